This design comes from an exercise in tuning for small area, a short achievable clock period and few clock cycles per item on the open sky130 flow, not from production work.
At most, simulation tests tie the RTL to the original design; equivalence was not proved.
Order is by start time. A run may have started before the one above it ended, and the first run may already hold edits.
Not every run is shown, and edits may drop behaviour that the tests do not exercise.
For runs 6 and 7, only the layout was checked, not whether the RTL still works.
Power and IR drop assume default switching activity.

**flow/design.v**
```verilog
module bope_geom (
    input  wire        clk,
    input  wire        rst,         
    input  wire        in_valid,
    output wire        in_ready,
    input  wire [1:0]  in_op,       
    input  wire [31:0] in_arg0,     
    input  wire [31:0] in_arg1,     
    input  wire [31:0] in_arg2,     
    input  wire [31:0] in_arg3,     
    input  wire [31:0] in_arg4,     
    output reg         out_valid,
    input  wire        out_ready,
    output reg  [3:0]  out_err,
    output reg  [31:0] out_res0,
    output reg  [31:0] out_res1,
    output reg  [31:0] out_res2
);
    localparam OP_VALIDATE  = 2'd0;
    localparam OP_GEOM      = 2'd1;
    localparam OP_PIXADDR   = 2'd2;
    localparam OP_BYTEXFORM = 2'd3;
    localparam ERR_NONE        = 4'd0;
    localparam ERR_INVALID_FMT = 4'd1;
    localparam ERR_UNSUPPORTED = 4'd5;
    localparam ERR_CONTRACT    = 4'd7;
    localparam ERR_ILLEGAL     = 4'd8;
    wire [5:0] f_depth  = in_arg0[5:0];
    wire       f_bo_msb = in_arg0[6];
    wire       f_bi_msb = in_arg0[7];
    wire [5:0] f_bpp    = in_arg0[13:8];
    wire [1:0] f_family = in_arg0[15:14];
    wire [5:0] f_unit   = in_arg0[21:16];
    wire [5:0] f_pad    = in_arg0[29:24];
    wire       fmt_reserved_bad = (in_arg0[23:22] != 2'd0) || (in_arg0[31:30] != 2'd0);
    wire       fmt_unsupported  = f_family[1];
    wire       is_pk           = (f_family == 2'd1);
    reg [5:0] def_unit;
    always @(*) begin
        if (!is_pk)            def_unit = 6'd32;
        else if (f_bpp == 6'd1) def_unit = 6'd32;
        else if (f_bpp < 6'd8)  def_unit = 6'd8;
        else                    def_unit = f_bpp;
    end
    wire [5:0] unit_d = (f_unit == 6'd0) ? def_unit : f_unit;
    function validate;
        input [5:0] depth;
        input [5:0] bpp;
        input [5:0] unit;
        input       is_packed;
        input [5:0] pad;
        reg ok_common, ok_planar, ok_packed;
        begin
            ok_common = (depth <= bpp) && (bpp <= unit) &&
                        (pad == 6'd8 || pad == 6'd16 || pad == 6'd32);
            ok_planar = (unit == 6'd8 || unit == 6'd16 || unit == 6'd32) && (pad >= bpp);
            ok_packed = (bpp == 6'd4 && unit == 6'd8) ||
                        ((bpp == 6'd8 || bpp == 6'd16 || bpp == 6'd24 || bpp == 6'd32) &&
                         unit == bpp);
            validate = ok_common && (is_packed ? ok_packed : ok_planar);
        end
    endfunction
    wire valid_raw = validate(f_depth, f_bpp, f_unit,  is_pk, f_pad);
    wire valid_def = validate(f_depth, f_bpp, unit_d, is_pk, f_pad);
    wire [15:0] width  = in_arg1[15:0];
    wire [15:0] height = in_arg1[31:16];
    wire [21:0] line_bits = is_pk ? (width * f_bpp) : {6'd0, width};
    reg [18:0] stride;
    always @(*) begin
        case (f_pad)
            6'd8:    stride = (line_bits + 22'd7)  >> 3;
            6'd16:   stride = ((line_bits + 22'd15) >> 4) << 1;
            default: stride = ((line_bits + 22'd31) >> 5) << 2;
        endcase
    end
    wire [33:0] rows_bytes = height * stride;           
    wire [33:0] size       = is_pk ? rows_bytes : rows_bytes * f_depth;
    wire [31:0] px = in_arg2;
    wire [31:0] py = in_arg3;
    wire [31:0] pk = in_arg4;
    wire in_bounds = (px < {16'd0, width}) && (py < {16'd0, height});
    wire plane_ok  = (pk < {26'd0, f_depth});
    reg [1:0] fmask;
    always @(*) begin
        if (!f_bo_msb)             fmask = 2'd0;
        else if (unit_d == 6'd16)  fmask = 2'd1;
        else if (unit_d == 6'd32)  fmask = 2'd3;
        else                       fmask = 2'd0;
    end
    wire [33:0] row_base   = py[15:0] * stride;
    wire [31:0] plane_base = pk[5:0] * rows_bytes;      
    wire [12:0] pl_byte    = px[15:3] ^ {11'd0, fmask};
    wire [31:0] pl_offset  = plane_base + row_base[31:0] + {19'd0, pl_byte};
    wire [2:0]  pl_bitpos  = f_bi_msb ? (3'd7 - px[2:0]) : px[2:0];
    wire [5:0]  pl_planebit = f_bi_msb ? (f_depth - 6'd1 - pk[5:0]) : pk[5:0];
    wire        pk_nibble  = (f_bpp == 6'd4);
    wire [2:0]  pk_nbytes  = f_bpp[5:3];
    wire [17:0] pk_xbytes  = pk_nibble ? {3'd0, px[15:1]} : (px[15:0] * pk_nbytes);
    wire [31:0] pk_offset  = row_base[31:0] + {14'd0, pk_xbytes};
    wire        pk_hi      = (px[0] == 1'b0) == f_bo_msb;
    wire [2:0]  pk_shift   = (pk_nibble && pk_hi) ? 3'd4 : 3'd0;
    wire [2:0]  pk_count   = pk_nibble ? 3'd1 : pk_nbytes;
    wire [7:0] xb  = in_arg0[7:0];
    wire [7:0] xb1 = in_arg0[8] ? {xb[0], xb[1], xb[2], xb[3], xb[4], xb[5], xb[6], xb[7]} : xb;
    wire [7:0] xb2 = in_arg0[9] ? {xb1[3:0], xb1[7:4]} : xb1;
    reg [3:0]  r_err;
    reg [31:0] r_res0, r_res1, r_res2;
    always @(*) begin
        r_err  = ERR_NONE;
        r_res0 = 32'd0;
        r_res1 = 32'd0;
        r_res2 = 32'd0;
        case (in_op)
            OP_VALIDATE: begin
                if (fmt_reserved_bad)     r_err = ERR_ILLEGAL;
                else if (fmt_unsupported) r_err = ERR_UNSUPPORTED;
                else                      r_res0 = {31'd0, valid_raw};
            end
            OP_GEOM: begin
                if (fmt_reserved_bad)     r_err = ERR_ILLEGAL;
                else if (fmt_unsupported) r_err = ERR_UNSUPPORTED;
                else if (!valid_def)      r_err = ERR_INVALID_FMT;
                else begin
                    r_res0 = {13'd0, stride};
                    r_res1 = size[31:0];
                    r_res2 = {30'd0, size[33:32]};
                end
            end
            OP_PIXADDR: begin
                if (fmt_reserved_bad)             r_err = ERR_ILLEGAL;
                else if (fmt_unsupported)         r_err = ERR_UNSUPPORTED;
                else if (!valid_def)              r_err = ERR_INVALID_FMT;
                else if (!in_bounds)              r_err = ERR_CONTRACT;
                else if (!is_pk && !plane_ok)    r_err = ERR_CONTRACT;
                else if (!is_pk) begin
                    r_res0 = pl_offset;
                    r_res1 = {23'd0, 1'b1, 5'd0, pl_bitpos};
                    r_res2 = {26'd0, pl_planebit};
                end else begin
                    r_res0 = pk_offset;
                    r_res1 = {21'd0, pk_count, 5'd0, pk_shift};
                end
            end
            default: begin  
                if (in_arg0[31:10] != 22'd0) r_err = ERR_ILLEGAL;
                else                         r_res0 = {24'd0, xb2};
            end
        endcase
    end
    assign in_ready = !out_valid || out_ready;
    always @(posedge clk) begin
        if (rst) begin
            out_valid <= 1'b0;
        end else if (in_ready) begin
            out_valid <= in_valid;
        end
    end
    always @(posedge clk) begin
        if (in_valid && in_ready) begin
            out_err  <= r_err;
            out_res0 <= r_res0;
            out_res1 <= r_res1;
            out_res2 <= r_res2;
        end
    end
endmodule
```
**flow/run.sh**
```bash
#!/bin/bash
# synth_recipe.tcl (not shown) runs the flow's synth.tcl, then flattens the netlist and writes it again
# the make line also repeats each setting of config.mk as NAME=value (left out here)
make -C /OpenROAD-flow-scripts/flow DESIGN_CONFIG=/design/flow/config.mk WORK_HOME=/design/flow/orfs CLKGATE_MAP_FILE= SYNTH_SCRIPT=/design/flow/synth_recipe.tcl finish
```
**flow/config.mk**
```make
export PLATFORM = sky130hd
export DESIGN_NAME = bope_geom
export DESIGN_NICKNAME = bope_geom
export VERILOG_FILES = /design/flow/design.v
export SDC_FILE = /design/flow/constraint.sdc
export NUM_CORES = 4
export LEC_CHECK = 0
export CAP_MARGIN = 20
export CORE_MARGIN = 2
export CORE_UTILIZATION = 40
export SLEW_MARGIN = 20
```
**flow/constraint.sdc**
```tcl
create_clock -name core_clock -period 22.0 [get_ports {clk}]
set_input_delay 4.4000 -clock core_clock [delete_from_list [all_inputs] [get_ports {clk}]]
set_output_delay 4.4000 -clock core_clock [all_outputs]
set_load 0.01 [all_outputs]
```
==> results of run 1 <==
flip-flops by register name, indices dropped and copies added (netlist names):
| register | flops |
|---|---|
| out_valid | 1 |
| out_res0 | 32 |
| out_err | 4 |
| out_res2 | 6 |
| out_res1 | 32 |
final timing paths:
| path | start | to |
|---|---|---|
| setup / recovery | in_arg0[10] | out_res2[1]$_DFFE_PP_ |
| hold reg to reg | out_valid$_SDFFE_PP0N_ | out_valid$_SDFFE_PP0N_ |
| hold / removal | out_valid$_SDFFE_PP0N_ | out_valid$_SDFFE_PP0N_ |
| setup reg to reg | out_valid$_SDFFE_PP0N_ | out_res1[2]$_DFFE_PP_ |
cell usage in the layout (no fill, tap or decap), types with 37 or more instances in the layout:
cell type        synthesis  routed
xnor2_1                132     128
o21a_1                  51      51
nand2b_1                48      47
nand3_1                 49      49
o21ai_0                102     102
inv_1                 1011    1011
a21o_1                  83      83
clkdlybuf4s50_1          0     241
fa_1                   810     810
nor2_1                 282     280
edfxtp_1                74      74
xor2_1                  51      51
nor3_1                  76      75
and2_1                 341     340
a211oi_1                38      37
ha_1                   420     420
and3_1                  37      37
nand2_1                794     794
buf_4                   26     118
a21oi_1                204     202
worst max-delay path, delay by kind of cell:
| family | cells | cell delay (ps) |
|---|---|---|
| multiplexers | 1 | 80 |
| AO/OA/AOI/OAI | 16 | 4940 |
| buffers and inverters | 9 | 1310 |
| XOR/XNOR | 2 | 750 |
| AND/OR/NAND/NOR | 12 | 2540 |
| adder cells (fa/ha/maj) | 15 | 6970 |
kinds of logic after synthesis:
| family | count (synthesis) | share of synthesized area |
|---|---|---|
| simple gates | 1797 | 0.195 |
| buf+inv | 1289 | 0.113 |
| xor+xnor | 187 | 0.0388 |
| fa+ha+maj | 1230 | 0.491 |
| compound gates | 681 | 0.103 |
| mux | 29 | 0.00679 |
| other cells | 1 | 0.0000858 |
| flops | 75 | 0.0513 |
metal layers:
layer | vias up | part of all wire
met3 | 269 | 0.071
li1 | 16700 | -
met2 | 1424 | 0.46
met4 | 4 | 0.051
met5 | - | 0.00012
met1 | 18900 | 0.42
layout make-up:
class                           count  area, um2
Antenna cell                        3       7.51
Fill cell                       10800      60400
Clock buffer                        9        225
Timing Repair Buffer              359       3300
Sequential cell                    75       2240
Clock inverter                      7       43.8
Multi-Input combinational cell   3950      36700
Inverter                         1018       3820
Tap cell                         1414       1770
through the flow:
| step | cells | setup slack (ps) |
|---|---|---|
| finish | 6835 | 1140 |
| global route | 6834 | 200 |
| CTS | 6832 | 1200 |
| detailed placement | 6816 | 841 |
| global placement | 6816 | 995 |
| floorplan | 5314 | 2110 |
==> qor.yml, run 1 <==
global_routing:
  overflow: 0
  grt_antenna_before_repair: 5
  grt_pass1_vias: 38500
  met2_usage: 0.432
  grt_use_met3: 0.0348
  grt_pass1_wl_mm: 228
  grt-busiest-layer: "met2"
  use_met1: 0.353
  gr-usage-all-layers: 0.265
  grt_max_degree: 60
logic_synthesis:
  yosys_warnings: 1
  synthArstFlopShare: 0
  synth-main-ff-cell: "edfxtp_1"
  yosysTopAreaCell: "fa_1"
  synth-edff-count: 74
  synth_common_cells: "inv_1, fa_1, nand2_1"
  yosysMostFrequentCell: "inv_1"
  yosysSeqAreaShare: 0.0513
  ys_ff_latch: 75
  syn_area_mm2: 0.0437
  synth_top_area_frac: 0.371
  ys_top_cells_by_area: "fa_1, ha_1, inv_1"
  postSynthCellCount: 5289
  synth_area_per_cell_um2: 8.26
  yosysUniqueCellTypes: 92
clock_network:
  cts_setup_buffers: 0
  cts_tree: "done"
  clockBufferDepth: 2
  clk_latency_ps: 410
  ctsHoldBuffers: 0
  htreeDepth: 3
  cts-resized-gates: 0
  cts_sinks: 75
  clockRootBuffer: "clkbuf_16"
  clkTransAtPathRegs_ps: 80
  cts_buffers: 9
sta:
  fin_skew_ps: 22.4
  fin_setup_tns_ps: 0
  slew_headroom: 0.264
  max_freq_mhz: 47.9
  rsz0062_at_grt: "false"
  tightest_slew_ps: 1100
  period_minus_slack_ps: 20860
  hold-worst-slack_ps: 525
  setup_viol: 0
  post-route-period-util: 0.948
  slew_viol_final: 0
  finalHoldViolCount: 0
routing:
  wirelength_mm: 145
  post_drt_wl_per_cell_um: 21.3
  drtAntennaViolNets: 0
  drt-initial-drc-count: 2757
  vias_per_cell: 5.46
  dr.pass1.iters: 6
  vias: 37300
  drc_errors: 0
min_path:
  min_path_type: "register to register"
  holdPathStages: 2
layout:
  area_growth_pct: 10.2
  fin_area_mm2: 0.0481
  finish.utilization: 0.444
  final_nets: 6809
  layout-drive-gt1-share: 0.0365
floorplanning:
  core-area_mm2: 0.109
  rows: 121
  fp.dieW_um: 335
  ios: 268
  dieArea_mm2: 0.112
  initial_utilization: 0.403
  die-height_um: 335
setup_path:
  cpMaxStageDelayCell: "a2111oi_0"
  worstSetupPathType: "input port to register"
  crit_fanout: 17
  r2r.worst_path.cells: 3
  slowest_delay_ps: 720
  cp-start-kind: "input port"
  critical_path_required_ps: 22160
  endpoint_kind: "register"
  crit_top_cell: "fa_1"
  r2r_setup_slack_ps: 20020
  worstPathArrival_ps: 21020
job:
  maxCapViolCount: 0
placed_design:
  port_buffers: 241
  post-dp-hpwl_mm: 119
  placed_cell_area_mm2: 0.0479
  gp_congestion: 0.969
status:
  status: "timing/DRC/antenna clean"
Testbench counts, summed over its fixed seeds: cycles 24,008, items 24,000.
Power of run 1 is not shown: default switching activity piles up to over one toggle a cycle in this logic, so the estimate is an artifact.
==> run 2: changes to the inputs <==
==> flow/design.v (replaced) <==
module bope_geom (
    input  wire        clk,
    input  wire        rst,         
    input  wire        in_valid,
    output wire        in_ready,
    input  wire [1:0]  in_op,       
    input  wire [31:0] in_arg0,     
    input  wire [31:0] in_arg1,     
    input  wire [31:0] in_arg2,     
    input  wire [31:0] in_arg3,     
    input  wire [31:0] in_arg4,     
    output reg         out_valid,
    input  wire        out_ready,
    output reg  [3:0]  out_err,
    output reg  [31:0] out_res0,
    output reg  [31:0] out_res1,
    output reg  [31:0] out_res2
);
    localparam OP_VALIDATE  = 2'd0;
    localparam OP_GEOM      = 2'd1;
    localparam OP_PIXADDR   = 2'd2;
    localparam OP_BYTEXFORM = 2'd3;
    localparam ERR_NONE        = 4'd0;
    localparam ERR_INVALID_FMT = 4'd1;
    localparam ERR_UNSUPPORTED = 4'd5;
    localparam ERR_CONTRACT    = 4'd7;
    localparam ERR_ILLEGAL     = 4'd8;
    wire [5:0] f_depth  = in_arg0[5:0];
    wire       f_bo_msb = in_arg0[6];
    wire       f_bi_msb = in_arg0[7];
    wire [5:0] f_bpp    = in_arg0[13:8];
    wire [1:0] f_family = in_arg0[15:14];
    wire [5:0] f_unit   = in_arg0[21:16];
    wire [5:0] f_pad    = in_arg0[29:24];
    wire       fmt_reserved_bad = (in_arg0[23:22] != 2'd0) || (in_arg0[31:30] != 2'd0);
    wire       fmt_unsupported  = f_family[1];
    wire       is_pk            = f_family[0];    
    reg [5:0] def_unit;
    always @(*) begin
        if (!is_pk)             def_unit = 6'd32;
        else if (f_bpp == 6'd1) def_unit = 6'd32;
        else if (f_bpp < 6'd8)  def_unit = 6'd8;
        else                    def_unit = f_bpp;
    end
    wire [5:0] unit_d = (f_unit == 6'd0) ? def_unit : f_unit;
    function validate;
        input [5:0] depth;
        input [5:0] bpp;
        input [5:0] unit;
        input       is_packed;
        input [5:0] pad;
        reg ok_common, ok_planar, ok_packed;
        begin
            ok_common = (depth <= bpp) && (bpp <= unit) &&
                        (pad == 6'd8 || pad == 6'd16 || pad == 6'd32);
            ok_planar = (unit == 6'd8 || unit == 6'd16 || unit == 6'd32) && (pad >= bpp);
            ok_packed = (bpp == 6'd4 && unit == 6'd8) ||
                        ((bpp == 6'd8 || bpp == 6'd16 || bpp == 6'd24 || bpp == 6'd32) &&
                         unit == bpp);
            validate = ok_common && (is_packed ? ok_packed : ok_planar);
        end
    endfunction
    wire valid_raw = validate(f_depth, f_bpp, f_unit, is_pk, f_pad);
    wire valid_def = validate(f_depth, f_bpp, unit_d, is_pk, f_pad);
    wire [15:0] width  = in_arg1[15:0];
    wire [15:0] height = in_arg1[31:16];
    wire pk_b4  = f_bpp[2];
    wire pk_b24 = f_bpp[4] & f_bpp[3];
    wire pk_b8  = f_bpp[3] & ~f_bpp[4];
    wire pk_b16 = f_bpp[4] & ~f_bpp[3];
    reg [20:0] line_bits;
    always @(*) begin
        if (!is_pk)      line_bits = {5'd0, width};
        else if (pk_b4)  line_bits = {3'd0, width, 2'd0};
        else if (pk_b8)  line_bits = {2'd0, width, 3'd0};
        else if (pk_b16) line_bits = {1'd0, width, 4'd0};
        else if (pk_b24) line_bits = {1'd0, width, 4'd0} + {2'd0, width, 3'd0};
        else             line_bits = {width, 5'd0};
    end
    wire        pad16 = f_pad[4];
    wire        pad32 = f_pad[5];
    wire [20:0] lb_up = line_bits + {16'd0, pad32, pad32 | pad16, 3'b111};
    wire [17:0] stride = {lb_up[20:5], lb_up[4] & ~pad32, lb_up[3] & ~(pad16 | pad32)};
    wire [31:0] px = in_arg2;
    wire [31:0] py = in_arg3;
    wire [31:0] pk = in_arg4;
    wire in_bounds = (px < {16'd0, width}) && (py < {16'd0, height});
    wire plane_ok  = (pk < {26'd0, f_depth});
    reg [1:0] fmask;
    always @(*) begin
        if (!f_bo_msb)             fmask = 2'd0;
        else if (unit_d == 6'd16)  fmask = 2'd1;
        else if (unit_d == 6'd32)  fmask = 2'd3;
        else                       fmask = 2'd0;
    end
    wire [2:0]  pl_bitpos   = f_bi_msb ? (3'd7 - px[2:0]) : px[2:0];
    wire [5:0]  pl_planebit = f_bi_msb ? (f_depth - 6'd1 - pk[5:0]) : pk[5:0];
    wire        pk_hi       = (px[0] == 1'b0) == f_bo_msb;
    reg [17:0] x_bytes;
    always @(*) begin
        if (!is_pk)      x_bytes = {5'd0, px[15:5], px[4:3] ^ fmask};
        else if (pk_b4)  x_bytes = {3'd0, px[15:1]};
        else if (pk_b8)  x_bytes = {2'd0, px[15:0]};
        else if (pk_b16) x_bytes = {1'd0, px[15:0], 1'b0};
        else if (pk_b24) x_bytes = {1'd0, px[15:0], 1'b0} + {2'd0, px[15:0]};
        else             x_bytes = {px[15:0], 2'd0};
    end
    wire [7:0] xb  = in_arg0[7:0];
    wire [7:0] xb1 = in_arg0[8] ? {xb[0], xb[1], xb[2], xb[3], xb[4], xb[5], xb[6], xb[7]} : xb;
    wire [7:0] xb2 = in_arg0[9] ? {xb1[3:0], xb1[7:4]} : xb1;
    reg  [3:0]  s_err;
    reg         s_use;       
    reg  [17:0] s_c;
    reg  [5:0]  s_d;         
    reg         s_a;         
    reg  [5:0]  s_r1;        
    reg  [5:0]  s_r2;        
    always @(*) begin
        s_err = ERR_NONE;
        s_use = 1'b0;
        s_c   = 18'd0;
        s_d   = 6'd0;
        s_a   = 1'b0;
        s_r1  = 6'd0;
        s_r2  = 6'd0;
        case (in_op)
            OP_VALIDATE: begin
                if (fmt_reserved_bad)     s_err = ERR_ILLEGAL;
                else if (fmt_unsupported) s_err = ERR_UNSUPPORTED;
                else                      s_c   = {17'd0, valid_raw};
            end
            OP_GEOM: begin
                if (fmt_reserved_bad)     s_err = ERR_ILLEGAL;
                else if (fmt_unsupported) s_err = ERR_UNSUPPORTED;
                else if (!valid_def)      s_err = ERR_INVALID_FMT;
                else begin
                    s_use = 1'b1;
                    s_d   = is_pk ? 6'd1 : f_depth;
                end
            end
            OP_PIXADDR: begin
                if (fmt_reserved_bad)             s_err = ERR_ILLEGAL;
                else if (fmt_unsupported)         s_err = ERR_UNSUPPORTED;
                else if (!valid_def)              s_err = ERR_INVALID_FMT;
                else if (!in_bounds)              s_err = ERR_CONTRACT;
                else if (!is_pk && !plane_ok)     s_err = ERR_CONTRACT;
                else begin
                    s_use = 1'b1;
                    s_a   = 1'b1;
                    s_c   = x_bytes;
                    if (!is_pk) begin
                        s_d  = {1'b0, pk[4:0]};
                        s_r1 = {3'b001, pl_bitpos};
                        s_r2 = pl_planebit;
                    end else if (pk_b4) begin
                        s_r1 = {3'b001, pk_hi, 2'b00};
                    end else begin
                        s_r1 = {f_bpp[5:3], 3'b000};
                    end
                end
            end
            default: begin  
                if (in_arg0[31:10] != 22'd0) s_err = ERR_ILLEGAL;
                else                         s_c   = {10'd0, xb2};
            end
        endcase
    end
    wire [17:0] s_s = s_use ? stride : 18'd0;
    wire [20:0] s_m = height * s_d + (s_a ? {5'd0, py[15:0]} : 21'd0);
    assign in_ready = !out_valid || out_ready;
    reg        v1;
    reg [3:0]  r_err;
    reg        r_geom;
    reg [17:0] r_s;
    reg [20:0] r_m;
    reg [17:0] r_c;
    reg [5:0]  r_r1;
    reg [5:0]  r_r2;
    always @(posedge clk) begin
        if (rst) begin
            v1 <= 1'b0;
        end else if (in_ready) begin
            v1 <= in_valid;
        end
    end
    always @(posedge clk) begin
        if (in_ready) begin
            r_err  <= s_err;
            r_geom <= (in_op == OP_GEOM);
            r_s    <= s_s;
            r_m    <= s_m;
            r_c    <= s_c;
            r_r1   <= s_r1;
            r_r2   <= s_r2;
        end
    end
    wire [19:0] p_hi = r_s[17:14] * r_m[15:0];
    wire [33:0] p = r_s[13:0] * r_m + {p_hi, 14'd0} + {16'd0, r_c};
    always @(posedge clk) begin
        if (rst) begin
            out_valid <= 1'b0;
        end else if (in_ready) begin
            out_valid <= v1;
        end
    end
    always @(posedge clk) begin
        if (in_ready) begin
            out_err  <= r_err;
            out_res0 <= r_geom ? {14'd0, r_s} : p[31:0];
            out_res1 <= r_geom ? p[31:0] : {21'd0, r_r1[5:3], 5'd0, r_r1[2:0]};
            out_res2 <= r_geom ? {30'd0, p[33:32]} : {26'd0, r_r2};
        end
    end
endmodule
==> run 2 against run 1 <==
  * Still clean on timing, DRC and antenna
  * Flip-flop and latch count up 75
  * Count of clock-buffer cells in the layout up 9
  * Utilization up 1.5 points
  * Wire length down 48%
  * Global-route usage down 4.3 points
  * Cell area down 37%
  * Sequential share of layout area up 10 points
  * Non-clock buffer count down 105
  * Register-to-register slack worse by 7200 ps
  * Setup slack better by 8000 ps
  * Maximum frequency up 62%
  * Critical endpoint is now r_m[20]$_DFFE_PP_
==> qor.yml, run 2 <==
global_routing:
  overflow: 0
  grt_max_degree: 65
  gr-usage-all-layers: 0.222
  grt_pass1_vias: 21900
  grt_antenna_before_repair: 5
  grt_pass1_wl_mm: 120
layout:
  final_nets: 3896
  area_growth_pct: 13.3
  layout_common_cells: "inv_1, fa_1, nand2_1"
  top_regs: "out_res0 (32), out_res1 (32), r_m (21)"
  final_common_cell: "inv_1"
  layout-drive-gt1-share: 0.0379
  finalNonFillerCells: 3984
  fin_area_mm2: 0.0303
routing:
  wirelength_mm: 74.9
  post_drt_wl_per_cell_um: 18.8
  vias_per_cell: 5.25
  vias: 20900
  drc_errors: 0
  drtAntennaViolNets: 0
  drt-initial-drc-count: 1319
  dr.pass1.iters: 5
sta:
  setup_viol: 0
  post-route-period-util: 0.587
  hold-worst-slack_ps: 427
  max_freq_mhz: 77.5
  fin_skew_ps: 18.1
  fin_setup_tns_ps: 0
  slew_viol_final: 0
  tightest_slew_ps: 915
  setup_slack_ps: 9100
  rsz0062_at_grt: "false"
  slew_headroom: 0.382
  finalHoldViolCount: 0
  period_minus_slack_ps: 12900
logic_synthesis:
  synth_common_cells: "inv_1, fa_1, nand2_1"
  synth_top_area_frac: 0.271
  synthArstFlopShare: 0
  postSynthCellCount: 2943
  ys_ff_latch: 150
  yosys_warnings: 1
  synth-edff-count: 148
  ys_top_cells_by_area: "fa_1, edfxtp_1, ha_1"
  yosysUniqueCellTypes: 95
  yosysTopAreaCell: "fa_1"
  syn_area_mm2: 0.0267
  synth_area_per_cell_um2: 9.07
  yosysSeqAreaShare: 0.168
  synth-main-ff-cell: "edfxtp_1"
  yosysMostFrequentCell: "inv_1"
placed_design:
  port_buffers: 241
  post-dp-hpwl_mm: 61.7
  placed_cell_area_mm2: 0.0297
  pre_cts_ws_ps: 8690
  gp_congestion: 0.912
  dp.cells: 3948
setup_path:
  worstPathArrival_ps: 13150
  crit_fanout: 23
  slowest_delay_ps: 580
  cp-start-kind: "input port"
  endpoint_kind: "register"
  cpMaxStageDelayCell: "nor3_1"
  worstSetupPathType: "input port to register"
  critical_path_required_ps: 22240
  r2r_setup_slack_ps: 12840
floorplanning:
  rows: 94
  core-area_mm2: 0.0660
  fp.dieW_um: 262
  initial_utilization: 0.405
  ios: 268
  die-height_um: 262
  dieArea_mm2: 0.0688
clock_network:
  clockRootBuffer: "clkbuf_16"
  cts_buffers: 17
  htreeDepth: 4
  clockBufferDepth: 2
  cts_tree: "done"
  cts-resized-gates: 0
  clkTransAtPathRegs_ps: 80
  cts_sinks: 150
  ctsHoldBuffers: 0
  clk_latency_ps: 490
  cts_setup_buffers: 0
status:
  status: "timing/DRC/antenna clean"
job:
  maxCapViolCount: 0
min_path:
  min_path_type: "register to register"
power:
  cellPowerDensity_mw_per_mm2: 29.9
  vdd_drop_max_v: 0.0000479
  p_leak_nw: 14.5
## run 2: cell count changes in the layout (fill, tap and decap cells not counted), moves of 35 or more
cell / before / now
a21o_1: 83 / 42
nand2_1: 794 / 337
and2_1: 340 / 196
ha_1: 420 / 265
nor2_1: 280 / 184
inv_1: 1011 / 481
o21a_1: 51 / 16
fa_1: 810 / 362
a21oi_1: 202 / 127
buf_4: 118 / 13
edfxtp_1: 74 / 148
xnor2_1: 128 / 76
## run 2: cell type report
class                   instances  area, um2
well taps                     864       1080
multi-input cells            2195      19800
repair buffers                254       2490
diodes                          4       10.0
flip-flops and latches        150       4480
clock buffers                  18        429
inverters                     485       1820
fillers                      6309      35700
clock inverters                14        115
## run 2: logic make-up after synthesis
family	after synthesis	synth area share
mux	54	0.0274
xor+xnor	110	0.0361
fa+ha+maj	627	0.396
compound gates	425	0.106
simple gates	953	0.174
other cells	1	0.000140
buf+inv	623	0.0933
flops	150	0.168
## run 2: routing by layer
layer / routed length (um) / global-route usage / up-vias
li1: - / - / 9884
met1: 33200 / 0.290 / 10400
met2: 35800 / 0.373 / 601
met3: 4130 / 0.0387 / 78
met4: 1870 / 0.0730 / 0
met5: 0 / 0 / -
## run 2: path summary, 6_finish.rpt
check                                        start                    end  depth (start not counted)
worst max-delay path                   in_arg0[18]      r_m[20]$_DFFE_PP_                         34
worst min register to register  r_err[1]$_DFFE_PP_   out_err[1]$_DFFE_PP_                          0
worst max register to register    r_m[0]$_DFFE_PP_  out_res2[1]$_DFFE_PP_                         27
worst min-delay path            r_err[1]$_DFFE_PP_   out_err[1]$_DFFE_PP_                          0
## run 2: where the power goes
group	switching, W	total [W]	leakage, nW	internal, W
Sequential	0.0000190	0.000349	1.77	0.000330
Combinational	0.000147	0.000268	12.5	0.000121
Clock	0.000140	0.000286	0.266	0.000147
Total	0.000306	0.000904	14.5	0.000598
## run 2: critical path, delay by kind of cell
kind | cells | cell delay, ps
AO/OA/AOI/OAI | 15 | 3080
adder cells (fa/ha/maj) | 6 | 2600
XOR/XNOR | 1 | 80
AND/OR/NAND/NOR | 7 | 2320
buffers and inverters | 5 | 650
## run 2: metrics by stage
step	power, W	util
after floorplan	0.000511	-
after global placement	0.000618	0.450
after detailed placement	0.000622	0.450
after CTS	0.000915	0.459
after global routing	0.000954	0.459
final	0.000904	0.459
Testbench counts for the RTL of run 2, summed over its fixed seeds: cycles 24,016, items 24,000.
==> run 3: changes to the inputs <==
--- a/flow/design.v
+++ b/flow/design.v
@@ -76,8 +76,9 @@
         else if (pk_b16) line_bits = {1'd0, width, 4'd0};
-        else if (pk_b24) line_bits = {1'd0, width, 4'd0} + {2'd0, width, 3'd0};
+        else if (pk_b24) line_bits = {1'd0, width, 4'd0};
         else             line_bits = {width, 5'd0};
     end
+    wire [20:0] line_b24 = (is_pk & pk_b24) ? {2'd0, width, 3'd0} : 21'd0;
     wire        pad16 = f_pad[4];
     wire        pad32 = f_pad[5];
-    wire [20:0] lb_up = line_bits + {16'd0, pad32, pad32 | pad16, 3'b111};
+    wire [20:0] lb_up = line_bits + line_b24 + {16'd0, pad32, pad32 | pad16, 3'b111};
     wire [17:0] stride = {lb_up[20:5], lb_up[4] & ~pad32, lb_up[3] & ~(pad16 | pad32)};
@@ -113,4 +114,2 @@
     reg  [17:0] s_c;
-    reg  [5:0]  s_d;         
-    reg         s_a;         
     reg  [5:0]  s_r1;        
@@ -121,4 +120,2 @@
         s_c   = 18'd0;
-        s_d   = 6'd0;
-        s_a   = 1'b0;
         s_r1  = 6'd0;
@@ -135,6 +132,3 @@
                 else if (!valid_def)      s_err = ERR_INVALID_FMT;
-                else begin
-                    s_use = 1'b1;
-                    s_d   = is_pk ? 6'd1 : f_depth;
-                end
+                else                      s_use = 1'b1;
             end
@@ -148,6 +142,4 @@
                     s_use = 1'b1;
-                    s_a   = 1'b1;
                     s_c   = x_bytes;
                     if (!is_pk) begin
-                        s_d  = {1'b0, pk[4:0]};
                         s_r1 = {3'b001, pl_bitpos};
@@ -168,3 +160,19 @@
     wire [17:0] s_s = s_use ? stride : 18'd0;
-    wire [20:0] s_m = height * s_d + (s_a ? {5'd0, py[15:0]} : 21'd0);
+    wire        op_geom = (in_op == OP_GEOM);
+    wire [4:0]  s_d  = op_geom ? (is_pk ? 5'd1 : f_depth[4:0]) : (is_pk ? 5'd0 : pk[4:0]);
+    wire        d_32 = op_geom & ~is_pk & f_depth[5];
+    wire [20:0] s_a  = d_32 ? {height, 5'd0} : (op_geom ? 21'd0 : {5'd0, py[15:0]});
+    wire [20:0] mr0 = s_d[0] ? {5'd0, height}       : 21'd0;
+    wire [20:0] mr1 = s_d[1] ? {4'd0, height, 1'd0} : 21'd0;
+    wire [20:0] mr2 = s_d[2] ? {3'd0, height, 2'd0} : 21'd0;
+    wire [20:0] mr3 = s_d[3] ? {2'd0, height, 3'd0} : 21'd0;
+    wire [20:0] mr4 = s_d[4] ? {1'd0, height, 4'd0} : 21'd0;
+    wire [20:0] ms1 = mr0 ^ mr1 ^ mr2;
+    wire [20:0] mc1 = {(mr0[19:0] & mr1[19:0]) | (mr0[19:0] & mr2[19:0]) | (mr1[19:0] & mr2[19:0]), 1'b0};
+    wire [20:0] ms2 = mr3 ^ mr4 ^ s_a;
+    wire [20:0] mc2 = {(mr3[19:0] & mr4[19:0]) | (mr3[19:0] & s_a[19:0]) | (mr4[19:0] & s_a[19:0]), 1'b0};
+    wire [20:0] ms3 = ms1 ^ mc1 ^ ms2;
+    wire [20:0] mc3 = {(ms1[19:0] & mc1[19:0]) | (ms1[19:0] & ms2[19:0]) | (mc1[19:0] & ms2[19:0]), 1'b0};
+    wire [20:0] s_ms = ms3 ^ mc3 ^ mc2;
+    wire [20:0] s_mc = {(ms3[19:0] & mc3[19:0]) | (ms3[19:0] & mc2[19:0]) | (mc3[19:0] & mc2[19:0]), 1'b0};
     assign in_ready = !out_valid || out_ready;
@@ -174,3 +182,3 @@
     reg [17:0] r_s;
-    reg [20:0] r_m;
+    reg [20:0] r_ms, r_mc;
     reg [17:0] r_c;
@@ -188,5 +196,6 @@
             r_err  <= s_err;
-            r_geom <= (in_op == OP_GEOM);
+            r_geom <= op_geom;
             r_s    <= s_s;
-            r_m    <= s_m;
+            r_ms   <= s_ms;
+            r_mc   <= s_mc;
             r_c    <= s_c;
@@ -196,4 +205,5 @@
     end
-    wire [19:0] p_hi = r_s[17:14] * r_m[15:0];
-    wire [33:0] p = r_s[13:0] * r_m + {p_hi, 14'd0} + {16'd0, r_c};
+    wire [20:0] r_m = r_ms + r_mc;
+    wire [33:0] p;
+    booth_mac #(.NA(18), .NB(21), .NC(18), .W(34)) u_p (.a(r_s), .b(r_m), .c(r_c), .p(p));
     always @(posedge clk) begin
@@ -214 +224,40 @@
 endmodule
+module booth_mac #(parameter NA = 16, NB = 16, NC = 16, W = 32) (
+    input  wire [NA-1:0] a,
+    input  wire [NB-1:0] b,
+    input  wire [NC-1:0] c,
+    output wire [W-1:0]  p
+);
+    localparam ND = (NB + 2) / 2;
+    wire [2*ND:0] bx = {{(2*ND-NB){1'b0}}, b, 1'b0};
+    wire [W-1:0]  acc [0:ND];
+    function [W-1:0] kconst;
+        input dummy;
+        integer j;
+        reg [W+2*ND+NA+2:0] k;
+        begin
+            k = 0;
+            for (j = 0; j < ND; j = j + 1)
+                k = k + ({{(W+2*ND+NA+2){1'b0}}, 1'b1} << (NA + 1 + 2*j));
+            kconst = -k[W-1:0];
+        end
+    endfunction
+    genvar i;
+    generate
+        for (i = 0; i < ND; i = i + 1) begin : g_row
+            wire bl  = bx[2*i];
+            wire bm  = bx[2*i+1];
+            wire bh  = bx[2*i+2];
+            wire neg = bh & ~(bm & bl);
+            wire one = bm ^ bl;
+            wire two = (bh & ~bm & ~bl) | (~bh & bm & bl);
+            wire [NA:0]   x   = ({(NA+1){one}} & {1'b0, a}) | ({(NA+1){two}} & {a, 1'b0});
+            wire [NA+1:0] row = {~neg, x ^ {(NA+1){neg}}};
+            wire [W+NA+2*ND:0] rs = {{(W+2*ND){1'b0}}, row} << (2*i);
+            wire [W+2*ND:0]    ns = {{(W+2*ND){1'b0}}, neg} << (2*i);
+            assign acc[i+1] = acc[i] + rs[W-1:0] + ns[W-1:0];
+        end
+    endgenerate
+    assign acc[0] = kconst(1'b0) + c;
+    assign p = acc[ND];
+endmodule
==> run 3 against run 2 <==
  * Highest routed layer unchanged
  * Setup slack gained 2700 ps
  * Utilization grew 0.51 points
  * Count of clock-buffer cells in the layout shrank 1
  * Still clean
  * Sequential share of layout area grew 3.3 points
  * Critical endpoint is now in_ready
  * Critical path type is now input port to output pin
==> qor.yml, run 3 <==
logic_synthesis:
  postSynthCellCount: 2623
  yosysSeqAreaShare: 0.208
  synth_area_per_cell_um2: 9.26
  synth-main-ff-cell: "edfxtp_1"
  synthArstFlopShare: 0
  yosysMostFrequentCell: "inv_1"
  yosysTopAreaCell: "edfxtp_1"
  yosysUniqueCellTypes: 87
  yosys_warnings: 2
  synth-edff-count: 167
  syn_area_mm2: 0.0243
  ys_top_cells_by_area: "edfxtp_1, fa_1, ha_1"
  synth_top_area_frac: 0.206
  ys_ff_latch: 169
  synth_common_cells: "inv_1, ha_1, fa_1"
setup_path:
  critPathBufInv: 2
  worstSetupPathType: "input port to output pin"
  critical_path_required_ps: 17600
  crit_fanout: 23
  path_cells: "clkdlybuf4s50_1, nand2b_4, clkdlybuf4s50_1"
  cpMaxStageDelayCell: "clkdlybuf4s50_1"
  endpoint_kind: "output pin"
  slowest_delay_ps: 610
  cp-start-kind: "input port"
  crit_top_cell: "clkdlybuf4s50_1"
  worstPathArrival_ps: 5790
  crit_family: "buffers and inverters"
layout:
  final_nets: 3398
  fin_area_mm2: 0.0279
  num-fill-cells: 5694
  layout_common_cells: "inv_1, ha_1, clkdlybuf4s50_1"
  area_growth_pct: 15.0
  multi_input_area_mm2: 0.0174
  final-seq-area_mm2: 0.00505
  final_common_cell: "inv_1"
  top_regs: "out_res0 (32), out_res1 (32), r_ms (21)"
  layout-drive-gt1-share: 0.0489
placed_design:
  placed_cell_area_mm2: 0.0273
  gp_congestion: 0.898
  pre_cts_ws_ps: 11780
  port_buffers: 241
  post-dp-hpwl_mm: 54.3
floorplanning:
  initial_utilization: 0.403
  fp.dieW_um: 250
  core-area_mm2: 0.0602
  ios: 268
  dieArea_mm2: 0.0627
  die-height_um: 250
  rows: 90
clock_network:
  cts_buffers: 17
  cts-resized-gates: 0
  clockBufferDepth: 2
  htreeDepth: 4
  cts_tree: "done"
  cts_sinks: 169
  cts_setup_buffers: 0
  clkTransAtPathRegs_ps: 90
  ctsHoldBuffers: 0
  clockRootBuffer: "clkbuf_16"
  clk_latency_ps: 460
routing:
  drtAntennaViolNets: 0
  wirelength_mm: 70.8
  drt-initial-drc-count: 1673
  drc_errors: 0
  dr.pass1.iters: 6
  vias: 19800
  vias_per_cell: 5.57
  post_drt_wl_per_cell_um: 19.9
sta:
  fin_skew_ps: 19.5
  rsz0062_at_grt: "false"
  slew_headroom: 0.253
  slew_viol_final: 0
  tightest_slew_ps: 1120
  finalHoldViolCount: 0
  post-route-period-util: 0.463
  period_minus_slack_ps: 10190
  fin_setup_tns_ps: 0
  max_freq_mhz: 98.1
  setup_slack_ps: 11810
  hold-worst-slack_ps: 426
  setup_viol: 0
status:
  status: "timing/DRC/antenna clean"
global_routing:
  overflow: 0
  gr-usage-all-layers: 0.225
  grt_max_degree: 92
  grt_pass1_vias: 20300
  grt_pass1_wl_mm: 112
  grt_antenna_before_repair: 0
min_path:
  min_path_type: "register to register"
job:
  maxCapViolCount: 0
==> run 3: per-stage QoR <==
| stage | cells | util |
|---|---|---|
| after global routing | 3561 | 0.464 |
| after floorplan | 2648 | - |
| after global placement | 3529 | 0.453 |
| after CTS | 3561 | 0.464 |
| final | 3562 | 0.464 |
| after detailed placement | 3529 | 0.453 |
==> run 3: worst paths after layout <==
kind / from / to / slack (ps) / depth (start not counted)
worst max-delay path: out_ready / in_ready / 11810 / 3
worst min-delay path: r_err[3]$_DFFE_PP_ / out_err[3]$_DFFE_PP_ / 430 / 0
worst max register to register: r_ms[3]$_DFFE_PP_ / out_res2[1]$_DFFE_PP_ / 12600 / 28
worst min register to register: r_err[3]$_DFFE_PP_ / out_err[3]$_DFFE_PP_ / 430 / 0
==> run 3: cells by family after synthesis <==
kind of cell	share of synthesized area
mux	0.0277
flops	0.208
simple gates	0.120
fa+ha+maj	0.308
xor+xnor	0.0925
other cells	0.000154
compound gates	0.163
buf+inv	0.0805
==> run 3: area by class of cell <==
| class | count | area share |
|---|---|---|
| inverter | 318 | 0.0427 |
| clock buffer | 17 | 0.0152 |
| antenna | 1 | 0.0000896 |
| sequential | 169 | 0.181 |
| multi-input combinational | 1987 | 0.624 |
| tap | 782 | 0.0350 |
| timing repair buffer | 273 | 0.0944 |
| clock inverter | 15 | 0.00775 |
==> run 3: routing by layer <==
| layer | GRT usage | vias to the layer above | routed length (um) |
|---|---|---|---|
| li1 | - | 9328 | - |
| met2 | 0.370 | 820 | 33100 |
| met1 | 0.309 | 9604 | 31500 |
| met4 | 0.0659 | 0 | 1600 |
| met3 | 0.0296 | 97 | 4590 |
| met5 | 0 | - | 0 |
Testbench counts for the RTL of run 3, summed over its fixed seeds: cycles 24,016, items 24,000.
Power of run 3 is not shown: default switching activity piles up to over one toggle a cycle in this logic, so the estimate is an artifact.
==> run 4: changes to the inputs <==
--- a/flow/design.v
+++ b/flow/design.v
@@ -14,5 +14,5 @@
     output reg  [3:0]  out_err,
-    output reg  [31:0] out_res0,
-    output reg  [31:0] out_res1,
-    output reg  [31:0] out_res2
+    output wire [31:0] out_res0,
+    output wire [31:0] out_res1,
+    output wire [31:0] out_res2
 );
@@ -215,10 +215,16 @@
     end
+    reg        o_geom;
+    reg [33:0] o_p;
+    reg [17:0] o_x;
     always @(posedge clk) begin
         if (in_ready) begin
-            out_err  <= r_err;
-            out_res0 <= r_geom ? {14'd0, r_s} : p[31:0];
-            out_res1 <= r_geom ? p[31:0] : {21'd0, r_r1[5:3], 5'd0, r_r1[2:0]};
-            out_res2 <= r_geom ? {30'd0, p[33:32]} : {26'd0, r_r2};
-        end
-    end
+            out_err <= r_err;
+            o_geom  <= r_geom;
+            o_p     <= p;
+            o_x     <= r_geom ? r_s : {6'd0, r_r2, r_r1};
+        end
+    end
+    assign out_res0 = o_geom ? {14'd0, o_x} : o_p[31:0];
+    assign out_res1 = o_geom ? o_p[31:0] : {21'd0, o_x[5:3], 5'd0, o_x[2:0]};
+    assign out_res2 = o_geom ? {30'd0, o_p[33:32]} : {26'd0, o_x[11:6]};
 endmodule
==> run 4 against run 3 <==
  * Count of clock-buffer cells in the layout grew 1
  * Critical endpoint unchanged
  * Largest cell class unchanged
  * Clock skew is 1.1 ps higher
  * First-iteration DRC count shrank 6.7%
  * Critical path type unchanged
  * Worst hold slack gained 3.4 ps
  * Sequential share of layout area shrank 2.0 points
  * Non-clock buffer count is 7 higher
  * Maximum frequency grew 2.4%
  * Utilization fell by 0.43 points
  * Register-to-register slack gained 440 ps
  * Wire length rose by 1.1%
  * Final cell count up 0.36%
==> qor.yml, run 4 <==
global_routing:
  gr-usage-all-layers: 0.225
  met2_usage: 0.363
  grt-busiest-layer: "met2"
  grt_max_degree: 88
  grt_use_met3: 0.0247
  grt_pass1_vias: 20400
  use_met1: 0.311
  grt_pass1_wl_mm: 114
  grt_antenna_before_repair: 1
  overflow: 0
floorplanning:
  ios: 268
  die-height_um: 252
  rows: 91
  core-area_mm2: 0.0614
  initial_utilization: 0.402
  fp.dieW_um: 252
  dieArea_mm2: 0.0637
logic_synthesis:
  yosys_warnings: 2
  synthArstFlopShare: 0
  synth_top_area_frac: 0.183
  yosysMostFrequentCell: "inv_1"
  synth_area_per_cell_um2: 9.41
  ys_ff_latch: 152
  syn_area_mm2: 0.0247
  yosysTopAreaCell: "edfxtp_1"
  yosysSeqAreaShare: 0.184
  synth_comb_area_leader: "adder cells"
  synth_compound_area_frac: 0.165
  synth_mux_area_frac: 0.0422
  ys_top_cells_by_area: "edfxtp_1, fa_1, ha_1"
  post_synth_and_or_nand_nor_area_fraction: 0.126
  yosysUniqueCellTypes: 108
  synth-edff-count: 150
  synth-main-ff-cell: "edfxtp_1"
  synth_common_cells: "inv_1, ha_1, fa_1"
  synth-xor-area-share: 0.0972
  postSynthCellCount: 2622
  synth_fa_ha_area_frac: 0.304
layout:
  top_register: "o_p"
  final_common_cell: "inv_1"
  antenna_cells: 0
  top_regs: "o_p (34), r_ms (21), r_mc (19)"
  layout-drive-gt1-share: 0.0758
  largest_reg_flops: 34
  layout_common_cells: "inv_1, ha_1, clkdlybuf4s50_1"
  fin_area_mm2: 0.0282
  area_growth_pct: 14.3
  final_nets: 3405
sta:
  max_freq_mhz: 100
  fin_skew_ps: 20.6
  fin_setup_tns_ps: 0
  finalHoldViolCount: 0
  tightest_slew_ps: 1090
  setup_viol: 0
  rsz0062_at_grt: "false"
  post-route-period-util: 0.452
  slew_headroom: 0.273
  period_minus_slack_ps: 9950
  slew_viol_final: 0
clock_network:
  cts_buffers: 17
  clockRootBuffer: "clkbuf_16"
  htreeDepth: 4
  cts_tree: "done"
  cts_sinks: 152
  clkTransAtPathRegs_ps: 60
  cts-resized-gates: 0
  cts_setup_buffers: 0
  clk_latency_ps: 460
  clockBufferDepth: 2
  ctsHoldBuffers: 0
placed_design:
  placed_cell_area_mm2: 0.0277
  gp_congestion: 0.887
  port_buffers: 241
  post-dp-hpwl_mm: 56.5
routing:
  vias_per_cell: 5.59
  dr.pass1.iters: 6
  wirelength_mm: 71.6
  drt-initial-drc-count: 1561
  drtAntennaViolNets: 0
  drc_errors: 0
  vias: 20000
  post_drt_wl_per_cell_um: 20.0
job:
  maxCapViolCount: 0
setup_path:
  crit_family: "buffers and inverters"
  worstSetupPathType: "input port to output pin"
  worstPathArrival_ps: 5550
  critical_path_required_ps: 17600
  endpoint_kind: "output pin"
  crit_top_cell: "clkdlybuf4s50_1"
  cpMaxStageDelayCell: "clkdlybuf4s50_1"
  path_cells: "clkdlybuf4s50_1, nand2b_4, clkdlybuf4s50_1"
  slowest_delay_ps: 540
  crit_fanout: 4
  cp-start-kind: "input port"
  critPathBufInv: 2
status:
  status: "timing/DRC/antenna clean"
min_path:
  min_path_type: "register to register"
==> run 4: metal layers <==
layer,part of all wire,vias up
met5,0,-
met4,0.030,0
met3,0.061,89
met2,0.46,769
met1,0.44,9764
li1,-,9357
==> run 4: area by class of cell <==
type	count	area, um2
Inverter	317	1190
Clock inverter	13	96.3
Clock buffer	18	429
Multi-Input combinational cell	2005	18300
Fill cell	5787	33200
Timing Repair Buffer	280	2700
Tap cell	790	988
Sequential cell	152	4540
==> run 4: cells by family after synthesis <==
group | count (synthesis)
compound gates | 585
simple gates | 572
buf+inv | 490
fa+ha+maj | 466
xor+xnor | 269
flops | 152
mux | 87
other cells | 1
==> run 4: stage by stage <==
stage / setup WS (ps) / cells / utilization / hold WS, ps
2_1_floorplan: 9470 / 2647 / - / 400
3_3_place_gp: 12010 / 3544 / 0.451 / 402
3_5_place_dp: 12030 / 3544 / 0.451 / 411
4_1_cts: 12030 / 3575 / 0.459 / 424
5_1_grt: 11990 / 3575 / 0.460 / 426
6_report: 12050 / 3575 / 0.460 / 429
==> run 4: path summary, 6_finish.rpt <==
kind              cells after the start  slack, ps               start                   end
setup / recovery                      3      12050           out_ready              in_ready
hold / removal                        0        430  r_err[3]$_DFFE_PP_  out_err[3]$_DFFE_PP_
setup reg to reg                     27      13040   r_ms[8]$_DFFE_PP_     o_p[30]$_DFFE_PP_
hold reg to reg                       0        430  r_err[3]$_DFFE_PP_  out_err[3]$_DFFE_PP_
Testbench counts for the RTL of run 4, summed over its fixed seeds: cycles 24,016, items 24,000.
Power of run 4 is left out for the same reason.
==> run 5: changes to the inputs <==
--- a/flow/design.v
+++ b/flow/design.v
@@ -27,12 +27,46 @@
     localparam ERR_ILLEGAL     = 4'd8;
-    wire [5:0] f_depth  = in_arg0[5:0];
-    wire       f_bo_msb = in_arg0[6];
-    wire       f_bi_msb = in_arg0[7];
-    wire [5:0] f_bpp    = in_arg0[13:8];
-    wire [1:0] f_family = in_arg0[15:14];
-    wire [5:0] f_unit   = in_arg0[21:16];
-    wire [5:0] f_pad    = in_arg0[29:24];
-    wire       fmt_reserved_bad = (in_arg0[23:22] != 2'd0) || (in_arg0[31:30] != 2'd0);
-    wire       fmt_unsupported  = f_family[1];
-    wire       is_pk            = f_family[0];    
+    reg  k_v;                        
+    wire adv = !k_v;                 
+    assign in_ready = adv;
+    reg         q_v;
+    reg  [1:0]  q_op;
+    reg  [21:0] q_a0;                
+    reg         q_bad;               
+    reg         q_pad8, q_pad16, q_pad32;
+    reg  [15:0] q_w, q_h;
+    reg  [15:0] q_x, q_y;
+    reg         q_xhi, q_yhi;        
+    reg  [5:0]  q_k;
+    reg         q_khi;               
+    always @(posedge clk) begin
+        if (rst)      q_v <= 1'b0;
+        else if (adv) q_v <= in_valid;
+    end
+    always @(posedge clk) begin
+        if (adv) begin
+            q_op    <= in_op;
+            q_a0    <= in_arg0[21:0];
+            q_bad   <= (in_op == OP_BYTEXFORM) ? (in_arg0[31:10] != 22'd0)
+                                               : ((in_arg0[23:22] != 2'd0) || (in_arg0[31:30] != 2'd0));
+            q_pad8  <= (in_arg0[29:24] == 6'd8);
+            q_pad16 <= (in_arg0[29:24] == 6'd16);
+            q_pad32 <= (in_arg0[29:24] == 6'd32);
+            q_w     <= in_arg1[15:0];
+            q_h     <= in_arg1[31:16];
+            q_x     <= in_arg2[15:0];
+            q_xhi   <= (in_arg2[31:16] != 16'd0);
+            q_y     <= in_arg3[15:0];
+            q_yhi   <= (in_arg3[31:16] != 16'd0);
+            q_k     <= in_arg4[5:0];
+            q_khi   <= (in_arg4[31:6] != 26'd0);
+        end
+    end
+    wire [5:0] f_depth  = q_a0[5:0];
+    wire       f_bo_msb = q_a0[6];
+    wire       f_bi_msb = q_a0[7];
+    wire [5:0] f_bpp    = q_a0[13:8];
+    wire [1:0] f_family = q_a0[15:14];
+    wire [5:0] f_unit   = q_a0[21:16];
+    wire       fmt_unsupported = f_family[1];
+    wire       is_pk           = f_family[0];    
     reg [5:0] def_unit;
@@ -45,2 +79,5 @@
     wire [5:0] unit_d = (f_unit == 6'd0) ? def_unit : f_unit;
+    wire pad_ok     = q_pad8 | q_pad16 | q_pad32;
+    wire pad_ge_bpp = (q_pad8 & (f_bpp <= 6'd8)) | (q_pad16 & (f_bpp <= 6'd16)) |
+                      (q_pad32 & (f_bpp <= 6'd32));
     function validate;
@@ -50,8 +87,6 @@
         input       is_packed;
-        input [5:0] pad;
         reg ok_common, ok_planar, ok_packed;
         begin
-            ok_common = (depth <= bpp) && (bpp <= unit) &&
-                        (pad == 6'd8 || pad == 6'd16 || pad == 6'd32);
-            ok_planar = (unit == 6'd8 || unit == 6'd16 || unit == 6'd32) && (pad >= bpp);
+            ok_common = (depth <= bpp) && (bpp <= unit) && pad_ok;
+            ok_planar = (unit == 6'd8 || unit == 6'd16 || unit == 6'd32) && pad_ge_bpp;
             ok_packed = (bpp == 6'd4 && unit == 6'd8) ||
@@ -62,6 +97,6 @@
     endfunction
-    wire valid_raw = validate(f_depth, f_bpp, f_unit, is_pk, f_pad);
-    wire valid_def = validate(f_depth, f_bpp, unit_d, is_pk, f_pad);
-    wire [15:0] width  = in_arg1[15:0];
-    wire [15:0] height = in_arg1[31:16];
+    wire valid_raw = validate(f_depth, f_bpp, f_unit, is_pk);
+    wire valid_def = validate(f_depth, f_bpp, unit_d, is_pk);
+    wire [15:0] width  = q_w;
+    wire [15:0] height = q_h;
     wire pk_b4  = f_bpp[2];
@@ -80,11 +115,11 @@
     wire [20:0] line_b24 = (is_pk & pk_b24) ? {2'd0, width, 3'd0} : 21'd0;
-    wire        pad16 = f_pad[4];
-    wire        pad32 = f_pad[5];
+    wire        pad16 = q_pad16;
+    wire        pad32 = q_pad32;
     wire [20:0] lb_up = line_bits + line_b24 + {16'd0, pad32, pad32 | pad16, 3'b111};
     wire [17:0] stride = {lb_up[20:5], lb_up[4] & ~pad32, lb_up[3] & ~(pad16 | pad32)};
-    wire [31:0] px = in_arg2;
-    wire [31:0] py = in_arg3;
-    wire [31:0] pk = in_arg4;
-    wire in_bounds = (px < {16'd0, width}) && (py < {16'd0, height});
-    wire plane_ok  = (pk < {26'd0, f_depth});
+    wire [15:0] px = q_x;
+    wire [15:0] py = q_y;
+    wire [5:0]  pk = q_k;
+    wire in_bounds = !q_xhi && (px < width) && !q_yhi && (py < height);
+    wire plane_ok  = !q_khi && (pk < f_depth);
     reg [1:0] fmask;
@@ -97,3 +132,3 @@
     wire [2:0]  pl_bitpos   = f_bi_msb ? (3'd7 - px[2:0]) : px[2:0];
-    wire [5:0]  pl_planebit = f_bi_msb ? (f_depth - 6'd1 - pk[5:0]) : pk[5:0];
+    wire [5:0]  pl_planebit = f_bi_msb ? (f_depth - 6'd1 - pk) : pk;
     wire        pk_hi       = (px[0] == 1'b0) == f_bo_msb;
@@ -103,10 +138,10 @@
         else if (pk_b4)  x_bytes = {3'd0, px[15:1]};
-        else if (pk_b8)  x_bytes = {2'd0, px[15:0]};
-        else if (pk_b16) x_bytes = {1'd0, px[15:0], 1'b0};
-        else if (pk_b24) x_bytes = {1'd0, px[15:0], 1'b0} + {2'd0, px[15:0]};
-        else             x_bytes = {px[15:0], 2'd0};
-    end
-    wire [7:0] xb  = in_arg0[7:0];
-    wire [7:0] xb1 = in_arg0[8] ? {xb[0], xb[1], xb[2], xb[3], xb[4], xb[5], xb[6], xb[7]} : xb;
-    wire [7:0] xb2 = in_arg0[9] ? {xb1[3:0], xb1[7:4]} : xb1;
+        else if (pk_b8)  x_bytes = {2'd0, px};
+        else if (pk_b16) x_bytes = {1'd0, px, 1'b0};
+        else if (pk_b24) x_bytes = {1'd0, px, 1'b0} + {2'd0, px};
+        else             x_bytes = {px, 2'd0};
+    end
+    wire [7:0] xb  = q_a0[7:0];
+    wire [7:0] xb1 = q_a0[8] ? {xb[0], xb[1], xb[2], xb[3], xb[4], xb[5], xb[6], xb[7]} : xb;
+    wire [7:0] xb2 = q_a0[9] ? {xb1[3:0], xb1[7:4]} : xb1;
     reg  [3:0]  s_err;
@@ -122,5 +157,5 @@
         s_r2  = 6'd0;
-        case (in_op)
+        case (q_op)
             OP_VALIDATE: begin
-                if (fmt_reserved_bad)     s_err = ERR_ILLEGAL;
+                if (q_bad)                s_err = ERR_ILLEGAL;
                 else if (fmt_unsupported) s_err = ERR_UNSUPPORTED;
@@ -129,3 +164,3 @@
             OP_GEOM: begin
-                if (fmt_reserved_bad)     s_err = ERR_ILLEGAL;
+                if (q_bad)                s_err = ERR_ILLEGAL;
                 else if (fmt_unsupported) s_err = ERR_UNSUPPORTED;
@@ -135,3 +170,3 @@
             OP_PIXADDR: begin
-                if (fmt_reserved_bad)             s_err = ERR_ILLEGAL;
+                if (q_bad)                        s_err = ERR_ILLEGAL;
                 else if (fmt_unsupported)         s_err = ERR_UNSUPPORTED;
@@ -154,4 +189,4 @@
             default: begin  
-                if (in_arg0[31:10] != 22'd0) s_err = ERR_ILLEGAL;
-                else                         s_c   = {10'd0, xb2};
+                if (q_bad)                s_err = ERR_ILLEGAL;
+                else                      s_c   = {10'd0, xb2};
             end
@@ -160,20 +195,7 @@
     wire [17:0] s_s = s_use ? stride : 18'd0;
-    wire        op_geom = (in_op == OP_GEOM);
+    wire        op_geom = (q_op == OP_GEOM);
     wire [4:0]  s_d  = op_geom ? (is_pk ? 5'd1 : f_depth[4:0]) : (is_pk ? 5'd0 : pk[4:0]);
     wire        d_32 = op_geom & ~is_pk & f_depth[5];
-    wire [20:0] s_a  = d_32 ? {height, 5'd0} : (op_geom ? 21'd0 : {5'd0, py[15:0]});
-    wire [20:0] mr0 = s_d[0] ? {5'd0, height}       : 21'd0;
-    wire [20:0] mr1 = s_d[1] ? {4'd0, height, 1'd0} : 21'd0;
-    wire [20:0] mr2 = s_d[2] ? {3'd0, height, 2'd0} : 21'd0;
-    wire [20:0] mr3 = s_d[3] ? {2'd0, height, 3'd0} : 21'd0;
-    wire [20:0] mr4 = s_d[4] ? {1'd0, height, 4'd0} : 21'd0;
-    wire [20:0] ms1 = mr0 ^ mr1 ^ mr2;
-    wire [20:0] mc1 = {(mr0[19:0] & mr1[19:0]) | (mr0[19:0] & mr2[19:0]) | (mr1[19:0] & mr2[19:0]), 1'b0};
-    wire [20:0] ms2 = mr3 ^ mr4 ^ s_a;
-    wire [20:0] mc2 = {(mr3[19:0] & mr4[19:0]) | (mr3[19:0] & s_a[19:0]) | (mr4[19:0] & s_a[19:0]), 1'b0};
-    wire [20:0] ms3 = ms1 ^ mc1 ^ ms2;
-    wire [20:0] mc3 = {(ms1[19:0] & mc1[19:0]) | (ms1[19:0] & ms2[19:0]) | (mc1[19:0] & ms2[19:0]), 1'b0};
-    wire [20:0] s_ms = ms3 ^ mc3 ^ mc2;
-    wire [20:0] s_mc = {(ms3[19:0] & mc3[19:0]) | (ms3[19:0] & mc2[19:0]) | (mc3[19:0] & mc2[19:0]), 1'b0};
-    assign in_ready = !out_valid || out_ready;
+    wire [20:0] s_a  = d_32 ? {height, 5'd0} : (op_geom ? 21'd0 : {5'd0, py});
+    wire [20:0] s_m  = height * s_d + s_a;
     reg        v1;
@@ -182,15 +204,11 @@
     reg [17:0] r_s;
-    reg [20:0] r_ms, r_mc;
+    reg [20:0] r_m;
     reg [17:0] r_c;
-    reg [5:0]  r_r1;
-    reg [5:0]  r_r2;
-    always @(posedge clk) begin
-        if (rst) begin
-            v1 <= 1'b0;
-        end else if (in_ready) begin
-            v1 <= in_valid;
-        end
-    end
-    always @(posedge clk) begin
-        if (in_ready) begin
+    reg [11:0] r_sm;         
+    always @(posedge clk) begin
+        if (rst)      v1 <= 1'b0;
+        else if (adv) v1 <= q_v;
+    end
+    always @(posedge clk) begin
+        if (adv) begin
             r_err  <= s_err;
@@ -198,17 +216,25 @@
             r_s    <= s_s;
-            r_ms   <= s_ms;
-            r_mc   <= s_mc;
+            r_m    <= s_m;
             r_c    <= s_c;
-            r_r1   <= s_r1;
-            r_r2   <= s_r2;
-        end
-    end
-    wire [20:0] r_m = r_ms + r_mc;
+            r_sm   <= {s_r2, s_r1};
+        end
+    end
     wire [33:0] p;
     booth_mac #(.NA(18), .NB(21), .NC(18), .W(34)) u_p (.a(r_s), .b(r_m), .c(r_c), .p(p));
-    always @(posedge clk) begin
-        if (rst) begin
-            out_valid <= 1'b0;
-        end else if (in_ready) begin
-            out_valid <= v1;
+    wire [17:0] x = r_geom ? r_s : {6'd0, r_sm};
+    wire out_free = !out_valid || out_ready;
+    reg        k_geom;
+    reg [3:0]  k_err;
+    reg [33:0] k_p;
+    reg [17:0] k_x;
+    always @(posedge clk) begin
+        if (rst) k_v <= 1'b0;
+        else     k_v <= !out_free && (k_v || v1);
+    end
+    always @(posedge clk) begin
+        if (adv) begin
+            k_geom <= r_geom;
+            k_err  <= r_err;
+            k_p    <= p;
+            k_x    <= x;
         end
@@ -219,7 +245,11 @@
     always @(posedge clk) begin
-        if (in_ready) begin
-            out_err <= r_err;
-            o_geom  <= r_geom;
-            o_p     <= p;
-            o_x     <= r_geom ? r_s : {6'd0, r_r2, r_r1};
+        if (rst)           out_valid <= 1'b0;
+        else if (out_free) out_valid <= k_v || v1;
+    end
+    always @(posedge clk) begin
+        if (out_free) begin
+            o_geom  <= k_v ? k_geom : r_geom;
+            out_err <= k_v ? k_err  : r_err;
+            o_p     <= k_v ? k_p    : p;
+            o_x     <= k_v ? k_x    : x;
         end
==> flow/flow/run.sh (new file) <==
#!/bin/bash
# The standard layout, with plain buf_1 cells as the port buffers
# instead of the delay cells buffer_ports picks on its own.
set -o pipefail
export BUFFER_PORTS_ARGS="-buffer_cell sky130_fd_sc_hd__buf_1"
bash standard.sh > standard.log 2>&1
==> flow/standard.sh (new file) <==
#!/bin/bash
# synth_recipe.tcl (not shown) runs the flow's synth.tcl, then flattens the netlist and writes it again
# the make line also repeats each setting of config.mk as NAME=value (left out here)
make -C /OpenROAD-flow-scripts/flow DESIGN_CONFIG=/design/flow/config.mk WORK_HOME=/design/flow/orfs CLKGATE_MAP_FILE= SYNTH_SCRIPT=/design/flow/synth_recipe.tcl "${@:-finish}"
removed: flow/run.sh
==> run 5 against run 4 <==
  * Die area is 14% higher
  * Maximum frequency is 41% higher
  * Wire length is 1.1% lower
  * Count of clock-buffer cells in the layout is 29 higher
  * Final cell count is 11% higher
  * Worst hold slack better by 37 ps
  * Cell area is 10% higher
  * Register-to-register slack better by 1900 ps
  * Non-clock buffer count is 2 higher
  * Clock skew is 10 ps higher
  * Highest routed layer unchanged
==> qor.yml, run 5 <==
status:
  status: "timing/DRC/antenna clean"
job:
  maxCapViolCount: 0
sta:
  slew_viol_final: 0
  fin_setup_tns_ps: 0
  period_minus_slack_ps: 7040
  tightest_slew_ps: 1200
  post-route-period-util: 0.320
  rsz0062_at_grt: "false"
  slew_headroom: 0.201
  finalHoldViolCount: 0
  setup_viol: 0
  fin_skew_ps: 30.7
  max_freq_mhz: 142
setup_path:
  crit_family: "adder cells"
  worstPathArrival_ps: 7290
  slowest_delay_ps: 870
  r2r_start: "r_m[1]$_DFFE_PN_"
  reg2reg_to: "o_p[25]$_DFFE_PP_"
  cpMaxStageDelayCell: "ha_1"
  worstSetupPathType: "register to register"
  crit_fanout: 24
  r2r.worst_path.cells: 20
  critPathBufInv: 1
  r2r_setup_slack_ps: 14960
  cp-start-kind: "register"
  critical_path_required_ps: 22260
  endpoint_kind: "register"
  path_cells: "ha_1, a22oi_1, xnor2_1, fa_1, inv_1, fa_1, fa_1, ha_1, ha_1, ha_1, fa_1, a211o_1, nor3b_1, o311a_1, nor2_1, o21ai_0, a21o_1, a21oi_1, xor2_1, o21ai_0"
floorplanning:
  dieArea_mm2: 0.0728
  initial_utilization: 0.404
  ios: 268
  core-area_mm2: 0.0700
  rows: 97
  fp.dieW_um: 270
  die-height_um: 270
layout:
  num-fill-cells: 6791
  area_growth_pct: 10.2
  final_common_cell: "inv_1"
  layout_common_cells: "inv_1, buf_1, nand2_1"
  final_nets: 3626
  antenna_cells: 0
  top_regs: "k_p (34), o_p (34), q_a0 (22)"
  layout-drive-gt1-share: 0.0625
clock_network:
  clockBufferDepth: 3
  clk_latency_ps: 560
  cts-resized-gates: 0
  cts_tree: "done"
  cts_sinks: 293
  htreeDepth: 2
  ctsHoldBuffers: 0
  clockRootBuffer: "clkbuf_16"
  clkTransAtPathRegs_ps: 70
  cts_setup_buffers: 0
  cts_buffers: 35
logic_synthesis:
  yosysUniqueCellTypes: 84
  synth_area_per_cell_um2: 9.95
  synth_top_area_frac: 0.246
  synth-main-ff-cell: "edfxtp_1"
  yosysTopAreaCell: "edfxtp_1"
  yosysSeqAreaShare: 0.290
  ys_ff_latch: 293
  yosys_warnings: 2
  synth-edff-count: 232
  syn_area_mm2: 0.0283
  synthArstFlopShare: 0
  ys_top_cells_by_area: "edfxtp_1, fa_1, ha_1"
  postSynthCellCount: 2841
  yosysMostFrequentCell: "inv_1"
  synth_common_cells: "inv_1, nand2_1, ha_1"
min_path:
  holdPathStages: 2
  min_path_type: "register to register"
  min_from: "k_p[29]$_DFF_P_"
  hold_end: "k_p[29]$_DFF_P_"
routing:
  vias_per_cell: 5.20
  dr.pass1.iters: 7
  vias: 20600
  drc_errors: 0
  drt-initial-drc-count: 1452
  post_drt_wl_per_cell_um: 17.8
  drtAntennaViolNets: 0
  wirelength_mm: 70.8
placed_design:
  post-dp-hpwl_mm: 53.9
  gp_congestion: 0.862
  port_buffers: 241
global_routing:
  grt_pass1_wl_mm: 113
  grt_antenna_before_repair: 0
  overflow: 0
  grt_max_degree: 71
  grt_pass1_vias: 20200
  gr-usage-all-layers: 0.191
-- run 5: cell count changes in the layout (fill, tap and decap cells not counted), moves of 59 or more --
| cell | before | now |
|---|---|---|
| nand2_1 | 135 | 240 |
| buf_1 | 0 | 241 |
| clkdlybuf4s50_1 | 239 | 0 |
| xnor2_1 | 204 | 145 |
| a21oi_1 | 161 | 88 |
| edfxtp_1 | 150 | 232 |
-- run 5: metrics by stage --
step	hold WS, ps	cell area, um2	setup WS (ps)	utilization	instances
finish	466	31200	14960	0.445	3966
global placement	446	30000	15120	0.428	3903
global route	490	31200	14560	0.445	3966
floorplan	423	28400	13450	-	2866
CTS	470	31200	14970	0.445	3966
detailed placement	455	30000	15020	0.428	3903
-- run 5: kinds of logic after synthesis --
logic type,synth area share
DFF,0.290
muxes,0.0499
other,0.000133
and+or+nand+nor,0.113
AOI/OAI and AO/OA,0.138
buffers and inverters,0.0683
xor gates and xnor gates,0.0787
adders and majority gates,0.262
-- run 5: tightest hold or removal path, delay by kind of cell, from the launching register on --
family          cells  cell delay, ps
compound gates      1              80
flops               1             300
simple gates        1              40
-- run 5: cell type report --
type	instances	area, um2	area share
multi-input cells	2087	18300	0.587
flip-flops and latches	293	8190	0.263
repair buffers	282	1210	0.0389
well taps	940	1180	0.0377
inverters	301	1130	0.0364
clock buffers	47	1000	0.0322
clock inverters	16	156	0.00502
-- run 5: worst max path at each step --
stage / startpoint / endpoint / slack [ps] / cells past startpoint
4_1_cts: r_m[1]$_DFFE_PN_ / o_p[25]$_DFFE_PP_ / 14970 / 20
5_1_grt: r_m[1]$_DFFE_PN_ / o_p[25]$_DFFE_PP_ / 14560 / 20
3_3_place_gp: r_m[1]$_DFFE_PN_ / o_p[25]$_DFFE_PP_ / 15120 / 20
2_1_floorplan: k_v$_SDFF_PP0_ / in_ready / 13450 / 3
3_5_place_dp: r_m[1]$_DFFE_PN_ / o_p[25]$_DFFE_PP_ / 15020 / 20
6_report: r_m[1]$_DFFE_PN_ / o_p[25]$_DFFE_PP_ / 14960 / 20
-- run 5: layer usage --
metal	share of wire	global-route usage	vias up
li1	-	-	10200
met1	0.47	0.277	9756
met4	0.022	0.0480	0
met2	0.45	0.301	627
met5	0	0	-
met3	0.058	0.0277	70
Testbench counts for the RTL of run 5, summed over its fixed seeds: cycles 24,024, items 24,000.
Power of run 5 is left out for the same reason.
==> run 6: changes to the inputs <==
--- a/flow/design.v
+++ b/flow/design.v
@@ -29,3 +29,3 @@
     wire adv = !k_v;                 
-    assign in_ready = adv;
+    assign in_ready = rdy;
     reg         q_v;
@@ -40,2 +40,8 @@
     reg         q_khi;               
+    reg  [4:0]  q_d;                 
+    reg         q_d32;               
+    wire       in_geom = (in_op == OP_GEOM);
+    wire       in_pk   = in_arg0[14];
+    wire [4:0] d_in    = in_geom ? (in_pk ? 5'd1 : in_arg0[4:0]) : (in_pk ? 5'd0 : in_arg4[4:0]);
+    wire       d32_in  = in_geom & ~in_pk & in_arg0[5];
     always @(posedge clk) begin
@@ -61,2 +67,4 @@
             q_khi   <= (in_arg4[31:6] != 26'd0);
+            q_d     <= d_in;
+            q_d32   <= d32_in;
         end
@@ -196,6 +204,6 @@
     wire        op_geom = (q_op == OP_GEOM);
-    wire [4:0]  s_d  = op_geom ? (is_pk ? 5'd1 : f_depth[4:0]) : (is_pk ? 5'd0 : pk[4:0]);
-    wire        d_32 = op_geom & ~is_pk & f_depth[5];
-    wire [20:0] s_a  = d_32 ? {height, 5'd0} : (op_geom ? 21'd0 : {5'd0, py});
-    wire [20:0] s_m  = height * s_d + s_a;
+    wire [20:0] s_a  = q_d32 ? {height, 5'd0} : (op_geom ? 21'd0 : {5'd0, py});
+    wire [20:0] s_m  = height * q_d + s_a;
+    wire [10:0] m_neg, m_one, m_two;
+    booth_enc #(.NB(21)) u_enc (.b(s_m), .neg(m_neg), .one(m_one), .two(m_two));
     reg        v1;
@@ -204,3 +212,3 @@
     reg [17:0] r_s;
-    reg [20:0] r_m;
+    reg [10:0] r_neg, r_one, r_two;      
     reg [17:0] r_c;
@@ -216,3 +224,5 @@
             r_s    <= s_s;
-            r_m    <= s_m;
+            r_neg  <= m_neg;
+            r_one  <= m_one;
+            r_two  <= m_two;
             r_c    <= s_c;
@@ -222,12 +232,23 @@
     wire [33:0] p;
-    booth_mac #(.NA(18), .NB(21), .NC(18), .W(34)) u_p (.a(r_s), .b(r_m), .c(r_c), .p(p));
-    wire [17:0] x = r_geom ? r_s : {6'd0, r_sm};
+    booth_mac #(.NA(18), .ND(11), .NC(18), .W(34)) u_p (.a(r_s), .neg(r_neg), .one(r_one), .two(r_two),
+                                                      .c(r_c), .p(p));
+    wire [31:0] f_res0 = r_geom ? {14'd0, r_s} : p[31:0];
+    wire [31:0] f_res1 = r_geom ? p[31:0] : {21'd0, r_sm[5:3], 5'd0, r_sm[2:0]};
+    wire [5:0]  f_res2 = r_geom ? {4'd0, p[33:32]} : r_sm[11:6];
     wire out_free = !out_valid || out_ready;
-    reg        k_geom;
+    wire k_v_next = !out_free && (k_v || v1);
+    reg        rdy;              
     reg [3:0]  k_err;
-    reg [33:0] k_p;
-    reg [17:0] k_x;
+    reg [31:0] k_res0, k_res1;
+    reg [5:0]  k_res2;
+    reg [31:0] o_res0, o_res1;
+    reg [5:0]  o_res2;
     always @(posedge clk) begin
-        if (rst) k_v <= 1'b0;
-        else     k_v <= !out_free && (k_v || v1);
+        if (rst) begin
+            k_v <= 1'b0;
+            rdy <= 1'b1;
+        end else begin
+            k_v <= k_v_next;
+            rdy <= !k_v_next;
+        end
     end
@@ -235,11 +256,8 @@
         if (adv) begin
-            k_geom <= r_geom;
             k_err  <= r_err;
-            k_p    <= p;
-            k_x    <= x;
+            k_res0 <= f_res0;
+            k_res1 <= f_res1;
+            k_res2 <= f_res2;
         end
     end
-    reg        o_geom;
-    reg [33:0] o_p;
-    reg [17:0] o_x;
     always @(posedge clk) begin
@@ -250,15 +268,36 @@
         if (out_free) begin
-            o_geom  <= k_v ? k_geom : r_geom;
             out_err <= k_v ? k_err  : r_err;
-            o_p     <= k_v ? k_p    : p;
-            o_x     <= k_v ? k_x    : x;
+            o_res0  <= k_v ? k_res0 : f_res0;
+            o_res1  <= k_v ? k_res1 : f_res1;
+            o_res2  <= k_v ? k_res2 : f_res2;
         end
     end
-    assign out_res0 = o_geom ? {14'd0, o_x} : o_p[31:0];
-    assign out_res1 = o_geom ? o_p[31:0] : {21'd0, o_x[5:3], 5'd0, o_x[2:0]};
-    assign out_res2 = o_geom ? {30'd0, o_p[33:32]} : {26'd0, o_x[11:6]};
+    assign out_res0 = o_res0;
+    assign out_res1 = o_res1;
+    assign out_res2 = {26'd0, o_res2};
 endmodule
-module booth_mac #(parameter NA = 16, NB = 16, NC = 16, W = 32) (
-    input  wire [NA-1:0] a,
+module booth_enc #(parameter NB = 16, ND = (NB + 2) / 2) (
     input  wire [NB-1:0] b,
+    output wire [ND-1:0] neg,
+    output wire [ND-1:0] one,
+    output wire [ND-1:0] two
+);
+    wire [2*ND:0] bx = {{(2*ND-NB){1'b0}}, b, 1'b0};
+    genvar i;
+    generate
+        for (i = 0; i < ND; i = i + 1) begin : g_dig
+            wire bl = bx[2*i];
+            wire bm = bx[2*i+1];
+            wire bh = bx[2*i+2];
+            assign neg[i] = bh & ~(bm & bl);
+            assign one[i] = bm ^ bl;
+            assign two[i] = (bh & ~bm & ~bl) | (~bh & bm & bl);
+        end
+    endgenerate
+endmodule
+module booth_mac #(parameter NA = 16, ND = 8, NC = 16, W = 32) (
+    input  wire [NA-1:0] a,
+    input  wire [ND-1:0] neg,
+    input  wire [ND-1:0] one,
+    input  wire [ND-1:0] two,
     input  wire [NC-1:0] c,
@@ -266,5 +305,3 @@
 );
-    localparam ND = (NB + 2) / 2;
-    wire [2*ND:0] bx = {{(2*ND-NB){1'b0}}, b, 1'b0};
-    wire [W-1:0]  acc [0:ND];
+    wire [W-1:0] acc [0:ND];
     function [W-1:0] kconst;
@@ -283,12 +320,6 @@
         for (i = 0; i < ND; i = i + 1) begin : g_row
-            wire bl  = bx[2*i];
-            wire bm  = bx[2*i+1];
-            wire bh  = bx[2*i+2];
-            wire neg = bh & ~(bm & bl);
-            wire one = bm ^ bl;
-            wire two = (bh & ~bm & ~bl) | (~bh & bm & bl);
-            wire [NA:0]   x   = ({(NA+1){one}} & {1'b0, a}) | ({(NA+1){two}} & {a, 1'b0});
-            wire [NA+1:0] row = {~neg, x ^ {(NA+1){neg}}};
+            wire [NA:0]   x   = ({(NA+1){one[i]}} & {1'b0, a}) | ({(NA+1){two[i]}} & {a, 1'b0});
+            wire [NA+1:0] row = {~neg[i], x ^ {(NA+1){neg[i]}}};
             wire [W+NA+2*ND:0] rs = {{(W+2*ND){1'b0}}, row} << (2*i);
-            wire [W+2*ND:0]    ns = {{(W+2*ND){1'b0}}, neg} << (2*i);
+            wire [W+2*ND:0]    ns = {{(W+2*ND){1'b0}}, neg[i]} << (2*i);
             assign acc[i+1] = acc[i] + rs[W-1:0] + ns[W-1:0];
==> run 6 against run 5 <==
  * Still clean
  * Maximum frequency is 0.41% higher
  * Wire length is 7.3% higher
  * Setup slack better by 28 ps
==> qor.yml, run 6 <==
setup_path:
  cpMaxStageDelayCell: "edfxtp_1"
  reg2reg_to: "o_res0[31]$_DFFE_PP_"
  r2r.worst_path.cells: 19
  r2r_setup_slack_ps: 14990
  crit_family: "adder cells"
  worstPathArrival_ps: 7310
  critical_path_required_ps: 22300
  crit_end: "o_res0[31]$_DFFE_PP_"
  r2r_start: "r_s[9]$_SDFFCE_PN0N_"
  crit_fanout: 23
  path_cells: "a22oi_1, xnor2_1, fa_1, fa_1, fa_1, fa_1, inv_1, fa_1, inv_1, ha_1, nand2_1, nor4_1, o2111ai_1, a31oi_1, nor2_1, a31oi_1, a31oi_1, xnor2_1, a22o_1"
  worstSetupStartpoint: "r_s[9]$_SDFFCE_PN0N_"
  cp-start-kind: "register"
  worstSetupPathType: "register to register"
  critPathBufInv: 2
  worst-path-stages: 19
  slowest_delay_ps: 1010
  endpoint_kind: "register"
  crit_top_cell: "fa_1"
logic_synthesis:
  ys_top_cells_by_area: "edfxtp_1, fa_1, ha_1"
  ys_ff_latch: 345
  postSynthCellCount: 2842
  synthArstFlopShare: 0
  synth_common_cells: "inv_1, edfxtp_1, ha_1"
  yosys_warnings: 2
  yosysUniqueCellTypes: 83
  synth-edff-count: 266
  synth-main-ff-cell: "edfxtp_1"
  synth_top_area_frac: 0.272
  synth_area_per_cell_um2: 10.4
  yosysMostFrequentCell: "inv_1"
  syn_area_mm2: 0.0294
  yosysTopAreaCell: "edfxtp_1"
  yosysSeqAreaShare: 0.325
floorplanning:
  fp.dieW_um: 275
  dieArea_mm2: 0.0757
  rows: 99
  core-area_mm2: 0.0728
  ios: 268
  die-height_um: 275
  initial_utilization: 0.404
routing:
  wirelength_mm: 75.9
  drc_errors: 0
  vias_per_cell: 5.41
  drtAntennaViolNets: 0
  drt-initial-drc-count: 1998
  post_drt_wl_per_cell_um: 19.1
  dr.pass1.iters: 6
  vias: 21400
global_routing:
  overflow: 0
  grt_pass1_vias: 21200
  gr-usage-all-layers: 0.201
  grt_antenna_before_repair: 1
  grt_max_degree: 119
  grt_pass1_wl_mm: 121
layout:
  layout_common_cells: "inv_1, edfxtp_1, buf_1"
  final_common_cell: "inv_1"
  final-seq-area_mm2: 0.00957
  finish.utilization: 0.442
  antenna_cells: 0
  finalNonFillerCells: 3965
  num-fill-cells: 7038
  final_nets: 3602
  multi_input_area_mm2: 0.0180
  layout-drive-gt1-share: 0.0446
  area_growth_pct: 9.47
sta:
  tightest_slew_ps: 1070
  fin_setup_tns_ps: 0
  finalHoldViolCount: 0
  max_freq_mhz: 143
  slew_headroom: 0.287
  period_minus_slack_ps: 7010
  setup_viol: 0
  rsz0062_at_grt: "false"
  post-route-period-util: 0.319
  slew_viol_final: 0
  hold-worst-slack_ps: 460
  fin_skew_ps: 33.2
placed_design:
  dp.cells: 3894
  gp_congestion: 0.895
  port_buffers: 241
  post-dp-hpwl_mm: 57.9
clock_network:
  clockBufferDepth: 3
  cts-resized-gates: 0
  clk_latency_ps: 580
  cts_sinks: 345
  htreeDepth: 2
  ctsHoldBuffers: 0
  clkTransAtPathRegs_ps: 60
  clockRootBuffer: "clkbuf_16"
  cts_tree: "done"
  cts_buffers: 39
  cts_setup_buffers: 0
min_path:
  min_path_type: "register to register"
status:
  status: "timing/DRC/antenna clean"
job:
  maxCapViolCount: 0
run 6: layout make-up:
type                    instances  area share
clock buffers                  51      0.0323
well taps                     959      0.0373
multi-input cells            2043       0.560
flip-flops and latches        345       0.297
repair buffers                263      0.0338
inverters                     284      0.0333
clock inverters                20     0.00579
run 6: per-layer routing:
layer  wire (um)  vias up  GRT usage
met1       34800    10400      0.286
met2       35000      670      0.321
met5           0        -          0
li1            -    10300          -
met3        4400       96     0.0293
met4        1720        0     0.0531
run 6: how the worst min path moves through the flow:
stage                  startpoint            endpoint  slack, ps  cells after the start
5_1_grt        k_res0[19]$_DFF_P_  k_res0[19]$_DFF_P_        490                      2
2_1_floorplan  k_res0[27]$_DFF_P_  k_res0[27]$_DFF_P_        420                      2
4_1_cts        k_res0[27]$_DFF_P_  k_res0[27]$_DFF_P_        460                      2
6_report       k_res0[27]$_DFF_P_  k_res0[27]$_DFF_P_        460                      2
3_3_place_gp   k_res1[27]$_DFF_P_  k_res1[27]$_DFF_P_        440                      2
3_5_place_dp   k_res0[27]$_DFF_P_  k_res0[27]$_DFF_P_        440                      2
run 6: per-stage QoR:
step / instance area, um2 / setup WS (ps)
after floorplan: 29500 / 15280
after global placement: 30900 / 15220
after detailed placement: 31000 / 15070
after CTS: 32200 / 15050
after global routing: 32200 / 14570
final: 32200 / 14990
run 6: cells by family (layout without fill, tap and decap cells):
family	Yosys count	count (layout)	synth area share
DFF	345	345	0.325
muxes	74	74	0.0325
adders and majority gates	460	460	0.252
other	1	26	0.000127
AOI/OAI and AO/OA	629	629	0.147
buffers and inverters	479	618	0.0649
and+or+nand+nor	591	591	0.100
xor gates and xnor gates	263	263	0.0783
run 6: worst reg2reg max path, stage by stage (launching register included):
cell	delay [ps]
edfxtp_1	1010
a22oi_1	270
xnor2_1	300
fa_1	470
fa_1	600
fa_1	450
fa_1	540
inv_1	70
fa_1	480
inv_1	40
ha_1	360
nand2_1	130
nor4_1	360
o2111ai_1	320
a31oi_1	300
nor2_1	130
a31oi_1	380
a31oi_1	160
xnor2_1	150
a22o_1	220
Power of run 6 is left out for the same reason.
==> run 7: changes to the inputs <==
==> flow/flow/run.sh (replaced) <==
#!/bin/bash
# The standard layout, with plain buf_1 cells as the port buffers
# instead of the delay cells buffer_ports picks on its own, and repair_timing
# (after CTS and after global routing) aiming well past the 0-slack mark.
set -o pipefail
export BUFFER_PORTS_ARGS="-buffer_cell sky130_fd_sc_hd__buf_1"
export SETUP_SLACK_MARGIN=16
bash standard.sh > standard.log 2>&1
==> run 7 against run 6 <==
  * Wire length rose by 7.9%
  * Largest cell class unchanged
  * Setup slack improved by 980 ps
  * Maximum frequency rose by 16%
  * Highest routed layer unchanged
  * Synthesized cell count did not move
==> qor.yml, run 7 <==
clock_network:
  cts_tree: "done"
  htreeDepth: 2
  clockBufferDepth: 3
  cts_buffers: 40
  clockRootBuffer: "clkbuf_16"
  clk_latency_ps: 580
  cts_sinks: 345
  clkTransAtPathRegs_ps: 60
min_path:
  hold_end: "k_res1[27]$_DFF_P_"
  min_path_type: "register to register"
  holdPathStages: 2
  min_from: "k_res1[27]$_DFF_P_"
floorplanning:
  rows: 99
  fp.dieW_um: 275
  dieArea_mm2: 0.0757
  core-area_mm2: 0.0728
  ios: 268
  die-height_um: 275
  initial_utilization: 0.404
routing:
  vias: 22600
  drc_errors: 0
  wirelength_mm: 82.0
  drt-initial-drc-count: 1956
  dr.pass1.iters: 6
  drtAntennaViolNets: 0
  vias_per_cell: 5.47
  post_drt_wl_per_cell_um: 19.9
setup_path:
  cp-start-kind: "register"
  crit_family: "adder cells"
  r2r.worst_path.cells: 22
  crit_top_cell: "fa_1"
  cpMaxStageDelayCell: "fa_1"
  r2r_start: "r_two[4]$_DFFE_PN_"
  endpoint_kind: "register"
  worstPathArrival_ps: 6320
  crit_fanout: 9
  slowest_delay_ps: 550
  critical_path_required_ps: 22290
  path_cells: "buf_12, buf_4, a22oi_2, xor2_1, fa_1, inv_1, fa_1, fa_1, fa_1, inv_1, fa_1, inv_1, ha_4, o21a_1, o21ai_2, nor4_2, and3_1, nor2_2, a21boi_1, o21a_1, or2_4, a221o_1"
  reg2reg_to: "o_res1[28]$_DFFE_PP_"
  r2r_setup_slack_ps: 15970
  worstSetupPathType: "register to register"
  critPathBufInv: 5
placed_design:
  dp.cells: 3893
  port_buffers: 241
  post-dp-hpwl_mm: 57.4
  gp_congestion: 0.905
  pre_cts_ws_ps: 15170
layout:
  final_common_cell: "inv_1"
  num-fill-cells: 6788
  layout-drive-gt1-share: 0.125
  final_nets: 3764
  area_growth_pct: 16.8
  finalNonFillerCells: 4127
  antenna_cells: 0
  layout_common_cells: "inv_1, edfxtp_1, buf_1"
sta:
  max_freq_mhz: 166
  finalHoldViolCount: 0
  tightest_slew_ps: 1050
  setup_slack_ps: 15970
  period_minus_slack_ps: 6030
  slew_headroom: 0.299
  post-route-period-util: 0.274
  fin_skew_ps: 33.0
  rsz0062_at_grt: "true"
  slew_viol_final: 0
  hold-worst-slack_ps: 448
  fin_setup_tns_ps: 0
  setup_viol: 0
global_routing:
  overflow: 0
  grt_pass1_vias: 22200
  gr-usage-all-layers: 0.212
  grt_pass1_wl_mm: 126
  grt_max_degree: 117
  grt_antenna_before_repair: 1
logic_synthesis:
  synth_common_cells: "inv_1, edfxtp_1, ha_1"
  synth-edff-count: 266
  postSynthCellCount: 2842
  yosys_warnings: 2
  ys_top_cells_by_area: "edfxtp_1, fa_1, ha_1"
  yosysSeqAreaShare: 0.325
  yosysMostFrequentCell: "inv_1"
  synthArstFlopShare: 0
  syn_area_mm2: 0.0294
  yosysUniqueCellTypes: 83
  ys_ff_latch: 345
  synth-main-ff-cell: "edfxtp_1"
  synth_area_per_cell_um2: 10.4
  synth_top_area_frac: 0.272
  yosysTopAreaCell: "edfxtp_1"
job:
  maxCapViolCount: 0
status:
  status: "timing/DRC/antenna clean"
==> run 7: cell count changes in the layout (fill, tap and decap cells not counted), sizes merged <==
cell | before | now
bufinv | 1 | 4
buf | 263 | 424
clkbuf | 51 | 46
clkinvlp | 1 | 5
inv | 287 | 286
==> run 7: final cells by class <==
| type | instances | area (um2) | share of cell area |
|---|---|---|---|
| timing repair buffer | 424 | 2540 | 0.0740 |
| clock inverter | 26 | 279 | 0.00812 |
| tap | 959 | 1200 | 0.0349 |
| inverter | 284 | 1080 | 0.0315 |
| clock buffer | 46 | 1040 | 0.0304 |
| sequential | 345 | 9570 | 0.279 |
| multi-input combinational | 2043 | 18600 | 0.543 |
==> run 7: timing repair <==
item	CTS	global route
setup buffers	132	30
pin swaps	8	65
setup endpoints to repair	58	50
endpoints found under the hold margin	0	0
gates resized for setup	29	114
hold buffers	0	0
==> run 7: logic make-up after synthesis <==
family / count (synthesis) / share of synthesized area
xor gates and xnor gates: 263 / 0.0783
DFF: 345 / 0.325
other: 1 / 0.000127
buffers and inverters: 479 / 0.0649
muxes: 74 / 0.0325
AOI/OAI and AO/OA: 629 / 0.147
adders and majority gates: 460 / 0.252
and+or+nand+nor: 591 / 0.100
==> run 7: how the worst max path moves through the flow <==
stage	to	cells after the start	slack, ps	startpoint
2_1_floorplan	o_res0[28]$_DFFE_PP_	22	16000	r_neg[6]$_DFFE_PN_
3_3_place_gp	o_res1[31]$_DFFE_PP_	20	15200	r_s[14]$_SDFFCE_PN0N_
3_5_place_dp	o_res1[31]$_DFFE_PP_	20	15170	r_s[14]$_SDFFCE_PN0N_
4_1_cts	o_res1[31]$_DFFE_PP_	20	15980	r_one[2]$_DFFE_PN_
5_1_grt	o_res0[28]$_DFFE_PP_	22	15780	r_two[4]$_DFFE_PN_
6_report	o_res1[28]$_DFFE_PP_	22	15970	r_two[4]$_DFFE_PN_
==> run 7: metrics by stage <==
step	cell area, um2	util
6_report	34400	0.472
5_1_grt	34400	0.472
4_1_cts	33600	0.461
3_5_place_dp	30900	0.425
3_3_place_gp	30900	0.425
2_1_floorplan	29500	-
==> run 7: per-layer routing <==
layer  share of wire  track usage
met5               0            0
met4           0.032       0.0657
met3           0.072       0.0384
met2            0.46        0.344
met1            0.43        0.288
==> run 7: worst min-delay path, cell delays in order, from the launching register on <==
cell	delay (ps)
dfxtp_1	310
nand2_1	60
o41ai_2	50
Power of run 7 is left out for the same reason.
==> run 8: changes to the inputs <==
==> flow/design.v: back to that of run 5 <==
==> run 8 against run 7 <==
  * Clock skew shrank 11 ps
  * Sequential share of layout area fell by 3.6 points
  * Setup slack got worse by 150 ps
  * Critical path depth shrank 17
  * First-iteration DRC count fell by 7.4%
  * Register-to-register slack worse by 40 ps
  * Via count shrank 2.8%
  * Critical endpoint is now out_res1[6]
  * Largest cell class unchanged
==> qor.yml, run 8 <==
routing:
  vias: 22000
  post_drt_wl_per_cell_um: 19.4
  vias_per_cell: 5.37
  drt-initial-drc-count: 1812
  drc_errors: 0
  wirelength_mm: 79.4
  dr.pass1.iters: 6
  drtAntennaViolNets: 0
logic_synthesis:
  yosysSeqAreaShare: 0.290
  synth_common_cells: "inv_1, nand2_1, ha_1"
  postSynthCellCount: 2841
  synth_top_area_frac: 0.246
  yosysUniqueCellTypes: 84
  synth_area_per_cell_um2: 9.95
  yosys_warnings: 2
  synth-edff-count: 232
  yosysTopAreaCell: "edfxtp_1"
  ys_top_cells_by_area: "edfxtp_1, fa_1, ha_1"
  synth-main-ff-cell: "edfxtp_1"
  ys_ff_latch: 293
  synthArstFlopShare: 0
  yosysMostFrequentCell: "inv_1"
  syn_area_mm2: 0.0283
layout:
  final-seq-area_mm2: 0.00819
  final_common_cell: "inv_1"
  top_regs: "k_p (34), o_p (34), q_a0 (22)"
  fin_area_mm2: 0.0338
  final_nets: 3752
  finish.utilization: 0.483
  antenna_cells: 0
  area_growth_pct: 19.6
  num-fill-cells: 6442
  multi_input_area_mm2: 0.0191
  layout-drive-gt1-share: 0.161
  layout_common_cells: "inv_1, nand2_1, edfxtp_1"
clock_network:
  clockRootBuffer: "clkbuf_16"
  ctsHoldBuffers: 0
  clkTransAtPathRegs_ps: 60
  cts_buffers: 34
  clk_latency_ps: 560
  clockBufferDepth: 3
  cts_tree: "done"
  htreeDepth: 2
  cts_sinks: 293
sta:
  fin_skew_ps: 22.0
  tightest_slew_ps: 939
  setup_viol: 0
  rsz0062_at_grt: "true"
  post-route-period-util: 0.281
  max_freq_mhz: 162
  finalHoldViolCount: 0
  period_minus_slack_ps: 6180
  fin_setup_tns_ps: 0
  slew_viol_final: 0
  slew_headroom: 0.374
placed_design:
  post-dp-hpwl_mm: 54.2
  placed_cell_area_mm2: 0.0300
  port_buffers: 241
  gp_congestion: 0.854
floorplanning:
  core-area_mm2: 0.0700
  ios: 268
  initial_utilization: 0.404
  fp.dieW_um: 270
  rows: 97
  dieArea_mm2: 0.0728
  die-height_um: 270
setup_path:
  cp-start-kind: "register"
  crit_fanout: 7
  endpoint_kind: "output pin"
  worstPathArrival_ps: 1780
  worstSetupPathType: "register to output pin"
  critical_path_required_ps: 17600
global_routing:
  grt_pass1_vias: 21500
  grt_max_degree: 68
  gr-usage-all-layers: 0.209
  grt_antenna_before_repair: 0
  overflow: 0
  grt_pass1_wl_mm: 122
min_path:
  min_path_type: "register to register"
job:
  maxCapViolCount: 0
status:
  status: "timing/DRC/antenna clean"
## run 8: logic make-up after synthesis
logic type                 after synthesis  synth area share
AOI/OAI and AO/OA                      577             0.138
xor gates and xnor gates               254            0.0787
adders and majority gates              460             0.262
buffers and inverters                  486            0.0683
DFF                                    293             0.290
muxes                                  117            0.0499
other                                    1          0.000133
and+or+nand+nor                        653             0.113
## run 8: layout make-up
type | instances | area share
tap | 940 | 0.0348
clock buffer | 42 | 0.0285
inverter | 301 | 0.0337
timing repair buffer | 408 | 0.0901
multi-input combinational | 2088 | 0.564
clock inverter | 20 | 0.00629
sequential | 293 | 0.242
## run 8: final timing paths
path,startpoint,to,slack (ps),cells after the start
setup / recovery,o_geom$_DFFE_PP_,out_res1[6],15820,5
setup reg to reg,r_m[8]$_DFFE_PN_,o_p[33]$_DFFE_PP_,15930,20
hold reg to reg,k_p[29]$_DFF_P_,k_p[29]$_DFF_P_,460,2
hold / removal,k_p[29]$_DFF_P_,k_p[29]$_DFF_P_,460,2
## run 8: per-layer routing
metal  global-route usage  up-vias  part of all wire
li1                     -    10400                 -
met1                0.293    10500              0.44
met2                0.331      878              0.46
met3               0.0287      173             0.066
met4               0.0763        0             0.033
met5                    0        -                 0
## run 8: metrics by stage
stage	hold WS, ps	cells	worst slack (ps)
finish	462	4092	15820
global route	487	4092	15730
CTS	468	4059	15850
detailed placement	456	3905	15060
global placement	447	3904	15130
floorplan	423	2866	15040
## run 8: worst max-delay path, cell delays in order, from the launching register on
cell	delay, ps
edfxtp_1	430
buf_12	190
buf_12	150
clkbuf_16	170
and2_4	140
buf_6	110
## run 8: timing repair
action | in CTS | in global routing
pin swaps | 41 | 53
gates resized for setup | 120 | 218
gates cloned | 5 | 9
endpoints found under the setup margin | 118 | 99
setup buffers | 87 | 24
Testbench counts for the RTL of run 8, summed over its fixed seeds: cycles 24,024, items 24,000.
Power of run 8 is left out for the same reason.
==> run 9: changes to the inputs <==
--- a/flow/config.mk
+++ b/flow/config.mk
@@ -9,3 +9,5 @@
 export CORE_MARGIN = 2
-export CORE_UTILIZATION = 40
+export CORE_UTILIZATION = 60
+export CTS_BUF_LIST = sky130_fd_sc_hd__clkbuf_4 sky130_fd_sc_hd__clkbuf_8
+export PLACE_DENSITY = 0.72
 export SLEW_MARGIN = 20
==> run 9 against run 8 <==
  * Flip-flop and latch count stayed put
  * First-iteration DRC count is 44% higher
  * Count of clock-buffer cells in the layout is 31 higher
  * Sequential share of layout area is 0.31 points higher
  * Register-to-register slack worse by 180 ps
  * Cell area is 1.3% lower
  * Final cell count is 6.8% lower
  * Setup slack worse by 67 ps
  * Via count is 4.4% higher
  * Utilization is 23 points higher
  * Highest routed layer is now met5
==> qor.yml, run 9 <==
status:
  status: "timing/DRC/antenna clean"
clock_network:
  clockBufferDepth: 3
  clk_latency_ps: 660
  cts_sinks: 293
  clkTransAtPathRegs_ps: 60
  cts_buffers: 48
  clockRootBuffer: "clkbuf_8"
  ctsHoldBuffers: 0
  htreeDepth: 2
  cts_tree: "done"
min_path:
  holdPathStages: 2
  min_path_type: "register to register"
setup_path:
  crit_family: "adder cells"
  crit_top_cell: "fa_1"
  worstPathArrival_ps: 6700
  slowest_delay_ps: 560
  r2r.worst_path.cells: 24
  endpoint_kind: "register"
  cp-start-kind: "register"
  critPathBufInv: 5
  crit_fanout: 6
  path_cells: "nor2_1, nand2_1, o21ai_4, buf_6, a22oi_1, xor2_1, fa_1, inv_1, fa_1, fa_1, fa_1, inv_1, fa_1, inv_2, ha_4, a21o_1, a21oi_2, o21ai_1, o41ai_2, nand2_1, o2111ai_2, nand4_1, buf_4, a311oi_2"
  worstSetupPathType: "register to register"
  critical_path_required_ps: 22450
  worst-path-stages: 24
  cpMaxStageDelayCell: "edfxtp_1"
floorplanning:
  dieArea_mm2: 0.0489
  ios: 268
  die-height_um: 221
  rows: 79
  initial_utilization: 0.607
  core-area_mm2: 0.0466
  fp.dieW_um: 221
logic_synthesis:
  yosysUniqueCellTypes: 84
  postSynthCellCount: 2841
  synth-edff-count: 232
  synth-main-ff-cell: "edfxtp_1"
  syn_area_mm2: 0.0283
  synth_top_area_frac: 0.246
  yosysTopAreaCell: "edfxtp_1"
  synth_common_cells: "inv_1, nand2_1, ha_1"
  yosysSeqAreaShare: 0.290
  synth_area_per_cell_um2: 9.95
  synthArstFlopShare: 0
  yosysMostFrequentCell: "inv_1"
  ys_ff_latch: 293
  ys_top_cells_by_area: "edfxtp_1, fa_1, ha_1"
  yosys_warnings: 2
sta:
  post-route-period-util: 0.284
  fin_skew_ps: 50.7
  rsz0062_at_grt: "true"
  finalHoldViolCount: 0
  fin_setup_tns_ps: 0
  max_freq_mhz: 160
  tightest_slew_ps: 1030
  slew_headroom: 0.313
  slew_viol_final: 0
  period_minus_slack_ps: 6250
  setup_viol: 0
placed_design:
  post-dp-hpwl_mm: 52.6
  gp_congestion: 0.932
  port_buffers: 241
layout:
  final_nets: 3793
  multi_input_area_mm2: 0.0193
  layout_common_cells: "inv_1, nand2_1, edfxtp_1"
  final_common_cell: "inv_1"
  final-seq-area_mm2: 0.00819
  area_growth_pct: 18.0
  layout-drive-gt1-share: 0.169
  num-fill-cells: 3338
  top_regs: "k_p (34), o_p (34), q_a0 (22)"
job:
  maxCapViolCount: 0
routing:
  drtAntennaViolNets: 0
  drt-initial-drc-count: 2611
  vias: 22900
  post_drt_wl_per_cell_um: 20.9
  drc_errors: 0
  wirelength_mm: 79.8
  vias_per_cell: 6.02
  dr.pass1.iters: 6
global_routing:
  gr-usage-all-layers: 0.306
  grt_pass1_wl_mm: 120
  grt_max_degree: 109
  overflow: 0
  grt_pass1_vias: 22400
  grt_antenna_before_repair: 1
-- run 9: cell types whose count changed in the layout (fill, tap and decap cells not counted), moves of 9 or more --
cell / change
buf_1: +43
ha_4: +10
ha_1: -9
clkbuf_4: +21
buf_6: -13
and2_4: -20
clkbuf_2: -10
clkbuf_16: -41
clkbuf_8: +50
buf_4: +14
a22oi_1: -11
and2_1: +20
a22oi_2: +11
-- run 9: repair_timing --
action                                  CTS  global route
setup buffers                            97            56
pin swaps                                28           115
gates cloned                              7             5
gates resized for setup                 106           165
endpoints found under the setup margin  115           106
-- run 9: stage by stage --
step | utilization | cell area [um2] | cells | hold slack [ps] | worst slack [ps]
after floorplan | - | 28400 | 2866 | 423 | 15040
after global placement | 0.634 | 29500 | 3559 | 445 | 15200
after detailed placement | 0.634 | 29500 | 3559 | 453 | 15060
after CTS | 0.690 | 32100 | 3750 | 468 | 15750
after global routing | 0.717 | 33400 | 3811 | 475 | 15500
final | 0.717 | 33400 | 3812 | 465 | 15750
-- run 9: worst reg2reg max path: stages (launching register included) --
cell and delay (ps):
edfxtp_1 560, nor2_1 90, nand2_1 120, o21ai_4 80
buf_6 140, a22oi_1 290, xor2_1 180, fa_1 560
inv_1 50, fa_1 510, fa_1 440, fa_1 500
inv_1 60, fa_1 510, inv_2 50, ha_4 250
a21o_1 180, a21oi_2 150, o21ai_1 100, o41ai_2 280
nand2_1 140, o2111ai_2 200, nand4_1 170, buf_4 180
a311oi_2 250
-- run 9: worst paths after layout --
kind | start | end | slack (ps)
setup / recovery | r_m[3]$_DFFE_PN_ | o_p[32]$_DFFE_PP_ | 15750
hold reg to reg | k_p[28]$_DFF_P_ | k_p[28]$_DFF_P_ | 460
hold / removal | k_p[28]$_DFF_P_ | k_p[28]$_DFF_P_ | 460
setup reg to reg | r_m[3]$_DFFE_PN_ | o_p[32]$_DFFE_PP_ | 15750
-- run 9: metal layers --
layer  wire length [um]  vias to the layer above  GRT usage  part of all wire
met2              36300                     1200      0.496              0.45
met5                 13                        -          0           0.00016
met4               4150                        2      0.116             0.052
met3               7000                      311     0.0542             0.088
li1                   -                    10500          -                 -
met1              32300                    10900      0.413              0.41
-- run 9: cell families after synthesis --
logic type               synth area share
flip-flops                          0.290
multiplexers                       0.0499
buffers and inverters              0.0683
AND/OR/NAND/NOR                     0.113
other                            0.000133
AO/OA/AOI/OAI                       0.138
XOR/XNOR                           0.0787
adder cells (fa/ha/maj)             0.262
-- run 9: final cells by class --
| class | count | share of cell area |
|---|---|---|
| inverter | 301 | 0.0342 |
| multi-input combinational | 2088 | 0.578 |
| timing repair buffer | 435 | 0.0886 |
| antenna | 1 | 0.0000750 |
| tap | 607 | 0.0228 |
| clock inverter | 14 | 0.00420 |
| clock buffer | 73 | 0.0267 |
| sequential | 293 | 0.246 |
Power of run 9 is left out for the same reason.
==> run 10: changes to the inputs <==
--- a/flow/design.v
+++ b/flow/design.v
@@ -29,3 +29,3 @@
     wire adv = !k_v;                 
-    assign in_ready = adv;
+    assign in_ready = rdy;
     reg         q_v;
@@ -40,2 +40,8 @@
     reg         q_khi;               
+    reg  [4:0]  q_d;                 
+    reg         q_d32;               
+    wire       in_geom = (in_op == OP_GEOM);
+    wire       in_pk   = in_arg0[14];
+    wire [4:0] d_in    = in_geom ? (in_pk ? 5'd1 : in_arg0[4:0]) : (in_pk ? 5'd0 : in_arg4[4:0]);
+    wire       d32_in  = in_geom & ~in_pk & in_arg0[5];
     always @(posedge clk) begin
@@ -61,2 +67,4 @@
             q_khi   <= (in_arg4[31:6] != 26'd0);
+            q_d     <= d_in;
+            q_d32   <= d32_in;
         end
@@ -196,6 +204,4 @@
     wire        op_geom = (q_op == OP_GEOM);
-    wire [4:0]  s_d  = op_geom ? (is_pk ? 5'd1 : f_depth[4:0]) : (is_pk ? 5'd0 : pk[4:0]);
-    wire        d_32 = op_geom & ~is_pk & f_depth[5];
-    wire [20:0] s_a  = d_32 ? {height, 5'd0} : (op_geom ? 21'd0 : {5'd0, py});
-    wire [20:0] s_m  = height * s_d + s_a;
+    wire [20:0] s_a  = q_d32 ? {height, 5'd0} : (op_geom ? 21'd0 : {5'd0, py});
+    wire [20:0] s_m  = height * q_d + s_a;
     reg        v1;
@@ -221,13 +227,44 @@
     end
-    wire [33:0] p;
-    booth_mac #(.NA(18), .NB(21), .NC(18), .W(34)) u_p (.a(r_s), .b(r_m), .c(r_c), .p(p));
-    wire [17:0] x = r_geom ? r_s : {6'd0, r_sm};
+    wire [10:0] m_neg, m_one, m_two;
+    booth_enc #(.NB(21)) u_enc (.b(r_m), .neg(m_neg), .one(m_one), .two(m_two));
+    wire [33:0] ps, pc;
+    mul_cs u_p (.a(r_s), .neg(m_neg), .one(m_one), .two(m_two), .c(r_c), .ps(ps), .pc(pc));
+    reg        v2;
+    reg [3:0]  t_err;
+    reg        t_geom;
+    reg [33:0] t_ps, t_pc;
+    reg [17:0] t_x;          
+    always @(posedge clk) begin
+        if (rst)      v2 <= 1'b0;
+        else if (adv) v2 <= v1;
+    end
+    always @(posedge clk) begin
+        if (adv) begin
+            t_err  <= r_err;
+            t_geom <= r_geom;
+            t_ps   <= ps;
+            t_pc   <= pc;
+            t_x    <= r_geom ? r_s : {6'd0, r_sm};
+        end
+    end
+    wire [33:0] p = t_ps + t_pc;
+    wire [31:0] f_res0 = t_geom ? {14'd0, t_x} : p[31:0];
+    wire [31:0] f_res1 = t_geom ? p[31:0] : {21'd0, t_x[5:3], 5'd0, t_x[2:0]};
+    wire [5:0]  f_res2 = t_geom ? {4'd0, p[33:32]} : t_x[11:6];
     wire out_free = !out_valid || out_ready;
-    reg        k_geom;
+    wire k_v_next = !out_free && (k_v || v2);
+    reg        rdy;              
     reg [3:0]  k_err;
-    reg [33:0] k_p;
-    reg [17:0] k_x;
+    reg [31:0] k_res0, k_res1;
+    reg [5:0]  k_res2;
+    reg [31:0] o_res0, o_res1;
+    reg [5:0]  o_res2;
     always @(posedge clk) begin
-        if (rst) k_v <= 1'b0;
-        else     k_v <= !out_free && (k_v || v1);
+        if (rst) begin
+            k_v <= 1'b0;
+            rdy <= 1'b1;
+        end else begin
+            k_v <= k_v_next;
+            rdy <= !k_v_next;
+        end
     end
@@ -235,14 +272,11 @@
         if (adv) begin
-            k_geom <= r_geom;
-            k_err  <= r_err;
-            k_p    <= p;
-            k_x    <= x;
+            k_err  <= t_err;
+            k_res0 <= f_res0;
+            k_res1 <= f_res1;
+            k_res2 <= f_res2;
         end
     end
-    reg        o_geom;
-    reg [33:0] o_p;
-    reg [17:0] o_x;
     always @(posedge clk) begin
         if (rst)           out_valid <= 1'b0;
-        else if (out_free) out_valid <= k_v || v1;
+        else if (out_free) out_valid <= k_v || v2;
     end
@@ -250,50 +284,648 @@
         if (out_free) begin
-            o_geom  <= k_v ? k_geom : r_geom;
-            out_err <= k_v ? k_err  : r_err;
-            o_p     <= k_v ? k_p    : p;
-            o_x     <= k_v ? k_x    : x;
+            out_err <= k_v ? k_err  : t_err;
+            o_res0  <= k_v ? k_res0 : f_res0;
+            o_res1  <= k_v ? k_res1 : f_res1;
+            o_res2  <= k_v ? k_res2 : f_res2;
         end
     end
-    assign out_res0 = o_geom ? {14'd0, o_x} : o_p[31:0];
-    assign out_res1 = o_geom ? o_p[31:0] : {21'd0, o_x[5:3], 5'd0, o_x[2:0]};
-    assign out_res2 = o_geom ? {30'd0, o_p[33:32]} : {26'd0, o_x[11:6]};
+    assign out_res0 = o_res0;
+    assign out_res1 = o_res1;
+    assign out_res2 = {26'd0, o_res2};
 endmodule
-module booth_mac #(parameter NA = 16, NB = 16, NC = 16, W = 32) (
-    input  wire [NA-1:0] a,
+module booth_enc #(parameter NB = 16, ND = (NB + 2) / 2) (
     input  wire [NB-1:0] b,
-    input  wire [NC-1:0] c,
-    output wire [W-1:0]  p
+    output wire [ND-1:0] neg,
+    output wire [ND-1:0] one,
+    output wire [ND-1:0] two
 );
-    localparam ND = (NB + 2) / 2;
     wire [2*ND:0] bx = {{(2*ND-NB){1'b0}}, b, 1'b0};
-    wire [W-1:0]  acc [0:ND];
-    function [W-1:0] kconst;
-        input dummy;
-        integer j;
-        reg [W+2*ND+NA+2:0] k;
-        begin
-            k = 0;
-            for (j = 0; j < ND; j = j + 1)
-                k = k + ({{(W+2*ND+NA+2){1'b0}}, 1'b1} << (NA + 1 + 2*j));
-            kconst = -k[W-1:0];
-        end
-    endfunction
     genvar i;
     generate
-        for (i = 0; i < ND; i = i + 1) begin : g_row
-            wire bl  = bx[2*i];
-            wire bm  = bx[2*i+1];
-            wire bh  = bx[2*i+2];
-            wire neg = bh & ~(bm & bl);
-            wire one = bm ^ bl;
-            wire two = (bh & ~bm & ~bl) | (~bh & bm & bl);
-            wire [NA:0]   x   = ({(NA+1){one}} & {1'b0, a}) | ({(NA+1){two}} & {a, 1'b0});
-            wire [NA+1:0] row = {~neg, x ^ {(NA+1){neg}}};
-            wire [W+NA+2*ND:0] rs = {{(W+2*ND){1'b0}}, row} << (2*i);
-            wire [W+2*ND:0]    ns = {{(W+2*ND){1'b0}}, neg} << (2*i);
-            assign acc[i+1] = acc[i] + rs[W-1:0] + ns[W-1:0];
+        for (i = 0; i < ND; i = i + 1) begin : g_dig
+            wire bl = bx[2*i];
+            wire bm = bx[2*i+1];
+            wire bh = bx[2*i+2];
+            assign neg[i] = bh & ~(bm & bl);
+            assign one[i] = bm ^ bl;
+            assign two[i] = (bh & ~bm & ~bl) | (~bh & bm & bl);
         end
     endgenerate
-    assign acc[0] = kconst(1'b0) + c;
-    assign p = acc[ND];
+endmodule
+module mul_cs (
+    input  wire [17:0] a,
+    input  wire [10:0] neg,
+    input  wire [10:0] one,
+    input  wire [10:0] two,
+    input  wire [17:0] c,
+    output wire [33:0] ps,
+    output wire [33:0] pc
+);
+    wire pp0_0 = ((one[0] & a[0]) | (two[0] & 1'b0)) ^ neg[0];
+    wire pp0_1 = ((one[0] & a[1]) | (two[0] & a[0])) ^ neg[0];
+    wire pp0_2 = ((one[0] & a[2]) | (two[0] & a[1])) ^ neg[0];
+    wire pp0_3 = ((one[0] & a[3]) | (two[0] & a[2])) ^ neg[0];
+    wire pp0_4 = ((one[0] & a[4]) | (two[0] & a[3])) ^ neg[0];
+    wire pp0_5 = ((one[0] & a[5]) | (two[0] & a[4])) ^ neg[0];
+    wire pp0_6 = ((one[0] & a[6]) | (two[0] & a[5])) ^ neg[0];
+    wire pp0_7 = ((one[0] & a[7]) | (two[0] & a[6])) ^ neg[0];
+    wire pp0_8 = ((one[0] & a[8]) | (two[0] & a[7])) ^ neg[0];
+    wire pp0_9 = ((one[0] & a[9]) | (two[0] & a[8])) ^ neg[0];
+    wire pp0_10 = ((one[0] & a[10]) | (two[0] & a[9])) ^ neg[0];
+    wire pp0_11 = ((one[0] & a[11]) | (two[0] & a[10])) ^ neg[0];
+    wire pp0_12 = ((one[0] & a[12]) | (two[0] & a[11])) ^ neg[0];
+    wire pp0_13 = ((one[0] & a[13]) | (two[0] & a[12])) ^ neg[0];
+    wire pp0_14 = ((one[0] & a[14]) | (two[0] & a[13])) ^ neg[0];
+    wire pp0_15 = ((one[0] & a[15]) | (two[0] & a[14])) ^ neg[0];
+    wire pp0_16 = ((one[0] & a[16]) | (two[0] & a[15])) ^ neg[0];
+    wire pp0_17 = ((one[0] & a[17]) | (two[0] & a[16])) ^ neg[0];
+    wire pp0_18 = ((one[0] & 1'b0) | (two[0] & a[17])) ^ neg[0];
+    wire pp1_0 = ((one[1] & a[0]) | (two[1] & 1'b0)) ^ neg[1];
+    wire pp1_1 = ((one[1] & a[1]) | (two[1] & a[0])) ^ neg[1];
+    wire pp1_2 = ((one[1] & a[2]) | (two[1] & a[1])) ^ neg[1];
+    wire pp1_3 = ((one[1] & a[3]) | (two[1] & a[2])) ^ neg[1];
+    wire pp1_4 = ((one[1] & a[4]) | (two[1] & a[3])) ^ neg[1];
+    wire pp1_5 = ((one[1] & a[5]) | (two[1] & a[4])) ^ neg[1];
+    wire pp1_6 = ((one[1] & a[6]) | (two[1] & a[5])) ^ neg[1];
+    wire pp1_7 = ((one[1] & a[7]) | (two[1] & a[6])) ^ neg[1];
+    wire pp1_8 = ((one[1] & a[8]) | (two[1] & a[7])) ^ neg[1];
+    wire pp1_9 = ((one[1] & a[9]) | (two[1] & a[8])) ^ neg[1];
+    wire pp1_10 = ((one[1] & a[10]) | (two[1] & a[9])) ^ neg[1];
+    wire pp1_11 = ((one[1] & a[11]) | (two[1] & a[10])) ^ neg[1];
+    wire pp1_12 = ((one[1] & a[12]) | (two[1] & a[11])) ^ neg[1];
+    wire pp1_13 = ((one[1] & a[13]) | (two[1] & a[12])) ^ neg[1];
+    wire pp1_14 = ((one[1] & a[14]) | (two[1] & a[13])) ^ neg[1];
+    wire pp1_15 = ((one[1] & a[15]) | (two[1] & a[14])) ^ neg[1];
+    wire pp1_16 = ((one[1] & a[16]) | (two[1] & a[15])) ^ neg[1];
+    wire pp1_17 = ((one[1] & a[17]) | (two[1] & a[16])) ^ neg[1];
+    wire pp1_18 = ((one[1] & 1'b0) | (two[1] & a[17])) ^ neg[1];
+    wire pp2_0 = ((one[2] & a[0]) | (two[2] & 1'b0)) ^ neg[2];
+    wire pp2_1 = ((one[2] & a[1]) | (two[2] & a[0])) ^ neg[2];
+    wire pp2_2 = ((one[2] & a[2]) | (two[2] & a[1])) ^ neg[2];
+    wire pp2_3 = ((one[2] & a[3]) | (two[2] & a[2])) ^ neg[2];
+    wire pp2_4 = ((one[2] & a[4]) | (two[2] & a[3])) ^ neg[2];
+    wire pp2_5 = ((one[2] & a[5]) | (two[2] & a[4])) ^ neg[2];
+    wire pp2_6 = ((one[2] & a[6]) | (two[2] & a[5])) ^ neg[2];
+    wire pp2_7 = ((one[2] & a[7]) | (two[2] & a[6])) ^ neg[2];
+    wire pp2_8 = ((one[2] & a[8]) | (two[2] & a[7])) ^ neg[2];
+    wire pp2_9 = ((one[2] & a[9]) | (two[2] & a[8])) ^ neg[2];
+    wire pp2_10 = ((one[2] & a[10]) | (two[2] & a[9])) ^ neg[2];
+    wire pp2_11 = ((one[2] & a[11]) | (two[2] & a[10])) ^ neg[2];
+    wire pp2_12 = ((one[2] & a[12]) | (two[2] & a[11])) ^ neg[2];
+    wire pp2_13 = ((one[2] & a[13]) | (two[2] & a[12])) ^ neg[2];
+    wire pp2_14 = ((one[2] & a[14]) | (two[2] & a[13])) ^ neg[2];
+    wire pp2_15 = ((one[2] & a[15]) | (two[2] & a[14])) ^ neg[2];
+    wire pp2_16 = ((one[2] & a[16]) | (two[2] & a[15])) ^ neg[2];
+    wire pp2_17 = ((one[2] & a[17]) | (two[2] & a[16])) ^ neg[2];
+    wire pp2_18 = ((one[2] & 1'b0) | (two[2] & a[17])) ^ neg[2];
+    wire pp3_0 = ((one[3] & a[0]) | (two[3] & 1'b0)) ^ neg[3];
+    wire pp3_1 = ((one[3] & a[1]) | (two[3] & a[0])) ^ neg[3];
+    wire pp3_2 = ((one[3] & a[2]) | (two[3] & a[1])) ^ neg[3];
+    wire pp3_3 = ((one[3] & a[3]) | (two[3] & a[2])) ^ neg[3];
+    wire pp3_4 = ((one[3] & a[4]) | (two[3] & a[3])) ^ neg[3];
+    wire pp3_5 = ((one[3] & a[5]) | (two[3] & a[4])) ^ neg[3];
+    wire pp3_6 = ((one[3] & a[6]) | (two[3] & a[5])) ^ neg[3];
+    wire pp3_7 = ((one[3] & a[7]) | (two[3] & a[6])) ^ neg[3];
+    wire pp3_8 = ((one[3] & a[8]) | (two[3] & a[7])) ^ neg[3];
+    wire pp3_9 = ((one[3] & a[9]) | (two[3] & a[8])) ^ neg[3];
+    wire pp3_10 = ((one[3] & a[10]) | (two[3] & a[9])) ^ neg[3];
+    wire pp3_11 = ((one[3] & a[11]) | (two[3] & a[10])) ^ neg[3];
+    wire pp3_12 = ((one[3] & a[12]) | (two[3] & a[11])) ^ neg[3];
+    wire pp3_13 = ((one[3] & a[13]) | (two[3] & a[12])) ^ neg[3];
+    wire pp3_14 = ((one[3] & a[14]) | (two[3] & a[13])) ^ neg[3];
+    wire pp3_15 = ((one[3] & a[15]) | (two[3] & a[14])) ^ neg[3];
+    wire pp3_16 = ((one[3] & a[16]) | (two[3] & a[15])) ^ neg[3];
+    wire pp3_17 = ((one[3] & a[17]) | (two[3] & a[16])) ^ neg[3];
+    wire pp3_18 = ((one[3] & 1'b0) | (two[3] & a[17])) ^ neg[3];
+    wire pp4_0 = ((one[4] & a[0]) | (two[4] & 1'b0)) ^ neg[4];
+    wire pp4_1 = ((one[4] & a[1]) | (two[4] & a[0])) ^ neg[4];
+    wire pp4_2 = ((one[4] & a[2]) | (two[4] & a[1])) ^ neg[4];
+    wire pp4_3 = ((one[4] & a[3]) | (two[4] & a[2])) ^ neg[4];
+    wire pp4_4 = ((one[4] & a[4]) | (two[4] & a[3])) ^ neg[4];
+    wire pp4_5 = ((one[4] & a[5]) | (two[4] & a[4])) ^ neg[4];
+    wire pp4_6 = ((one[4] & a[6]) | (two[4] & a[5])) ^ neg[4];
+    wire pp4_7 = ((one[4] & a[7]) | (two[4] & a[6])) ^ neg[4];
+    wire pp4_8 = ((one[4] & a[8]) | (two[4] & a[7])) ^ neg[4];
+    wire pp4_9 = ((one[4] & a[9]) | (two[4] & a[8])) ^ neg[4];
+    wire pp4_10 = ((one[4] & a[10]) | (two[4] & a[9])) ^ neg[4];
+    wire pp4_11 = ((one[4] & a[11]) | (two[4] & a[10])) ^ neg[4];
+    wire pp4_12 = ((one[4] & a[12]) | (two[4] & a[11])) ^ neg[4];
+    wire pp4_13 = ((one[4] & a[13]) | (two[4] & a[12])) ^ neg[4];
+    wire pp4_14 = ((one[4] & a[14]) | (two[4] & a[13])) ^ neg[4];
+    wire pp4_15 = ((one[4] & a[15]) | (two[4] & a[14])) ^ neg[4];
+    wire pp4_16 = ((one[4] & a[16]) | (two[4] & a[15])) ^ neg[4];
+    wire pp4_17 = ((one[4] & a[17]) | (two[4] & a[16])) ^ neg[4];
+    wire pp4_18 = ((one[4] & 1'b0) | (two[4] & a[17])) ^ neg[4];
+    wire pp5_0 = ((one[5] & a[0]) | (two[5] & 1'b0)) ^ neg[5];
+    wire pp5_1 = ((one[5] & a[1]) | (two[5] & a[0])) ^ neg[5];
+    wire pp5_2 = ((one[5] & a[2]) | (two[5] & a[1])) ^ neg[5];
+    wire pp5_3 = ((one[5] & a[3]) | (two[5] & a[2])) ^ neg[5];
+    wire pp5_4 = ((one[5] & a[4]) | (two[5] & a[3])) ^ neg[5];
+    wire pp5_5 = ((one[5] & a[5]) | (two[5] & a[4])) ^ neg[5];
+    wire pp5_6 = ((one[5] & a[6]) | (two[5] & a[5])) ^ neg[5];
+    wire pp5_7 = ((one[5] & a[7]) | (two[5] & a[6])) ^ neg[5];
+    wire pp5_8 = ((one[5] & a[8]) | (two[5] & a[7])) ^ neg[5];
+    wire pp5_9 = ((one[5] & a[9]) | (two[5] & a[8])) ^ neg[5];
+    wire pp5_10 = ((one[5] & a[10]) | (two[5] & a[9])) ^ neg[5];
+    wire pp5_11 = ((one[5] & a[11]) | (two[5] & a[10])) ^ neg[5];
+    wire pp5_12 = ((one[5] & a[12]) | (two[5] & a[11])) ^ neg[5];
+    wire pp5_13 = ((one[5] & a[13]) | (two[5] & a[12])) ^ neg[5];
+    wire pp5_14 = ((one[5] & a[14]) | (two[5] & a[13])) ^ neg[5];
+    wire pp5_15 = ((one[5] & a[15]) | (two[5] & a[14])) ^ neg[5];
+    wire pp5_16 = ((one[5] & a[16]) | (two[5] & a[15])) ^ neg[5];
+    wire pp5_17 = ((one[5] & a[17]) | (two[5] & a[16])) ^ neg[5];
+    wire pp5_18 = ((one[5] & 1'b0) | (two[5] & a[17])) ^ neg[5];
+    wire pp6_0 = ((one[6] & a[0]) | (two[6] & 1'b0)) ^ neg[6];
+    wire pp6_1 = ((one[6] & a[1]) | (two[6] & a[0])) ^ neg[6];
+    wire pp6_2 = ((one[6] & a[2]) | (two[6] & a[1])) ^ neg[6];
+    wire pp6_3 = ((one[6] & a[3]) | (two[6] & a[2])) ^ neg[6];
+    wire pp6_4 = ((one[6] & a[4]) | (two[6] & a[3])) ^ neg[6];
+    wire pp6_5 = ((one[6] & a[5]) | (two[6] & a[4])) ^ neg[6];
+    wire pp6_6 = ((one[6] & a[6]) | (two[6] & a[5])) ^ neg[6];
+    wire pp6_7 = ((one[6] & a[7]) | (two[6] & a[6])) ^ neg[6];
+    wire pp6_8 = ((one[6] & a[8]) | (two[6] & a[7])) ^ neg[6];
+    wire pp6_9 = ((one[6] & a[9]) | (two[6] & a[8])) ^ neg[6];
+    wire pp6_10 = ((one[6] & a[10]) | (two[6] & a[9])) ^ neg[6];
+    wire pp6_11 = ((one[6] & a[11]) | (two[6] & a[10])) ^ neg[6];
+    wire pp6_12 = ((one[6] & a[12]) | (two[6] & a[11])) ^ neg[6];
+    wire pp6_13 = ((one[6] & a[13]) | (two[6] & a[12])) ^ neg[6];
+    wire pp6_14 = ((one[6] & a[14]) | (two[6] & a[13])) ^ neg[6];
+    wire pp6_15 = ((one[6] & a[15]) | (two[6] & a[14])) ^ neg[6];
+    wire pp6_16 = ((one[6] & a[16]) | (two[6] & a[15])) ^ neg[6];
+    wire pp6_17 = ((one[6] & a[17]) | (two[6] & a[16])) ^ neg[6];
+    wire pp6_18 = ((one[6] & 1'b0) | (two[6] & a[17])) ^ neg[6];
+    wire pp7_0 = ((one[7] & a[0]) | (two[7] & 1'b0)) ^ neg[7];
+    wire pp7_1 = ((one[7] & a[1]) | (two[7] & a[0])) ^ neg[7];
+    wire pp7_2 = ((one[7] & a[2]) | (two[7] & a[1])) ^ neg[7];
+    wire pp7_3 = ((one[7] & a[3]) | (two[7] & a[2])) ^ neg[7];
+    wire pp7_4 = ((one[7] & a[4]) | (two[7] & a[3])) ^ neg[7];
+    wire pp7_5 = ((one[7] & a[5]) | (two[7] & a[4])) ^ neg[7];
+    wire pp7_6 = ((one[7] & a[6]) | (two[7] & a[5])) ^ neg[7];
+    wire pp7_7 = ((one[7] & a[7]) | (two[7] & a[6])) ^ neg[7];
+    wire pp7_8 = ((one[7] & a[8]) | (two[7] & a[7])) ^ neg[7];
+    wire pp7_9 = ((one[7] & a[9]) | (two[7] & a[8])) ^ neg[7];
+    wire pp7_10 = ((one[7] & a[10]) | (two[7] & a[9])) ^ neg[7];
+    wire pp7_11 = ((one[7] & a[11]) | (two[7] & a[10])) ^ neg[7];
+    wire pp7_12 = ((one[7] & a[12]) | (two[7] & a[11])) ^ neg[7];
+    wire pp7_13 = ((one[7] & a[13]) | (two[7] & a[12])) ^ neg[7];
+    wire pp7_14 = ((one[7] & a[14]) | (two[7] & a[13])) ^ neg[7];
+    wire pp7_15 = ((one[7] & a[15]) | (two[7] & a[14])) ^ neg[7];
+    wire pp7_16 = ((one[7] & a[16]) | (two[7] & a[15])) ^ neg[7];
+    wire pp7_17 = ((one[7] & a[17]) | (two[7] & a[16])) ^ neg[7];
+    wire pp7_18 = ((one[7] & 1'b0) | (two[7] & a[17])) ^ neg[7];
+    wire pp8_0 = ((one[8] & a[0]) | (two[8] & 1'b0)) ^ neg[8];
+    wire pp8_1 = ((one[8] & a[1]) | (two[8] & a[0])) ^ neg[8];
+    wire pp8_2 = ((one[8] & a[2]) | (two[8] & a[1])) ^ neg[8];
+    wire pp8_3 = ((one[8] & a[3]) | (two[8] & a[2])) ^ neg[8];
+    wire pp8_4 = ((one[8] & a[4]) | (two[8] & a[3])) ^ neg[8];
+    wire pp8_5 = ((one[8] & a[5]) | (two[8] & a[4])) ^ neg[8];
+    wire pp8_6 = ((one[8] & a[6]) | (two[8] & a[5])) ^ neg[8];
+    wire pp8_7 = ((one[8] & a[7]) | (two[8] & a[6])) ^ neg[8];
+    wire pp8_8 = ((one[8] & a[8]) | (two[8] & a[7])) ^ neg[8];
+    wire pp8_9 = ((one[8] & a[9]) | (two[8] & a[8])) ^ neg[8];
+    wire pp8_10 = ((one[8] & a[10]) | (two[8] & a[9])) ^ neg[8];
+    wire pp8_11 = ((one[8] & a[11]) | (two[8] & a[10])) ^ neg[8];
+    wire pp8_12 = ((one[8] & a[12]) | (two[8] & a[11])) ^ neg[8];
+    wire pp8_13 = ((one[8] & a[13]) | (two[8] & a[12])) ^ neg[8];
+    wire pp8_14 = ((one[8] & a[14]) | (two[8] & a[13])) ^ neg[8];
+    wire pp8_15 = ((one[8] & a[15]) | (two[8] & a[14])) ^ neg[8];
+    wire pp8_16 = ((one[8] & a[16]) | (two[8] & a[15])) ^ neg[8];
+    wire pp8_17 = ((one[8] & a[17]) | (two[8] & a[16])) ^ neg[8];
+    wire pp9_0 = ((one[9] & a[0]) | (two[9] & 1'b0)) ^ neg[9];
+    wire pp9_1 = ((one[9] & a[1]) | (two[9] & a[0])) ^ neg[9];
+    wire pp9_2 = ((one[9] & a[2]) | (two[9] & a[1])) ^ neg[9];
+    wire pp9_3 = ((one[9] & a[3]) | (two[9] & a[2])) ^ neg[9];
+    wire pp9_4 = ((one[9] & a[4]) | (two[9] & a[3])) ^ neg[9];
+    wire pp9_5 = ((one[9] & a[5]) | (two[9] & a[4])) ^ neg[9];
+    wire pp9_6 = ((one[9] & a[6]) | (two[9] & a[5])) ^ neg[9];
+    wire pp9_7 = ((one[9] & a[7]) | (two[9] & a[6])) ^ neg[9];
+    wire pp9_8 = ((one[9] & a[8]) | (two[9] & a[7])) ^ neg[9];
+    wire pp9_9 = ((one[9] & a[9]) | (two[9] & a[8])) ^ neg[9];
+    wire pp9_10 = ((one[9] & a[10]) | (two[9] & a[9])) ^ neg[9];
+    wire pp9_11 = ((one[9] & a[11]) | (two[9] & a[10])) ^ neg[9];
+    wire pp9_12 = ((one[9] & a[12]) | (two[9] & a[11])) ^ neg[9];
+    wire pp9_13 = ((one[9] & a[13]) | (two[9] & a[12])) ^ neg[9];
+    wire pp9_14 = ((one[9] & a[14]) | (two[9] & a[13])) ^ neg[9];
+    wire pp9_15 = ((one[9] & a[15]) | (two[9] & a[14])) ^ neg[9];
+    wire pp10_0 = ((one[10] & a[0]) | (two[10] & 1'b0)) ^ neg[10];
+    wire pp10_1 = ((one[10] & a[1]) | (two[10] & a[0])) ^ neg[10];
+    wire pp10_2 = ((one[10] & a[2]) | (two[10] & a[1])) ^ neg[10];
+    wire pp10_3 = ((one[10] & a[3]) | (two[10] & a[2])) ^ neg[10];
+    wire pp10_4 = ((one[10] & a[4]) | (two[10] & a[3])) ^ neg[10];
+    wire pp10_5 = ((one[10] & a[5]) | (two[10] & a[4])) ^ neg[10];
+    wire pp10_6 = ((one[10] & a[6]) | (two[10] & a[5])) ^ neg[10];
+    wire pp10_7 = ((one[10] & a[7]) | (two[10] & a[6])) ^ neg[10];
+    wire pp10_8 = ((one[10] & a[8]) | (two[10] & a[7])) ^ neg[10];
+    wire pp10_9 = ((one[10] & a[9]) | (two[10] & a[8])) ^ neg[10];
+    wire pp10_10 = ((one[10] & a[10]) | (two[10] & a[9])) ^ neg[10];
+    wire pp10_11 = ((one[10] & a[11]) | (two[10] & a[10])) ^ neg[10];
+    wire pp10_12 = ((one[10] & a[12]) | (two[10] & a[11])) ^ neg[10];
+    wire pp10_13 = ((one[10] & a[13]) | (two[10] & a[12])) ^ neg[10];
+    wire nneg0 = ~neg[0];
+    wire nneg1 = ~neg[1];
+    wire nneg2 = ~neg[2];
+    wire nneg3 = ~neg[3];
+    wire nneg4 = ~neg[4];
+    wire nneg5 = ~neg[5];
+    wire nneg6 = ~neg[6];
+    wire nneg7 = ~neg[7];
+    wire s0 = pp0_14 ^ pp1_12;
+    wire k0 = pp0_14 & pp1_12;
+    wire s1 = pp0_15 ^ pp1_13;
+    wire k1 = pp0_15 & pp1_13;
+    wire s2 = pp0_16 ^ pp1_14 ^ pp2_12;
+    wire k2 = (pp0_16 & pp1_14) | (pp0_16 & pp2_12) | (pp1_14 & pp2_12);
+    wire s3 = pp3_10 ^ pp4_8;
+    wire k3 = pp3_10 & pp4_8;
+    wire s4 = pp0_17 ^ pp1_15 ^ pp2_13;
+    wire k4 = (pp0_17 & pp1_15) | (pp0_17 & pp2_13) | (pp1_15 & pp2_13);
+    wire s5 = pp3_11 ^ pp4_9;
+    wire k5 = pp3_11 & pp4_9;
+    wire s6 = pp0_18 ^ pp1_16 ^ pp2_14;
+    wire k6 = (pp0_18 & pp1_16) | (pp0_18 & pp2_14) | (pp1_16 & pp2_14);
+    wire s7 = pp3_12 ^ pp4_10 ^ pp5_8;
+    wire k7 = (pp3_12 & pp4_10) | (pp3_12 & pp5_8) | (pp4_10 & pp5_8);
+    wire s8 = nneg0 ^ pp1_17 ^ pp2_15;
+    wire k8 = (nneg0 & pp1_17) | (nneg0 & pp2_15) | (pp1_17 & pp2_15);
+    wire s9 = pp3_13 ^ pp4_11 ^ pp5_9;
+    wire k9 = (pp3_13 & pp4_11) | (pp3_13 & pp5_9) | (pp4_11 & pp5_9);
+    wire s10 = pp1_18 ^ pp2_16 ^ pp3_14;
+    wire k10 = (pp1_18 & pp2_16) | (pp1_18 & pp3_14) | (pp2_16 & pp3_14);
+    wire s11 = pp4_12 ^ pp5_10 ^ pp6_8;
+    wire k11 = (pp4_12 & pp5_10) | (pp4_12 & pp6_8) | (pp5_10 & pp6_8);
+    wire s12 = pp7_6 ^ pp8_4;
+    wire k12 = pp7_6 & pp8_4;
+    wire s13 = nneg1 ^ pp2_17 ^ pp3_15;
+    wire k13 = (nneg1 & pp2_17) | (nneg1 & pp3_15) | (pp2_17 & pp3_15);
+    wire s14 = pp4_13 ^ pp5_11 ^ pp6_9;
+    wire k14 = (pp4_13 & pp5_11) | (pp4_13 & pp6_9) | (pp5_11 & pp6_9);
+    wire s15 = pp2_18 ^ pp3_16 ^ pp4_14;
+    wire k15 = (pp2_18 & pp3_16) | (pp2_18 & pp4_14) | (pp3_16 & pp4_14);
+    wire s16 = pp5_12 ^ pp6_10;
+    wire k16 = pp5_12 & pp6_10;
+    wire s17 = nneg2 ^ pp3_17 ^ pp4_15;
+    wire k17 = (nneg2 & pp3_17) | (nneg2 & pp4_15) | (pp3_17 & pp4_15);
+    wire s18 = pp3_18 ^ pp4_16;
+    wire k18 = pp3_18 & pp4_16;
+    wire s19 = pp0_8 ^ pp1_6;
+    wire k19 = pp0_8 & pp1_6;
+    wire s20 = pp0_9 ^ pp1_7;
+    wire k20 = pp0_9 & pp1_7;
+    wire s21 = pp0_10 ^ pp1_8 ^ pp2_6;
+    wire k21 = (pp0_10 & pp1_8) | (pp0_10 & pp2_6) | (pp1_8 & pp2_6);
+    wire s22 = pp3_4 ^ pp4_2;
+    wire k22 = pp3_4 & pp4_2;
+    wire s23 = pp0_11 ^ pp1_9 ^ pp2_7;
+    wire k23 = (pp0_11 & pp1_9) | (pp0_11 & pp2_7) | (pp1_9 & pp2_7);
+    wire s24 = pp3_5 ^ pp4_3;
+    wire k24 = pp3_5 & pp4_3;
+    wire s25 = pp0_12 ^ pp1_10 ^ pp2_8;
+    wire k25 = (pp0_12 & pp1_10) | (pp0_12 & pp2_8) | (pp1_10 & pp2_8);
+    wire s26 = pp3_6 ^ pp4_4 ^ pp5_2;
+    wire k26 = (pp3_6 & pp4_4) | (pp3_6 & pp5_2) | (pp4_4 & pp5_2);
+    wire s27 = pp6_0 ^ neg[6];
+    wire k27 = pp6_0 & neg[6];
+    wire s28 = pp0_13 ^ pp1_11 ^ pp2_9;
+    wire k28 = (pp0_13 & pp1_11) | (pp0_13 & pp2_9) | (pp1_11 & pp2_9);
+    wire s29 = pp3_7 ^ pp4_5 ^ pp5_3;
+    wire k29 = (pp3_7 & pp4_5) | (pp3_7 & pp5_3) | (pp4_5 & pp5_3);
+    wire s30 = pp6_1 ^ c[13];
+    wire k30 = pp6_1 & c[13];
+    wire s31 = s0 ^ pp2_10 ^ pp3_8;
+    wire k31 = (s0 & pp2_10) | (s0 & pp3_8) | (pp2_10 & pp3_8);
+    wire s32 = pp4_6 ^ pp5_4 ^ pp6_2;
+    wire k32 = (pp4_6 & pp5_4) | (pp4_6 & pp6_2) | (pp5_4 & pp6_2);
+    wire s33 = pp7_0 ^ neg[7] ^ c[14];
+    wire k33 = (pp7_0 & neg[7]) | (pp7_0 & c[14]) | (neg[7] & c[14]);
+    wire s34 = k0 ^ s1 ^ pp2_11;
+    wire k34 = (k0 & s1) | (k0 & pp2_11) | (s1 & pp2_11);
+    wire s35 = pp3_9 ^ pp4_7 ^ pp5_5;
+    wire k35 = (pp3_9 & pp4_7) | (pp3_9 & pp5_5) | (pp4_7 & pp5_5);
+    wire s36 = pp6_3 ^ pp7_1 ^ c[15];
+    wire k36 = (pp6_3 & pp7_1) | (pp6_3 & c[15]) | (pp7_1 & c[15]);
+    wire s37 = k1 ^ s2 ^ s3;
+    wire k37 = (k1 & s2) | (k1 & s3) | (s2 & s3);
+    wire s38 = pp5_6 ^ pp6_4 ^ pp7_2;
+    wire k38 = (pp5_6 & pp6_4) | (pp5_6 & pp7_2) | (pp6_4 & pp7_2);
+    wire s39 = pp8_0 ^ neg[8] ^ c[16];
+    wire k39 = (pp8_0 & neg[8]) | (pp8_0 & c[16]) | (neg[8] & c[16]);
+    wire s40 = k2 ^ k3 ^ s4;
+    wire k40 = (k2 & k3) | (k2 & s4) | (k3 & s4);
+    wire s41 = s5 ^ pp5_7 ^ pp6_5;
+    wire k41 = (s5 & pp5_7) | (s5 & pp6_5) | (pp5_7 & pp6_5);
+    wire s42 = pp7_3 ^ pp8_1 ^ c[17];
+    wire k42 = (pp7_3 & pp8_1) | (pp7_3 & c[17]) | (pp8_1 & c[17]);
+    wire s43 = k4 ^ k5 ^ s6;
+    wire k43 = (k4 & k5) | (k4 & s6) | (k5 & s6);
+    wire s44 = s7 ^ pp6_6 ^ pp7_4;
+    wire k44 = (s7 & pp6_6) | (s7 & pp7_4) | (pp6_6 & pp7_4);
+    wire s45 = pp8_2 ^ pp9_0 ^ neg[9];
+    wire k45 = (pp8_2 & pp9_0) | (pp8_2 & neg[9]) | (pp9_0 & neg[9]);
+    wire s46 = k6 ^ k7 ^ s8;
+    wire k46 = (k6 & k7) | (k6 & s8) | (k7 & s8);
+    wire s47 = s9 ^ pp6_7 ^ pp7_5;
+    wire k47 = (s9 & pp6_7) | (s9 & pp7_5) | (pp6_7 & pp7_5);
+    wire s48 = pp8_3 ^ pp9_1 ^ 1'b1;
+    wire k48 = (pp8_3 & pp9_1) | (pp8_3 & 1'b1) | (pp9_1 & 1'b1);
+    wire s49 = k8 ^ k9 ^ s10;
+    wire k49 = (k8 & k9) | (k8 & s10) | (k9 & s10);
+    wire s50 = s11 ^ s12 ^ pp9_2;
+    wire k50 = (s11 & s12) | (s11 & pp9_2) | (s12 & pp9_2);
+    wire s51 = pp10_0 ^ neg[10] ^ 1'b1;
+    wire k51 = (pp10_0 & neg[10]) | (pp10_0 & 1'b1) | (neg[10] & 1'b1);
+    wire s52 = k10 ^ k11 ^ k12;
+    wire k52 = (k10 & k11) | (k10 & k12) | (k11 & k12);
+    wire s53 = s13 ^ s14 ^ pp7_7;
+    wire k53 = (s13 & s14) | (s13 & pp7_7) | (s14 & pp7_7);
+    wire s54 = pp8_5 ^ pp9_3 ^ pp10_1;
+    wire k54 = (pp8_5 & pp9_3) | (pp8_5 & pp10_1) | (pp9_3 & pp10_1);
+    wire s55 = k13 ^ k14 ^ s15;
+    wire k55 = (k13 & k14) | (k13 & s15) | (k14 & s15);
+    wire s56 = s16 ^ pp7_8 ^ pp8_6;
+    wire k56 = (s16 & pp7_8) | (s16 & pp8_6) | (pp7_8 & pp8_6);
+    wire s57 = pp9_4 ^ pp10_2 ^ 1'b1;
+    wire k57 = (pp9_4 & pp10_2) | (pp9_4 & 1'b1) | (pp10_2 & 1'b1);
+    wire s58 = k15 ^ k16 ^ s17;
+    wire k58 = (k15 & k16) | (k15 & s17) | (k16 & s17);
+    wire s59 = pp5_13 ^ pp6_11 ^ pp7_9;
+    wire k59 = (pp5_13 & pp6_11) | (pp5_13 & pp7_9) | (pp6_11 & pp7_9);
+    wire s60 = pp8_7 ^ pp9_5 ^ pp10_3;
+    wire k60 = (pp8_7 & pp9_5) | (pp8_7 & pp10_3) | (pp9_5 & pp10_3);
+    wire s61 = k17 ^ s18 ^ pp5_14;
+    wire k61 = (k17 & s18) | (k17 & pp5_14) | (s18 & pp5_14);
+    wire s62 = pp6_12 ^ pp7_10 ^ pp8_8;
+    wire k62 = (pp6_12 & pp7_10) | (pp6_12 & pp8_8) | (pp7_10 & pp8_8);
+    wire s63 = pp9_6 ^ pp10_4 ^ 1'b1;
+    wire k63 = (pp9_6 & pp10_4) | (pp9_6 & 1'b1) | (pp10_4 & 1'b1);
+    wire s64 = k18 ^ nneg3 ^ pp4_17;
+    wire k64 = (k18 & nneg3) | (k18 & pp4_17) | (nneg3 & pp4_17);
+    wire s65 = pp5_15 ^ pp6_13 ^ pp7_11;
+    wire k65 = (pp5_15 & pp6_13) | (pp5_15 & pp7_11) | (pp6_13 & pp7_11);
+    wire s66 = pp8_9 ^ pp9_7 ^ pp10_5;
+    wire k66 = (pp8_9 & pp9_7) | (pp8_9 & pp10_5) | (pp9_7 & pp10_5);
+    wire s67 = pp4_18 ^ pp5_16 ^ pp6_14;
+    wire k67 = (pp4_18 & pp5_16) | (pp4_18 & pp6_14) | (pp5_16 & pp6_14);
+    wire s68 = pp7_12 ^ pp8_10 ^ pp9_8;
+    wire k68 = (pp7_12 & pp8_10) | (pp7_12 & pp9_8) | (pp8_10 & pp9_8);
+    wire s69 = pp10_6 ^ 1'b1;
+    wire k69 = pp10_6 & 1'b1;
+    wire s70 = nneg4 ^ pp5_17 ^ pp6_15;
+    wire k70 = (nneg4 & pp5_17) | (nneg4 & pp6_15) | (pp5_17 & pp6_15);
+    wire s71 = pp7_13 ^ pp8_11 ^ pp9_9;
+    wire k71 = (pp7_13 & pp8_11) | (pp7_13 & pp9_9) | (pp8_11 & pp9_9);
+    wire s72 = pp5_18 ^ pp6_16 ^ pp7_14;
+    wire k72 = (pp5_18 & pp6_16) | (pp5_18 & pp7_14) | (pp6_16 & pp7_14);
+    wire s73 = pp8_12 ^ pp9_10;
+    wire k73 = pp8_12 & pp9_10;
+    wire s74 = nneg5 ^ pp6_17 ^ pp7_15;
+    wire k74 = (nneg5 & pp6_17) | (nneg5 & pp7_15) | (pp6_17 & pp7_15);
+    wire s75 = pp6_18 ^ pp7_16;
+    wire k75 = pp6_18 & pp7_16;
+    wire s76 = pp0_4 ^ pp1_2;
+    wire k76 = pp0_4 & pp1_2;
+    wire s77 = pp0_5 ^ pp1_3;
+    wire k77 = pp0_5 & pp1_3;
+    wire s78 = pp0_6 ^ pp1_4 ^ pp2_2;
+    wire k78 = (pp0_6 & pp1_4) | (pp0_6 & pp2_2) | (pp1_4 & pp2_2);
+    wire s79 = pp3_0 ^ neg[3];
+    wire k79 = pp3_0 & neg[3];
+    wire s80 = pp0_7 ^ pp1_5 ^ pp2_3;
+    wire k80 = (pp0_7 & pp1_5) | (pp0_7 & pp2_3) | (pp1_5 & pp2_3);
+    wire s81 = pp3_1 ^ c[7];
+    wire k81 = pp3_1 & c[7];
+    wire s82 = s19 ^ pp2_4 ^ pp3_2;
+    wire k82 = (s19 & pp2_4) | (s19 & pp3_2) | (pp2_4 & pp3_2);
+    wire s83 = pp4_0 ^ neg[4] ^ c[8];
+    wire k83 = (pp4_0 & neg[4]) | (pp4_0 & c[8]) | (neg[4] & c[8]);
+    wire s84 = k19 ^ s20 ^ pp2_5;
+    wire k84 = (k19 & s20) | (k19 & pp2_5) | (s20 & pp2_5);
+    wire s85 = pp3_3 ^ pp4_1 ^ c[9];
+    wire k85 = (pp3_3 & pp4_1) | (pp3_3 & c[9]) | (pp4_1 & c[9]);
+    wire s86 = k20 ^ s21 ^ s22;
+    wire k86 = (k20 & s21) | (k20 & s22) | (s21 & s22);
+    wire s87 = pp5_0 ^ neg[5] ^ c[10];
+    wire k87 = (pp5_0 & neg[5]) | (pp5_0 & c[10]) | (neg[5] & c[10]);
+    wire s88 = k21 ^ k22 ^ s23;
+    wire k88 = (k21 & k22) | (k21 & s23) | (k22 & s23);
+    wire s89 = s24 ^ pp5_1 ^ c[11];
+    wire k89 = (s24 & pp5_1) | (s24 & c[11]) | (pp5_1 & c[11]);
+    wire s90 = k23 ^ k24 ^ s25;
+    wire k90 = (k23 & k24) | (k23 & s25) | (k24 & s25);
+    wire s91 = s26 ^ s27 ^ c[12];
+    wire k91 = (s26 & s27) | (s26 & c[12]) | (s27 & c[12]);
+    wire s92 = k25 ^ k26 ^ k27;
+    wire k92 = (k25 & k26) | (k25 & k27) | (k26 & k27);
+    wire s93 = s28 ^ s29 ^ s30;
+    wire k93 = (s28 & s29) | (s28 & s30) | (s29 & s30);
+    wire s94 = k28 ^ k29 ^ k30;
+    wire k94 = (k28 & k29) | (k28 & k30) | (k29 & k30);
+    wire s95 = s31 ^ s32 ^ s33;
+    wire k95 = (s31 & s32) | (s31 & s33) | (s32 & s33);
+    wire s96 = k31 ^ k32 ^ k33;
+    wire k96 = (k31 & k32) | (k31 & k33) | (k32 & k33);
+    wire s97 = s34 ^ s35 ^ s36;
+    wire k97 = (s34 & s35) | (s34 & s36) | (s35 & s36);
+    wire s98 = k34 ^ k35 ^ k36;
+    wire k98 = (k34 & k35) | (k34 & k36) | (k35 & k36);
+    wire s99 = s37 ^ s38 ^ s39;
+    wire k99 = (s37 & s38) | (s37 & s39) | (s38 & s39);
+    wire s100 = k37 ^ k38 ^ k39;
+    wire k100 = (k37 & k38) | (k37 & k39) | (k38 & k39);
+    wire s101 = s40 ^ s41 ^ s42;
+    wire k101 = (s40 & s41) | (s40 & s42) | (s41 & s42);
+    wire s102 = k40 ^ k41 ^ k42;
+    wire k102 = (k40 & k41) | (k40 & k42) | (k41 & k42);
+    wire s103 = s43 ^ s44 ^ s45;
+    wire k103 = (s43 & s44) | (s43 & s45) | (s44 & s45);
+    wire s104 = k43 ^ k44 ^ k45;
+    wire k104 = (k43 & k44) | (k43 & k45) | (k44 & k45);
+    wire s105 = s46 ^ s47 ^ s48;
+    wire k105 = (s46 & s47) | (s46 & s48) | (s47 & s48);
+    wire s106 = k46 ^ k47 ^ k48;
+    wire k106 = (k46 & k47) | (k46 & k48) | (k47 & k48);
+    wire s107 = s49 ^ s50 ^ s51;
+    wire k107 = (s49 & s50) | (s49 & s51) | (s50 & s51);
+    wire s108 = k49 ^ k50 ^ k51;
+    wire k108 = (k49 & k50) | (k49 & k51) | (k50 & k51);
+    wire s109 = s52 ^ s53 ^ s54;
+    wire k109 = (s52 & s53) | (s52 & s54) | (s53 & s54);
+    wire s110 = k52 ^ k53 ^ k54;
+    wire k110 = (k52 & k53) | (k52 & k54) | (k53 & k54);
+    wire s111 = s55 ^ s56 ^ s57;
+    wire k111 = (s55 & s56) | (s55 & s57) | (s56 & s57);
+    wire s112 = k55 ^ k56 ^ k57;
+    wire k112 = (k55 & k56) | (k55 & k57) | (k56 & k57);
+    wire s113 = s58 ^ s59 ^ s60;
+    wire k113 = (s58 & s59) | (s58 & s60) | (s59 & s60);
+    wire s114 = k58 ^ k59 ^ k60;
+    wire k114 = (k58 & k59) | (k58 & k60) | (k59 & k60);
+    wire s115 = s61 ^ s62 ^ s63;
+    wire k115 = (s61 & s62) | (s61 & s63) | (s62 & s63);
+    wire s116 = k61 ^ k62 ^ k63;
+    wire k116 = (k61 & k62) | (k61 & k63) | (k62 & k63);
+    wire s117 = s64 ^ s65 ^ s66;
+    wire k117 = (s64 & s65) | (s64 & s66) | (s65 & s66);
+    wire s118 = k64 ^ k65 ^ k66;
+    wire k118 = (k64 & k65) | (k64 & k66) | (k65 & k66);
+    wire s119 = s67 ^ s68 ^ s69;
+    wire k119 = (s67 & s68) | (s67 & s69) | (s68 & s69);
+    wire s120 = k67 ^ k68 ^ k69;
+    wire k120 = (k67 & k68) | (k67 & k69) | (k68 & k69);
+    wire s121 = s70 ^ s71 ^ pp10_7;
+    wire k121 = (s70 & s71) | (s70 & pp10_7) | (s71 & pp10_7);
+    wire s122 = k70 ^ k71 ^ s72;
+    wire k122 = (k70 & k71) | (k70 & s72) | (k71 & s72);
+    wire s123 = s73 ^ pp10_8 ^ 1'b1;
+    wire k123 = (s73 & pp10_8) | (s73 & 1'b1) | (pp10_8 & 1'b1);
+    wire s124 = k72 ^ k73 ^ s74;
+    wire k124 = (k72 & k73) | (k72 & s74) | (k73 & s74);
+    wire s125 = pp8_13 ^ pp9_11 ^ pp10_9;
+    wire k125 = (pp8_13 & pp9_11) | (pp8_13 & pp10_9) | (pp9_11 & pp10_9);
+    wire s126 = k74 ^ s75 ^ pp8_14;
+    wire k126 = (k74 & s75) | (k74 & pp8_14) | (s75 & pp8_14);
+    wire s127 = pp9_12 ^ pp10_10 ^ 1'b1;
+    wire k127 = (pp9_12 & pp10_10) | (pp9_12 & 1'b1) | (pp10_10 & 1'b1);
+    wire s128 = k75 ^ nneg6 ^ pp7_17;
+    wire k128 = (k75 & nneg6) | (k75 & pp7_17) | (nneg6 & pp7_17);
+    wire s129 = pp8_15 ^ pp9_13 ^ pp10_11;
+    wire k129 = (pp8_15 & pp9_13) | (pp8_15 & pp10_11) | (pp9_13 & pp10_11);
+    wire s130 = pp7_18 ^ pp8_16 ^ pp9_14;
+    wire k130 = (pp7_18 & pp8_16) | (pp7_18 & pp9_14) | (pp8_16 & pp9_14);
+    wire s131 = pp10_12 ^ 1'b1;
+    wire k131 = pp10_12 & 1'b1;
+    wire s132 = nneg7 ^ pp8_17 ^ pp9_15;
+    wire k132 = (nneg7 & pp8_17) | (nneg7 & pp9_15) | (pp8_17 & pp9_15);
+    wire s133 = pp0_2 ^ pp1_0;
+    wire k133 = pp0_2 & pp1_0;
+    wire s134 = pp0_3 ^ pp1_1;
+    wire k134 = pp0_3 & pp1_1;
+    wire s135 = s76 ^ pp2_0 ^ neg[2];
+    wire k135 = (s76 & pp2_0) | (s76 & neg[2]) | (pp2_0 & neg[2]);
+    wire s136 = k76 ^ s77 ^ pp2_1;
+    wire k136 = (k76 & s77) | (k76 & pp2_1) | (s77 & pp2_1);
+    wire s137 = k77 ^ s78 ^ s79;
+    wire k137 = (k77 & s78) | (k77 & s79) | (s78 & s79);
+    wire s138 = k78 ^ k79 ^ s80;
+    wire k138 = (k78 & k79) | (k78 & s80) | (k79 & s80);
+    wire s139 = k80 ^ k81 ^ s82;
+    wire k139 = (k80 & k81) | (k80 & s82) | (k81 & s82);
+    wire s140 = k82 ^ k83 ^ s84;
+    wire k140 = (k82 & k83) | (k82 & s84) | (k83 & s84);
+    wire s141 = k84 ^ k85 ^ s86;
+    wire k141 = (k84 & k85) | (k84 & s86) | (k85 & s86);
+    wire s142 = k86 ^ k87 ^ s88;
+    wire k142 = (k86 & k87) | (k86 & s88) | (k87 & s88);
+    wire s143 = k88 ^ k89 ^ s90;
+    wire k143 = (k88 & k89) | (k88 & s90) | (k89 & s90);
+    wire s144 = k90 ^ k91 ^ s92;
+    wire k144 = (k90 & k91) | (k90 & s92) | (k91 & s92);
+    wire s145 = k92 ^ k93 ^ s94;
+    wire k145 = (k92 & k93) | (k92 & s94) | (k93 & s94);
+    wire s146 = k94 ^ k95 ^ s96;
+    wire k146 = (k94 & k95) | (k94 & s96) | (k95 & s96);
+    wire s147 = k96 ^ k97 ^ s98;
+    wire k147 = (k96 & k97) | (k96 & s98) | (k97 & s98);
+    wire s148 = k98 ^ k99 ^ s100;
+    wire k148 = (k98 & k99) | (k98 & s100) | (k99 & s100);
+    wire s149 = k100 ^ k101 ^ s102;
+    wire k149 = (k100 & k101) | (k100 & s102) | (k101 & s102);
+    wire s150 = k102 ^ k103 ^ s104;
+    wire k150 = (k102 & k103) | (k102 & s104) | (k103 & s104);
+    wire s151 = k104 ^ k105 ^ s106;
+    wire k151 = (k104 & k105) | (k104 & s106) | (k105 & s106);
+    wire s152 = k106 ^ k107 ^ s108;
+    wire k152 = (k106 & k107) | (k106 & s108) | (k107 & s108);
+    wire s153 = k108 ^ k109 ^ s110;
+    wire k153 = (k108 & k109) | (k108 & s110) | (k109 & s110);
+    wire s154 = k110 ^ k111 ^ s112;
+    wire k154 = (k110 & k111) | (k110 & s112) | (k111 & s112);
+    wire s155 = k112 ^ k113 ^ s114;
+    wire k155 = (k112 & k113) | (k112 & s114) | (k113 & s114);
+    wire s156 = k114 ^ k115 ^ s116;
+    wire k156 = (k114 & k115) | (k114 & s116) | (k115 & s116);
+    wire s157 = k116 ^ k117 ^ s118;
+    wire k157 = (k116 & k117) | (k116 & s118) | (k117 & s118);
+    wire s158 = k118 ^ k119 ^ s120;
+    wire k158 = (k118 & k119) | (k118 & s120) | (k119 & s120);
+    wire s159 = k120 ^ k121 ^ s122;
+    wire k159 = (k120 & k121) | (k120 & s122) | (k121 & s122);
+    wire s160 = k122 ^ k123 ^ s124;
+    wire k160 = (k122 & k123) | (k122 & s124) | (k123 & s124);
+    wire s161 = k124 ^ k125 ^ s126;
+    wire k161 = (k124 & k125) | (k124 & s126) | (k125 & s126);
+    wire s162 = k126 ^ k127 ^ s128;
+    wire k162 = (k126 & k127) | (k126 & s128) | (k127 & s128);
+    wire s163 = k128 ^ k129 ^ s130;
+    wire k163 = (k128 & k129) | (k128 & s130) | (k129 & s130);
+    wire s164 = k130 ^ k131 ^ s132;
+    wire k164 = (k130 & k131) | (k130 & s132) | (k131 & s132);
+    wire s165 = pp0_0 ^ neg[0];
+    wire k165 = pp0_0 & neg[0];
+    wire s166 = pp0_1 ^ c[1];
+    wire k166 = pp0_1 & c[1];
+    wire s167 = s133 ^ neg[1] ^ c[2];
+    wire k167 = (s133 & neg[1]) | (s133 & c[2]) | (neg[1] & c[2]);
+    wire s168 = k133 ^ s134 ^ c[3];
+    wire k168 = (k133 & s134) | (k133 & c[3]) | (s134 & c[3]);
+    wire s169 = k134 ^ s135 ^ c[4];
+    wire k169 = (k134 & s135) | (k134 & c[4]) | (s135 & c[4]);
+    wire s170 = k135 ^ s136 ^ c[5];
+    wire k170 = (k135 & s136) | (k135 & c[5]) | (s136 & c[5]);
+    wire s171 = k136 ^ s137 ^ c[6];
+    wire k171 = (k136 & s137) | (k136 & c[6]) | (s137 & c[6]);
+    wire s172 = k137 ^ s138 ^ s81;
+    wire k172 = (k137 & s138) | (k137 & s81) | (s138 & s81);
+    wire s173 = k138 ^ s139 ^ s83;
+    wire k173 = (k138 & s139) | (k138 & s83) | (s139 & s83);
+    wire s174 = k139 ^ s140 ^ s85;
+    wire k174 = (k139 & s140) | (k139 & s85) | (s140 & s85);
+    wire s175 = k140 ^ s141 ^ s87;
+    wire k175 = (k140 & s141) | (k140 & s87) | (s141 & s87);
+    wire s176 = k141 ^ s142 ^ s89;
+    wire k176 = (k141 & s142) | (k141 & s89) | (s142 & s89);
+    wire s177 = k142 ^ s143 ^ s91;
+    wire k177 = (k142 & s143) | (k142 & s91) | (s143 & s91);
+    wire s178 = k143 ^ s144 ^ s93;
+    wire k178 = (k143 & s144) | (k143 & s93) | (s144 & s93);
+    wire s179 = k144 ^ s145 ^ s95;
+    wire k179 = (k144 & s145) | (k144 & s95) | (s145 & s95);
+    wire s180 = k145 ^ s146 ^ s97;
+    wire k180 = (k145 & s146) | (k145 & s97) | (s146 & s97);
+    wire s181 = k146 ^ s147 ^ s99;
+    wire k181 = (k146 & s147) | (k146 & s99) | (s147 & s99);
+    wire s182 = k147 ^ s148 ^ s101;
+    wire k182 = (k147 & s148) | (k147 & s101) | (s148 & s101);
+    wire s183 = k148 ^ s149 ^ s103;
+    wire k183 = (k148 & s149) | (k148 & s103) | (s149 & s103);
+    wire s184 = k149 ^ s150 ^ s105;
+    wire k184 = (k149 & s150) | (k149 & s105) | (s150 & s105);
+    wire s185 = k150 ^ s151 ^ s107;
+    wire k185 = (k150 & s151) | (k150 & s107) | (s151 & s107);
+    wire s186 = k151 ^ s152 ^ s109;
+    wire k186 = (k151 & s152) | (k151 & s109) | (s152 & s109);
+    wire s187 = k152 ^ s153 ^ s111;
+    wire k187 = (k152 & s153) | (k152 & s111) | (s153 & s111);
+    wire s188 = k153 ^ s154 ^ s113;
+    wire k188 = (k153 & s154) | (k153 & s113) | (s154 & s113);
+    wire s189 = k154 ^ s155 ^ s115;
+    wire k189 = (k154 & s155) | (k154 & s115) | (s155 & s115);
+    wire s190 = k155 ^ s156 ^ s117;
+    wire k190 = (k155 & s156) | (k155 & s117) | (s156 & s117);
+    wire s191 = k156 ^ s157 ^ s119;
+    wire k191 = (k156 & s157) | (k156 & s119) | (s157 & s119);
+    wire s192 = k157 ^ s158 ^ s121;
+    wire k192 = (k157 & s158) | (k157 & s121) | (s158 & s121);
+    wire s193 = k158 ^ s159 ^ s123;
+    wire k193 = (k158 & s159) | (k158 & s123) | (s159 & s123);
+    wire s194 = k159 ^ s160 ^ s125;
+    wire k194 = (k159 & s160) | (k159 & s125) | (s160 & s125);
+    wire s195 = k160 ^ s161 ^ s127;
+    wire k195 = (k160 & s161) | (k160 & s127) | (s161 & s127);
+    wire s196 = k161 ^ s162 ^ s129;
+    wire k196 = (k161 & s162) | (k161 & s129) | (s162 & s129);
+    wire s197 = k162 ^ s163 ^ s131;
+    wire k197 = (k162 & s163) | (k162 & s131) | (s163 & s131);
+    wire s198 = k163 ^ s164 ^ pp10_13;
+    wire k198 = (k163 & s164) | (k163 & pp10_13) | (s164 & pp10_13);
+    assign ps = {k197, k196, k195, k194, k193, k192, k191, k190, k189, k188, k187, k186, k185, k184, k183, k182, k181, k180, k179, k178, k177, k176, k175, k174, k173, k172, k171, k170, k169, k168, k167, k166, k165, s165};
+    assign pc = {s198, s197, s196, s195, s194, s193, s192, s191, s190, s189, s188, s187, s186, s185, s184, s183, s182, s181, s180, s179, s178, s177, s176, s175, s174, s173, s172, s171, s170, s169, s168, s167, s166, c[0]};
 endmodule
==> flow/flow/run.sh (replaced) <==
#!/bin/bash
# The standard layout, with plain buf_1 cells as the port buffers
# instead of the delay cells buffer_ports picks on its own.
set -o pipefail
export BUFFER_PORTS_ARGS="-buffer_cell sky130_fd_sc_hd__buf_1"
bash standard.sh > standard.log 2>&1
--- a/flow/config.mk
+++ b/flow/config.mk
@@ -9,5 +9,3 @@
 export CORE_MARGIN = 2
-export CORE_UTILIZATION = 60
-export CTS_BUF_LIST = sky130_fd_sc_hd__clkbuf_4 sky130_fd_sc_hd__clkbuf_8
-export PLACE_DENSITY = 0.72
+export CORE_UTILIZATION = 40
 export SLEW_MARGIN = 20
==> run 10 against run 9 <==
  * Final cell count rose by 11%
  * Setup slack improved by 670 ps
  * Utilization fell by 27 points
  * Critical path depth fell by 23
  * Via count fell by 2.9%
  * Die area rose by 68%
  * Non-clock buffer count fell by 153
  * Synthesized cell count rose by 4.5%
==> qor.yml, run 10 <==
clock_network:
  cts_setup_buffers: 0
  cts_sinks: 426
  cts_tree: "done"
  clk_latency_ps: 620
  clkTransAtPathRegs_ps: 60
  clockRootBuffer: "clkbuf_16"
  cts_buffers: 46
  clockBufferDepth: 3
  ctsHoldBuffers: 0
  cts-resized-gates: 0
  htreeDepth: 2
logic_synthesis:
  synth_top_area_frac: 0.326
  synth_area_per_cell_um2: 10.7
  yosysTopAreaCell: "edfxtp_1"
  synthArstFlopShare: 0
  yosysUniqueCellTypes: 83
  synth_common_cells: "edfxtp_1, inv_1, fa_1"
  syn_area_mm2: 0.0319
  ys_top_cells_by_area: "edfxtp_1, fa_1, ha_1"
  yosysMostFrequentCell: "edfxtp_1"
  postSynthCellCount: 2970
  synth-edff-count: 346
  yosys_warnings: 1
  yosysSeqAreaShare: 0.376
  ys_ff_latch: 426
  synth-main-ff-cell: "edfxtp_1"
sta:
  max_freq_mhz: 179
  tightest_slew_ps: 1260
  post-route-period-util: 0.254
  fin_skew_ps: 40.5
  slew_viol_final: 0
  setup_slack_ps: 16420
  finalHoldViolCount: 0
  slew_headroom: 0.160
  hold-worst-slack_ps: 411
  fin_setup_tns_ps: 0
  period_minus_slack_ps: 5580
  rsz0062_at_grt: "false"
  setup_viol: 0
routing:
  post_drt_wl_per_cell_um: 18.9
  wirelength_mm: 79.7
  drc_errors: 0
  dr.pass1.iters: 5
  vias_per_cell: 5.27
  drt-initial-drc-count: 1766
  vias: 22300
  drtAntennaViolNets: 0
setup_path:
  worstSetupStartpoint: "o_res1[0]$_DFFE_PP_"
  endpoint_kind: "output pin"
  cp-start-kind: "register"
  r2r.worst_path.cells: 19
  path_cells: "buf_1"
  crit_family: "flip-flops"
  crit_fanout: 1
  reg2reg_to: "r_m[17]$_DFFE_PN_"
  worstSetupPathType: "register to output pin"
  worstPathArrival_ps: 1180
  critical_path_required_ps: 17600
  cpMaxStageDelayCell: "edfxtp_1"
  slowest_delay_ps: 420
  r2r_start: "q_op[1]$_DFFE_PN_"
  r2r_setup_slack_ps: 16440
  critPathBufInv: 1
global_routing:
  grt_max_degree: 84
  grt_pass1_vias: 22100
  grt_pass1_wl_mm: 126
  gr-usage-all-layers: 0.193
  grt_antenna_before_repair: 0
  overflow: 0
placed_design:
  port_buffers: 241
  post-dp-hpwl_mm: 57.9
  gp_congestion: 0.873
  pre_cts_ws_ps: 16130
floorplanning:
  die-height_um: 286
  dieArea_mm2: 0.0820
  ios: 268
  initial_utilization: 0.404
  core-area_mm2: 0.0790
  rows: 103
  fp.dieW_um: 286
min_path:
  hold_end: "t_pc[0]$_DFFE_PN_"
  holdPathStages: 0
  min_path_type: "register to register"
  min_from: "r_c[0]$_DFFE_PN_"
layout:
  final_nets: 3739
  area_growth_pct: 11.1
  layout-drive-gt1-share: 0.0582
  antenna_cells: 0
  num-fill-cells: 7492
  layout_common_cells: "edfxtp_1, inv_1, buf_1"
  top_regs: "t_pc (34), t_ps (34)"
  finish.utilization: 0.448
  final_common_cell: "edfxtp_1"
job:
  maxCapViolCount: 0
status:
  status: "timing/DRC/antenna clean"
-- run 10: changes by cell type in the layout (fill, tap and decap cells not counted), moves of 38 or more --
cell / previous run / this run
edfxtp_1: 232 / 346
buf_4: 121 / 41
buf_6: 43 / 0
clkbuf_16: 1 / 46
nand2_1: 235 / 197
clkbuf_8: 55 / 4
a21oi_1: 79 / 121
-- run 10: area by class of cell --
| cell class | count | area, um2 | area share |
|---|---|---|---|
| inverter | 321 | 1210 | 0.0342 |
| clock inverter | 23 | 384 | 0.0108 |
| timing repair buffer | 282 | 1210 | 0.0342 |
| multi-input combinational | 2064 | 18000 | 0.510 |
| sequential | 426 | 12000 | 0.339 |
| tap | 1050 | 1310 | 0.0371 |
| clock buffer | 63 | 1250 | 0.0354 |
-- run 10: worst max-delay path by stage --
stage	cells past startpoint	end	slack, ps
2_1_floorplan	1	q_a0[0]$_DFFE_PN_	14260
3_3_place_gp	3	o_res2[1]$_DFFE_PP_	16140
3_5_place_dp	3	o_res0[30]$_DFFE_PP_	16130
4_1_cts	19	r_m[17]$_DFFE_PN_	16340
5_1_grt	19	r_m[19]$_DFFE_PN_	15950
6_report	1	out_res1[0]	16420
-- run 10: cell families (layout without fill, tap and decap cells) --
family | count (synthesis) | count (layout) | synth area share
and+or+nand+nor | 587 | 587 | 0.0928
DFF | 426 | 426 | 0.376
AOI/OAI and AO/OA | 655 | 655 | 0.139
other | 1 | 26 | 0.000118
muxes | 84 | 84 | 0.0304
buffers and inverters | 505 | 689 | 0.0628
xor gates and xnor gates | 280 | 280 | 0.0769
adders and majority gates | 432 | 432 | 0.222
-- run 10: stage by stage --
stage,cells,area [um2]
3_3_place_gp,4143,33800
3_5_place_dp,4143,33800
2_1_floorplan,2995,32000
6_report,4229,35400
4_1_cts,4229,35400
5_1_grt,4229,35400
-- run 10: worst reg2reg max path, stage by stage, from the launching register on --
cell	delay (ps)
edfxtp_1	420
inv_1	100
ha_1	260
nor2_1	80
buf_4	200
and2_1	220
fa_1	530
inv_1	60
fa_1	480
fa_1	480
inv_1	40
ha_1	310
a21o_1	200
a2111oi_0	590
o31ai_1	200
o41ai_1	410
o21ai_0	270
a21o_1	230
a21oi_1	160
xnor2_1	80
-- run 10: routing by layer --
| metal | share of wire | track usage | wire (um) |
|---|---|---|---|
| met1 | 0.46 | 0.276 | 36900 |
| met3 | 0.062 | 0.0277 | 4950 |
| met4 | 0.025 | 0.0559 | 1990 |
| met2 | 0.45 | 0.306 | 35900 |
| met5 | 0 | 0 | 0 |
Testbench counts for the RTL of run 10, summed over its fixed seeds: cycles 24,032, items 24,000.
Power of run 10 is not shown: the default activity estimate is doubtful for this run.
==> run 11: changes to the inputs <==
==> flow/flow/run.sh (replaced) <==
#!/bin/bash
# The standard layout, with plain buf_1 cells as the port buffers
# instead of the delay cells buffer_ports picks on its own, and repair_timing
# (after CTS and after global routing) aiming well past the 0-slack mark.
set -o pipefail
export BUFFER_PORTS_ARGS="-buffer_cell sky130_fd_sc_hd__buf_1"
export SETUP_SLACK_MARGIN=16.5
bash standard.sh > standard.log 2>&1
==> run 11 against run 10 <==
  * Still clean
  * Sequential share of layout area down 0.090 points
  * Flip-flop and latch count unchanged
  * Worst hold slack better by 8.4 ps
  * Register-to-register slack better by 320 ps
  * Wire length about the same
  * Setup slack worse by 1.3 ps
  * Critical path depth unchanged
  * Non-clock buffer count unchanged
  * Global-route usage about the same
  * Maximum frequency about the same
  * Via count up 0.46%
  * Die area unchanged
  * Critical path type unchanged
==> qor.yml, run 11 <==
sta:
  post-route-period-util: 0.254
  slew_viol_final: 0
  setup_viol: 0
  fin_setup_tns_ps: 0
  tightest_slew_ps: 1220
  max_freq_mhz: 179
  fin_skew_ps: 44.1
  period_minus_slack_ps: 5580
  slew_headroom: 0.189
  rsz0062_at_grt: "true"
  finalHoldViolCount: 0
routing:
  drc_errors: 0
  post_drt_wl_per_cell_um: 18.8
  dr.pass1.iters: 6
  drt-initial-drc-count: 1593
  vias_per_cell: 5.30
  drtAntennaViolNets: 0
  vias: 22400
  wirelength_mm: 79.7
setup_path:
  worstSetupPathType: "register to output pin"
  cpMaxStageDelayCell: "edfxtp_1"
  crit_family: "flip-flops"
  reg2reg_to: "r_m[17]$_DFFE_PN_"
  worst-path-stages: 1
  crit_fanout: 1
  path_cells: "clkbuf_2"
  endpoint_kind: "output pin"
  r2r_start: "q_op[1]$_DFFE_PN_"
  critPathBufInv: 1
  slowest_delay_ps: 420
  critical_path_required_ps: 17600
  r2r_setup_slack_ps: 16760
  cp-start-kind: "register"
  r2r.worst_path.cells: 19
  worstPathArrival_ps: 1180
global_routing:
  overflow: 0
  grt_pass1_wl_mm: 125
  gr-usage-all-layers: 0.193
  grt_max_degree: 153
  grt_pass1_vias: 22100
  grt_antenna_before_repair: 1
floorplanning:
  die-height_um: 286
  ios: 268
  fp.dieW_um: 286
  dieArea_mm2: 0.0820
  initial_utilization: 0.404
  core-area_mm2: 0.0790
  rows: 103
status:
  status: "timing/DRC/antenna clean"
clock_network:
  cts_buffers: 46
  clkTransAtPathRegs_ps: 60
  clk_latency_ps: 630
  ctsHoldBuffers: 0
  htreeDepth: 2
  cts_sinks: 426
  cts_tree: "done"
  clockRootBuffer: "clkbuf_16"
  clockBufferDepth: 3
min_path:
  hold_end: "t_err[1]$_DFFE_PN_"
  holdPathStages: 0
  min_path_type: "register to register"
  min_from: "r_err[1]$_DFFE_PN_"
placed_design:
  port_buffers: 241
  post-dp-hpwl_mm: 58.0
  gp_congestion: 0.869
layout:
  top_regs: "t_pc (34), t_ps (34)"
  final_nets: 3739
  multi_input_area_mm2: 0.0181
  antenna_cells: 0
  final-seq-area_mm2: 0.0120
  final_common_cell: "edfxtp_1"
  layout-drive-gt1-share: 0.0837
  num-fill-cells: 7461
  layout_common_cells: "edfxtp_1, inv_1, fa_1"
  area_growth_pct: 11.4
logic_synthesis:
  synthArstFlopShare: 0
  syn_area_mm2: 0.0319
  yosys_warnings: 1
  yosysTopAreaCell: "edfxtp_1"
  postSynthCellCount: 2970
  synth-edff-count: 346
  ys_top_cells_by_area: "edfxtp_1, fa_1, ha_1"
  synth_area_per_cell_um2: 10.7
  synth-main-ff-cell: "edfxtp_1"
  yosysSeqAreaShare: 0.376
  synth_common_cells: "edfxtp_1, inv_1, fa_1"
  yosysMostFrequentCell: "edfxtp_1"
  synth_top_area_frac: 0.326
  ys_ff_latch: 426
  yosysUniqueCellTypes: 83
job:
  maxCapViolCount: 0
-- run 11: cell counts after synthesis --
No cell type changed its count.
-- run 11: stage by stage --
step	hold slack, ps	instances	setup slack [ps]	utilization	area, um2
2_1_floorplan	400	2995	16480	-	32000
3_3_place_gp	400	4141	16150	0.427	33800
3_5_place_dp	406	4141	16150	0.427	33800
4_1_cts	420	4228	16360	0.448	35400
5_1_grt	423	4229	16370	0.450	35500
6_report	420	4229	16420	0.450	35500
-- run 11: layer usage --
metal  vias to the layer above  part of all wire  global-route usage
met5                         -           0.00010                   0
met4                         2             0.024              0.0530
met3                       118             0.067              0.0340
met2                       773              0.45               0.307
met1                     10800              0.46               0.271
li1                      10700                 -                   -
-- run 11: timing repair --
item	in CTS	in global routing
resized for setup	19	68
cloned	0	0
setup buffers	1	0
endpoints found under the setup margin	70	86
-- run 11: layout make-up --
class	count	area share
clock inverters	27	0.00845
well taps	1050	0.0370
flip-flops and latches	426	0.338
inverters	321	0.0343
clock buffers	59	0.0355
repair buffers	282	0.0381
multi-input cells	2064	0.509
-- run 11: kinds of logic (layout without fill, tap and decap cells) --
| kind of cell | Yosys count | after routing | synth area share |
|---|---|---|---|
| AO/OA/AOI/OAI | 655 | 655 | 0.139 |
| XOR/XNOR | 280 | 280 | 0.0769 |
| adder cells (fa/ha/maj) | 432 | 432 | 0.222 |
| buffers and inverters | 505 | 689 | 0.0628 |
| flip-flops | 426 | 426 | 0.376 |
| multiplexers | 84 | 84 | 0.0304 |
| other | 1 | 26 | 0.000118 |
| AND/OR/NAND/NOR | 587 | 587 | 0.0928 |
-- run 11: worst max path at each step --
stage | from | end | slack, ps
floorplan | out_ready | rdy$_SDFF_PP1_ | 16480
CTS | o_res0[7]$_DFFE_PP_ | out_res0[7] | 16360
global route | o_res1[0]$_DFFE_PP_ | out_res1[0] | 16370
finish | o_res1[0]$_DFFE_PP_ | out_res1[0] | 16420
global placement | out_ready | o_res2[1]$_DFFE_PP_ | 16150
detailed placement | out_ready | o_res0[29]$_DFFE_PP_ | 16150
Power of run 11 is not shown: the default activity estimate is doubtful for this run.
==> run 12: changes to the inputs <==
--- a/flow/design.v
+++ b/flow/design.v
@@ -148,3 +148,3 @@
         else if (pk_b16) x_bytes = {1'd0, px, 1'b0};
-        else if (pk_b24) x_bytes = {1'd0, px, 1'b0} + {2'd0, px};
+        else if (pk_b24) x_bytes = add_bk18({2'd0, px}, {1'd0, px, 1'b0});
         else             x_bytes = {px, 2'd0};
@@ -249,3 +249,3 @@
     end
-    wire [33:0] p = t_ps + t_pc;
+    wire [33:0] p = add_bk34(t_ps, t_pc);
     wire [31:0] f_res0 = t_geom ? {14'd0, t_x} : p[31:0];
@@ -293,2 +293,44 @@
     assign out_res2 = {26'd0, o_res2};
+    function [33:0] add_bk34;
+        input [33:0] a;
+        input [33:0] b;
+        integer i, d;
+        reg [33:0] g, t;
+        begin
+            g = a & b;
+            t = a ^ b;
+            for (d = 1; d < 34; d = d * 2)
+                for (i = 2*d - 1; i < 34; i = i + 2*d) begin
+                    g[i] = g[i] | (t[i] & g[i-d]);
+                    t[i] = t[i] & t[i-d];
+                end
+            for (d = 16; d >= 1; d = d / 2)
+                for (i = 3*d - 1; i < 34; i = i + 2*d) begin
+                    g[i] = g[i] | (t[i] & g[i-d]);
+                    t[i] = t[i] & t[i-d];
+                end
+            add_bk34 = (a ^ b) ^ {g[32:0], 1'b0};
+        end
+    endfunction
+    function [17:0] add_bk18;
+        input [17:0] a;
+        input [17:0] b;
+        integer i, d;
+        reg [17:0] g, t;
+        begin
+            g = a & b;
+            t = a ^ b;
+            for (d = 1; d < 18; d = d * 2)
+                for (i = 2*d - 1; i < 18; i = i + 2*d) begin
+                    g[i] = g[i] | (t[i] & g[i-d]);
+                    t[i] = t[i] & t[i-d];
+                end
+            for (d = 8; d >= 1; d = d / 2)
+                for (i = 3*d - 1; i < 18; i = i + 2*d) begin
+                    g[i] = g[i] | (t[i] & g[i-d]);
+                    t[i] = t[i] & t[i-d];
+                end
+            add_bk18 = (a ^ b) ^ {g[16:0], 1'b0};
+        end
+    endfunction
 endmodule
==> run 12 against run 11 <==
  * Still clean
  * Register-to-register slack improved by 50 ps
  * Critical path depth unchanged
  * Final cell count shrank 2.2%
  * Clock skew down 23 ps
  * Critical endpoint is now out_res0[25]
==> qor.yml, run 12 <==
clock_network:
  cts_tree: "done"
  clockBufferDepth: 3
  cts_sinks: 426
  clk_latency_ps: 600
  clkTransAtPathRegs_ps: 60
  htreeDepth: 2
  clockRootBuffer: "clkbuf_16"
  cts_buffers: 47
logic_synthesis:
  yosys_warnings: 1
  yosysTopAreaCell: "edfxtp_1"
  synth_area_per_cell_um2: 11.0
  ys_ff_latch: 426
  syn_area_mm2: 0.0317
  yosysUniqueCellTypes: 79
  synth-main-ff-cell: "edfxtp_1"
  synth_common_cells: "edfxtp_1, inv_1, fa_1"
  yosysSeqAreaShare: 0.379
  synth_top_area_frac: 0.328
  ys_top_cells_by_area: "edfxtp_1, fa_1, ha_1"
  postSynthCellCount: 2878
  synth-edff-count: 346
  synthArstFlopShare: 0
setup_path:
  critPathBufInv: 1
  endpoint_kind: "output pin"
  slowest_delay_ps: 430
  worst-path-stages: 1
  path_cells: "clkbuf_2"
  crit_family: "flip-flops"
  cpMaxStageDelayCell: "edfxtp_1"
  r2r.worst_path.cells: 17
  worstSetupPathType: "register to output pin"
  crit_fanout: 1
  cp-start-kind: "register"
  critical_path_required_ps: 17600
  worstPathArrival_ps: 1180
layout:
  final_nets: 3668
  antenna_cells: 0
  layout_common_cells: "inv_1, edfxtp_1, fa_1"
  top_regs: "t_pc (34), t_ps (34)"
  layout-drive-gt1-share: 0.0852
  num-fill-cells: 7470
  area_growth_pct: 11.4
  finish.utilization: 0.448
global_routing:
  grt_antenna_before_repair: 4
  grt_pass1_wl_mm: 124
  grt_pass1_vias: 21900
  overflow: 0
  grt_max_degree: 96
  gr-usage-all-layers: 0.192
routing:
  post_drt_wl_per_cell_um: 18.8
  wirelength_mm: 77.9
  drt-initial-drc-count: 1509
  route.met3.wl_mm: 4.80
  vias_per_cell: 5.22
  vias: 21600
  highest_layer: "met4"
  dr.pass1.iters: 7
  drtAntennaViolNets: 0
  drc_errors: 0
  wl_met1_mm: 35.5
  met2_length_mm: 35.7
sta:
  fin_setup_tns_ps: 0
  finalHoldViolCount: 0
  setup_slack_ps: 16420
  max_freq_mhz: 179
  period_minus_slack_ps: 5580
  fin_skew_ps: 21.4
  slew_headroom: 0.196
  setup_viol: 0
  hold-worst-slack_ps: 408
  post-route-period-util: 0.253
  rsz0062_at_grt: "true"
  tightest_slew_ps: 1210
  slew_viol_final: 0
min_path:
  min_path_type: "register to register"
  holdPathStages: 0
placed_design:
  gp_congestion: 0.853
  port_buffers: 241
  post-dp-hpwl_mm: 56.5
  pre_cts_ws_ps: 16140
job:
  maxCapViolCount: 0
status:
  status: "timing/DRC/antenna clean"
floorplanning:
  core-area_mm2: 0.0786
  die-height_um: 285
  initial_utilization: 0.403
  fp.dieW_um: 285
  dieArea_mm2: 0.0814
  ios: 268
  rows: 103
[run 12: changes by cell type after synthesis, sizes merged, moves of 13 or more]
cell and delta:
nor4 +13, and2 +20, a21oi -30, nand2 -30, fa +22, o21ai -16
and3 -14, inv +34
[run 12: final cells by class]
| cell class | count | area [um2] | area share |
|---|---|---|---|
| clock buffer | 58 | 1290 | 0.0366 |
| clock inverter | 30 | 353 | 0.0100 |
| inverter | 354 | 1340 | 0.0379 |
| multi-input combinational | 1940 | 17700 | 0.501 |
| sequential | 426 | 12000 | 0.340 |
| tap | 1050 | 1310 | 0.0373 |
| timing repair buffer | 280 | 1280 | 0.0365 |
[run 12: worst reg2reg max path, stage by stage, from the launching register on]
cell	delay [ps]
edfxtp_1	420
ha_1	360
nor2_4	360
a22oi_1	150
fa_1	540
fa_1	440
fa_1	540
inv_1	40
ha_1	350
a21o_1	130
nand2_1	60
a31oi_1	330
a41oi_1	240
a2111oi_1	580
o31ai_1	140
nand2b_1	90
a21oi_1	70
xnor2_1	120
[run 12: final timing paths]
path,startpoint,to,slack [ps]
max,o_res0[25]$_DFFE_PP_,out_res0[25],16420
min,r_err[3]$_DFFE_PN_,t_err[3]$_DFFE_PN_,410
max reg2reg,q_op[0]$_DFFE_PN_,r_m[19]$_DFFE_PN_,16810
min reg2reg,r_err[3]$_DFFE_PN_,t_err[3]$_DFFE_PN_,410
[run 12: what timing repair did]
| action | in CTS | in global routing |
|---|---|---|
| hold buffers | 0 | 0 |
| setup buffers | 1 | 0 |
| resized for setup | 8 | 64 |
| endpoints found under the setup margin | 79 | 79 |
[run 12: metrics by stage]
step	instance area, um2	cells
after floorplan	31800	2903
after global placement	33500	4049
after detailed placement	33500	4049
after CTS	35200	4138
after global routing	35200	4138
final	35200	4138
[run 12: layer usage]
| layer | vias up | global-route usage |
|---|---|---|
| li1 | 10300 | - |
| met1 | 10500 | 0.271 |
| met2 | 744 | 0.310 |
| met3 | 130 | 0.0256 |
| met4 | 0 | 0.0516 |
| met5 | - | 0 |
[run 12: cell families after synthesis]
kind of cell	Yosys count	share of synthesized area
AO/OA/AOI/OAI	559	0.119
AND/OR/NAND/NOR	550	0.0882
buffers and inverters	537	0.0675
adder cells (fa/ha/maj)	453	0.237
flip-flops	426	0.379
XOR/XNOR	264	0.0731
multiplexers	88	0.0357
other	1	0.000118
Testbench counts for the RTL of run 12, summed over its fixed seeds: cycles 24,032, items 24,000.
Power of run 12 is not shown: the default activity estimate is doubtful for this run.
==> run 13: changes to the inputs <==
--- a/flow/config.mk
+++ b/flow/config.mk
@@ -10,2 +10,4 @@
 export CORE_UTILIZATION = 40
+export CTS_CLUSTER_DIAMETER = 150
+export CTS_CLUSTER_SIZE = 30
 export SLEW_MARGIN = 20
==> run 13 against run 12 <==
  * Still clean
  * Sequential share of layout area is 1.1 points higher
  * Worst hold slack better by 6.3 ps
  * Maximum frequency up 0.10%
  * Synthesized area unchanged
  * Non-clock buffer count unchanged
  * Synthesized cell count stayed put
  * Critical endpoint unchanged
==> qor.yml, run 13 <==
routing:
  vias_per_cell: 5.22
  drt-initial-drc-count: 1413
  drtAntennaViolNets: 0
  wirelength_mm: 76.5
  drc_errors: 0
  post_drt_wl_per_cell_um: 18.7
  vias: 21300
  dr.pass1.iters: 5
clock_network:
  cts_buffers: 18
  htreeDepth: 1
  cts_tree: "done"
  clockBufferDepth: 3
  clk_latency_ps: 580
  ctsHoldBuffers: 0
  cts_sinks: 426
  clkTransAtPathRegs_ps: 110
  clockRootBuffer: "clkbuf_16"
sta:
  rsz0062_at_grt: "true"
  post-route-period-util: 0.253
  max_freq_mhz: 180
  finalHoldViolCount: 0
  period_minus_slack_ps: 5570
  hold-worst-slack_ps: 414
  setup_slack_ps: 16430
  slew_headroom: 0.217
  tightest_slew_ps: 1180
  fin_skew_ps: 33.5
  setup_viol: 0
  slew_viol_final: 0
  fin_setup_tns_ps: 0
min_path:
  min_from: "r_err[3]$_DFFE_PN_"
  min_path_type: "register to register"
global_routing:
  overflow: 0
  grt_pass1_wl_mm: 122
  grt_max_degree: 96
  grt_antenna_before_repair: 3
  grt_pass1_vias: 21600
  gr-usage-all-layers: 0.188
layout:
  num-fill-cells: 7569
  area_growth_pct: 7.86
  finalNonFillerCells: 4080
  antenna_cells: 0
  layout_common_cells: "inv_1, edfxtp_1, fa_1"
  top_regs: "t_pc (34), t_ps (34)"
  final_nets: 3639
  layout-drive-gt1-share: 0.0686
setup_path:
  critPathBufInv: 1
  r2r_start: "q_op[0]$_DFFE_PN_"
  crit_family: "flip-flops"
  worstSetupStartpoint: "o_res0[25]$_DFFE_PP_"
  path_cells: "clkbuf_2"
  slowest_delay_ps: 450
  crit_fanout: 1
  critical_path_required_ps: 17600
  endpoint_kind: "output pin"
  cp-start-kind: "register"
  worstSetupPathType: "register to output pin"
  cpMaxStageDelayCell: "edfxtp_1"
  worstPathArrival_ps: 1170
floorplanning:
  fp.dieW_um: 285
  ios: 268
  dieArea_mm2: 0.0814
  rows: 103
  initial_utilization: 0.403
  die-height_um: 285
  core-area_mm2: 0.0786
logic_synthesis:
  ys_ff_latch: 426
  postSynthCellCount: 2878
  synth_common_cells: "edfxtp_1, inv_1, fa_1"
  syn_area_mm2: 0.0317
  ys_top_cells_by_area: "edfxtp_1, fa_1, ha_1"
  synth_area_per_cell_um2: 11.0
  yosysUniqueCellTypes: 79
  synth-main-ff-cell: "edfxtp_1"
  yosysSeqAreaShare: 0.379
  synth_top_area_frac: 0.328
  synth-edff-count: 346
  yosysTopAreaCell: "edfxtp_1"
  yosys_warnings: 1
  synthArstFlopShare: 0
placed_design:
  gp_congestion: 0.853
  dp.cells: 4049
  post-dp-hpwl_mm: 56.5
  port_buffers: 241
  pre_cts_ws_ps: 16140
status:
  status: "timing/DRC/antenna clean"
job:
  maxCapViolCount: 0
[run 13: cell counts after synthesis]
No cell type changed its count.
[run 13: per-layer routing]
metal | global-route usage | vias up | part of all wire
li1 | - | 10200 | -
met1 | 0.269 | 10300 | 0.46
met5 | 0 | - | 0
met3 | 0.0212 | 94 | 0.058
met4 | 0.0370 | 0 | 0.019
met2 | 0.309 | 690 | 0.46
[run 13: kinds of logic after synthesis]
kind of cell | Yosys count | share of synthesized area
buffers and inverters | 537 | 0.0675
AOI/OAI and AO/OA | 559 | 0.119
xor gates and xnor gates | 264 | 0.0731
muxes | 88 | 0.0357
DFF | 426 | 0.379
and+or+nand+nor | 550 | 0.0882
adders and majority gates | 453 | 0.237
other | 1 | 0.000118
[run 13: worst paths after layout]
| path | endpoint | slack [ps] | depth (start not counted) |
|---|---|---|---|
| hold reg to reg | t_err[3]$_DFFE_PN_ | 410 | 0 |
| setup / recovery | out_res0[25] | 16430 | 1 |
| setup reg to reg | r_m[19]$_DFFE_PN_ | 16820 | 17 |
| hold / removal | t_err[3]$_DFFE_PN_ | 410 | 0 |
[run 13: layout make-up]
cell class / instances / area (um2) / share of cell area
clock inverters: 3 / 50.0 / 0.00147
clock buffers: 27 / 484 / 0.0142
inverters: 354 / 1340 / 0.0391
multi-input cells: 1940 / 17700 / 0.518
well taps: 1050 / 1310 / 0.0385
repair buffers: 280 / 1280 / 0.0376
flip-flops and latches: 426 / 12000 / 0.351
[run 13: per-stage QoR]
step / utilization / area [um2]
after global routing: 0.434 / 34100
final: 0.434 / 34100
after detailed placement: 0.426 / 33500
after CTS: 0.433 / 34000
after global placement: 0.426 / 33500
after floorplan: - / 31800
[run 13: timing repair]
| item | 4_1_cts | 5_1_grt |
|---|---|---|
| endpoints found under the setup margin | 77 | 79 |
| gates resized for setup | 8 | 64 |
| endpoints found under the hold margin | 0 | 0 |
| setup buffers | 1 | 0 |
Power of run 13 is not shown: the default activity estimate is doubtful for this run.
==> run 14: changes to the inputs <==
--- a/flow/config.mk
+++ b/flow/config.mk
@@ -10,4 +10,4 @@
 export CORE_UTILIZATION = 40
-export CTS_CLUSTER_DIAMETER = 150
-export CTS_CLUSTER_SIZE = 30
+export CTS_CLUSTER_DIAMETER = 120
+export CTS_CLUSTER_SIZE = 24
 export SLEW_MARGIN = 20
==> run 14 against run 13 <==
  * Still clean on timing, DRC and antenna
  * Cell area up 0.28%
  * Worst hold slack better by 18 ps
  * Sequential share of layout area down 0.099 points
  * Clock skew down 16 ps
  * Register-to-register slack worse by 20 ps
  * Utilization up 0.12 points
  * Final cell count up 0.12%
  * Critical path type unchanged
==> qor.yml, run 14 <==
status:
  status: "timing/DRC/antenna clean"
logic_synthesis:
  yosysSeqAreaShare: 0.379
  ys_top_cells_by_area: "edfxtp_1, fa_1, ha_1"
  postSynthCellCount: 2878
  synthArstFlopShare: 0
  yosysTopAreaCell: "edfxtp_1"
  ys_ff_latch: 426
  synth-edff-count: 346
  yosys_warnings: 1
  syn_area_mm2: 0.0317
  synth_area_per_cell_um2: 11.0
  synth_top_area_frac: 0.328
  synth-main-ff-cell: "edfxtp_1"
  synth_common_cells: "edfxtp_1, inv_1, fa_1"
  yosysUniqueCellTypes: 79
clock_network:
  cts_tree: "done"
  clockRootBuffer: "clkbuf_16"
  clockBufferDepth: 3
  ctsHoldBuffers: 0
  cts_buffers: 22
  cts_sinks: 426
  htreeDepth: 1
  clk_latency_ps: 580
  clkTransAtPathRegs_ps: 100
routing:
  vias: 21300
  drt-initial-drc-count: 1421
  dr.pass1.iters: 5
  vias_per_cell: 5.22
  post_drt_wl_per_cell_um: 18.8
  wirelength_mm: 76.9
  drtAntennaViolNets: 0
  drc_errors: 0
layout:
  antenna_cells: 0
  fin_area_mm2: 0.0342
  num-fill-cells: 7558
  final_nets: 3643
  layout-drive-gt1-share: 0.0705
  top_regs: "t_pc (34), t_ps (34)"
  area_growth_pct: 8.17
  layout_common_cells: "inv_1, edfxtp_1, fa_1"
global_routing:
  overflow: 0
  grt_max_degree: 96
  grt_pass1_vias: 21600
  gr-usage-all-layers: 0.189
  grt_antenna_before_repair: 3
  grt_pass1_wl_mm: 122
sta:
  post-route-period-util: 0.253
  fin_setup_tns_ps: 0
  slew_viol_final: 0
  max_freq_mhz: 180
  rsz0062_at_grt: "true"
  setup_viol: 0
  period_minus_slack_ps: 5570
  slew_headroom: 0.178
  setup_slack_ps: 16430
  finalHoldViolCount: 0
  tightest_slew_ps: 1230
  fin_skew_ps: 17.9
setup_path:
  path_cells: "clkbuf_2"
  critical_path_required_ps: 17600
  cpMaxStageDelayCell: "edfxtp_1"
  crit_fanout: 1
  worstSetupStartpoint: "o_res0[25]$_DFFE_PP_"
  endpoint_kind: "output pin"
  r2r_start: "q_op[0]$_DFFE_PN_"
  crit_family: "flip-flops"
  slowest_delay_ps: 440
  worstPathArrival_ps: 1170
  critPathBufInv: 1
  worstSetupPathType: "register to output pin"
  cp-start-kind: "register"
placed_design:
  post-dp-hpwl_mm: 56.5
  port_buffers: 241
  gp_congestion: 0.853
  pre_cts_ws_ps: 16140
  placed_cell_area_mm2: 0.0335
job:
  maxCapViolCount: 0
floorplanning:
  dieArea_mm2: 0.0814
  ios: 268
  core-area_mm2: 0.0786
  initial_utilization: 0.403
  fp.dieW_um: 285
  rows: 103
  die-height_um: 285
min_path:
  min_path_type: "register to register"
  min_from: "r_err[3]$_DFFE_PN_"
-- run 14: cell types whose count changed in the layout (fill, tap and decap cells not counted) --
cell       previous run  this run
clkbuf_16            18        22
clkbuf_1              9         7
clkinv_1              5         6
clkinv_16             1         0
clkinv_2              0         1
inv_12                0         1
inv_6                 0         1
-- run 14: layer usage --
layer | track usage | wire length (um) | vias up
met1 | 0.269 | 35400 | 10400
li1 | - | - | 10200
met3 | 0.0222 | 4400 | 94
met4 | 0.0394 | 1520 | 0
met5 | 0 | 0 | -
met2 | 0.309 | 35600 | 679
-- run 14: area by class of cell --
cell class              count  area (um2)  share of cell area
clock inverters             6        53.8             0.00157
flip-flops and latches    426       12000               0.350
inverters                 354        1340              0.0390
multi-input cells        1940       17700               0.516
well taps                1050        1310              0.0384
repair buffers            280        1280              0.0375
clock buffers              29         577              0.0168
-- run 14: final timing paths --
check / end / slack (ps) / cells past startpoint
hold reg to reg: t_err[3]$_DFFE_PN_ / 430 / 0
setup / recovery: out_res0[25] / 16430 / 1
setup reg to reg: r_m[19]$_DFFE_PN_ / 16800 / 17
hold / removal: t_err[3]$_DFFE_PN_ / 430 / 0
-- run 14: kinds of logic after synthesis --
logic type / Yosys count / synth area share
compound gates: 559 / 0.119
xor+xnor: 264 / 0.0731
fa+ha+maj: 453 / 0.237
buf+inv: 537 / 0.0675
flops: 426 / 0.379
mux: 88 / 0.0357
other cells: 1 / 0.000118
simple gates: 550 / 0.0882
-- run 14: timing repair --
| item | in CTS | in global routing |
|---|---|---|
| setup buffers | 1 | 0 |
| resized for setup | 8 | 64 |
| setup endpoints to repair | 79 | 79 |
-- run 14: metrics by stage --
stage                     hold slack [ps]  std cells   util
after global placement                404       4049  0.426
final                                 433       4085  0.436
after detailed placement              406       4049  0.426
after global routing                  428       4085  0.436
after CTS                             428       4085  0.434
after floorplan                       400       2903      -
Power of run 14 is not shown: the default activity estimate is doubtful for this run.
==> run 15: changes to the inputs <==
--- a/flow/flow/run.sh
+++ b/flow/flow/run.sh
@@ -6,3 +6,3 @@
 export BUFFER_PORTS_ARGS="-buffer_cell sky130_fd_sc_hd__buf_1"
-export SETUP_SLACK_MARGIN=16.5
+export SETUP_SLACK_MARGIN=15.5
 bash standard.sh > standard.log 2>&1
==> run 15 against run 14 <==
  * Still clean on timing, DRC and antenna
  * Setup slack got worse by 180 ps
  * First-iteration DRC count rose by 5.2%
  * Synthesized cell count did not move
  * Count of clock-buffer cells in the layout rose by 3
  * Synthesized area did not move
  * Via count fell by 0.17%
  * Non-clock buffer count did not move
  * Wire length fell by 0.29%
  * Cell area fell by 0.26%
  * Sequential share of layout area rose by 0.089 points
  * Clock skew rose by 4.2 ps
  * Final cell count barely moved
  * Critical path type is now register to register
==> qor.yml, run 15 <==
status:
  status: "timing/DRC/antenna clean"
global_routing:
  grt_antenna_before_repair: 3
  grt_pass1_vias: 21500
  gr-usage-all-layers: 0.188
  grt_max_degree: 90
  grt_pass1_wl_mm: 122
  overflow: 0
routing:
  wirelength_mm: 76.7
  post_drt_wl_per_cell_um: 18.8
  vias: 21300
  drc_errors: 0
  vias_per_cell: 5.21
  dr.pass1.iters: 5
  drtAntennaViolNets: 0
  drt-initial-drc-count: 1495
logic_synthesis:
  syn_area_mm2: 0.0317
  synth-xor-area-share: 0.0731
  synth_mux_area_frac: 0.0357
  synthArstFlopShare: 0
  ys_ff_latch: 426
  yosysTopAreaCell: "edfxtp_1"
  yosysSeqAreaShare: 0.379
  synth-edff-count: 346
  synth_fa_ha_area_frac: 0.237
  synth_compound_area_frac: 0.119
  post_synth_and_or_nand_nor_area_fraction: 0.0882
  synth_area_per_cell_um2: 11.0
  synth_top_area_frac: 0.328
  yosys_warnings: 1
  synth-main-ff-cell: "edfxtp_1"
  synth_comb_area_leader: "adder cells"
  synth_common_cells: "edfxtp_1, inv_1, fa_1"
  postSynthCellCount: 2878
  ys_top_cells_by_area: "edfxtp_1, fa_1, ha_1"
  yosysUniqueCellTypes: 79
setup_path:
  cpMaxStageDelayCell: "nor2_1"
  critPathBufInv: 0
  crit_fanout: 15
  r2r_setup_slack_ps: 16250
  worstSetupPathType: "register to register"
  crit_top_cell: "fa_1"
  cp-start-kind: "register"
  endpoint_kind: "register"
  crit_family: "adder cells"
  reg2reg_to: "r_m[20]$_DFFE_PN_"
  worstPathArrival_ps: 6090
  critical_path_required_ps: 22340
  r2r_start: "q_op[0]$_DFFE_PN_"
  path_cells: "ha_1, nor2_1, and2_1, fa_1, fa_1, fa_1, ha_1, a21oi_1, o22ai_1, o41ai_1, o211a_1, a21oi_1, a41o_1, nor2_1, a22oi_1, xnor2_1"
  r2r.worst_path.cells: 16
  slowest_delay_ps: 690
layout:
  layout-drive-gt1-share: 0.0484
  antenna_cells: 0
  layout_common_cells: "inv_1, edfxtp_1, fa_1"
  final_nets: 3643
  top_regs: "t_pc (34), t_ps (34)"
  area_growth_pct: 7.88
sta:
  max_freq_mhz: 174
  tightest_slew_ps: 1170
  fin_setup_tns_ps: 0
  post-route-period-util: 0.261
  slew_headroom: 0.217
  rsz0062_at_grt: "false"
  fin_skew_ps: 22.1
  slew_viol_final: 0
  finalHoldViolCount: 0
  setup_slack_ps: 16250
  period_minus_slack_ps: 5750
  setup_viol: 0
  hold-worst-slack_ps: 438
clock_network:
  clockBufferDepth: 3
  cts_tree: "done"
  clkTransAtPathRegs_ps: 100
  cts-resized-gates: 0
  cts_setup_buffers: 0
  clk_latency_ps: 580
  cts_sinks: 426
  cts_buffers: 22
  ctsHoldBuffers: 0
  clockRootBuffer: "clkbuf_16"
  htreeDepth: 1
placed_design:
  pre_cts_ws_ps: 16220
  port_buffers: 241
  post-dp-hpwl_mm: 56.1
  gp_congestion: 0.873
floorplanning:
  core-area_mm2: 0.0786
  fp.dieW_um: 285
  ios: 268
  initial_utilization: 0.403
  dieArea_mm2: 0.0814
  rows: 103
  die-height_um: 285
min_path:
  holdPathStages: 0
  min_from: "r_err[2]$_DFFE_PN_"
  hold_end: "t_err[2]$_DFFE_PN_"
  min_path_type: "register to register"
job:
  maxCapViolCount: 0
## run 15: worst register-to-register path: cells and delay by family (launching register included)
| kind | cells | cell delay (ps) |
|---|---|---|
| adder cells (fa/ha/maj) | 5 | 2120 |
| flip-flops | 1 | 430 |
| XOR/XNOR | 1 | 140 |
| AND/OR/NAND/NOR | 3 | 1110 |
| AO/OA/AOI/OAI | 7 | 1710 |
## run 15: final cells by class
type                            count  area, um2
Multi-Input combinational cell   1940      17700
Fill cell                        7586      44500
Inverter                          354       1340
Sequential cell                   426      12000
Clock inverter                      5       53.8
Tap cell                         1050       1310
Clock buffer                       32        588
Timing Repair Buffer              280       1200
## run 15: metrics by stage
| step | std cells | instance area [um2] | utilization |
|---|---|---|---|
| 2_1_floorplan | 2903 | 31700 | - |
| 3_3_place_gp | 4050 | 33500 | 0.426 |
| 3_5_place_dp | 4050 | 33500 | 0.426 |
| 4_1_cts | 4087 | 34100 | 0.434 |
| 5_1_grt | 4087 | 34100 | 0.434 |
| 6_report | 4087 | 34100 | 0.434 |
## run 15: how the worst max path moves through the flow
stage,cells after the start,start,end,slack [ps]
detailed placement,3,out_ready,o_res1[30]$_DFFE_PP_,16220
floorplan,2,out_ready,rdy$_SDFF_PP1_,16020
finish,16,q_op[0]$_DFFE_PN_,r_m[20]$_DFFE_PN_,16250
CTS,16,q_op[0]$_DFFE_PN_,r_m[20]$_DFFE_PN_,16260
global route,16,q_op[0]$_DFFE_PN_,r_m[20]$_DFFE_PN_,15860
global placement,3,out_ready,o_res1[27]$_DFFE_PP_,16220
## run 15: layer usage
layer  routed length (um)  GRT usage  vias up
met1                35400      0.273    10300
li1                     -          -    10200
met2                35200      0.305      697
met3                 4670     0.0210       82
met5                    0          0        -
met4                 1360     0.0373        0
## run 15: kinds of logic after synthesis
logic type                 Yosys count
DFF                                426
other                                1
buffers and inverters              537
AOI/OAI and AO/OA                  559
xor gates and xnor gates           264
adders and majority gates          453
and+or+nand+nor                    550
muxes                               88
Power of run 15 is not shown: the default activity estimate is doubtful for this run.
==> run 16: changes to the inputs <==
--- a/flow/flow/run.sh
+++ b/flow/flow/run.sh
@@ -6,3 +6,3 @@
 export BUFFER_PORTS_ARGS="-buffer_cell sky130_fd_sc_hd__buf_1"
-export SETUP_SLACK_MARGIN=15.5
+export SETUP_SLACK_MARGIN=16.5
 bash standard.sh > standard.log 2>&1
--- a/flow/config.mk
+++ b/flow/config.mk
@@ -12,2 +12,3 @@
 export CTS_CLUSTER_SIZE = 24
+export PLACE_DENSITY = 0.75
 export SLEW_MARGIN = 20
==> run 16 against run 15 <==
  * Worst hold slack worse by 12 ps
  * Register-to-register slack improved by 600 ps
  * Highest routed layer unchanged
  * Critical endpoint is now out_res0[24]
  * Cell area increased by 0.23%
  * Largest cell class unchanged
  * Still clean on timing, DRC and antenna
==> qor.yml, run 16 <==
logic_synthesis:
  syn_area_mm2: 0.0317
  synth_mux_area_frac: 0.0357
  synth_area_per_cell_um2: 11.0
  ys_top_cells_by_area: "edfxtp_1, fa_1, ha_1"
  yosysSeqAreaShare: 0.379
  synth_fa_ha_area_frac: 0.237
  synth_common_cells: "edfxtp_1, inv_1, fa_1"
  synthArstFlopShare: 0
  synth-main-ff-cell: "edfxtp_1"
  post_synth_and_or_nand_nor_area_fraction: 0.0882
  yosysUniqueCellTypes: 79
  postSynthCellCount: 2878
  yosys_warnings: 1
  synth-xor-area-share: 0.0731
  ys_ff_latch: 426
  yosysTopAreaCell: "edfxtp_1"
  synth_compound_area_frac: 0.119
  synth_top_area_frac: 0.328
  synth_comb_area_leader: "adder cells"
  synth-edff-count: 346
routing:
  dr.pass1.iters: 6
  drc_errors: 0
  vias_per_cell: 5.35
  drtAntennaViolNets: 0
  vias: 21900
  post_drt_wl_per_cell_um: 18.6
  drt-initial-drc-count: 1915
  wirelength_mm: 76.1
global_routing:
  grt_antenna_before_repair: 4
  grt_pass1_wl_mm: 122
  grt_pass1_vias: 22000
  grt_max_degree: 141
  overflow: 0
  gr-usage-all-layers: 0.186
sta:
  rsz0062_at_grt: "true"
  slew_viol_final: 0
  post-route-period-util: 0.253
  fin_skew_ps: 15.4
  slew_headroom: 0.200
  setup_viol: 0
  max_freq_mhz: 180
  fin_setup_tns_ps: 0
  period_minus_slack_ps: 5560
  finalHoldViolCount: 0
  tightest_slew_ps: 1200
setup_path:
  path_cells: "buf_1"
  crit_fanout: 1
  crit_family: "flip-flops"
  slowest_delay_ps: 440
  critPathBufInv: 1
  cpMaxStageDelayCell: "edfxtp_1"
  worstSetupPathType: "register to output pin"
  endpoint_kind: "output pin"
  critical_path_required_ps: 17600
  worstPathArrival_ps: 1160
  cp-start-kind: "register"
floorplanning:
  dieArea_mm2: 0.0814
  die-height_um: 285
  ios: 268
  core-area_mm2: 0.0786
  fp.dieW_um: 285
  initial_utilization: 0.403
  rows: 103
layout:
  top_regs: "t_pc (34), t_ps (34)"
  area_growth_pct: 8.14
  layout-drive-gt1-share: 0.0702
  final_nets: 3640
  layout_common_cells: "inv_1, edfxtp_1, fa_1"
  antenna_cells: 0
clock_network:
  clkTransAtPathRegs_ps: 90
  cts_tree: "done"
  cts_sinks: 426
  cts_buffers: 22
  htreeDepth: 1
  clk_latency_ps: 580
  clockRootBuffer: "clkbuf_16"
  clockBufferDepth: 3
status:
  status: "timing/DRC/antenna clean"
placed_design:
  port_buffers: 241
  gp_congestion: 0.896
  post-dp-hpwl_mm: 56.4
min_path:
  min_path_type: "register to register"
job:
  maxCapViolCount: 0
==> run 16: cells by family after synthesis <==
logic type      count (synthesis)
compound gates                559
flops                         426
buf+inv                       537
other cells                     1
mux                            88
xor+xnor                      264
simple gates                  550
fa+ha+maj                     453
==> run 16: area by class of cell <==
| cell class | instances | area (um2) |
|---|---|---|
| Clock buffer | 32 | 588 |
| Multi-Input combinational cell | 1940 | 17700 |
| Clock inverter | 6 | 60.1 |
| Timing Repair Buffer | 277 | 1260 |
| Sequential cell | 426 | 12000 |
| Tap cell | 1050 | 1310 |
| Inverter | 354 | 1340 |
| Fill cell | 7373 | 44400 |
==> run 16: routing by layer <==
| metal | share of wire | up-vias | global-route usage |
|---|---|---|---|
| li1 | - | 10200 | - |
| met1 | 0.42 | 10600 | 0.254 |
| met2 | 0.47 | 932 | 0.304 |
| met3 | 0.085 | 129 | 0.0368 |
| met4 | 0.025 | 0 | 0.0445 |
| met5 | 0 | - | 0 |
==> run 16: per-stage QoR <==
| stage | utilization | hold slack, ps | setup slack (ps) | std cells | instance area [um2] |
|---|---|---|---|---|---|
| final | 0.435 | 426 | 16440 | 4085 | 34200 |
| after global routing | 0.435 | 433 | 16380 | 4085 | 34200 |
| after CTS | 0.434 | 428 | 16380 | 4085 | 34100 |
| after detailed placement | 0.426 | 405 | 16150 | 4046 | 33500 |
| after global placement | 0.426 | 405 | 16180 | 4046 | 33500 |
| after floorplan | - | 400 | 16480 | 2903 | 31800 |
==> run 16: path summary, 6_finish.rpt <==
kind | startpoint | to | slack (ps) | cells past startpoint
max | o_res0[24]$_DFFE_PP_ | out_res0[24] | 16440 | 1
min | r_c[0]$_DFFE_PN_ | t_pc[0]$_DFFE_PN_ | 430 | 0
max reg2reg | q_op[0]$_DFFE_PN_ | r_m[19]$_DFFE_PN_ | 16850 | 17
min reg2reg | r_c[0]$_DFFE_PN_ | t_pc[0]$_DFFE_PN_ | 430 | 0
==> run 16: timing repair <==
action / CTS / global route
setup buffers: 1 / 0
pin swaps: 0 / 0
hold endpoints to repair: 0 / 0
setup endpoints to repair: 77 / 80
cloned: 0 / 0
hold buffers: 0 / 0
resized for setup: 15 / 59
Power of run 16 is not shown: the default activity estimate is doubtful for this run.
==> run 17: changes to the inputs <==
--- a/flow/config.mk
+++ b/flow/config.mk
@@ -9,6 +9,6 @@
 export CORE_MARGIN = 2
-export CORE_UTILIZATION = 40
+export CORE_UTILIZATION = 55
 export CTS_CLUSTER_DIAMETER = 120
 export CTS_CLUSTER_SIZE = 24
-export PLACE_DENSITY = 0.75
+export PLACE_DENSITY = 0.68
 export SLEW_MARGIN = 20
==> run 17 against run 16 <==
  * Still clean on timing, DRC and antenna
  * First-iteration DRC count fell by 4.2%
  * Die area fell by 27%
  * Worst hold slack improved by 8.6 ps
  * Highest routed layer unchanged
==> qor.yml, run 17 <==
routing:
  vias_per_cell: 5.76
  drt-initial-drc-count: 1834
  post_drt_wl_per_cell_um: 19.5
  vias: 21800
  wirelength_mm: 74.0
  dr.pass1.iters: 6
  drtAntennaViolNets: 0
  drc_errors: 0
placed_design:
  pre_cts_ws_ps: 16190
  gp_congestion: 0.874
  post-dp-hpwl_mm: 54.3
  port_buffers: 241
floorplanning:
  dieArea_mm2: 0.0595
  ios: 268
  fp.dieW_um: 244
  rows: 87
  die-height_um: 244
  initial_utilization: 0.559
  core-area_mm2: 0.0566
setup_path:
  critical_path_required_ps: 17600
  slowest_delay_ps: 430
  worstSetupPathType: "register to output pin"
  worstPathArrival_ps: 1140
  path_cells: "clkbuf_2"
  critPathBufInv: 1
  crit_family: "flip-flops"
  cpMaxStageDelayCell: "edfxtp_1"
  cp-start-kind: "register"
  crit_fanout: 1
  endpoint_kind: "output pin"
layout:
  antenna_cells: 0
  final_nets: 3640
  top_regs: "t_pc (34), t_ps (34)"
  layout-drive-gt1-share: 0.0630
  area_growth_pct: 6.95
  layout_common_cells: "inv_1, edfxtp_1, fa_1"
clock_network:
  clk_latency_ps: 580
  cts_sinks: 426
  clockRootBuffer: "clkbuf_16"
  ctsHoldBuffers: 0
  cts_buffers: 21
  cts_tree: "done"
  htreeDepth: 1
  clockBufferDepth: 3
  clkTransAtPathRegs_ps: 90
min_path:
  min_path_type: "register to register"
sta:
  post-route-period-util: 0.252
  slew_viol_final: 0
  setup_slack_ps: 16460
  hold-worst-slack_ps: 434
  period_minus_slack_ps: 5540
  fin_skew_ps: 24.3
  setup_viol: 0
  finalHoldViolCount: 0
  max_freq_mhz: 180
  tightest_slew_ps: 1190
  slew_headroom: 0.208
  fin_setup_tns_ps: 0
  rsz0062_at_grt: "true"
logic_synthesis:
  syn_area_mm2: 0.0317
  yosysUniqueCellTypes: 79
  ys_top_cells_by_area: "edfxtp_1, fa_1, ha_1"
  yosys_warnings: 1
  synth_common_cells: "edfxtp_1, inv_1, fa_1"
  synth_area_per_cell_um2: 11.0
  postSynthCellCount: 2878
  yosysTopAreaCell: "edfxtp_1"
  synthArstFlopShare: 0
  synth-edff-count: 346
  yosysSeqAreaShare: 0.379
  synth-main-ff-cell: "edfxtp_1"
  synth_top_area_frac: 0.328
  ys_ff_latch: 426
status:
  status: "timing/DRC/antenna clean"
global_routing:
  overflow: 0
  grt_antenna_before_repair: 0
  grt_max_degree: 96
  gr-usage-all-layers: 0.247
  grt_pass1_wl_mm: 118
  grt_pass1_vias: 22000
job:
  maxCapViolCount: 0
-- run 17: cell families after synthesis --
group | Yosys count | synth area share
other cells | 1 | 0.000118
xor+xnor | 264 | 0.0731
simple gates | 550 | 0.0882
mux | 88 | 0.0357
compound gates | 559 | 0.119
fa+ha+maj | 453 | 0.237
buf+inv | 537 | 0.0675
flops | 426 | 0.379
-- run 17: worst paths after layout --
check | start | endpoint | slack (ps) | cells after the start
worst min register to register | r_err[0]$_DFFE_PN_ | t_err[0]$_DFFE_PN_ | 430 | 0
worst max-delay path | o_res0[17]$_DFFE_PP_ | out_res0[17] | 16460 | 1
worst min-delay path | r_err[0]$_DFFE_PN_ | t_err[0]$_DFFE_PN_ | 430 | 0
worst max register to register | q_op[1]$_DFFE_PN_ | r_m[20]$_DFFE_PN_ | 16720 | 17
-- run 17: timing repair --
item	in CTS	in global routing
gates cloned	0	0
gates resized for setup	7	45
setup buffers	0	2
endpoints found under the setup margin	31	58
endpoints found under the hold margin	0	0
-- run 17: routing by layer --
layer,up-vias,global-route usage,share of wire
met2,928,0.398,0.47
met1,10500,0.351,0.43
met4,0,0.0764,0.029
li1,10200,-,-
met5,-,0,0
met3,163,0.0328,0.077
-- run 17: per-stage QoR --
step	std cells	util	instance area (um2)
finish	3787	0.598	33900
global route	3787	0.598	33900
CTS	3783	0.596	33700
detailed placement	3750	0.585	33100
global placement	3748	0.584	33100
floorplan	2903	-	31800
-- run 17: final cells by class --
cell class                      count  area (um2)
Tap cell                          756         946
Timing Repair Buffer              278        1290
Sequential cell                   426       12000
Multi-Input combinational cell   1940       17700
Clock buffer                       30         559
Clock inverter                      3        42.5
Fill cell                        4776       22800
Inverter                          354        1340
Power of run 17 is not shown: the default activity estimate is doubtful for this run.
==> run 18: changes to the inputs <==
--- a/flow/design.v
+++ b/flow/design.v
@@ -28,2 +28,3 @@
     reg  k_v;                        
+    reg  rdy;                        
     wire adv = !k_v;                 
@@ -255,3 +256,2 @@
     wire k_v_next = !out_free && (k_v || v2);
-    reg        rdy;              
     reg [3:0]  k_err;
--- a/flow/config.mk
+++ b/flow/config.mk
@@ -9,6 +9,5 @@
 export CORE_MARGIN = 2
-export CORE_UTILIZATION = 55
+export CORE_UTILIZATION = 40
 export CTS_CLUSTER_DIAMETER = 120
 export CTS_CLUSTER_SIZE = 24
-export PLACE_DENSITY = 0.68
 export SLEW_MARGIN = 20
==> run 18 against run 17 <==
  * First-iteration DRC count shrank 23%
  * Worst hold slack lost 1.7 ps
  * Critical path depth is the same
  * Global-route usage shrank 5.9 points
  * Synthesized area is the same
  * Utilization shrank 16 points
  * Wire length grew 3.9%
  * Sequential share of layout area shrank 0.40 points
  * Non-clock buffer count grew 2
  * Still clean
  * Clock skew shrank 6.4 ps
==> qor.yml, run 18 <==
status:
  status: "timing/DRC/antenna clean"
logic_synthesis:
  syn_area_mm2: 0.0317
  postSynthCellCount: 2878
  synth_top_area_frac: 0.328
  synth_area_per_cell_um2: 11.0
  synthArstFlopShare: 0
  ys_top_cells_by_area: "edfxtp_1, fa_1, ha_1"
  yosysUniqueCellTypes: 79
  synth-edff-count: 346
  yosys_warnings: 1
  synth_common_cells: "edfxtp_1, inv_1, fa_1"
  yosysTopAreaCell: "edfxtp_1"
  synth-main-ff-cell: "edfxtp_1"
  ys_ff_latch: 426
  yosysSeqAreaShare: 0.379
layout:
  top_regs: "t_pc (34), t_ps (34)"
  area_growth_pct: 8.17
  layout_common_cells: "inv_1, edfxtp_1, fa_1"
  final_nets: 3643
  antenna_cells: 0
  fin_area_mm2: 0.0342
  layout-drive-gt1-share: 0.0705
sta:
  fin_setup_tns_ps: 0
  setup_viol: 0
  fin_skew_ps: 17.9
  finalHoldViolCount: 0
  slew_viol_final: 0
  period_minus_slack_ps: 5570
  rsz0062_at_grt: "true"
  post-route-period-util: 0.253
  slew_headroom: 0.178
  tightest_slew_ps: 1230
  max_freq_mhz: 180
floorplanning:
  fp.dieW_um: 285
  initial_utilization: 0.403
  ios: 268
  dieArea_mm2: 0.0814
  core-area_mm2: 0.0786
  rows: 103
  die-height_um: 285
setup_path:
  critPathBufInv: 1
  cp-start-kind: "register"
  reg2reg_to: "r_m[19]$_DFFE_PN_"
  r2r_setup_slack_ps: 16800
  crit_fanout: 1
  r2r_start: "q_op[0]$_DFFE_PN_"
  worstPathArrival_ps: 1170
  worst-path-stages: 1
  worstSetupStartpoint: "o_res0[25]$_DFFE_PP_"
  crit_end: "out_res0[25]"
  crit_family: "flip-flops"
  path_cells: "clkbuf_2"
  r2r.worst_path.cells: 17
  critical_path_required_ps: 17600
  slowest_delay_ps: 440
  endpoint_kind: "output pin"
  cpMaxStageDelayCell: "edfxtp_1"
  worstSetupPathType: "register to output pin"
min_path:
  min_path_type: "register to register"
clock_network:
  clk_latency_ps: 580
  cts_sinks: 426
  clockBufferDepth: 3
  clkTransAtPathRegs_ps: 100
  cts_buffers: 22
  cts_tree: "done"
  htreeDepth: 1
  clockRootBuffer: "clkbuf_16"
placed_design:
  post-dp-hpwl_mm: 56.5
  placed_cell_area_mm2: 0.0335
  gp_congestion: 0.853
  port_buffers: 241
routing:
  dr.pass1.iters: 5
  wirelength_mm: 76.9
  drtAntennaViolNets: 0
  vias: 21300
  drc_errors: 0
  post_drt_wl_per_cell_um: 18.8
  drt-initial-drc-count: 1421
  vias_per_cell: 5.22
global_routing:
  grt_pass1_wl_mm: 122
  grt_pass1_vias: 21600
  overflow: 0
  gr-usage-all-layers: 0.189
  grt_antenna_before_repair: 3
  grt_max_degree: 96
job:
  maxCapViolCount: 0
## run 18: repair_timing
| item | in CTS | in global routing |
|---|---|---|
| setup buffers | 1 | 0 |
| hold buffers | 0 | 0 |
| gates resized for setup | 8 | 64 |
| pin swaps | 0 | 0 |
| setup endpoints to repair | 79 | 79 |
## run 18: cells by family after synthesis
logic type	Yosys count	share of synthesized area
other	1	0.000118
AND/OR/NAND/NOR	550	0.0882
buffers and inverters	537	0.0675
multiplexers	88	0.0357
flip-flops	426	0.379
adder cells (fa/ha/maj)	453	0.237
XOR/XNOR	264	0.0731
AO/OA/AOI/OAI	559	0.119
## run 18: how the worst min path moves through the flow
| stage | start | end | slack [ps] | cells after the start |
|---|---|---|---|---|
| finish | r_err[3]$_DFFE_PN_ | t_err[3]$_DFFE_PN_ | 430 | 0 |
| global route | r_err[1]$_DFFE_PN_ | t_err[1]$_DFFE_PN_ | 430 | 0 |
| CTS | r_err[3]$_DFFE_PN_ | t_err[3]$_DFFE_PN_ | 430 | 0 |
| detailed placement | r_err[3]$_DFFE_PN_ | t_err[3]$_DFFE_PN_ | 410 | 0 |
| global placement | r_err[1]$_DFFE_PN_ | t_err[1]$_DFFE_PN_ | 400 | 0 |
| floorplan | r_err[0]$_DFFE_PN_ | t_err[0]$_DFFE_PN_ | 400 | 0 |
## run 18: per-layer routing
layer	vias up	GRT usage	wire length [um]
met3	94	0.0222	4400
met4	0	0.0394	1520
met2	679	0.309	35600
met1	10400	0.269	35400
li1	10200	-	-
met5	-	0	0
## run 18: metrics by stage
| stage | util | hold WS [ps] | setup slack (ps) | instances |
|---|---|---|---|---|
| after detailed placement | 0.426 | 406 | 16140 | 4049 |
| final | 0.436 | 433 | 16430 | 4085 |
| after global placement | 0.426 | 404 | 16150 | 4049 |
| after global routing | 0.436 | 428 | 16380 | 4085 |
| after CTS | 0.434 | 428 | 16370 | 4085 |
| after floorplan | - | 400 | 16480 | 2903 |
## run 18: layout make-up
class	count	area, um2
tap	1050	1310
multi-input combinational	1940	17700
timing repair buffer	280	1280
clock buffer	29	577
inverter	354	1340
fill	7558	44400
sequential	426	12000
clock inverter	6	53.8
Testbench counts for the RTL of run 18, summed over its fixed seeds: cycles 24,032, items 24,000.
Power of run 18 is not shown: the default activity estimate is doubtful for this run.

[what the ideal ports hide]
The flow's constraints put no driver on any port. The routed layouts listed below were extracted and timed again, unchanged, in two steps. Step 1 assumes that a clkbuf_16 drives the clock port and a buf_2 every other input. Step 2, shift: input delay + t, output delay - t, t = (earliest + latest rising clock arrival at the registers) / 2. This alone moves slack from input paths to output paths. Three values: no drivers, after step 1, after step 2; two values: the first two.
run | t (ns) | slack for setup (ns) | worst setup path at the end
run 1 | 0.451 | 1.135 / 1.163 / 0.713 | input to register
run 2 | 0.543 | 9.096 / 9.134 / 8.591 | input to register
run 3 | 0.510 | 11.809 / 11.787 / 11.787 | input to output
run 4 | 0.502 | 12.046 / 12.015 / 12.015 | input to output
run 5 | 0.614 | 14.963 / 14.963 / 14.963 | register to register
run 6 | 0.628 | 14.992 / 14.992 / 14.992 | register to register
run 7 | 0.624 | 15.973 / 15.973 / 15.968 | input to register
run 8 | 0.613 | 15.820 / 15.755 / 15.927 | register to register
run 9 | 0.690 | 15.753 / 15.727 / 15.753 | register to register
run 10 | 0.664 | 16.419 / 16.351 / 16.111 | input to register
run 11 | 0.659 | 16.418 / 16.360 / 16.137 | input to register
run 12 | 0.658 | 16.425 / 16.359 / 16.148 | input to register
run 13 | 0.623 | 16.430 / 16.367 / 16.170 | input to register
run 14 | 0.641 | 16.432 / 16.365 / 16.159 | input to register
run 15 | 0.638 | 16.247 / 16.247 / 16.243 | input to register
run 16 | 0.631 | 16.437 / 16.376 / 16.239 | input to register
run 17 | 0.623 | 16.457 / 16.397 / 16.224 | input to register
run 18 | 0.641 | 16.432 / 16.365 / 16.159 | input to register
After both steps setup and hold are still met in every run listed. For run 2, which loses most, drivers alone change the setup slack by +0.038 ns; drivers and shift together by -0.505 ns.
